Context: an optimization exercise on an open-source flow, tuned for small area, a short achievable clock period and few clock cycles. The choices shown serve that exercise and are no tape-out recipe. At most, simulation tests tie the RTL to the original design; equivalence was not proved. Order is by start time. A run may have started before the one above it ended, and the first run may already hold edits. Not every run is shown, and edits may drop behaviour that the tests do not exercise. No functional check of the RTL was part of runs 1, 4, 5 and 7 to 15.

--- flow/constraint.sdc ---
create_clock -name core_clock -period 10.0 [get_ports {clk}]
set_input_delay 2.0000 -clock core_clock [delete_from_list [all_inputs] [get_ports {clk}]]
set_output_delay 2.0000 -clock core_clock [all_outputs]
set_load 0.01 [all_outputs]
--- flow/config.mk ---
export PLATFORM = sky130hd
export DESIGN_NAME = sm1_codec
export DESIGN_NICKNAME = sm1_codec
export VERILOG_FILES = /design/flow/design.v
export SDC_FILE = /design/flow/constraint.sdc
export NUM_CORES = 4
export LEC_CHECK = 0
export CAP_MARGIN = 20
export CORE_MARGIN = 2
export CORE_UTILIZATION = 40
export SLEW_MARGIN = 20
--- flow/run.sh ---
#!/bin/bash
# synth_recipe.tcl (not shown) runs the flow's synth.tcl, then flattens the netlist and writes it again
# the make line also repeats each setting of config.mk as NAME=value (left out here)
make -C /OpenROAD-flow-scripts/flow DESIGN_CONFIG=/design/flow/config.mk WORK_HOME=/design/flow/orfs CLKGATE_MAP_FILE= SYNTH_SCRIPT=/design/flow/synth_recipe.tcl finish
--- flow/design.v ---
module sm1_frame_decode (
    input  wire [79:0]  f,
    input  wire [7:0]   n,         
    input  wire         dir,       
    input  wire         ver,       
    input  wire         cken,      
    input  wire         ch,        
    output reg  [159:0] rsp,       
    output reg  [2:0]   rsp_n,     
    output reg  [1:0]   kind       
);
    localparam KIND_REC = 2'd0, KIND_CKF = 2'd1, KIND_MAL = 2'd2;
    wire [7:0] f0 = f[7:0];
    wire [7:0] f1 = f[15:8];
    wire [7:0] f2 = f[23:16];
    wire [7:0] f3 = f[31:24];
    wire [7:0] f4 = f[39:32];
    wire [7:0] f5 = f[47:40];
    wire [7:0] f6 = f[55:48];
    wire [7:0] f7 = f[63:56];
    wire [7:0] lexp = !dir ? 8'd7 : (ver ? 8'd10 : 8'd9);
    reg [7:0] last_b, cks_rx, cks_calc;
    always @(*) begin
        case (lexp)
            8'd7:    begin last_b = f[55:48]; cks_rx = f[47:40]; end
            8'd9:    begin last_b = f[71:64]; cks_rx = f[63:56]; end
            default: begin last_b = f[79:72]; cks_rx = f[71:64]; end
        endcase
        cks_calc = f1 + f2 + f3 + f4;
        if (lexp >= 8'd9)  cks_calc = cks_calc + f5 + f6;
        if (lexp == 8'd10) cks_calc = cks_calc + f7;
    end
    wire stxbad = (f0 != 8'h02);
    wire etxbad = (last_b != 8'h03);
    wire [15:0] raw23 = {f2, f3};
    wire [15:0] raw45 = {f4, f5};
    wire [15:0] raw67 = {f6, f7};
    always @(*) begin
        rsp   = 160'd0;
        rsp_n = 3'd1;
        kind  = KIND_MAL;
        if (n != lexp) begin
            rsp[31:0] = {4'h5, ch, ver, dir, 9'd0, n, 4'd0, 4'd1};
        end else if (stxbad || etxbad) begin
            rsp[31:0] = {4'h5, ch, ver, dir, 9'd0, n, 2'd0, stxbad, etxbad, 4'd2};
        end else if (cken && (cks_calc != cks_rx)) begin
            kind      = KIND_CKF;
            rsp[31:0] = {4'h4, ch, ver, dir, 9'd0, cks_calc, cks_rx};
        end else if (!dir) begin
            kind  = KIND_REC;
            rsp_n = 3'd3;
            if (f1[7:3] == 5'd0) begin
                rsp[31:0]  = {4'h1, ch, ver, f1[1:0], f1, raw23};
                rsp[63:32] = ver ? {16'd0, raw23} : {{16{raw23[15]}}, raw23};
                rsp[95:64] = {24'd0, f4};
            end else begin
                rsp[31:0]  = {4'h2, ch, ver, f1[0], 1'b0, f1, raw23};
                rsp[63:32] = ver ? {{16{~raw23[15]}}, ~raw23[15], raw23[14:0]}
                                 : {{16{raw23[15]}}, raw23};
                rsp[95:64] = {24'd0, f4};
            end
        end else begin
            kind  = KIND_REC;
            rsp_n = 3'd5;
            rsp[31:0]  = {4'h3, ch, ver, ver, (ver ? f1[2:1] : 2'd0), f1[0], 14'd0, f1};
            rsp[63:32] = {{16{raw23[15]}}, raw23};
            rsp[95:64] = {{16{raw45[15]}}, raw45};
            if (ver) begin
                rsp[127:96]  = {{16{~raw67[15]}}, ~raw67[15], raw67[14:0]};
                rsp[159:128] = {16'd0, raw67};
            end else begin
                rsp[127:96]  = {{24{f6[7]}}, f6};
                rsp[159:128] = {24'd0, f6};
            end
        end
    end
endmodule
module sm1_frame_encode (
    input  wire         ver,
    input  wire [1:0]   mode,
    input  wire         start,
    input  wire [31:0]  maxv,
    input  wire [31:0]  minv,
    input  wire [31:0]  cur,
    output reg  [127:0] rsp,      
    output reg  [2:0]   rsp_n
);
    /*verilator lint_off UNUSEDSIGNAL*/
    function fits16(input [31:0] x);
        fits16 = (x[31:15] == 17'h00000) || (x[31:15] == 17'h1FFFF);
    endfunction
    function fits8(input [31:0] x);
        fits8 = (x[31:7] == 25'h0000000) || (x[31:7] == 25'h1FFFFFF);
    endfunction
    /*verilator lint_on UNUSEDSIGNAL*/
    reg [3:0]  field;
    reg [7:0]  b1, b6, b7, cks;
    reg [15:0] craw;
    always @(*) begin
        if ((!ver && mode != 2'd0) || (ver && mode == 2'd3)) field = 4'd1;
        else if (!fits16(maxv))                              field = 4'd2;
        else if (!fits16(minv))                              field = 4'd3;
        else if (ver ? !fits16(cur) : !fits8(cur))           field = 4'd4;
        else                                                 field = 4'd0;
        b1   = ver ? {5'd0, mode, start} : {7'd0, start};
        craw = cur[15:0] ^ 16'h8000;           
        b6   = ver ? craw[15:8] : cur[7:0];
        b7   = craw[7:0];
        cks  = b1 + maxv[15:8] + maxv[7:0] + minv[15:8] + minv[7:0] + b6;
        if (ver) cks = cks + b7;
        rsp   = 128'd0;
        if (field != 4'd0) begin
            rsp_n      = 3'd1;
            rsp[31:0]  = {4'h7, 24'd0, field};
        end else begin
            rsp_n      = 3'd4;
            rsp[31:0]  = {4'h6, 20'd0, (ver ? 8'd10 : 8'd9)};
            rsp[63:32] = {8'h02, b1, maxv[15:8], maxv[7:0]};
            if (ver) begin
                rsp[95:64]  = {minv[15:8], minv[7:0], b6, b7};
                rsp[127:96] = {cks, 8'h03, 16'd0};
            end else begin
                rsp[95:64]  = {minv[15:8], minv[7:0], b6, cks};
                rsp[127:96] = {8'h03, 24'd0};
            end
        end
    end
endmodule
module sm1_codec (
    input  wire        clk,
    input  wire        rst,           
    input  wire        cmd_valid,
    output wire        cmd_ready,
    input  wire [31:0] cmd_data,
    input  wire        cmd_last,
    input  wire [31:0] ts_in,         
    output wire        rsp_valid,
    input  wire        rsp_ready,
    output wire [31:0] rsp_data,
    output wire        rsp_last
);
    localparam OP_FEED   = 4'h1, OP_DECODE = 4'h2, OP_ENCODE = 4'h3,
               OP_RSTASM = 4'h4, OP_RSTST  = 4'h5, OP_RSTCH  = 4'h6,
               OP_RDST   = 4'h7, OP_WRCFG  = 4'h8, OP_RDCFG  = 4'h9;
    localparam S_CMD  = 2'd0,    
               S_EXEC = 2'd1,    
               S_SCAN = 2'd2,    
               S_RSP  = 2'd3;    
    reg [1:0] state;
    reg        cfg_ver, cfg_cken, cfg_rxdir;
    reg [79:0] buf0, buf1;            
    reg [3:0]  len0, len1;
    reg [31:0] ok0, ok1, ckf0, ckf1, mal0, mal1, lts0, lts1;
    reg        seen0, seen1;
    reg [31:0] w0, w1, w2, w3;        
    reg [6:0]  wcnt;                  
    reg [31:0] ts_cmd;
    assign cmd_ready = (state == S_CMD);
    always @(posedge clk) begin
        if (rst) begin
            wcnt <= 7'd0;
        end else if (state == S_CMD && cmd_valid) begin
            case (wcnt)
                7'd0: begin w0 <= cmd_data; ts_cmd <= ts_in; end
                7'd1: w1 <= cmd_data;
                7'd2: w2 <= cmd_data;
                7'd3: w3 <= cmd_data;
                default: ;
            endcase
            if (wcnt != 7'd127) wcnt <= wcnt + 7'd1;
        end else if (state == S_RSP && rsp_ready && rsp_last) begin
            wcnt <= 7'd0;
        end
    end
    wire [3:0] op  = w0[31:28];
    wire       cch = w0[27];
    reg [31:0] resv;
    reg [6:0]  nwords;
    always @(*) begin
        nwords = 7'd1;
        case (op)
            OP_FEED:   resv = 32'h07FFFF00;
            OP_DECODE: begin
                resv   = 32'h09FFFF00;
                nwords = 7'd1 + {1'b0, w0[7:2]} + {6'd0, (w0[1:0] != 2'd0)};
            end
            OP_ENCODE: begin resv = 32'h0DFFFFF8; nwords = 7'd4; end
            OP_RSTASM, OP_RSTST, OP_RSTCH, OP_RDST: resv = 32'h07FFFFFF;
            OP_WRCFG:  resv = 32'h0FFFFFF8;
            OP_RDCFG:  resv = 32'h0FFFFFFF;
            default:   resv = 32'h00000000;
        endcase
    end
    wire       bad_op  = (op == 4'h0) || (op >= 4'hA);
    wire       bad_res = (w0 & resv) != 32'd0;
    wire       bad_len = (wcnt != nwords);
    wire       illegal = bad_op || bad_res || bad_len;
    wire [3:0] ill_why = bad_op ? 4'd1 : (bad_res ? 4'd2 : 4'd3);
    wire [79:0] abuf = cch ? buf1 : buf0;
    wire [3:0]  alen = cch ? len1 : len0;
    wire [3:0]  lrx  = !cfg_rxdir ? 4'd7 : (cfg_ver ? 4'd10 : 4'd9);
    reg  [7:0]  etx_b;
    always @(*) begin
        case (lrx)
            4'd7:    etx_b = abuf[55:48];
            4'd9:    etx_b = abuf[71:64];
            default: etx_b = abuf[79:72];
        endcase
    end
    wire        is_dec = (state == S_EXEC);   
    wire [95:0] opbytes = {w1, w2, w3};
    reg  [79:0] dframe;
    integer j;
    always @(*) begin
        for (j = 0; j < 10; j = j + 1)
            dframe[8*j +: 8] = opbytes[95 - 8*j -: 8];
    end
    wire [159:0] dec_rsp;
    wire [2:0]   dec_n;
    wire [1:0]   dec_kind;
    sm1_frame_decode u_dec (
        .f    (is_dec ? dframe : abuf),
        .n    (is_dec ? w0[7:0] : {4'd0, lrx}),
        .dir  (is_dec ? w0[26] : cfg_rxdir),
        .ver  (is_dec ? w0[25] : cfg_ver),
        .cken (cfg_cken),
        .ch   (is_dec ? 1'b0 : cch),
        .rsp  (dec_rsp),
        .rsp_n(dec_n),
        .kind (dec_kind)
    );
    wire [127:0] enc_rsp;
    wire [2:0]   enc_n;
    sm1_frame_encode u_enc (
        .ver  (w0[25]),
        .mode (w0[2:1]),
        .start(w0[0]),
        .maxv (w1),
        .minv (w2),
        .cur  (w3),
        .rsp  (enc_rsp),
        .rsp_n(enc_n)
    );
    reg [159:0] rw;                    
    reg [2:0]   rn, ridx;
    assign rsp_valid = (state == S_RSP);
    assign rsp_data  = rw[32*ridx +: 32];
    assign rsp_last  = (ridx == rn - 3'd1);
    function [31:0] sat_inc(input [31:0] x);
        sat_inc = (x == 32'hFFFFFFFF) ? x : x + 32'd1;
    endfunction
    always @(posedge clk) begin
        if (rst) begin
            state     <= S_CMD;
            cfg_ver   <= 1'b1;
            cfg_cken  <= 1'b1;
            cfg_rxdir <= 1'b0;
            len0 <= 4'd0;  len1 <= 4'd0;
            ok0  <= 32'd0; ok1  <= 32'd0;
            ckf0 <= 32'd0; ckf1 <= 32'd0;
            mal0 <= 32'd0; mal1 <= 32'd0;
            lts0 <= 32'd0; lts1 <= 32'd0;
            seen0 <= 1'b0; seen1 <= 1'b0;
            ridx <= 3'd0;
            rn   <= 3'd1;
        end else begin
            case (state)
            S_CMD: begin
                if (cmd_valid && cmd_last) state <= S_EXEC;
            end
            S_EXEC: begin
                ridx  <= 3'd0;
                rn    <= 3'd1;
                rw[31:0] <= 32'd0;                
                state <= S_RSP;
                if (illegal) begin
                    rw[31:0] <= {4'hF, 24'd0, ill_why};
                end else begin
                    case (op)
                    OP_FEED: begin
                        if (cch) begin
                            buf1[8*len1 +: 8] <= w0[7:0];
                            len1 <= len1 + 4'd1;
                        end else begin
                            buf0[8*len0 +: 8] <= w0[7:0];
                            len0 <= len0 + 4'd1;
                        end
                        state <= S_SCAN;
                    end
                    OP_DECODE: begin
                        rn <= dec_n;
                        rw <= dec_rsp;
                    end
                    OP_ENCODE: begin
                        rn <= enc_n;
                        rw[127:0] <= enc_rsp;
                    end
                    OP_RSTASM, OP_RSTCH: begin
                        if (cch) len1 <= 4'd0; else len0 <= 4'd0;
                        if (op == OP_RSTCH) begin
                            if (cch) begin
                                ok1 <= 32'd0; ckf1 <= 32'd0; mal1 <= 32'd0;
                                lts1 <= 32'd0; seen1 <= 1'b0;
                            end else begin
                                ok0 <= 32'd0; ckf0 <= 32'd0; mal0 <= 32'd0;
                                lts0 <= 32'd0; seen0 <= 1'b0;
                            end
                        end
                    end
                    OP_RSTST: begin
                        if (cch) begin
                            ok1 <= 32'd0; ckf1 <= 32'd0; mal1 <= 32'd0;
                            lts1 <= 32'd0; seen1 <= 1'b0;
                        end else begin
                            ok0 <= 32'd0; ckf0 <= 32'd0; mal0 <= 32'd0;
                            lts0 <= 32'd0; seen0 <= 1'b0;
                        end
                    end
                    OP_RDST: begin
                        rn <= 3'd5;
                        if (cch) begin
                            rw[31:0] <= {4'h8, 1'b1, seen1, 22'd0, len1};
                            rw[159:32] <= {lts1, mal1, ckf1, ok1};
                        end else begin
                            rw[31:0] <= {4'h8, 1'b0, seen0, 22'd0, len0};
                            rw[159:32] <= {lts0, mal0, ckf0, ok0};
                        end
                    end
                    OP_WRCFG: begin
                        if (w0[0] != cfg_ver || w0[2] != cfg_rxdir) begin
                            len0 <= 4'd0;
                            len1 <= 4'd0;
                        end
                        cfg_ver   <= w0[0];
                        cfg_cken  <= w0[1];
                        cfg_rxdir <= w0[2];
                    end
                    OP_RDCFG: begin
                        rw[31:0] <= {4'h9, 25'd0, cfg_rxdir, cfg_cken, cfg_ver};
                    end
                    default: ;
                    endcase
                end
            end
            S_SCAN: begin
                if (alen == 4'd0) begin
                    state <= S_RSP;
                end else if (abuf[7:0] != 8'h02) begin
                    if (cch) begin buf1 <= buf1 >> 8; len1 <= len1 - 4'd1; end
                    else     begin buf0 <= buf0 >> 8; len0 <= len0 - 4'd1; end
                end else if (alen < lrx) begin
                    state <= S_RSP;
                end else if (etx_b == 8'h03) begin
                    rn <= dec_n;
                    rw <= dec_rsp;
                    if (cch) begin
                        len1 <= 4'd0;
                        if (dec_kind == 2'd0) ok1  <= sat_inc(ok1);
                        else                  ckf1 <= sat_inc(ckf1);
                        lts1  <= ts_cmd;
                        seen1 <= 1'b1;
                    end else begin
                        len0 <= 4'd0;
                        if (dec_kind == 2'd0) ok0  <= sat_inc(ok0);
                        else                  ckf0 <= sat_inc(ckf0);
                        lts0  <= ts_cmd;
                        seen0 <= 1'b1;
                    end
                end else begin
                    rn    <= 3'd1;
                    rw[31:0] <= {4'h5, cch, cfg_ver, cfg_rxdir, 9'd0, 4'd0, lrx,
                              2'd0, 1'b0, 1'b1, 4'd2};
                    if (cch) begin
                        buf1 <= buf1 >> 8; len1 <= len1 - 4'd1;
                        mal1 <= sat_inc(mal1);
                    end else begin
                        buf0 <= buf0 >> 8; len0 <= len0 - 4'd1;
                        mal0 <= sat_inc(mal0);
                    end
                end
            end
            S_RSP: begin
                if (rsp_ready) begin
                    if (rsp_last) state <= S_CMD;
                    else          ridx  <= ridx + 3'd1;
                end
            end
            endcase
        end
    end
endmodule
==> metrics.csv, run 1 <==
stage,metric,value,unit
sta,setup TNS,0,ps
critical_path,critical path capture point type,flip-flop,
detailed_routing,Post-route DRC,0,
critical_path,worst r2r path cells,29,
clock_network,number of gates resized after CTS,0,
placed_design,PortBufs,103,
placed_design,Final GP Congestion,1.01,
sta,Slew Limit Fails,0,
critical_path,Crit Reg-Reg Startpoint,w0[27],
clock_network,H-tree levels,3,
critical_path,CP Launch Point,w0[27],
clock_network,later-pin clock latency in the skew report,690,ps
die,die height,331,um
critical_path,crit path DAT,9460,ps
detailed_routing,initial drt markers,4612,
global_route,largest net degree at the start of global routing,288,
synthesis,syn nets,4608,
clock_network,CTS Hold Buffers Added,0,
sta,fin crit share,90.9,%
critical_path,slowest CP cell,edfxtp_1,
worst_hold_path,Hold Crit Depth,2,
synthesis,cell count after synthesis,4424,
global_route,initial antenna violation count,7,
detailed_routing,WL/cell,26.4,um
sta,Worst slew margin,17.0,%
synthesis,area of the mapped netlist,42800,um2
die,Top Ports,104,
synthesis,dominant synthesized flop cell,edfxtp_1,
die,FP Rows,120,
clock_network,# Post-CTS Setup Buffers,0,
sta,Slew @ Worst Pin,1250,ps
sta,Final Hold Viols,0,
global_route,met1 GRT Util,39.4,%
sta,Final WS setup,911,ps
critical_path,reg2reg setup slack,910,ps
global_route,all-layer global routing usage,27.8,%
worst_hold_path,Hold Crit Endpoint,lts1[28],
detailed_routing,via total after detailed routing,34842,
die,Die Area,110000,um2
die,Initial Util,40.2,%
global_route,gr ovfl total,0,
worst_hold_path,hold_sp,lts1[28],
sta,post-route minimum period,9090,ps
clock_network,Num Clock Sinks,764,
synthesis,"Distinct cells, synth",104,
detailed_routing,ANT nets after route,0,
sta,unrepaired setup endpoints after global routing,no,
layout,fill count,10267,
critical_path,Worst path most repeated cell,fa_1,
layout,Syn-to-layout area delta,12.3,%
placed_design,pre-CTS setup slack,1100,ps
critical_path,CP peak stage delay,870,ps
synthesis,Post-synth EDFFs,480,
clock_network,CTS tree,done,
critical_path,Worst Setup Start Kind,flip-flop,
detailed_routing,via count normalized by instance count,5.94,
worst_hold_path,Hold Crit Class,flip-flop to flip-flop,
global_route,GR Util met3,5.08,%
layout,share of layout cells above drive strength 1,8.13,%
global_route,grt peak-use layer,met2,
clock_network,Bufs on Longest Clock Path,3,
sta,Fmax,110,MHz
synthesis,"Seq/Total Area, Yosys",47.0,%
clock_network,CTS buffer count,86,
layout,nets,4580,
die,core box area,107000,um2
critical_path,worst-path fanout max,17,
global_route,vias in the first global route,32641,
synthesis,Seq cells post-synth,764,
global_route,first-pass GRT wire length,224,mm
synthesis,asr flop ratio synth,0,%
clock_network,"Reg clk slew, reported paths",60,ps
critical_path,critical path class,flip-flop to flip-flop,
status,status,"complete, no violations",
global_route,GR Util met2,42.7,%
detailed_routing,first-pass iteration count of the detailed router,8,
critical_path,R2R Path End,rw[115],
clock_network,clock root buffer master,clkbuf_16,
critical_path,Worst EP required,10370,ps
sta,final setup skew,40.0,ps
die,die width,331,um
job,# Max-Cap Violations,0,
detailed_routing,"wirelength, routed",155,mm
sta,endpoints failing setup,0,
placed_design,Detail Placement HPWL,113,mm
synthesis,YS warnings,3,
synthesis,synthesized area per cell,9.68,um2
[final cells by class]
| cell class | count | area [um2] | share of cell area, % |
|---|---|---|---|
| diodes | 1 | 2.50 | 0.00521 |
| repair buffers | 183 | 1640 | 3.42 |
| multi-input cells | 3217 | 21100 | 43.9 |
| clock buffers | 119 | 2400 | 5.00 |
| well taps | 1403 | 1760 | 3.65 |
| inverters | 144 | 541 | 1.12 |
| clock inverters | 38 | 495 | 1.03 |
| flip-flops and latches | 764 | 20100 | 41.8 |
[state kept, by name, summed over array words and instances, names as in the netlist, 2 cells and up]
name,flops
mal1,32
w2,32
len1,4
ckf1,32
lts0,32
w1,32
rn,3
mal0,32
rw,160
ridx,3
w0,32
ckf0,32
w3,32
ok0,32
ok1,32
buf0,80
lts1,32
buf1,80
state,2
wcnt,7
len0,4
ts_cmd,32
[cell usage after synthesis, drive strengths merged (9+ instances only)]
master  number  area (um2)
nor4        70         599
o211ai      13        97.6
o21a        12        90.1
nand2b      21         131
o22ai       33         206
mux2        32         368
a211o       10        87.6
nand2      573        2150
ha          68         851
nor3b       14         110
nor3        88         485
a21oi      252        1260
and3        54         338
or2          9        56.3
nor2b       14        87.6
inv        140         526
xnor2      159        1420
mux4        32         721
nand3b      10        75.1
dfxtp      284        5690
mux2i      347        3490
a21o        15         113
nor2       448        1710
a211oi      28         210
clkbuf     225         846
and4        19         166
o21ai      381        1910
nand4       54         344
or3         22         138
nor4b       12         154
edfxtp     480       14400
and2        19         119
nand3      184         921
buf         74         389
fa          47         941
a31oi       19         119
xor2        57         499
[critical path, delay by kind of cell (launching register included)]
family / cells / cell delay [ps]
fa+ha+maj: 7 / 2700
simple gates: 8 / 2060
compound gates: 6 / 1450
buf+inv: 4 / 640
flops: 1 / 870
mux: 1 / 210
xor+xnor: 3 / 830
[cell families (layout without fill, tap and decap cells)]
kind of cell             count (synthesis)  count (layout)  synth area share, %
AO/OA/AOI/OAI                          841             841                 11.3
XOR/XNOR                               219             219                 4.64
adder cells (fa/ha/maj)                115             115                 4.19
buffers and inverters                  443             484                 4.15
flip-flops                             764             764                 47.0
multiplexers                           411             411                 10.7
other                                    0               1                    0
AND/OR/NAND/NOR                       1631            1631                 18.1
[how the worst max path moves through the flow]
stage              end  cells after the start
2_1_floorplan  rw[100]                     16
3_3_place_gp   rw[117]                     28
3_5_place_dp   rw[115]                     29
4_1_cts        rw[115]                     29
5_1_grt        rw[116]                     28
6_report       rw[115]                     29
[cell usage in the layout, fill, tap and decap left out, types with 54 or more instances in the layout]
master	synthesis	routed
o21ai_0	361	360
ha_1	68	66
mux2i_1	346	345
nor2_1	446	444
buf_4	5	80
clkdlybuf4s50_1	0	102
xor2_1	57	57
xnor2_1	157	157
dfxtp_1	284	283
edfxtp_1	480	480
nand3_1	184	183
nand2_1	572	571
and3_1	54	54
a21oi_1	251	249
inv_1	139	139
clkbuf_16	0	90
nor3_1	79	77
[routing by layer]
| layer | routed length [um] | vias to the layer above |
|---|---|---|
| met1 | 66900 | 17116 |
| met4 | 5890 | 6 |
| met2 | 68100 | 1671 |
| met3 | 13800 | 276 |
| li1 | - | 15773 |
| met5 | 34 | - |
[metrics by stage]
stage / cells / instance area [um2] / util, % / hold WS, ps
after global routing: 5868 / 48000 / 45.1 / 466
after floorplan: 4424 / 42800 / - / 432
after CTS: 5867 / 48000 / 45.1 / 455
after global placement: 5710 / 45100 / 42.3 / 442
final: 5869 / 48100 / 45.1 / 454
after detailed placement: 5710 / 45100 / 42.3 / 446
Power of run 1 is not shown: the default activity estimate is doubtful for this run.
==> run 2: changes to the inputs <==
==> flow/design.v (replaced) <==
module sm1_frame_decode (
    input  wire [7:0]  f1, f2, f3, f4, f5, f6, f7,
    input  wire [1:0]  rt,        
    input  wire        ch,
    input  wire        ver,
    input  wire [2:0]  k,
    output reg  [31:0] w
);
    wire [15:0] r23 = {f2, f3};
    wire [15:0] r45 = {f4, f5};
    wire [15:0] r67 = {f6, f7};
    always @(*) begin
        w = 32'd0;
        case (rt)
        2'd1: case (k)
            3'd0:    w = {4'h1, ch, ver, f1[1:0], f1, r23};
            3'd1:    w = ver ? {16'd0, r23} : {{16{r23[15]}}, r23};
            default: w = {24'd0, f4};
            endcase
        2'd2: case (k)
            3'd0:    w = {4'h2, ch, ver, f1[0], 1'b0, f1, r23};
            3'd1:    w = ver ? {{17{~r23[15]}}, r23[14:0]} : {{16{r23[15]}}, r23};
            default: w = {24'd0, f4};
            endcase
        default: case (k)
            3'd0:    w = {4'h3, ch, ver, ver, (ver ? f1[2:1] : 2'd0), f1[0], 14'd0, f1};
            3'd1:    w = {{16{r23[15]}}, r23};
            3'd2:    w = {{16{r45[15]}}, r45};
            3'd3:    w = ver ? {{17{~r67[15]}}, r67[14:0]} : {{24{f6[7]}}, f6};
            default: w = ver ? {16'd0, r67} : {24'd0, f6};
            endcase
        endcase
    end
endmodule
module sm1_frame_encode (
    input  wire [31:0] x,         
    input  wire        wide,      
    output wire        fits,
    input  wire [7:0]  f1, f2, f3, f4, f5, f6, f7, cks,
    input  wire        ver,
    input  wire [1:0]  k,
    output reg  [31:0] w
);
    assign fits = wide ? ((x[31:15] == 17'h00000) || (x[31:15] == 17'h1FFFF))
                       : ((x[31:7]  == 25'h0000000) || (x[31:7]  == 25'h1FFFFFF));
    always @(*) begin
        case (k)
            2'd0:    w = {4'h6, 20'd0, (ver ? 8'd10 : 8'd9)};
            2'd1:    w = {8'h02, f1, f2, f3};
            2'd2:    w = ver ? {f4, f5, f6, f7} : {f4, f5, f6, cks};
            default: w = ver ? {cks, 8'h03, 16'd0} : {8'h03, 24'd0};
        endcase
    end
endmodule
module sm1_codec (
    input  wire        clk,
    input  wire        rst,           
    input  wire        cmd_valid,
    output wire        cmd_ready,
    input  wire [31:0] cmd_data,
    input  wire        cmd_last,
    input  wire [31:0] ts_in,         
    output wire        rsp_valid,
    input  wire        rsp_ready,
    output wire [31:0] rsp_data,
    output wire        rsp_last
);
    localparam OP_FEED   = 4'h1, OP_DECODE = 4'h2, OP_ENCODE = 4'h3,
               OP_RSTASM = 4'h4, OP_RSTST  = 4'h5, OP_RSTCH  = 4'h6,
               OP_RDST   = 4'h7, OP_WRCFG  = 4'h8, OP_RDCFG  = 4'h9;
    localparam G_DEC = 2'd0, G_STATS = 2'd1, G_FRAME = 2'd2;
    reg        cfg_ver, cfg_cken, cfg_rxdir;
    reg [63:0] s0, s1;                
    reg [3:0]  len0, len1;
    reg [31:0] ok0, ok1, ckf0, ckf1, mal0, mal1, lts0, lts1;
    reg        seen0, seen1;
    reg        cv, cc;                
    reg [3:0]  c_op;
    reg        c_ch, c_b26, c_b25;
    reg [7:0]  c_lo;
    reg [31:0] c_ts;
    reg        c_badop, c_badres, c_badlen, c_ovf;
    reg [6:0]  c_rem;                 
    reg [1:0]  c_wi;                  
    reg [63:0] opr;                   
    reg        fl1, fl2, fl3, fl4;    
    reg        q0v, q1v, q0l, q1l;
    reg [31:0] q0d, q1d;
    reg        gbusy;
    reg [2:0]  gk, glast;
    reg [1:0]  gtype, x_rt;
    reg        x_ch, x_ver, x_opr, x_n9, x_n10;
    reg        pend_v, pend_ch;
    reg [1:0]  pend_kind;             
    reg        rdy;
    assign cmd_ready = rdy;
    assign rsp_valid = q0v;
    assign rsp_data  = q0d;
    assign rsp_last  = q0l;
    wire exec  = cv && cc && !gbusy && !q1v;
    wire gstep = gbusy && !q1v;
    wire push  = exec || gstep;
    wire pop   = q0v && rsp_ready;
    wire       take     = cmd_valid && rdy;
    wire       is_hdr   = !cv || cc;
    wire       take_hdr = take && is_hdr;
    wire       take_opd = take && !is_hdr;
    wire [3:0] i_op     = cmd_data[31:28];
    reg [31:0] i_resv;
    reg [6:0]  i_rem;
    always @(*) begin
        i_rem = 7'd0;
        case (i_op)
            OP_FEED:   i_resv = 32'h07FFFF00;
            OP_DECODE: begin
                i_resv = 32'h09FFFF00;
                i_rem  = {1'b0, cmd_data[7:2]} + {6'd0, (cmd_data[1:0] != 2'd0)};
            end
            OP_ENCODE: begin i_resv = 32'h0DFFFFF8; i_rem = 7'd3; end
            OP_RSTASM, OP_RSTST, OP_RSTCH, OP_RDST: i_resv = 32'h07FFFFFF;
            OP_WRCFG:  i_resv = 32'h0FFFFFF8;
            OP_RDCFG:  i_resv = 32'h0FFFFFFF;
            default:   i_resv = 32'h00000000;
        endcase
    end
    wire [7:0] ln0 = cmd_data[31:24], ln1 = cmd_data[23:16],
               ln2 = cmd_data[15:8],  ln3 = cmd_data[7:0];
    wire       is_enc = (c_op == OP_ENCODE);
    wire       i_fits;
    wire [7:0] b1 = c_b25 ? {5'd0, c_lo[2:1], c_lo[0]} : {7'd0, c_lo[0]};
    wire       sel_opr = gbusy ? x_opr : (c_op == OP_DECODE || c_op == OP_ENCODE);
    wire       sel_ch  = gbusy ? x_ch  : c_ch;
    wire [63:0] fv = sel_opr ? opr : (sel_ch ? s1 : s0);
    wire [7:0] f1 = fv[7:0],   f2 = fv[15:8],  f3 = fv[23:16], f4 = fv[31:24],
               f5 = fv[39:32], f6 = fv[47:40], f7 = fv[55:48], f8 = fv[63:56];
    reg e_n9, e_n10;
    always @(*) begin
        if (gbusy) begin
            e_n9 = x_n9; e_n10 = x_n10;
        end else if (c_op == OP_DECODE) begin
            e_n9 = c_b26; e_n10 = c_b26 & c_b25;
        end else if (c_op == OP_ENCODE) begin
            e_n9 = 1'b1; e_n10 = c_b25;
        end else begin
            e_n9 = cfg_rxdir; e_n10 = cfg_rxdir & cfg_ver;
        end
    end
    wire [7:0] sum = (f1 + f2) + (f3 + f4) + (e_n9 ? (f5 + f6) : 8'd0) + (e_n10 ? f7 : 8'd0);
    wire [7:0] cks_rx = e_n10 ? f8 : (e_n9 ? f7 : f5);
    wire       ckbad  = cfg_cken && (sum != cks_rx);
    wire       illegal = c_badop || c_badres || c_badlen;
    wire [3:0] ill_why = c_badop ? 4'd1 : (c_badres ? 4'd2 : 4'd3);
    wire       e_dec   = (c_op == OP_DECODE);
    wire       e_ver   = e_dec ? c_b25 : cfg_ver;
    wire       e_dir   = e_dec ? c_b26 : cfg_rxdir;
    wire       e_ch    = e_dec ? 1'b0 : c_ch;
    wire [1:0] rec_rt  = e_dir ? 2'd3 : ((f1[7:3] == 5'd0) ? 2'd1 : 2'd2);
    wire [3:0] lrx  = !cfg_rxdir ? 4'd7 : (cfg_ver ? 4'd10 : 4'd9);
    wire [3:0] alen = c_ch ? len1 : len0;
    wire       b02  = (c_lo == 8'h02);
    wire       b03  = (c_lo == 8'h03);
    wire       at_end = (alen == lrx - 4'd1);
    wire       f_done = at_end && b03;        
    wire       f_mal  = at_end && !b03;       
    reg [3:0] f_len;
    integer k;
    always @(*) begin
        if (f_mal) begin
            f_len = b02 ? 4'd1 : 4'd0;
            for (k = 8; k >= 1; k = k - 1)
                if (fv[8*(k-1) +: 8] == 8'h02 && k <= lrx - 2)
                    f_len = lrx - k[3:0];
        end else if (f_done) begin
            f_len = 4'd0;
        end else if (alen == 4'd0) begin
            f_len = b02 ? 4'd1 : 4'd0;
        end else begin
            f_len = alen + 4'd1;
        end
    end
    wire [7:0] d_lexp = !c_b26 ? 8'd7 : (c_b25 ? 8'd10 : 8'd9);
    wire       d_lenbad = (c_lo != d_lexp);
    wire       d_stx = fl1;
    wire       d_etx = e_n10 ? fl4 : (e_n9 ? fl3 : fl2);
    wire [1:0] mode = c_lo[2:1];
    wire [3:0] field = ((!c_b25 && mode != 2'd0) || (c_b25 && mode == 2'd3)) ? 4'd1 :
                       fl1 ? 4'd2 : fl2 ? 4'd3 : fl3 ? 4'd4 : 4'd0;
    wire [2:0]  dk = gbusy ? gk : 3'd0;
    wire [31:0] dec_w;
    sm1_frame_decode u_dec (
        .f1(f1), .f2(f2), .f3(f3), .f4(f4), .f5(f5), .f6(f6), .f7(f7),
        .rt   (gbusy ? x_rt  : rec_rt),
        .ch   (gbusy ? x_ch  : e_ch),
        .ver  (gbusy ? x_ver : e_ver),
        .k    (dk),
        .w    (dec_w)
    );
    wire [31:0] enc_w;
    sm1_frame_encode u_enc (
        .x(cmd_data), .wide(!(c_wi == 2'd3 && !c_b25)), .fits(i_fits),
        .f1(f1), .f2(f2), .f3(f3), .f4(f4), .f5(f5), .f6(f6), .f7(f7), .cks(sum),
        .ver  (gbusy ? x_ver : c_b25),
        .k    (gbusy ? gk[1:0] : 2'd0),
        .w    (enc_w)
    );
    wire       cs_ch   = pend_v ? pend_ch : x_ch;
    wire [1:0] cs_kind = pend_v ? pend_kind : (gk[1:0] - 2'd1);
    reg [31:0] cm;
    always @(*) begin
        case ({cs_ch, cs_kind})
            3'd0: cm = ok0;  3'd1: cm = ckf0; 3'd2: cm = mal0; 3'd3: cm = lts0;
            3'd4: cm = ok1;  3'd5: cm = ckf1; 3'd6: cm = mal1; default: cm = lts1;
        endcase
    end
    wire [31:0] cinc = (cm == 32'hFFFFFFFF) ? cm : cm + 32'd1;
    reg [31:0] x_w;
    reg [2:0]  x_n;
    reg [1:0]  x_gt;
    reg        x_dn;                  
    always @(*) begin
        x_w  = 32'd0;
        x_n  = 3'd1;
        x_gt = G_DEC;
        x_dn = 1'b0;
        if (illegal) begin
            x_w = {4'hF, 24'd0, ill_why};
        end else begin
            case (c_op)
            OP_FEED: begin
                if (f_done) begin
                    x_dn = 1'b1;
                    if (ckbad) x_w = {4'h4, c_ch, cfg_ver, cfg_rxdir, 9'd0, sum, cks_rx};
                    else begin
                        x_w = dec_w;
                        x_n = cfg_rxdir ? 3'd5 : 3'd3;
                    end
                end else if (f_mal) begin
                    x_w = {4'h5, c_ch, cfg_ver, cfg_rxdir, 9'd0, 4'd0, lrx, 2'd0, 1'b0, 1'b1, 4'd2};
                end
            end
            OP_DECODE: begin
                if (d_lenbad)
                    x_w = {4'h5, 1'b0, c_b25, c_b26, 9'd0, c_lo, 4'd0, 4'd1};
                else if (d_stx || d_etx)
                    x_w = {4'h5, 1'b0, c_b25, c_b26, 9'd0, c_lo, 2'd0, d_stx, d_etx, 4'd2};
                else if (ckbad)
                    x_w = {4'h4, 1'b0, c_b25, c_b26, 9'd0, sum, cks_rx};
                else begin
                    x_w = dec_w;
                    x_n = c_b26 ? 3'd5 : 3'd3;
                end
            end
            OP_ENCODE: begin
                if (field != 4'd0) x_w = {4'h7, 24'd0, field};
                else begin
                    x_w  = enc_w;
                    x_n  = 3'd4;
                    x_gt = G_FRAME;
                end
            end
            OP_RDST: begin
                x_w  = c_ch ? {4'h8, 1'b1, seen1, 22'd0, len1}
                            : {4'h8, 1'b0, seen0, 22'd0, len0};
                x_n  = 3'd5;
                x_gt = G_STATS;
            end
            OP_RDCFG: x_w = {4'h9, 25'd0, cfg_rxdir, cfg_cken, cfg_ver};
            default: ;
            endcase
        end
    end
    wire [31:0] g_w    = (gtype == G_STATS) ? cm : ((gtype == G_FRAME) ? enc_w : dec_w);
    wire        g_last = (gk == glast);
    wire [31:0] p_w    = gbusy ? g_w : x_w;
    wire        p_l    = gbusy ? g_last : (x_n == 3'd1);
    wire cv_n    = take_hdr ? 1'b1 : (exec ? 1'b0 : cv);
    wire cc_n    = take_hdr ? cmd_last : (cc || (take_opd && cmd_last));
    wire gbusy_n = exec ? (x_n != 3'd1) : ((gstep && g_last) ? 1'b0 : gbusy);
    wire x_opr_n = exec ? (c_op == OP_DECODE || c_op == OP_ENCODE) : x_opr;
    wire q1v_n   = q1v ? !pop : (q0v && push && !pop);
    wire q0v_n   = q1v ? 1'b1 : (push || (q0v && !pop));
    wire rdy_n   = !cv_n || (cc_n && !gbusy_n && !q1v_n) || (!cc_n && !(gbusy_n && x_opr_n));
    wire legal = exec && !illegal;
    wire do_feed  = legal && (c_op == OP_FEED);
    wire do_rstst = legal && (c_op == OP_RSTST || c_op == OP_RSTCH);
    wire do_rstas = legal && (c_op == OP_RSTASM || c_op == OP_RSTCH);
    wire do_wrcfg = legal && (c_op == OP_WRCFG);
    wire cfg_chg  = (c_lo[0] != cfg_ver) || (c_lo[2] != cfg_rxdir);
    wire [63:0] s_in  = c_ch ? s1 : s0;
    wire [7:0]  nb5 = (lrx == 4'd7)  ? c_lo : s_in[47:40];
    wire [7:0]  nb7 = (lrx == 4'd9)  ? c_lo : s_in[63:56];
    wire [63:0] s_sh  = {c_lo, nb7, s_in[55:48], nb5, s_in[39:8]};
    always @(posedge clk) begin
        if (rst) begin
            cv <= 1'b0; cc <= 1'b0;
            gbusy <= 1'b0;
            q0v <= 1'b0; q1v <= 1'b0;
            pend_v <= 1'b0;
            rdy <= 1'b1;
            x_opr <= 1'b0;
        end else begin
            cv <= cv_n; cc <= cc_n;
            gbusy <= gbusy_n;
            q0v <= q0v_n; q1v <= q1v_n;
            pend_v <= do_feed && (f_done || f_mal);
            rdy <= rdy_n;
            x_opr <= x_opr_n;
        end
    end
    always @(posedge clk) begin
        if (take_hdr) begin
            c_op     <= i_op;
            c_ch     <= cmd_data[27];
            c_b26    <= cmd_data[26];
            c_b25    <= cmd_data[25];
            c_lo     <= cmd_data[7:0];
            c_ts     <= ts_in;
            c_badop  <= (i_op == 4'h0) || (i_op >= 4'hA);
            c_badres <= (cmd_data & i_resv) != 32'd0;
            c_badlen <= (i_rem != 7'd0);
            c_rem    <= i_rem;
            c_ovf    <= 1'b0;
            c_wi     <= 2'd1;
        end else if (take_opd) begin
            if (c_rem == 7'd0) c_ovf <= 1'b1;
            else               c_rem <= c_rem - 7'd1;
            c_badlen <= c_ovf || (c_rem != 7'd1);
            if (c_wi != 2'd0) c_wi <= (c_wi == 2'd3) ? 2'd0 : c_wi + 2'd1;
            case (c_wi)
            2'd1: begin
                opr[7:0]   <= is_enc ? b1 : ln1;
                opr[15:8]  <= ln2;
                opr[23:16] <= ln3;
                fl1 <= is_enc ? !i_fits : (ln0 != 8'h02);
            end
            2'd2: begin
                opr[31:24] <= is_enc ? ln2 : ln0;
                opr[39:32] <= is_enc ? ln3 : ln1;
                opr[47:40] <= ln2;
                opr[55:48] <= ln3;
                fl2 <= is_enc ? !i_fits : (ln2 != 8'h03);
            end
            2'd3: begin
                if (is_enc) begin
                    opr[47:40] <= c_b25 ? (ln2 ^ 8'h80) : ln3;
                    opr[55:48] <= ln3;
                end
                opr[63:56] <= ln0;
                fl3 <= is_enc ? !i_fits : (ln0 != 8'h03);
                fl4 <= (ln1 != 8'h03);
            end
            default: ;
            endcase
        end
    end
    always @(posedge clk) begin
        if (q1v) begin
            if (pop) begin q0d <= q1d; q0l <= q1l; end
        end else if (push && (!q0v || pop)) begin
            q0d <= p_w; q0l <= p_l;
        end else if (push) begin
            q1d <= p_w; q1l <= p_l;
        end
        if (exec) begin
            gk    <= 3'd1;
            glast <= x_n - 3'd1;
            gtype <= x_gt;
            x_rt  <= rec_rt;
            x_ch  <= e_ch;
            x_ver <= (c_op == OP_ENCODE) ? c_b25 : e_ver;
            x_n9  <= e_n9;
            x_n10 <= e_n10;
        end else if (gstep) begin
            gk <= gk + 3'd1;
        end
    end
    always @(posedge clk) begin
        if (rst) begin
            cfg_ver   <= 1'b1;
            cfg_cken  <= 1'b1;
            cfg_rxdir <= 1'b0;
            len0 <= 4'd0;  len1 <= 4'd0;
            ok0  <= 32'd0; ok1  <= 32'd0;
            ckf0 <= 32'd0; ckf1 <= 32'd0;
            mal0 <= 32'd0; mal1 <= 32'd0;
            lts0 <= 32'd0; lts1 <= 32'd0;
            seen0 <= 1'b0; seen1 <= 1'b0;
        end else begin
            if (pend_v) begin
                case ({pend_ch, pend_kind})
                    3'd0: ok0  <= cinc;
                    3'd1: ckf0 <= cinc;
                    3'd2: mal0 <= cinc;
                    3'd4: ok1  <= cinc;
                    3'd5: ckf1 <= cinc;
                    3'd6: mal1 <= cinc;
                    default: ;
                endcase
            end
            if (do_feed) begin
                if (c_ch) len1 <= f_len; else len0 <= f_len;
                if (!f_done) begin
                    if (c_ch) s1 <= s_sh; else s0 <= s_sh;
                end
                if (f_done) begin
                    if (c_ch) begin lts1 <= c_ts; seen1 <= 1'b1; end
                    else      begin lts0 <= c_ts; seen0 <= 1'b1; end
                end
            end
            if (do_rstas) begin
                if (c_ch) len1 <= 4'd0; else len0 <= 4'd0;
            end
            if (do_rstst) begin
                if (c_ch) begin
                    ok1 <= 32'd0; ckf1 <= 32'd0; mal1 <= 32'd0;
                    lts1 <= 32'd0; seen1 <= 1'b0;
                end else begin
                    ok0 <= 32'd0; ckf0 <= 32'd0; mal0 <= 32'd0;
                    lts0 <= 32'd0; seen0 <= 1'b0;
                end
            end
            if (do_wrcfg) begin
                if (cfg_chg) begin len0 <= 4'd0; len1 <= 4'd0; end
                cfg_ver   <= c_lo[0];
                cfg_cken  <= c_lo[1];
                cfg_rxdir <= c_lo[2];
            end
        end
        if (do_feed) begin
            pend_ch   <= c_ch;
            pend_kind <= f_mal ? 2'd2 : (ckbad ? 2'd1 : 2'd0);
        end
    end
endmodule
==> run 2 against run 1 <==
Cell count fell by 18%. Worst setup slack improved by 73 ps. Clock-buffer cell count fell by 22. Non-clock buffer count rose by 19. Final area fell by 20%. Global-route usage rose by 3.7 points. Die area fell by 20%. First-iteration DRC count fell by 16%. Area after synthesis fell by 21%. Register-to-register slack improved by 70 ps. Critical path type unchanged. Largest cell class unchanged.
==> metrics.csv, run 2 <==
stage,metric,value,unit,change
detailed_routing,via total after detailed routing,30233,,-13%
clock_network,H-tree levels,3,,unchanged
critical_path,worst-path fanout max,34,,+17
critical_path,critical path class,flip-flop to flip-flop,,
sta,endpoints failing setup,0,,unchanged
critical_path,CP peak stage delay,930,ps,+60 ps
die,FP Rows,106,,-12%
detailed_routing,via count normalized by instance count,6.25,,+5.2%
clock_network,later-pin clock latency in the skew report,660,ps,-30 ps
detailed_routing,first-pass iteration count of the detailed router,6,,-2
global_route,largest net degree at the start of global routing,76,,-74%
sta,final setup skew,48.0,ps,+8.00 ps
critical_path,slowest CP cell,o21ai_4,,
critical_path,worst r2r path cells,29,,unchanged
synthesis,"Distinct cells, synth",102,,-1.9%
synthesis,largest cells by area after synthesis,"edfxtp_1 (29%), dfxtp_1 (17%), a21oi_1 (4.8%), nor2_1 (4.7%), o21ai_0 (4.2%)",,
placed_design,dpl cell area,36200,um2,-20%
placed_design,Final GP Congestion,1.04,,+2.4%
detailed_routing,WL/cell,28.9,um,+9.5%
worst_hold_path,Hold Crit Endpoint,ckf0[24],,
detailed_routing,Post-route DRC,0,,unchanged
synthesis,asr flop ratio synth,0,%,unchanged
clock_network,Bufs on Longest Clock Path,3,,unchanged
synthesis,YS warnings,3,,unchanged
sta,Slew Limit Fails,0,,unchanged
sta,fin crit share,90.2,%,-0.73 points
sta,Final Hold Viols,0,,unchanged
critical_path,CP Launch Point,c_op[3],,
die,Initial Util,40.5,%,+0.37 points
synthesis,synth cell count leaders,"nor2_1 (427), edfxtp_1 (333), nand2_1 (327)",,
critical_path,critical path capture point type,flip-flop,,
clock_network,CTS tree,done,,
synthesis,dominant synthesized flop cell,edfxtp_1,,
layout,"commonest cells after routing, fill and taps aside","nor2_1 (420), edfxtp_1 (333), nand2_1 (327), a21oi_1 (321)",,
synthesis,Yosys top cell by area,edfxtp_1,,
layout,Syn-to-layout area delta,13.8,%,
job,# Max-Cap Violations,0,,unchanged
die,die width,295,um,-11%
clock_network,# Post-CTS Setup Buffers,0,,unchanged
worst_hold_path,Hold Crit Depth,2,,unchanged
critical_path,Crit Reg-Reg Startpoint,c_op[3],,
clock_network,clock root buffer master,clkbuf_16,,
synthesis,syn nets,3757,,-18%
critical_path,reg2reg setup slack,980,ps,+70 ps
detailed_routing,initial drt markers,3882,,-16%
synthesis,Post-synth EDFFs,333,,-31%
global_route,initial antenna violation count,3,,-4
clock_network,CTS Hold Buffers Added,0,,unchanged
critical_path,crit path DAT,9370,ps,-90 ps
critical_path,Worst Setup Start Kind,flip-flop,,
critical_path,Worst EP required,10350,ps,-20 ps
worst_hold_path,Hold Crit Class,flip-flop to flip-flop,,
layout,share of layout cells above drive strength 1,11.0,%,+2.8 points
synthesis,synthesized area per cell,9.37,um2,-3.2%
sta,post-route minimum period,9020,ps,-73.0 ps
sta,Fmax,111,MHz,+0.81%
synthesis,most frequent cell after synthesis,nor2_1,,
sta,Worst slew margin,20.3,%,+3.3 points
die,die height,295,um,-11%
synthesis,cell count after synthesis,3627,,-18%
global_route,first-pass GRT wire length,201,mm,-11%
global_route,gr ovfl total,0,,unchanged
clock_network,Num Clock Sinks,616,,-19%
layout,Largest regs,"opr (64), s0 (64), s1 (64)",,
sta,Min Hold Slack,453,ps,-0.703 ps
status,status,"complete, no violations",,
sta,unrepaired setup endpoints after global routing,no,,
critical_path,R2R Path End,q0l,,
layout,"commonest non-fill, non-tap cell in the layout",nor2_1,,
synthesis,top cell type's share of synthesized area,29.4,%,-4.2 points
synthesis,area of the mapped netlist,34000,um2,-21%
detailed_routing,"wirelength, routed",140,mm,-9.7%
placed_design,Detail Placement HPWL,99.8,mm,-12%
clock_network,CTS buffer count,71,,-17%
clock_network,"Reg clk slew, reported paths",70,ps,about the same
layout,design area,38700,um2,-20%
die,core box area,83800,um2,-21%
layout,fill count,8070,,-21%
global_route,vias in the first global route,28297,,-13%
worst_hold_path,hold_sp,ckf0[24],,
placed_design,PortBufs,103,,unchanged
sta,Slew @ Worst Pin,1180,ps,-62.7 ps
clock_network,number of gates resized after CTS,0,,unchanged
sta,setup TNS,0,ps,unchanged
layout,nets,3776,,-18%
synthesis,"Seq/Total Area, Yosys",46.1,%,-0.84 points
die,Top Ports,104,,unchanged
synthesis,Seq cells post-synth,616,,-19%
global_route,all-layer global routing usage,31.5,%,+3.7 points
die,Die Area,87300,um2,-20%
detailed_routing,ANT nets after route,0,,unchanged
run 2: cell count changes after synthesis, moves of 78 or more:
cell      previous run  this run
o21ai_0            361       283
nand3_1            184        76
mux2i_1            346       120
a22oi_1              2        97
mux2_2              25       113
nand2_1            572       327
xnor2_1            157        51
edfxtp_1           480       333
run 2: logic make-up (layout without fill, tap and decap cells):
| group | Yosys count | after routing | synth area share (%) |
|---|---|---|---|
| simple gates | 1120 | 1120 | 15.0 |
| mux | 243 | 243 | 7.79 |
| flops | 616 | 616 | 46.1 |
| other cells | 0 | 3 | 0 |
| compound gates | 1151 | 1151 | 21.5 |
| xor+xnor | 78 | 78 | 2.18 |
| fa+ha+maj | 64 | 64 | 2.95 |
| buf+inv | 355 | 432 | 4.41 |
run 2: critical path, delay by kind of cell, from the launching register on:
family	cells	cell delay [ps]
flops	1	530
buf+inv	5	400
compound gates	6	1720
mux	1	450
simple gates	7	2310
xor+xnor	2	250
fa+ha+maj	8	3000
run 2: area by class of cell:
cell class	instances	area (um2)	share of cell area (%)
tap	1134	1420	3.67
clock inverter	34	513	1.33
clock buffer	97	2000	5.16
antenna	3	7.51	0.0194
timing repair buffer	202	1770	4.57
inverter	99	372	0.961
sequential	616	15700	40.5
multi-input combinational	2656	16900	43.8
run 2: routing by layer:
metal / vias to the layer above / part of all wire, % / global-route usage [%]
li1: 13452 / - / -
met1: 14726 / 39 / 40.9
met2: 1689 / 46 / 50.3
met3: 362 / 8.5 / 5.27
met4: 4 / 5.9 / 16.8
met5: - / 0.016 / 0
run 2: metrics by stage:
stage	worst slack (ps)	std cells	utilization, %
after floorplan	1940	3627	-
after global placement	1120	4707	43.1
after detailed placement	1110	4707	43.1
after CTS	1030	4838	46.1
after global routing	447	4839	46.1
final	984	4841	46.1
run 2: worst max-delay path by stage:
stage | slack [ps] | depth (start not counted) | endpoint
2_1_floorplan | 1940 | 39 | q0l
3_3_place_gp | 1120 | 29 | q0l
3_5_place_dp | 1110 | 29 | q0l
4_1_cts | 1030 | 29 | q0l
5_1_grt | 450 | 29 | q0l
6_report | 980 | 29 | q0l
Testbench counts for the RTL of run 2, summed over its fixed seeds: cycles 24,764.
Power of run 2 is not shown: the default activity estimate is doubtful for this run.
==> run 3: changes to the inputs <==
--- a/flow/config.mk
+++ b/flow/config.mk
@@ -5,7 +5,9 @@
 export SDC_FILE = /design/flow/constraint.sdc
 export NUM_CORES = 4
 export LEC_CHECK = 0
+export ABC_CLOCK_PERIOD_IN_PS = 3500
 export CAP_MARGIN = 20
 export CORE_MARGIN = 2
 export CORE_UTILIZATION = 40
+export SETUP_SLACK_MARGIN = 5
 export SLEW_MARGIN = 20
==> run 3 against run 2 <==
Cell count grew 1.3%. Wire length grew 1.3%. Final area grew 3.4%. Flip-flop and latch count is the same. Maximum frequency grew 22%. Via count grew 1.9%. Clock skew shrank 20 ps. Critical endpoint is now q0d[17]. Highest routed layer unchanged.
==> metrics.csv, run 3 <==
stage,metric,value,unit,change
detailed_routing,Post-route DRC,0,,unchanged
critical_path,worst-path fanout max,7,,-79%
sta,fin crit share,74.0,%,-16 points
synthesis,syn nets,3757,,unchanged
synthesis,largest cells by area after synthesis,"edfxtp_1 (29%), dfxtp_1 (17%), a21oi_1 (4.8%), nor2_1 (4.7%), o21ai_0 (4.2%)",,
die,Initial Util,40.5,%,unchanged
synthesis,Seq cells post-synth,616,,unchanged
placed_design,Final GP Congestion,1.04,,+0.11%
clock_network,"Reg clk slew, reported paths",60,ps,about the same
synthesis,area of the mapped netlist,34000,um2,unchanged
critical_path,Worst path most repeated cell,fa_1,,
die,core box area,83800,um2,unchanged
worst_hold_path,Hold Crit Class,flip-flop to flip-flop,,
clock_network,Num Clock Sinks,616,,unchanged
critical_path,critical path capture point type,flip-flop,,
job,# Max-Cap Violations,0,,unchanged
detailed_routing,WL/cell,28.9,um,about the same
synthesis,YS warnings,3,,unchanged
layout,Final Util,47.7,%,+1.6 points
detailed_routing,via total after detailed routing,30812,,+1.9%
global_route,gr ovfl total,0,,unchanged
critical_path,Crit Reg-Reg Startpoint,c_op[3],,
sta,Slew Limit Fails,0,,unchanged
critical_path,reg2reg setup slack,2600,ps,+1620 ps
synthesis,"Distinct cells, synth",102,,unchanged
global_route,initial antenna violation count,3,,unchanged
die,Die Area,87300,um2,unchanged
critical_path,slowest CP cell,or4b_4,,
clock_network,Bufs on Longest Clock Path,3,,unchanged
critical_path,worst r2r path cells,28,,-3.4%
synthesis,top cell type's share of synthesized area,29.4,%,unchanged
critical_path,crit path DAT,7780,ps,-1590 ps
sta,Slew @ Worst Pin,1170,ps,-9.37 ps
synthesis,most frequent cell after synthesis,nor2_1,,
sta,final setup skew,28.4,ps,-19.5 ps
layout,nets,3843,,+1.8%
sta,endpoints failing setup,0,,unchanged
detailed_routing,ANT nets after route,0,,unchanged
worst_hold_path,Hold Crit Endpoint,ok0[24],,
layout,post-route insts no fill,4903,,+1.3%
die,FP Rows,106,,unchanged
global_route,largest net degree at the start of global routing,73,,-3.9%
clock_network,later-pin clock latency in the skew report,640,ps,-20 ps
synthesis,Post-synth EDFFs,333,,unchanged
sta,Fmax,135,MHz,+22%
status,status,"complete, no violations",,
layout,"commonest non-fill, non-tap cell in the layout",nor2_1,,
layout,Syn-to-layout area delta,17.7,%,
die,die width,295,um,unchanged
detailed_routing,via count normalized by instance count,6.28,,+0.63%
detailed_routing,initial drt markers,3928,,+1.2%
clock_network,CTS buffer count,69,,-2.8%
layout,share of layout cells above drive strength 1,15.8,%,+4.9 points
detailed_routing,"wirelength, routed",141,mm,+1.3%
synthesis,synthesized area per cell,9.37,um2,unchanged
placed_design,PortBufs,103,,unchanged
layout,multi-input logic area,17900,um2,+5.7%
layout,fill count,8017,,-0.66%
synthesis,Yosys top cell by area,edfxtp_1,,
sta,Final Hold Viols,0,,unchanged
critical_path,critical path class,flip-flop to flip-flop,,
synthesis,cell count after synthesis,3627,,unchanged
sta,post-route minimum period,7400,ps,-1620 ps
clock_network,CTS Hold Buffers Added,0,,unchanged
sta,Worst slew margin,21.3,%,+0.99 points
sta,Min Hold Slack,451,ps,-1.66 ps
worst_hold_path,Hold Crit Depth,2,,unchanged
placed_design,Post-Place Cells,4700,,-0.15%
global_route,first-pass GRT wire length,203,mm,+0.82%
critical_path,Worst Setup Start Kind,flip-flop,,
synthesis,synth cell count leaders,"nor2_1 (427), edfxtp_1 (333), nand2_1 (327)",,
placed_design,Detail Placement HPWL,99.0,mm,-0.73%
critical_path,R2R Path End,q0d[17],,
clock_network,clock root buffer master,clkbuf_16,,
layout,FF+latch area,15700,um2,about the same
synthesis,"Seq/Total Area, Yosys",46.1,%,unchanged
layout,ant diodes,0,,-3
die,Top Ports,104,,unchanged
layout,Largest regs,"opr (64), s0 (64), s1 (64)",,
layout,"commonest cells after routing, fill and taps aside","nor2_1 (416), edfxtp_1 (333), nand2_1 (325), a21oi_1 (300), dfxtp_1 (281)",,
detailed_routing,first-pass iteration count of the detailed router,8,,+2
global_route,vias in the first global route,28845,,+1.9%
critical_path,CP peak stage delay,590,ps,-340 ps
sta,setup TNS,0,ps,unchanged
sta,unrepaired setup endpoints after global routing,yes,,
synthesis,dominant synthesized flop cell,edfxtp_1,,
synthesis,asr flop ratio synth,0,%,unchanged
global_route,all-layer global routing usage,31.8,%,+0.29 points
clock_network,H-tree levels,3,,unchanged
clock_network,CTS tree,done,,
critical_path,Worst EP required,10380,ps,+30 ps
die,die height,295,um,unchanged
worst_hold_path,hold_sp,ok0[24],,
run 3: metrics by stage:
step / instance area [um2] / worst slack, ps
floorplan: 34200 / 2480
global placement: 36200 / 1160
detailed placement: 36200 / 1060
CTS: 39400 / 2670
global route: 40000 / 2390
finish: 40000 / 2600
run 3: final cells by class:
type | instances | share of cell area (%)
Sequential cell | 616 | 39.2
Timing Repair Buffer | 266 | 6.08
Clock inverter | 38 | 0.754
Clock buffer | 89 | 4.76
Multi-Input combinational cell | 2661 | 44.8
Inverter | 99 | 0.929
Tap cell | 1134 | 3.55
run 3: cells by family (layout without fill, tap and decap cells):
logic type	after synthesis	count (layout)	synth area share [%]
AO/OA/AOI/OAI	1151	1153	21.5
AND/OR/NAND/NOR	1120	1122	15.0
flip-flops	616	616	46.1
buffers and inverters	355	492	4.41
multiplexers	243	243	7.79
XOR/XNOR	78	79	2.18
adder cells (fa/ha/maj)	64	64	2.95
run 3: worst max-delay path: cells and delay by family (launching register included):
family	cells	cell delay (ps)
xor gates and xnor gates	4	1010
adders and majority gates	5	2100
DFF	1	400
AOI/OAI and AO/OA	6	1340
buffers and inverters	5	510
and+or+nand+nor	6	1190
muxes	2	610
run 3: worst max-delay path by stage:
stage,endpoint,slack [ps],depth (start not counted),startpoint
2_1_floorplan,q0d[27],2480,38,c_op[3]
3_3_place_gp,q0l,1160,28,gbusy
3_5_place_dp,q0l,1060,28,gbusy
4_1_cts,q0d[25],2670,30,c_op[2]
5_1_grt,q0d[3],2390,30,c_op[3]
6_report,q0d[17],2600,28,c_op[3]
run 3: what timing repair did:
item / CTS / global route
resized for setup: 108 / 75
setup buffers: 48 / 22
pin swaps: 49 / 52
setup endpoints to repair: 267 / 213
cloned: 6 / 0
hold endpoints to repair: 0 / 0
run 3: per-layer routing:
layer,vias to the layer above,share of wire [%],GRT usage [%]
li1,13574,-,-
met1,14984,39,40.9
met2,1835,46,51.3
met3,417,9.1,5.74
met4,2,5.8,16.0
met5,-,0.0092,0
Power of run 3 is not shown: the default activity estimate is doubtful for this run.
==> run 4: changes to the inputs <==
==> flow/design.v (replaced) <==
module sm1_frame_decode (
    input  wire [7:0]  f1, f2, f3, f4, f5, f6, f7,
    input  wire [1:0]  rt,        
    input  wire        ch,
    input  wire        ver,
    input  wire [2:0]  k,
    output reg  [31:0] w
);
    wire [15:0] r23 = {f2, f3};
    wire [15:0] r45 = {f4, f5};
    wire [15:0] r67 = {f6, f7};
    always @(*) begin
        w = 32'd0;
        case (rt)
        2'd1: case (k)
            3'd0:    w = {4'h1, ch, ver, f1[1:0], f1, r23};
            3'd1:    w = ver ? {16'd0, r23} : {{16{r23[15]}}, r23};
            default: w = {24'd0, f4};
            endcase
        2'd2: case (k)
            3'd0:    w = {4'h2, ch, ver, f1[0], 1'b0, f1, r23};
            3'd1:    w = ver ? {{17{~r23[15]}}, r23[14:0]} : {{16{r23[15]}}, r23};
            default: w = {24'd0, f4};
            endcase
        default: case (k)
            3'd0:    w = {4'h3, ch, ver, ver, (ver ? f1[2:1] : 2'd0), f1[0], 14'd0, f1};
            3'd1:    w = {{16{r23[15]}}, r23};
            3'd2:    w = {{16{r45[15]}}, r45};
            3'd3:    w = ver ? {{17{~r67[15]}}, r67[14:0]} : {{24{f6[7]}}, f6};
            default: w = ver ? {16'd0, r67} : {24'd0, f6};
            endcase
        endcase
    end
endmodule
module sm1_frame_encode (
    input  wire [31:0] x,         
    input  wire        wide,      
    output wire        fits,
    input  wire [7:0]  f1, f2, f3, f4, f5, f6, f7, cks,
    input  wire        ver,
    input  wire [1:0]  k,         
    output reg  [31:0] w
);
    assign fits = wide ? ((x[31:15] == 17'h00000) || (x[31:15] == 17'h1FFFF))
                       : ((x[31:7]  == 25'h0000000) || (x[31:7]  == 25'h1FFFFFF));
    always @(*) begin
        case (k)
            2'd1:    w = {8'h02, f1, f2, f3};
            2'd2:    w = ver ? {f4, f5, f6, f7} : {f4, f5, f6, cks};
            default: w = ver ? {cks, 8'h03, 16'd0} : {8'h03, 24'd0};
        endcase
    end
endmodule
module sm1_codec (
    input  wire        clk,
    input  wire        rst,           
    input  wire        cmd_valid,
    output wire        cmd_ready,
    input  wire [31:0] cmd_data,
    input  wire        cmd_last,
    input  wire [31:0] ts_in,         
    output wire        rsp_valid,
    input  wire        rsp_ready,
    output wire [31:0] rsp_data,
    output wire        rsp_last
);
    localparam G_DEC = 2'd0, G_STATS = 2'd1, G_FRAME = 2'd2;
    reg        cfg_ver, cfg_cken, cfg_rxdir;
    reg [63:0] s0, s1;                
    reg [3:0]  len0, len1;
    reg [7:0]  wsum0, wsum1;
    reg [31:0] ok0, ok1, ckf0, ckf1, mal0, mal1, lts0, lts1;
    reg        seen0, seen1;
    reg        cv, cc;                
    reg        c_feed, c_dec, c_enc, c_rsta, c_rsts, c_rdst, c_wrcfg, c_rdcfg, c_badop;
    reg        c_mid;                 
    reg        c_ch, c_b26, c_b25, c_b24;
    reg [7:0]  c_lo;
    reg [31:0] c_ts;
    reg [6:0]  c_cnt;                 
    reg        c_badlen;
    reg [63:0] opr;                   
    reg        fl1, fl2, fl3, fl4;    
    reg [7:0]  osa, osb, osr;         
    reg        cst;                   
    reg        gbusy;
    reg [2:0]  gk, glast;
    reg [1:0]  gtype, x_rt;
    reg        x_ch, x_ver, x_opr;
    reg [31:0] w0r;
    reg        q0v, q1v, q0l, q1l;
    reg [31:0] q0d, q1d;
    reg        pend_v, pend_ch;       
    reg [1:0]  pend_kind;             
    reg        rdy;
    assign cmd_ready = rdy;
    assign rsp_valid = q0v;
    assign rsp_data  = q0d;
    assign rsp_last  = q0l;
    function [7:0] add8(input [7:0] a, input [7:0] b);
        reg [7:0] g, p, gg, pp, g2, p2;
        integer i;
        begin
            g = a & b; p = a ^ b;
            gg = g; pp = p;
            for (i = 1; i < 8; i = i + 1) begin
                g2[i] = gg[i] | (pp[i] & gg[i-1]); p2[i] = pp[i] & pp[i-1];
            end
            g2[0] = gg[0]; p2[0] = pp[0];
            gg = g2; pp = p2;
            for (i = 2; i < 8; i = i + 1) begin
                g2[i] = gg[i] | (pp[i] & gg[i-2]); p2[i] = pp[i] & pp[i-2];
            end
            gg = g2; pp = p2;
            for (i = 4; i < 8; i = i + 1) begin
                g2[i] = gg[i] | (pp[i] & gg[i-4]); p2[i] = pp[i] & pp[i-4];
            end
            gg = g2;
            add8 = p ^ {gg[6:0], 1'b0};
        end
    endfunction
    function [15:0] csa(input [7:0] a, input [7:0] b, input [7:0] c);
        reg [7:0] t;
        begin
            t = (a & b) | (a & c) | (b & c);
            csa = {t[6:0], 1'b0, a ^ b ^ c};
        end
    endfunction
    function [31:0] sat_inc(input [31:0] x);
        integer i;
        begin
            for (i = 0; i < 32; i = i + 1)
                sat_inc[i] = (&x) | (x[i] ^ (&(x | ~((32'd1 << i) - 32'd1))));
        end
    endfunction
    wire gpush  = gbusy && !q1v;
    wire g_last = (gk == glast);
    wire pop    = q0v && rsp_ready;
    wire c_opr  = c_dec || c_enc;
    wire exec   = cv && cc && (!gbusy || (gpush && g_last)) && (!c_dec || cst);
    wire direct = exec && !gbusy && !q1v;       
    wire push   = gpush || direct;
    wire       is_hdr   = !cv || cc;
    wire       ld_hdr   = rdy && is_hdr;      
    wire       ld_opd   = rdy && !is_hdr;
    wire       take     = cmd_valid && rdy;
    wire       take_hdr = take && is_hdr;
    wire       take_opd = take && !is_hdr;
    wire [3:0] i_op     = cmd_data[31:28];
    wire [7:0] ln0 = cmd_data[31:24], ln1 = cmd_data[23:16],
               ln2 = cmd_data[15:8],  ln3 = cmd_data[7:0];
    wire       i_fits;
    wire [7:0] b1 = c_b25 ? {5'd0, c_lo[2:1], c_lo[0]} : {7'd0, c_lo[0]};
    wire [63:0] fve = c_opr ? opr : (c_ch ? s1 : s0);
    wire [7:0]  e1 = fve[7:0],   e2 = fve[15:8],  e3 = fve[23:16], e4 = fve[31:24],
                e5 = fve[39:32], e6 = fve[47:40], e7 = fve[55:48], e8 = fve[63:56];
    wire [63:0] fvg = x_opr ? opr : (x_ch ? s1 : s0);
    wire [7:0]  g1 = fvg[7:0],   g2 = fvg[15:8],  g3 = fvg[23:16], g4 = fvg[31:24],
                g5 = fvg[39:32], g6 = fvg[47:40], g7 = fvg[55:48];
    wire       c_g47   = c_rsta || c_rsts || c_rdst;
    wire       res_hi  = ((c_feed || c_g47) && (c_b26 || c_b25 || c_b24)) ||
                         (c_dec && (c_ch || c_b24)) ||
                         (c_enc && (c_ch || c_b26 || c_b24)) ||
                         ((c_wrcfg || c_rdcfg) && (c_ch || c_b26 || c_b25 || c_b24));
    wire       res_lo  = ((c_enc || c_wrcfg) && (c_lo[7:3] != 5'd0)) ||
                         ((c_g47 || c_rdcfg) && (c_lo != 8'd0));
    wire       c_res   = c_mid || res_hi || res_lo;
    wire       illegal = c_badop || c_res || c_badlen;
    wire [3:0] ill_why = c_badop ? 4'd1 : (c_res ? 4'd2 : 4'd3);
    wire       e_ver = c_dec ? c_b25 : cfg_ver;
    wire       e_dir = c_dec ? c_b26 : cfg_rxdir;
    wire       e_ch  = c_dec ? 1'b0 : c_ch;
    wire       e_n9  = c_dec ? c_b26 : cfg_rxdir;
    wire       e_n10 = c_dec ? (c_b26 & c_b25) : (cfg_rxdir & cfg_ver);
    wire [7:0] cks_rx = e_n10 ? e8 : (e_n9 ? e7 : e5);    
    wire [7:0] csum   = c_dec ? osr : (c_ch ? wsum1 : wsum0);
    wire       ckbad  = cfg_cken && (csum != cks_rx);
    wire [1:0] rec_rt = e_dir ? 2'd3 : ((e1[7:3] == 5'd0) ? 2'd1 : 2'd2);
    wire [3:0] lrx  = !cfg_rxdir ? 4'd7 : (cfg_ver ? 4'd10 : 4'd9);
    wire [3:0] alen = c_ch ? len1 : len0;
    wire       b02  = (c_lo == 8'h02);
    wire       b03  = (c_lo == 8'h03);
    wire       at_end = (alen == lrx - 4'd1);
    wire       f_done = at_end && b03;        
    wire       f_mal  = at_end && !b03;       
    reg [3:0] f_len;
    integer k;
    always @(*) begin
        if (f_mal) begin
            f_len = b02 ? 4'd1 : 4'd0;
            for (k = 8; k >= 1; k = k - 1)
                if (fve[8*(k-1) +: 8] == 8'h02 && k <= lrx - 2)
                    f_len = lrx - k[3:0];
        end else if (f_done) begin
            f_len = 4'd0;
        end else if (alen == 4'd0) begin
            f_len = b02 ? 4'd1 : 4'd0;
        end else begin
            f_len = alen + 4'd1;
        end
    end
    wire [7:0] d_lexp   = !c_b26 ? 8'd7 : (c_b25 ? 8'd10 : 8'd9);
    wire       d_lenbad = (c_lo != d_lexp);
    wire       d_stx    = fl1;
    wire       d_etx    = e_n10 ? fl4 : (e_n9 ? fl3 : fl2);
    wire [1:0] mode  = c_lo[2:1];
    wire [3:0] field = ((!c_b25 && mode != 2'd0) || (c_b25 && mode == 2'd3)) ? 4'd1 :
                       fl1 ? 4'd2 : fl2 ? 4'd3 : fl3 ? 4'd4 : 4'd0;
    wire [31:0] rec_w0;
    sm1_frame_decode u_dec0 (
        .f1(e1), .f2(e2), .f3(e3), .f4(e4), .f5(e5), .f6(e6), .f7(e7),
        .rt(rec_rt), .ch(e_ch), .ver(e_ver), .k(3'd0), .w(rec_w0)
    );
    reg [31:0] x_w;
    reg [2:0]  x_n;
    reg [1:0]  x_gt;
    always @(*) begin
        x_w  = 32'd0;
        x_n  = 3'd1;
        x_gt = G_DEC;
        if (illegal) begin
            x_w = {4'hF, 24'd0, ill_why};
        end else if (c_feed) begin
            if (f_done) begin
                if (ckbad) x_w = {4'h4, c_ch, cfg_ver, cfg_rxdir, 9'd0, csum, cks_rx};
                else begin
                    x_w = rec_w0;
                    x_n = cfg_rxdir ? 3'd5 : 3'd3;
                end
            end else if (f_mal) begin
                x_w = {4'h5, c_ch, cfg_ver, cfg_rxdir, 9'd0, 4'd0, lrx, 2'd0, 1'b0, 1'b1, 4'd2};
            end
        end else if (c_dec) begin
            if (d_lenbad)
                x_w = {4'h5, 1'b0, c_b25, c_b26, 9'd0, c_lo, 4'd0, 4'd1};
            else if (d_stx || d_etx)
                x_w = {4'h5, 1'b0, c_b25, c_b26, 9'd0, c_lo, 2'd0, d_stx, d_etx, 4'd2};
            else if (ckbad)
                x_w = {4'h4, 1'b0, c_b25, c_b26, 9'd0, csum, cks_rx};
            else begin
                x_w = rec_w0;
                x_n = c_b26 ? 3'd5 : 3'd3;
            end
        end else if (c_enc) begin
            if (field != 4'd0) x_w = {4'h7, 24'd0, field};
            else begin
                x_w  = {4'h6, 20'd0, (c_b25 ? 8'd10 : 8'd9)};
                x_n  = 3'd4;
                x_gt = G_FRAME;
            end
        end else if (c_rdst) begin
            x_w  = c_ch ? {4'h8, 1'b1, seen1, 22'd0, len1}
                        : {4'h8, 1'b0, seen0, 22'd0, len0};
            x_n  = 3'd5;
            x_gt = G_STATS;
        end else if (c_rdcfg) begin
            x_w = {4'h9, 25'd0, cfg_rxdir, cfg_cken, cfg_ver};
        end
    end
    wire [31:0] dec_w;
    sm1_frame_decode u_dec (
        .f1(g1), .f2(g2), .f3(g3), .f4(g4), .f5(g5), .f6(g6), .f7(g7),
        .rt(x_rt), .ch(x_ch), .ver(x_ver), .k(gk), .w(dec_w)
    );
    wire [31:0] enc_w;
    sm1_frame_encode u_enc (
        .x(cmd_data), .wide(!(c_cnt == 7'd2 && !c_b25)), .fits(i_fits),
        .f1(g1), .f2(g2), .f3(g3), .f4(g4), .f5(g5), .f6(g6), .f7(g7), .cks(osr),
        .ver(x_ver), .k(gk[1:0]), .w(enc_w)
    );
    wire       cs_ch   = pend_v ? pend_ch : x_ch;
    wire [1:0] cs_kind = pend_v ? pend_kind : (gk[1:0] - 2'd1);
    reg [31:0] cm;
    always @(*) begin
        case ({cs_ch, cs_kind})
            3'd0: cm = ok0;  3'd1: cm = ckf0; 3'd2: cm = mal0; 3'd3: cm = lts0;
            3'd4: cm = ok1;  3'd5: cm = ckf1; 3'd6: cm = mal1; default: cm = lts1;
        endcase
    end
    wire [31:0] cinc = sat_inc(cm);
    wire [31:0] g_w = (gk == 3'd0) ? w0r :
                      (gtype == G_STATS) ? cm : ((gtype == G_FRAME) ? enc_w : dec_w);
    wire [31:0] p_w = direct ? x_w : g_w;
    wire        p_l = direct ? (x_n == 3'd1) : g_last;
    wire       cv_n    = take_hdr ? 1'b1 : (exec ? 1'b0 : cv);
    wire       cc_n    = take_hdr ? cmd_last : (cc || (take_opd && cmd_last));
    wire       gbusy_n = exec ? !(direct && x_n == 3'd1) : ((gpush && g_last) ? 1'b0 : gbusy);
    wire [2:0] gk_n    = exec ? {2'd0, direct} : (gpush ? gk + 3'd1 : gk);
    wire [2:0] glast_n = exec ? x_n - 3'd1 : glast;
    wire       x_opr_n = exec ? c_opr : x_opr;
    wire       q1v_n   = q1v ? !pop : (q0v && push && !pop);
    wire       q0v_n   = q1v ? 1'b1 : (push || (q0v && !pop));
    wire       gfree_n = !gbusy_n || (!q1v_n && gk_n == glast_n);
    wire       cst_n   = !take_hdr && cc;
    wire       cdec_n  = ld_hdr ? (i_op == 4'h2) : c_dec;
    wire       rdy_n   = !cv_n || (cc_n && gfree_n && (!cdec_n || cst_n)) ||
                         (!cc_n && !(gbusy_n && x_opr_n));
    wire legal    = exec && !illegal;
    wire do_feed  = legal && c_feed;
    wire do_rstst = legal && c_rsts;
    wire do_rstas = legal && c_rsta;
    wire do_wrcfg = legal && c_wrcfg;
    wire cfg_chg  = (c_lo[0] != cfg_ver) || (c_lo[2] != cfg_rxdir);
    wire [7:0]  nb5  = (lrx == 4'd7) ? c_lo : e6;
    wire [7:0]  nb7  = (lrx == 4'd9) ? c_lo : e8;
    wire [63:0] s_sh = {c_lo, nb7, e7, nb5, e5, e4, e3, e2};
    wire [7:0]  top0 = (lrx == 4'd7) ? s0[39:32] : ((lrx == 4'd9) ? s0[55:48] : s0[63:56]);
    wire [7:0]  top1 = (lrx == 4'd7) ? s1[39:32] : ((lrx == 4'd9) ? s1[55:48] : s1[63:56]);
    wire [15:0] wc0  = csa(wsum0, top0, ~s0[7:0]);
    wire [15:0] wc1  = csa(wsum1, top1, ~s1[7:0]);
    wire [7:0]  wsh0 = add8(wc0[7:0], {wc0[15:9], 1'b1});
    wire [7:0]  wsh1 = add8(wc1[7:0], {wc1[15:9], 1'b1});
    wire        sclr = rst || (do_wrcfg && cfg_chg);
    wire       o_job = gbusy && (gtype == G_FRAME);
    wire       o_n9  = o_job || c_enc || (c_dec && c_b26);
    wire       o_n10 = o_job ? x_ver : (c_b25 && (c_enc || (c_dec && c_b26)));
    wire [15:0] oca  = csa(opr[7:0], opr[15:8], opr[23:16]);
    wire [15:0] ocb  = csa(opr[31:24], opr[39:32], opr[47:40]);
    wire [15:0] ocb2 = csa(ocb[7:0], ocb[15:8], o_n10 ? opr[55:48] : 8'd0);
    always @(posedge clk) begin
        if (rst) begin
            cv <= 1'b0; cc <= 1'b0; cst <= 1'b0;
            gbusy <= 1'b0;
            q0v <= 1'b0; q1v <= 1'b0;
            pend_v <= 1'b0;
            rdy <= 1'b1;
            x_opr <= 1'b0;
            c_dec <= 1'b0; c_enc <= 1'b0;
        end else begin
            cv <= cv_n; cc <= cc_n; cst <= cst_n;
            gbusy <= gbusy_n;
            q0v <= q0v_n; q1v <= q1v_n;
            pend_v <= do_feed && (f_done || f_mal);
            rdy <= rdy_n;
            x_opr <= x_opr_n;
            if (ld_hdr) begin
                c_dec <= (i_op == 4'h2);
                c_enc <= (i_op == 4'h3);
            end
        end
    end
    always @(posedge clk) begin
        osa <= add8(oca[7:0], oca[15:8]);
        osb <= add8(ocb2[7:0], ocb2[15:8]);
        osr <= add8(osa, o_n9 ? osb : opr[31:24]);
        if (ld_hdr) begin
            c_feed   <= (i_op == 4'h1);
            c_rsta   <= (i_op == 4'h4) || (i_op == 4'h6);
            c_rsts   <= (i_op == 4'h5) || (i_op == 4'h6);
            c_rdst   <= (i_op == 4'h7);
            c_wrcfg  <= (i_op == 4'h8);
            c_rdcfg  <= (i_op == 4'h9);
            c_badop  <= (i_op == 4'h0) || (i_op >= 4'hA);
            c_mid    <= (cmd_data[23:8] != 16'd0);
            c_ch     <= cmd_data[27];
            c_b26    <= cmd_data[26];
            c_b25    <= cmd_data[25];
            c_b24    <= cmd_data[24];
            c_lo     <= cmd_data[7:0];
            c_ts     <= ts_in;
            c_cnt    <= 7'd0;
            c_badlen <= (i_op == 4'h3) || (i_op == 4'h2 && cmd_data[7:0] != 8'd0);
        end else if (take_opd) begin
            if (c_cnt != 7'd127) c_cnt <= c_cnt + 7'd1;
            if (c_enc)      c_badlen <= (c_cnt != 7'd2);
            else if (c_dec) c_badlen <= (c_cnt + 7'd1 != {1'b0, c_lo[7:2]} + {6'd0, (c_lo[1:0] != 2'd0)});
            else            c_badlen <= 1'b1;
        end
        if (ld_opd) begin
            case (c_cnt)
            7'd0: begin
                opr[7:0]   <= c_enc ? b1 : ln1;
                opr[15:8]  <= ln2;
                opr[23:16] <= ln3;
                fl1 <= c_enc ? !i_fits : (ln0 != 8'h02);
            end
            7'd1: begin
                opr[31:24] <= c_enc ? ln2 : ln0;
                opr[39:32] <= c_enc ? ln3 : ln1;
                opr[47:40] <= ln2;
                opr[55:48] <= ln3;
                fl2 <= c_enc ? !i_fits : (ln2 != 8'h03);
            end
            7'd2: begin
                if (c_enc) begin
                    opr[47:40] <= c_b25 ? (ln2 ^ 8'h80) : ln3;
                    opr[55:48] <= ln3;
                end
                opr[63:56] <= ln0;
                fl3 <= c_enc ? !i_fits : (ln0 != 8'h03);
                fl4 <= (ln1 != 8'h03);
            end
            default: ;
            endcase
        end
    end
    always @(posedge clk) begin
        if (q1v) begin
            if (pop) begin q0d <= q1d; q0l <= q1l; end
        end else if (push && (!q0v || pop)) begin
            q0d <= p_w; q0l <= p_l;
        end else if (push) begin
            q1d <= p_w; q1l <= p_l;
        end
        gk    <= gk_n;
        glast <= glast_n;
        if (exec) begin
            w0r   <= x_w;
            gtype <= x_gt;
            x_rt  <= rec_rt;
            x_ch  <= e_ch;
            x_ver <= c_enc ? c_b25 : e_ver;
        end
    end
    always @(posedge clk) begin
        if (rst) begin
            cfg_ver   <= 1'b1;
            cfg_cken  <= 1'b1;
            cfg_rxdir <= 1'b0;
            len0 <= 4'd0;  len1 <= 4'd0;
            ok0  <= 32'd0; ok1  <= 32'd0;
            ckf0 <= 32'd0; ckf1 <= 32'd0;
            mal0 <= 32'd0; mal1 <= 32'd0;
            lts0 <= 32'd0; lts1 <= 32'd0;
            seen0 <= 1'b0; seen1 <= 1'b0;
        end else begin
            if (pend_v) begin
                case ({pend_ch, pend_kind})
                    3'd0: ok0  <= cinc;
                    3'd1: ckf0 <= cinc;
                    3'd2: mal0 <= cinc;
                    3'd4: ok1  <= cinc;
                    3'd5: ckf1 <= cinc;
                    3'd6: mal1 <= cinc;
                    default: ;
                endcase
            end
            if (do_feed) begin
                if (c_ch) len1 <= f_len; else len0 <= f_len;
                if (f_done) begin
                    if (c_ch) begin lts1 <= c_ts; seen1 <= 1'b1; end
                    else      begin lts0 <= c_ts; seen0 <= 1'b1; end
                end
            end
            if (do_rstas) begin
                if (c_ch) len1 <= 4'd0; else len0 <= 4'd0;
            end
            if (do_rstst) begin
                if (c_ch) begin
                    ok1 <= 32'd0; ckf1 <= 32'd0; mal1 <= 32'd0;
                    lts1 <= 32'd0; seen1 <= 1'b0;
                end else begin
                    ok0 <= 32'd0; ckf0 <= 32'd0; mal0 <= 32'd0;
                    lts0 <= 32'd0; seen0 <= 1'b0;
                end
            end
            if (do_wrcfg) begin
                if (cfg_chg) begin len0 <= 4'd0; len1 <= 4'd0; end
                cfg_ver   <= c_lo[0];
                cfg_cken  <= c_lo[1];
                cfg_rxdir <= c_lo[2];
            end
        end
        if (sclr) begin
            s0 <= 64'd0; s1 <= 64'd0; wsum0 <= 8'd0; wsum1 <= 8'd0;
        end else if (do_feed && !f_done) begin
            if (c_ch) begin s1 <= s_sh; wsum1 <= wsh1; end
            else      begin s0 <= s_sh; wsum0 <= wsh0; end
        end
        if (do_feed) begin
            pend_ch   <= c_ch;
            pend_kind <= f_mal ? 2'd2 : (ckbad ? 2'd1 : 2'd0);
        end
    end
endmodule
--- a/flow/config.mk
+++ b/flow/config.mk
@@ -5,9 +5,7 @@
 export SDC_FILE = /design/flow/constraint.sdc
 export NUM_CORES = 4
 export LEC_CHECK = 0
-export ABC_CLOCK_PERIOD_IN_PS = 3500
 export CAP_MARGIN = 20
 export CORE_MARGIN = 2
 export CORE_UTILIZATION = 40
-export SETUP_SLACK_MARGIN = 5
 export SLEW_MARGIN = 20
==> run 4 against run 3 <==
First-iteration DRC count is 12% higher. Highest routed layer unchanged. Flip-flop and latch count is 73 higher. Critical endpoint is now ckf1[16]. Cell count is 14% higher. Sequential share of layout area is 1.2 points lower.
==> metrics.csv, run 4 <==
stage,metric,value,unit,change
layout,post-route insts no fill,5584,,+14%
clock_network,H-tree levels,3,,unchanged
critical_path,crit path DAT,6950,ps,-830 ps
die,die height,310,um,+5.0%
sta,Worst slew margin,26.4,%,+5.0 points
detailed_routing,Post-route DRC,0,,unchanged
synthesis,most frequent cell after synthesis,nand2_1,,
detailed_routing,via total after detailed routing,34216,,+11%
clock_network,Bufs on Longest Clock Path,3,,unchanged
sta,endpoints failing setup,0,,unchanged
global_route,largest net degree at the start of global routing,100,,+37%
clock_network,CTS tree,done,,
critical_path,R2R Path End,ckf1[16],,
die,Die Area,96300,um2,+10%
sta,setup TNS,0,ps,unchanged
layout,Syn-to-layout area delta,13.0,%,
placed_design,PortBufs,103,,unchanged
clock_network,later-pin clock latency in the skew report,670,ps,+30 ps
critical_path,Worst EP required,10500,ps,+120 ps
clock_network,CTS Hold Buffers Added,0,,unchanged
job,# Max-Cap Violations,0,,unchanged
synthesis,area of the mapped netlist,37500,um2,+10%
global_route,vias in the first global route,31638,,+9.7%
synthesis,Post-synth EDFFs,228,,-32%
worst_hold_path,Hold Crit Class,flip-flop to flip-flop,,
critical_path,critical path class,flip-flop to flip-flop,,
sta,Fmax,155,MHz,+15%
synthesis,top cell type's share of synthesized area,24.6,%,-4.8 points
die,Initial Util,40.3,%,-0.26 points
synthesis,synthesized area per cell,8.71,um2,-7.0%
worst_hold_path,Hold Crit Depth,2,,unchanged
placed_design,Post-Place Cells,5442,,+16%
detailed_routing,ANT nets after route,0,,unchanged
clock_network,clock root buffer master,clkbuf_16,,
critical_path,worst-path fanout max,42,,+35
detailed_routing,initial drt markers,4389,,+12%
global_route,gr ovfl total,0,,unchanged
clock_network,# Post-CTS Setup Buffers,0,,-100%
clock_network,CTS buffer count,78,,+13%
die,Top Ports,104,,unchanged
sta,fin crit share,64.5,%,-9.5 points
synthesis,cell count after synthesis,4306,,+19%
sta,unrepaired setup endpoints after global routing,no,,
worst_hold_path,hold_sp,lts1[28],,
layout,share of layout cells above drive strength 1,9.49,%,-6.3 points
synthesis,Yosys top cell by area,dfxtp_1,,
layout,ant diodes,0,,unchanged
critical_path,Crit Reg-Reg Startpoint,gk[0],,
placed_design,Final GP Congestion,0.999,,-3.9%
clock_network,"Reg clk slew, reported paths",60,ps,about the same
die,die width,310,um,+5.0%
sta,Slew @ Worst Pin,1100,ps,-71.3 ps
layout,"commonest cells after routing, fill and taps aside","nand2_1 (529), a21oi_1 (491), dfxtp_1 (458), o21ai_0 (411), nor2_1 (361)",,
clock_network,number of gates resized after CTS,0,,-100%
layout,"commonest non-fill, non-tap cell in the layout",nand2_1,,
synthesis,dominant synthesized flop cell,dfxtp_1,,
clock_network,Num Clock Sinks,689,,+12%
sta,Final Hold Viols,0,,unchanged
detailed_routing,"wirelength, routed",146,mm,+2.8%
synthesis,"Distinct cells, synth",97,,-4.9%
die,core box area,93200,um2,+11%
synthesis,synth cell count leaders,"nand2_1 (529), a21oi_1 (492), dfxtp_1 (461)",,
sta,post-route minimum period,6450,ps,-951 ps
synthesis,largest cells by area after synthesis,"dfxtp_1 (25%), edfxtp_1 (18%), a21oi_1 (6.6%), o21ai_0 (5.5%), nand2_1 (5.3%)",,
synthesis,"Seq/Total Area, Yosys",42.8,%,-3.3 points
global_route,all-layer global routing usage,29.6,%,-2.2 points
placed_design,dpl cell area,39700,um2,+9.5%
detailed_routing,WL/cell,26.1,um,-9.7%
sta,final setup skew,35.5,ps,+7.12 ps
synthesis,Seq cells post-synth,689,,+12%
die,FP Rows,112,,+5.7%
global_route,initial antenna violation count,2,,-1
critical_path,reg2reg setup slack,3550,ps,+950 ps
critical_path,worst r2r path cells,17,,-39%
worst_hold_path,Hold Crit Endpoint,lts1[28],,
detailed_routing,via count normalized by instance count,6.13,,-2.5%
placed_design,Detail Placement HPWL,101,mm,+2.1%
global_route,first-pass GRT wire length,213,mm,+5.1%
status,status,"complete, no violations",,
detailed_routing,first-pass iteration count of the detailed router,8,,unchanged
layout,nets,4436,,+15%
synthesis,asr flop ratio synth,0,%,unchanged
layout,Final Util,45.5,%,-2.2 points
critical_path,Worst Setup Start Kind,flip-flop,,
sta,Slew Limit Fails,0,,unchanged
synthesis,YS warnings,3,,unchanged
layout,Largest regs,"opr (64), s0 (64), s1 (64)",,
layout,design area,42400,um2,+6.0%
synthesis,syn nets,4474,,+19%
critical_path,critical path capture point type,flip-flop,,
run 4: changes by cell type after synthesis, sizes merged, moves of 60 or more:
cell	previous run	this run
nand2	328	530
dfxtp	283	461
a21oi	330	494
o21ai	298	421
edfxtp	333	228
nor2	431	371
run 4: critical path, stage by stage, from the launching register on:
cell	delay, ps
dfxtp_1	630
inv_1	270
ha_1	760
nand2b_4	440
nand2_2	170
buf_4	500
nand2_1	110
a31oi_1	170
o21ai_0	90
a21oi_1	360
ha_1	290
inv_1	80
a2111oi_4	300
nand4b_2	390
nor4_2	820
ha_1	370
nor2_1	350
a21oi_1	130
run 4: logic make-up after synthesis:
family / count (synthesis) / synth area share (%)
buffers and inverters: 423 / 4.63
XOR/XNOR: 94 / 2.19
multiplexers: 268 / 7.54
AO/OA/AOI/OAI: 1413 / 22.8
adder cells (fa/ha/maj): 114 / 4.48
flip-flops: 689 / 42.8
AND/OR/NAND/NOR: 1305 / 15.6
run 4: how the worst max path moves through the flow:
| stage | from | cells after the start | slack, ps | to |
|---|---|---|---|---|
| 3_3_place_gp | gk[0] | 17 | 3990 | ckf1[25] |
| 3_5_place_dp | gk[0] | 18 | 3820 | mal0[17] |
| 6_report | gk[0] | 17 | 3550 | ckf1[16] |
| 4_1_cts | gk[0] | 18 | 3740 | mal0[17] |
| 2_1_floorplan | rsp_ready | 6 | 4590 | rdy |
| 5_1_grt | gk[0] | 18 | 3080 | mal1[17] |
run 4: per-stage QoR:
stage                     setup WS (ps)  hold WS, ps
after floorplan                    4590          421
final                              3550          454
after CTS                          3740          458
after detailed placement           3820          449
after global placement             3990          436
after global routing               3080          480
run 4: layout make-up:
cell class	count	area [um2]
Inverter	104	390
Clock buffer	105	2230
Fill cell	9093	50800
Sequential cell	689	16100
Multi-Input combinational cell	3194	19900
Clock inverter	37	484
Timing Repair Buffer	201	1770
Tap cell	1254	1570
run 4: layer usage:
| layer | vias up | global-route usage [%] | wire length [um] | share of wire [%] |
|---|---|---|---|---|
| met5 | - | 0 | 16 | 0.011 |
| met4 | 2 | 14.5 | 8180 | 5.6 |
| met3 | 361 | 5.31 | 13900 | 9.5 |
| met2 | 1905 | 46.7 | 65300 | 45 |
| met1 | 16461 | 39.1 | 58200 | 40 |
| li1 | 15487 | - | - | - |
Power of run 4 is not shown: the default activity estimate is doubtful for this run.
==> run 5: changes to the inputs <==
--- a/flow/design.v
+++ b/flow/design.v
@@ -66,6 +66,7 @@
 );
     localparam G_DEC = 2'd0, G_STATS = 2'd1, G_FRAME = 2'd2;
     reg        cfg_ver, cfg_cken, cfg_rxdir;
+    reg        lt7, lt9, lt10;        
     reg [63:0] s0, s1;                
     reg [3:0]  len0, len1;
     reg [7:0]  wsum0, wsum1;
@@ -73,8 +74,8 @@
     reg        seen0, seen1;
     reg        cv, cc;                
     reg        c_feed, c_dec, c_enc, c_rsta, c_rsts, c_rdst, c_wrcfg, c_rdcfg, c_badop;
-    reg        c_mid;                 
-    reg        c_ch, c_b26, c_b25, c_b24;
+    reg        c_mid, c_resx;         
+    reg        c_ch, c_b26, c_b25;
     reg [7:0]  c_lo;
     reg [31:0] c_ts;
     reg [6:0]  c_cnt;                 
@@ -90,8 +91,7 @@
     reg [31:0] w0r;
     reg        q0v, q1v, q0l, q1l;
     reg [31:0] q0d, q1d;
-    reg        pend_v, pend_ch;       
-    reg [1:0]  pend_kind;             
+    reg        pend_v;                
     reg        rdy;
     assign cmd_ready = rdy;
     assign rsp_valid = q0v;
@@ -137,7 +137,8 @@
     wire g_last = (gk == glast);
     wire pop    = q0v && rsp_ready;
     wire c_opr  = c_dec || c_enc;
-    wire exec   = cv && cc && (!gbusy || (gpush && g_last)) && (!c_dec || cst);
+    reg  sclr;                                  
+    wire exec   = cv && cc && (!gbusy || (gpush && g_last)) && (!c_dec || cst) && !sclr;
     wire direct = exec && !gbusy && !q1v;       
     wire push   = gpush || direct;
     wire       is_hdr   = !cv || cc;
@@ -147,6 +148,18 @@
     wire       take_hdr = take && is_hdr;
     wire       take_opd = take && !is_hdr;
     wire [3:0] i_op     = cmd_data[31:28];
+    reg  [11:0] i_mask;               
+    always @(*) begin
+        case (i_op)
+            4'h1:                   i_mask = 12'h700;
+            4'h2:                   i_mask = 12'h900;
+            4'h3:                   i_mask = 12'hDF8;
+            4'h4, 4'h5, 4'h6, 4'h7: i_mask = 12'h7FF;
+            4'h8:                   i_mask = 12'hFF8;
+            4'h9:                   i_mask = 12'hFFF;
+            default:                i_mask = 12'h000;
+        endcase
+    end
     wire [7:0] ln0 = cmd_data[31:24], ln1 = cmd_data[23:16],
                ln2 = cmd_data[15:8],  ln3 = cmd_data[7:0];
     wire       i_fits;
@@ -157,40 +170,38 @@
     wire [63:0] fvg = x_opr ? opr : (x_ch ? s1 : s0);
     wire [7:0]  g1 = fvg[7:0],   g2 = fvg[15:8],  g3 = fvg[23:16], g4 = fvg[31:24],
                 g5 = fvg[39:32], g6 = fvg[47:40], g7 = fvg[55:48];
-    wire       c_g47   = c_rsta || c_rsts || c_rdst;
-    wire       res_hi  = ((c_feed || c_g47) && (c_b26 || c_b25 || c_b24)) ||
-                         (c_dec && (c_ch || c_b24)) ||
-                         (c_enc && (c_ch || c_b26 || c_b24)) ||
-                         ((c_wrcfg || c_rdcfg) && (c_ch || c_b26 || c_b25 || c_b24));
-    wire       res_lo  = ((c_enc || c_wrcfg) && (c_lo[7:3] != 5'd0)) ||
-                         ((c_g47 || c_rdcfg) && (c_lo != 8'd0));
-    wire       c_res   = c_mid || res_hi || res_lo;
+    wire       c_res   = c_mid || c_resx;
     wire       illegal = c_badop || c_res || c_badlen;
     wire [3:0] ill_why = c_badop ? 4'd1 : (c_res ? 4'd2 : 4'd3);
     wire       e_ver = c_dec ? c_b25 : cfg_ver;
     wire       e_dir = c_dec ? c_b26 : cfg_rxdir;
     wire       e_ch  = c_dec ? 1'b0 : c_ch;
-    wire       e_n9  = c_dec ? c_b26 : cfg_rxdir;
-    wire       e_n10 = c_dec ? (c_b26 & c_b25) : (cfg_rxdir & cfg_ver);
+    wire       e_n9  = c_dec ? c_b26 : !lt7;
+    wire       e_n10 = c_dec ? (c_b26 & c_b25) : lt10;
     wire [7:0] cks_rx = e_n10 ? e8 : (e_n9 ? e7 : e5);    
     wire [7:0] csum   = c_dec ? osr : (c_ch ? wsum1 : wsum0);
     wire       ckbad  = cfg_cken && (csum != cks_rx);
     wire [1:0] rec_rt = e_dir ? 2'd3 : ((e1[7:3] == 5'd0) ? 2'd1 : 2'd2);
-    wire [3:0] lrx  = !cfg_rxdir ? 4'd7 : (cfg_ver ? 4'd10 : 4'd9);
+    wire [3:0] lrx  = {lt9 | lt10, lt7, lt7 | lt10, lt7 | lt9};
     wire [3:0] alen = c_ch ? len1 : len0;
     wire       b02  = (c_lo == 8'h02);
     wire       b03  = (c_lo == 8'h03);
-    wire       at_end = (alen == lrx - 4'd1);
+    wire       at_end = lt7 ? (alen == 4'd6) : (lt9 ? (alen == 4'd8) : (alen == 4'd9));
     wire       f_done = at_end && b03;        
     wire       f_mal  = at_end && !b03;       
-    reg [3:0] f_len;
+    reg [3:0] f_len, m7, m9, m10;
+    reg [8:1] eq02;
     integer k;
     always @(*) begin
+        for (k = 1; k <= 8; k = k + 1) eq02[k] = (fve[8*(k-1) +: 8] == 8'h02);
+        m7 = b02 ? 4'd1 : 4'd0;
+        for (k = 5; k >= 1; k = k - 1) if (eq02[k]) m7 = 7 - k;
+        m9 = b02 ? 4'd1 : 4'd0;
+        for (k = 7; k >= 1; k = k - 1) if (eq02[k]) m9 = 9 - k;
+        m10 = b02 ? 4'd1 : 4'd0;
+        for (k = 8; k >= 1; k = k - 1) if (eq02[k]) m10 = 10 - k;
         if (f_mal) begin
-            f_len = b02 ? 4'd1 : 4'd0;
-            for (k = 8; k >= 1; k = k - 1)
-                if (fve[8*(k-1) +: 8] == 8'h02 && k <= lrx - 2)
-                    f_len = lrx - k[3:0];
+            f_len = lt7 ? m7 : (lt9 ? m9 : m10);
         end else if (f_done) begin
             f_len = 4'd0;
         end else if (alen == 4'd0) begin
@@ -268,15 +279,11 @@
         .f1(g1), .f2(g2), .f3(g3), .f4(g4), .f5(g5), .f6(g6), .f7(g7), .cks(osr),
         .ver(x_ver), .k(gk[1:0]), .w(enc_w)
     );
-    wire       cs_ch   = pend_v ? pend_ch : x_ch;
-    wire [1:0] cs_kind = pend_v ? pend_kind : (gk[1:0] - 2'd1);
-    reg [31:0] cm;
-    always @(*) begin
-        case ({cs_ch, cs_kind})
-            3'd0: cm = ok0;  3'd1: cm = ckf0; 3'd2: cm = mal0; 3'd3: cm = lts0;
-            3'd4: cm = ok1;  3'd5: cm = ckf1; 3'd6: cm = mal1; default: cm = lts1;
-        endcase
-    end
+    reg [7:0]  csel;                  
+    wire [31:0] cm = ({32{csel[0]}} & ok0) | ({32{csel[1]}} & ckf0) |
+                     ({32{csel[2]}} & mal0) | ({32{csel[3]}} & lts0) |
+                     ({32{csel[4]}} & ok1) | ({32{csel[5]}} & ckf1) |
+                     ({32{csel[6]}} & mal1) | ({32{csel[7]}} & lts1);
     wire [31:0] cinc = sat_inc(cm);
     wire [31:0] g_w = (gk == 3'd0) ? w0r :
                       (gtype == G_STATS) ? cm : ((gtype == G_FRAME) ? enc_w : dec_w);
@@ -290,10 +297,13 @@
     wire       x_opr_n = exec ? c_opr : x_opr;
     wire       q1v_n   = q1v ? !pop : (q0v && push && !pop);
     wire       q0v_n   = q1v ? 1'b1 : (push || (q0v && !pop));
-    wire       gfree_n = !gbusy_n || (!q1v_n && gk_n == glast_n);
+    wire       single  = illegal || c_rsta || c_rsts || c_wrcfg || c_rdcfg || (c_feed && !f_done) ||
+                         (c_enc && field != 4'd0) || (c_dec && (d_lenbad || d_stx || d_etx));
+    wire       gfree_n = exec ? (single && (direct || !q1v_n))
+                              : (!gbusy_n || (!q1v_n && gk_n == glast_n));
     wire       cst_n   = !take_hdr && cc;
     wire       cdec_n  = ld_hdr ? (i_op == 4'h2) : c_dec;
-    wire       rdy_n   = !cv_n || (cc_n && gfree_n && (!cdec_n || cst_n)) ||
+    wire       rdy_n   = !cv_n || (cc_n && gfree_n && (!cdec_n || cst_n) && !(exec && c_wrcfg)) ||
                          (!cc_n && !(gbusy_n && x_opr_n));
     wire legal    = exec && !illegal;
     wire do_feed  = legal && c_feed;
@@ -301,16 +311,15 @@
     wire do_rstas = legal && c_rsta;
     wire do_wrcfg = legal && c_wrcfg;
     wire cfg_chg  = (c_lo[0] != cfg_ver) || (c_lo[2] != cfg_rxdir);
-    wire [7:0]  nb5  = (lrx == 4'd7) ? c_lo : e6;
-    wire [7:0]  nb7  = (lrx == 4'd9) ? c_lo : e8;
+    wire [7:0]  nb5  = lt7 ? c_lo : e6;
+    wire [7:0]  nb7  = lt9 ? c_lo : e8;
     wire [63:0] s_sh = {c_lo, nb7, e7, nb5, e5, e4, e3, e2};
-    wire [7:0]  top0 = (lrx == 4'd7) ? s0[39:32] : ((lrx == 4'd9) ? s0[55:48] : s0[63:56]);
-    wire [7:0]  top1 = (lrx == 4'd7) ? s1[39:32] : ((lrx == 4'd9) ? s1[55:48] : s1[63:56]);
+    wire [7:0]  top0 = ({8{lt7}} & s0[39:32]) | ({8{lt9}} & s0[55:48]) | ({8{lt10}} & s0[63:56]);
+    wire [7:0]  top1 = ({8{lt7}} & s1[39:32]) | ({8{lt9}} & s1[55:48]) | ({8{lt10}} & s1[63:56]);
     wire [15:0] wc0  = csa(wsum0, top0, ~s0[7:0]);
     wire [15:0] wc1  = csa(wsum1, top1, ~s1[7:0]);
     wire [7:0]  wsh0 = add8(wc0[7:0], {wc0[15:9], 1'b1});
     wire [7:0]  wsh1 = add8(wc1[7:0], {wc1[15:9], 1'b1});
-    wire        sclr = rst || (do_wrcfg && cfg_chg);
     wire       o_job = gbusy && (gtype == G_FRAME);
     wire       o_n9  = o_job || c_enc || (c_dec && c_b26);
     wire       o_n10 = o_job ? x_ver : (c_b25 && (c_enc || (c_dec && c_b26)));
@@ -325,6 +334,7 @@
             pend_v <= 1'b0;
             rdy <= 1'b1;
             x_opr <= 1'b0;
+            sclr  <= 1'b1;
             c_dec <= 1'b0; c_enc <= 1'b0;
         end else begin
             cv <= cv_n; cc <= cc_n; cst <= cst_n;
@@ -333,6 +343,7 @@
             pend_v <= do_feed && (f_done || f_mal);
             rdy <= rdy_n;
             x_opr <= x_opr_n;
+            sclr  <= do_wrcfg && cfg_chg;
             if (ld_hdr) begin
                 c_dec <= (i_op == 4'h2);
                 c_enc <= (i_op == 4'h3);
@@ -355,7 +366,7 @@
             c_ch     <= cmd_data[27];
             c_b26    <= cmd_data[26];
             c_b25    <= cmd_data[25];
-            c_b24    <= cmd_data[24];
+            c_resx   <= ({cmd_data[27:24], cmd_data[7:0]} & i_mask) != 12'd0;
             c_lo     <= cmd_data[7:0];
             c_ts     <= ts_in;
             c_cnt    <= 7'd0;
@@ -417,6 +428,7 @@
             cfg_ver   <= 1'b1;
             cfg_cken  <= 1'b1;
             cfg_rxdir <= 1'b0;
+            lt7 <= 1'b1; lt9 <= 1'b0; lt10 <= 1'b0;
             len0 <= 4'd0;  len1 <= 4'd0;
             ok0  <= 32'd0; ok1  <= 32'd0;
             ckf0 <= 32'd0; ckf1 <= 32'd0;
@@ -425,15 +437,12 @@
             seen0 <= 1'b0; seen1 <= 1'b0;
         end else begin
             if (pend_v) begin
-                case ({pend_ch, pend_kind})
-                    3'd0: ok0  <= cinc;
-                    3'd1: ckf0 <= cinc;
-                    3'd2: mal0 <= cinc;
-                    3'd4: ok1  <= cinc;
-                    3'd5: ckf1 <= cinc;
-                    3'd6: mal1 <= cinc;
-                    default: ;
-                endcase
+                if (csel[0]) ok0  <= cinc;
+                if (csel[1]) ckf0 <= cinc;
+                if (csel[2]) mal0 <= cinc;
+                if (csel[4]) ok1  <= cinc;
+                if (csel[5]) ckf1 <= cinc;
+                if (csel[6]) mal1 <= cinc;
             end
             if (do_feed) begin
                 if (c_ch) len1 <= f_len; else len0 <= f_len;
@@ -459,6 +468,9 @@
                 cfg_ver   <= c_lo[0];
                 cfg_cken  <= c_lo[1];
                 cfg_rxdir <= c_lo[2];
+                lt7  <= !c_lo[2];
+                lt9  <= c_lo[2] && !c_lo[0];
+                lt10 <= c_lo[2] && c_lo[0];
             end
         end
         if (sclr) begin
@@ -467,9 +479,9 @@
             if (c_ch) begin s1 <= s_sh; wsum1 <= wsh1; end
             else      begin s0 <= s_sh; wsum0 <= wsh0; end
         end
-        if (do_feed) begin
-            pend_ch   <= c_ch;
-            pend_kind <= f_mal ? 2'd2 : (ckbad ? 2'd1 : 2'd0);
-        end
+        if (do_feed && (f_done || f_mal))
+            csel <= 8'd1 << {c_ch, (f_mal ? 2'd2 : (ckbad ? 2'd1 : 2'd0))};
+        else
+            csel <= 8'd1 << {(exec ? e_ch : x_ch), gk_n[1:0] - 2'd1};
     end
 endmodule
--- a/flow/config.mk
+++ b/flow/config.mk
@@ -8,4 +8,5 @@
 export CAP_MARGIN = 20
 export CORE_MARGIN = 2
 export CORE_UTILIZATION = 40
+export SETUP_SLACK_MARGIN = 5
 export SLEW_MARGIN = 20
==> run 5 against run 4 <==
Still clean. Maximum frequency up 34%. Non-clock buffer count decreased by 18. Register-to-register slack better by 1600 ps. Worst setup slack better by 1600 ps.
==> metrics.csv, run 5 <==
stage,metric,value,unit,change
status,status,"complete, no violations",,
die,Initial Util,40.4,%,+0.098 points
clock_network,CTS Hold Buffers Added,0,,unchanged
die,Die Area,95100,um2,-1.2%
clock_network,# Post-CTS Setup Buffers,0,,unchanged
sta,Slew Limit Fails,0,,unchanged
synthesis,asr flop ratio synth,0,%,unchanged
global_route,vias in the first global route,30736,,-2.9%
detailed_routing,initial drt markers,4318,,-1.6%
critical_path,family with the most delay on the worst path,simple AND/OR/NAND/NOR gates,,
global_route,initial antenna violation count,6,,+4
clock_network,CTS buffer count,80,,+2.6%
global_route,largest net degree at the start of global routing,95,,-5.0%
critical_path,worst-path fanout max,28,,-33%
detailed_routing,via total after detailed routing,33046,,-3.4%
critical_path,Worst EP required,10520,ps,+20 ps
critical_path,Crit Reg-Reg Startpoint,gtype[1],,
critical_path,worst r2r path cells,15,,-2
critical_path,critical path class,flip-flop to flip-flop,,
sta,endpoints failing setup,0,,unchanged
layout,Largest regs,"opr (64), s0 (64), s1 (64)",,
clock_network,Num Clock Sinks,698,,+1.3%
die,die height,308,um,-0.62%
detailed_routing,via count normalized by instance count,6.09,,-0.57%
detailed_routing,Post-route DRC,0,,unchanged
detailed_routing,Met3 Routed Length,13.6,mm,-2.1%
critical_path,CP Launch Point,gtype[1],,
layout,multi-input logic area,19100,um2,-3.9%
sta,Worst slew margin,18.4,%,-7.9 points
critical_path,critical path capture point type,flip-flop,,
placed_design,PortBufs,103,,unchanged
critical_path,CP cell instances,nor2b_2 -> nand2_1 -> nand3b_1 -> a21boi_1 -> and2_1 -> fa_1 -> ha_1 -> inv_1 -> fa_1 -> inv_1 -> a21o_1 -> a21oi_1 -> o21bai_1 -> a21oi_1 -> xnor2_1,,
global_route,gr ovfl total,0,,unchanged
detailed_routing,met1 WL,57.6,mm,-1.1%
clock_network,later-pin clock latency in the skew report,650,ps,-20 ps
critical_path,Worst Setup Start Kind,flip-flop,,
die,core box area,91800,um2,-1.5%
synthesis,area of the mapped netlist,37100,um2,-1.3%
sta,Fmax,208,MHz,+34%
sta,setup TNS,0,ps,unchanged
detailed_routing,metal2 WL,63.0,mm,-3.5%
layout,"commonest cells after routing, fill and taps aside","a21oi_1 (504), nand2_1 (473), dfxtp_1 (468), o21ai_0 (369), nor2_1 (322)",,
layout,fill count,8991,,-1.1%
sta,Final Hold Viols,0,,unchanged
synthesis,most frequent cell after synthesis,a21oi_1,,
synthesis,dominant synthesized flop cell,dfxtp_1,,
layout,Syn-to-layout area delta,12.7,%,
placed_design,Detail Placement HPWL,98.7,mm,-2.3%
synthesis,top cell type's share of synthesized area,25.6,%,+1.0 points
global_route,first-pass GRT wire length,209,mm,-1.9%
sta,fin crit share,48.2,%,-16 points
layout,nets,4275,,-3.6%
die,FP Rows,111,,-0.89%
detailed_routing,"wirelength, routed",143,mm,-1.8%
critical_path,slowest CP cell,edfxtp_1,,
worst_hold_path,Hold Crit Endpoint,lts1[27],,
synthesis,"Distinct cells, synth",114,,+18%
worst_hold_path,Hold Crit Depth,2,,unchanged
critical_path,reg2reg setup slack,5180,ps,+1630 ps
critical_path,R2R Path End,osb[7],,
detailed_routing,WL/cell,26.3,um,+1.1%
clock_network,Bufs on Longest Clock Path,3,,unchanged
synthesis,largest cells by area after synthesis,"dfxtp_1 (26%), edfxtp_1 (18%), a21oi_1 (6.8%), o21ai_0 (5.0%), nand2_1 (4.8%)",,
placed_design,Final GP Congestion,0.981,,-1.7%
detailed_routing,ANT nets after route,0,,unchanged
synthesis,Post-synth EDFFs,224,,-1.8%
sta,Slew @ Worst Pin,1210,ps,+106 ps
layout,FF+latch area,16200,um2,+0.93%
global_route,all-layer global routing usage,29.3,%,-0.24 points
detailed_routing,first-pass iteration count of the detailed router,10,,+2
critical_path,crit path DAT,5340,ps,-1610 ps
clock_network,clock root buffer master,clkbuf_16,,
synthesis,cell count after synthesis,4166,,-3.3%
layout,"commonest non-fill, non-tap cell in the layout",a21oi_1,,
layout,share of layout cells above drive strength 1,9.32,%,-0.18 points
synthesis,YS warnings,3,,unchanged
synthesis,synth cell count leaders,"a21oi_1 (507), dfxtp_1 (474), nand2_1 (474)",,
worst_hold_path,Hold Crit Class,flip-flop to flip-flop,,
synthesis,synthesized area per cell,8.89,um2,+2.1%
synthesis,Seq cells post-synth,698,,+1.3%
die,Top Ports,104,,unchanged
detailed_routing,Top Layer Used,met5,,
clock_network,CTS tree,done,,
die,die width,308,um,-0.62%
clock_network,"Reg clk slew, reported paths",60,ps,about the same
worst_hold_path,hold_sp,lts1[27],,
sta,final setup skew,24.2,ps,-11.3 ps
sta,unrepaired setup endpoints after global routing,yes,,
job,# Max-Cap Violations,0,,unchanged
critical_path,Worst Path Buf+Inv,2,,-1
synthesis,syn nets,4330,,-3.2%
synthesis,"Seq/Total Area, Yosys",43.8,%,+0.92 points
clock_network,H-tree levels,3,,unchanged
sta,post-route minimum period,4820,ps,-1630 ps
critical_path,CP peak stage delay,880,ps,+60 ps
synthesis,Yosys top cell by area,dfxtp_1,,
-- run 5: what timing repair did --
| action | 4_1_cts | 5_1_grt |
|---|---|---|
| resized for setup | 2 | 7 |
| endpoints found under the setup margin | 5 | 196 |
| gates cloned | 0 | 1 |
| pin swaps | 0 | 1 |
-- run 5: worst max path at each step --
stage / cells after the start / slack, ps / endpoint
2_1_floorplan: 2 / 5100 / q1d[0]
3_3_place_gp: 16 / 4820 / rdy
3_5_place_dp: 16 / 4810 / rdy
4_1_cts: 16 / 4980 / rdy
5_1_grt: 15 / 4910 / osb[7]
6_report: 15 / 5180 / osb[7]
-- run 5: cells by family (layout without fill, tap and decap cells) --
logic type / Yosys count / count (layout) / synth area share [%]
xor+xnor: 97 / 97 / 2.29
buf+inv: 439 / 448 / 4.94
fa+ha+maj: 96 / 96 / 4.02
flops: 698 / 698 / 43.8
other cells: 0 / 5 / 0
simple gates: 1152 / 1153 / 14.0
compound gates: 1468 / 1468 / 24.5
mux: 216 / 216 / 6.40
-- run 5: metal layers --
layer / vias to the layer above / track usage, %
met2: 1772 / 45.4
met1: 15842 / 38.8
met4: 6 / 15.5
met5: - / 0
met3: 403 / 5.60
li1: 15023 / -
-- run 5: layout make-up --
class	count	share of cell area [%]
Sequential cell	698	38.8
Inverter	118	1.06
Antenna cell	5	0.0299
Clock buffer	113	5.66
Tap cell	1243	3.72
Multi-Input combinational cell	3030	45.7
Clock inverter	34	1.05
Timing Repair Buffer	183	3.93
-- run 5: tightest hold or removal path, delay by kind of cell (launching register included) --
kind             cells  cell delay (ps)
AO/OA/AOI/OAI        1               50
flip-flops           1              310
AND/OR/NAND/NOR      1               50
-- run 5: through the flow --
step | utilization [%] | cell area, um2 | setup WS (ps) | hold slack (ps) | std cells
5_1_grt | 45.5 | 41800 | 4910 | 473 | 5419
3_3_place_gp | 42.4 | 38900 | 4820 | 442 | 5271
6_report | 45.5 | 41800 | 5180 | 457 | 5424
2_1_floorplan | - | 37100 | 5100 | 429 | 4166
4_1_cts | 45.5 | 41700 | 4980 | 458 | 5418
3_5_place_dp | 42.4 | 38900 | 4810 | 449 | 5271
Power of run 5 is not shown: the default activity estimate is doubtful for this run.
==> run 6: changes to the inputs <==
--- a/flow/design.v
+++ b/flow/design.v
@@ -66,7 +66,6 @@
 );
     localparam G_DEC = 2'd0, G_STATS = 2'd1, G_FRAME = 2'd2;
     reg        cfg_ver, cfg_cken, cfg_rxdir;
-    reg        lt7, lt9, lt10;        
     reg [63:0] s0, s1;                
     reg [3:0]  len0, len1;
     reg [7:0]  wsum0, wsum1;
@@ -176,32 +175,27 @@
     wire       e_ver = c_dec ? c_b25 : cfg_ver;
     wire       e_dir = c_dec ? c_b26 : cfg_rxdir;
     wire       e_ch  = c_dec ? 1'b0 : c_ch;
-    wire       e_n9  = c_dec ? c_b26 : !lt7;
-    wire       e_n10 = c_dec ? (c_b26 & c_b25) : lt10;
+    wire       e_n9  = c_dec ? c_b26 : cfg_rxdir;
+    wire       e_n10 = c_dec ? (c_b26 & c_b25) : (cfg_rxdir & cfg_ver);
     wire [7:0] cks_rx = e_n10 ? e8 : (e_n9 ? e7 : e5);    
     wire [7:0] csum   = c_dec ? osr : (c_ch ? wsum1 : wsum0);
     wire       ckbad  = cfg_cken && (csum != cks_rx);
     wire [1:0] rec_rt = e_dir ? 2'd3 : ((e1[7:3] == 5'd0) ? 2'd1 : 2'd2);
-    wire [3:0] lrx  = {lt9 | lt10, lt7, lt7 | lt10, lt7 | lt9};
+    wire [3:0] lrx  = !cfg_rxdir ? 4'd7 : (cfg_ver ? 4'd10 : 4'd9);
     wire [3:0] alen = c_ch ? len1 : len0;
     wire       b02  = (c_lo == 8'h02);
     wire       b03  = (c_lo == 8'h03);
-    wire       at_end = lt7 ? (alen == 4'd6) : (lt9 ? (alen == 4'd8) : (alen == 4'd9));
+    wire       at_end = (alen == lrx - 4'd1);
     wire       f_done = at_end && b03;        
     wire       f_mal  = at_end && !b03;       
-    reg [3:0] f_len, m7, m9, m10;
-    reg [8:1] eq02;
+    reg [3:0] f_len;
     integer k;
     always @(*) begin
-        for (k = 1; k <= 8; k = k + 1) eq02[k] = (fve[8*(k-1) +: 8] == 8'h02);
-        m7 = b02 ? 4'd1 : 4'd0;
-        for (k = 5; k >= 1; k = k - 1) if (eq02[k]) m7 = 7 - k;
-        m9 = b02 ? 4'd1 : 4'd0;
-        for (k = 7; k >= 1; k = k - 1) if (eq02[k]) m9 = 9 - k;
-        m10 = b02 ? 4'd1 : 4'd0;
-        for (k = 8; k >= 1; k = k - 1) if (eq02[k]) m10 = 10 - k;
         if (f_mal) begin
-            f_len = lt7 ? m7 : (lt9 ? m9 : m10);
+            f_len = b02 ? 4'd1 : 4'd0;
+            for (k = 8; k >= 1; k = k - 1)
+                if (fve[8*(k-1) +: 8] == 8'h02 && k <= lrx - 2)
+                    f_len = lrx - k[3:0];
         end else if (f_done) begin
             f_len = 4'd0;
         end else if (alen == 4'd0) begin
@@ -279,11 +273,14 @@
         .f1(g1), .f2(g2), .f3(g3), .f4(g4), .f5(g5), .f6(g6), .f7(g7), .cks(osr),
         .ver(x_ver), .k(gk[1:0]), .w(enc_w)
     );
-    reg [7:0]  csel;                  
-    wire [31:0] cm = ({32{csel[0]}} & ok0) | ({32{csel[1]}} & ckf0) |
-                     ({32{csel[2]}} & mal0) | ({32{csel[3]}} & lts0) |
-                     ({32{csel[4]}} & ok1) | ({32{csel[5]}} & ckf1) |
-                     ({32{csel[6]}} & mal1) | ({32{csel[7]}} & lts1);
+    reg [2:0]  csel;                  
+    reg [31:0] cm;
+    always @(*) begin
+        case (csel)
+            3'd0: cm = ok0;  3'd1: cm = ckf0; 3'd2: cm = mal0; 3'd3: cm = lts0;
+            3'd4: cm = ok1;  3'd5: cm = ckf1; 3'd6: cm = mal1; default: cm = lts1;
+        endcase
+    end
     wire [31:0] cinc = sat_inc(cm);
     wire [31:0] g_w = (gk == 3'd0) ? w0r :
                       (gtype == G_STATS) ? cm : ((gtype == G_FRAME) ? enc_w : dec_w);
@@ -297,10 +294,7 @@
     wire       x_opr_n = exec ? c_opr : x_opr;
     wire       q1v_n   = q1v ? !pop : (q0v && push && !pop);
     wire       q0v_n   = q1v ? 1'b1 : (push || (q0v && !pop));
-    wire       single  = illegal || c_rsta || c_rsts || c_wrcfg || c_rdcfg || (c_feed && !f_done) ||
-                         (c_enc && field != 4'd0) || (c_dec && (d_lenbad || d_stx || d_etx));
-    wire       gfree_n = exec ? (single && (direct || !q1v_n))
-                              : (!gbusy_n || (!q1v_n && gk_n == glast_n));
+    wire       gfree_n = !gbusy_n || (!q1v_n && gk_n == glast_n);
     wire       cst_n   = !take_hdr && cc;
     wire       cdec_n  = ld_hdr ? (i_op == 4'h2) : c_dec;
     wire       rdy_n   = !cv_n || (cc_n && gfree_n && (!cdec_n || cst_n) && !(exec && c_wrcfg)) ||
@@ -311,11 +305,11 @@
     wire do_rstas = legal && c_rsta;
     wire do_wrcfg = legal && c_wrcfg;
     wire cfg_chg  = (c_lo[0] != cfg_ver) || (c_lo[2] != cfg_rxdir);
-    wire [7:0]  nb5  = lt7 ? c_lo : e6;
-    wire [7:0]  nb7  = lt9 ? c_lo : e8;
+    wire [7:0]  nb5  = (lrx == 4'd7) ? c_lo : e6;
+    wire [7:0]  nb7  = (lrx == 4'd9) ? c_lo : e8;
     wire [63:0] s_sh = {c_lo, nb7, e7, nb5, e5, e4, e3, e2};
-    wire [7:0]  top0 = ({8{lt7}} & s0[39:32]) | ({8{lt9}} & s0[55:48]) | ({8{lt10}} & s0[63:56]);
-    wire [7:0]  top1 = ({8{lt7}} & s1[39:32]) | ({8{lt9}} & s1[55:48]) | ({8{lt10}} & s1[63:56]);
+    wire [7:0]  top0 = (lrx == 4'd7) ? s0[39:32] : ((lrx == 4'd9) ? s0[55:48] : s0[63:56]);
+    wire [7:0]  top1 = (lrx == 4'd7) ? s1[39:32] : ((lrx == 4'd9) ? s1[55:48] : s1[63:56]);
     wire [15:0] wc0  = csa(wsum0, top0, ~s0[7:0]);
     wire [15:0] wc1  = csa(wsum1, top1, ~s1[7:0]);
     wire [7:0]  wsh0 = add8(wc0[7:0], {wc0[15:9], 1'b1});
@@ -428,7 +422,6 @@
             cfg_ver   <= 1'b1;
             cfg_cken  <= 1'b1;
             cfg_rxdir <= 1'b0;
-            lt7 <= 1'b1; lt9 <= 1'b0; lt10 <= 1'b0;
             len0 <= 4'd0;  len1 <= 4'd0;
             ok0  <= 32'd0; ok1  <= 32'd0;
             ckf0 <= 32'd0; ckf1 <= 32'd0;
@@ -437,12 +430,15 @@
             seen0 <= 1'b0; seen1 <= 1'b0;
         end else begin
             if (pend_v) begin
-                if (csel[0]) ok0  <= cinc;
-                if (csel[1]) ckf0 <= cinc;
-                if (csel[2]) mal0 <= cinc;
-                if (csel[4]) ok1  <= cinc;
-                if (csel[5]) ckf1 <= cinc;
-                if (csel[6]) mal1 <= cinc;
+                case (csel)
+                    3'd0: ok0  <= cinc;
+                    3'd1: ckf0 <= cinc;
+                    3'd2: mal0 <= cinc;
+                    3'd4: ok1  <= cinc;
+                    3'd5: ckf1 <= cinc;
+                    3'd6: mal1 <= cinc;
+                    default: ;
+                endcase
             end
             if (do_feed) begin
                 if (c_ch) len1 <= f_len; else len0 <= f_len;
@@ -468,9 +464,6 @@
                 cfg_ver   <= c_lo[0];
                 cfg_cken  <= c_lo[1];
                 cfg_rxdir <= c_lo[2];
-                lt7  <= !c_lo[2];
-                lt9  <= c_lo[2] && !c_lo[0];
-                lt10 <= c_lo[2] && c_lo[0];
             end
         end
         if (sclr) begin
@@ -480,8 +473,8 @@
             else      begin s0 <= s_sh; wsum0 <= wsh0; end
         end
         if (do_feed && (f_done || f_mal))
-            csel <= 8'd1 << {c_ch, (f_mal ? 2'd2 : (ckbad ? 2'd1 : 2'd0))};
+            csel <= {c_ch, (f_mal ? 2'd2 : (ckbad ? 2'd1 : 2'd0))};
         else
-            csel <= 8'd1 << {(exec ? e_ch : x_ch), gk_n[1:0] - 2'd1};
+            csel <= {(exec ? e_ch : x_ch), gk_n[1:0] - 2'd1};
     end
 endmodule
==> run 6 against run 5 <==
Critical endpoint is now rdy. Non-clock buffer count is 17 higher. Synthesized cell count is 2.3% higher. Die area up 1.3%. Largest cell class unchanged. Worst hold slack got worse by 3.5 ps.
==> metrics.csv, run 6 <==
stage,metric,value,unit,change
synthesis,synth cell count leaders,"nand2_1 (533), a21oi_1 (494), dfxtp_1 (466)",,
critical_path,crit path DAT,5320,ps,-20 ps
placed_design,PortBufs,103,,unchanged
critical_path,family with the most delay on the worst path,compound AO/OA/AOI/OAI gates,,
placed_design,Final GP Congestion,0.992,,+1.1%
synthesis,Seq cells post-synth,690,,-1.1%
layout,Syn-to-layout area delta,13.2,%,
layout,"commonest cells after routing, fill and taps aside","nand2_1 (532), a21oi_1 (493), dfxtp_1 (456), o21ai_0 (394), nor2_1 (391)",,
layout,"commonest non-fill, non-tap cell in the layout",nand2_1,,
synthesis,dominant synthesized flop cell,dfxtp_1,,
synthesis,Yosys top cell by area,dfxtp_1,,
die,die height,310,um,+0.63%
clock_network,H-tree levels,3,,unchanged
sta,endpoints failing setup,0,,unchanged
global_route,gr ovfl total,0,,unchanged
clock_network,CTS tree,done,,
worst_hold_path,Hold Crit Class,flip-flop to flip-flop,,
die,FP Rows,112,,+0.90%
synthesis,"Distinct cells, synth",105,,-7.9%
global_route,initial antenna violation count,3,,-3
die,Die Area,96300,um2,+1.3%
synthesis,synthesized area per cell,8.81,um2,-0.97%
sta,Final WS setup,5210,ps,+26.8 ps
detailed_routing,ANT nets after route,0,,unchanged
placed_design,Detail Placement HPWL,98.5,mm,-0.23%
layout,nets,4396,,+2.8%
sta,post-route minimum period,4790,ps,-26.8 ps
sta,Slew Limit Fails,0,,unchanged
synthesis,cell count after synthesis,4261,,+2.3%
critical_path,CP peak stage delay,590,ps,-290 ps
detailed_routing,Post-route DRC,0,,unchanged
critical_path,critical path capture point type,flip-flop,,
global_route,all-layer global routing usage,28.8,%,-0.51 points
sta,Fmax,209,MHz,+0.56%
critical_path,worst-path fanout max,60,,+110%
clock_network,clock root buffer master,clkbuf_16,,
synthesis,largest cells by area after synthesis,"dfxtp_1 (25%), edfxtp_1 (18%), a21oi_1 (6.6%), mux2i_1 (5.4%), nand2_1 (5.3%)",,
clock_network,CTS buffer count,78,,-2.5%
die,die width,310,um,+0.63%
critical_path,Worst Path Buf+Inv,3,,+1
detailed_routing,via total after detailed routing,33593,,+1.7%
detailed_routing,initial drt markers,3894,,-9.8%
sta,Worst slew margin,16.7,%,-1.7 points
die,Top Ports,104,,unchanged
synthesis,Post-synth EDFFs,224,,unchanged
sta,Min Hold Slack,454,ps,-3.48 ps
critical_path,slowest CP cell,a2111o_1,,
synthesis,syn nets,4429,,+2.3%
sta,setup TNS,0,ps,unchanged
clock_network,later-pin clock latency in the skew report,660,ps,about the same
synthesis,asr flop ratio synth,0,%,unchanged
job,# Max-Cap Violations,0,,unchanged
critical_path,Worst EP required,10530,ps,about the same
global_route,vias in the first global route,31410,,+2.2%
clock_network,Num Clock Sinks,690,,-1.1%
critical_path,Worst Setup Start Kind,flip-flop,,
clock_network,Bufs on Longest Clock Path,3,,unchanged
synthesis,"Seq/Total Area, Yosys",42.8,%,-0.98 points
critical_path,CP cell instances,buf_12 -> or2_1 -> buf_6 -> a211oi_2 -> a2bb2oi_1 -> o22ai_1 -> a2111o_1 -> o31a_1 -> buf_4 -> or3_1 -> ha_1 -> or4_1 -> o211a_1 -> a211o_1,,
detailed_routing,WL/cell,25.8,um,-2.1%
critical_path,critical path class,flip-flop to flip-flop,,
die,core box area,93200,um2,+1.5%
sta,final setup skew,33.4,ps,+9.15 ps
clock_network,"Reg clk slew, reported paths",60,ps,about the same
synthesis,area of the mapped netlist,37500,um2,+1.3%
sta,fin crit share,47.9,%,-0.27 points
synthesis,YS warnings,3,,unchanged
sta,unrepaired setup endpoints after global routing,no,,
sta,Final Hold Viols,0,,unchanged
synthesis,most frequent cell after synthesis,nand2_1,,
detailed_routing,"wirelength, routed",143,mm,+0.12%
layout,Largest regs,"opr (64), s0 (64), s1 (64)",,
placed_design,pre-CTS setup slack,4500,ps,-305 ps
global_route,largest net degree at the start of global routing,94,,-1.1%
synthesis,top cell type's share of synthesized area,24.9,%,-0.75 points
die,Initial Util,40.3,%,-0.091 points
layout,share of layout cells above drive strength 1,10.1,%,+0.78 points
detailed_routing,first-pass iteration count of the detailed router,6,,-4
global_route,first-pass GRT wire length,208,mm,-0.48%
sta,Slew @ Worst Pin,1210,ps,+6.78 ps
detailed_routing,via count normalized by instance count,6.06,,-0.56%
status,status,"complete, no violations",,
## run 6: tightest hold or removal path, stage by stage (launching register included)
cell     delay, ps
dfxtp_1        300
nand2_1         50
a21oi_1         50
## run 6: what timing repair did
item | in CTS | in global routing
pin swaps | 0 | 3
resized for setup | 5 | 30
setup buffers | 0 | 6
gates cloned | 0 | 3
endpoints found under the setup margin | 91 | 205
hold buffers | 0 | 0
## run 6: per-layer routing
layer / track usage, % / part of all wire, % / vias to the layer above
met1: 37.8 / 40 / 16244
li1: - / - / 15225
met2: 44.9 / 45 / 1709
met4: 16.4 / 6.3 / 6
met3: 5.03 / 8.8 / 409
met5: 0 / 0.028 / -
## run 6: final timing paths
check | end | cells after the start | from | slack, ps
setup reg to reg | rdy | 14 | c_dec | 5210
hold / removal | lts1[17] | 2 | lts1[17] | 450
hold reg to reg | lts1[17] | 2 | lts1[17] | 450
setup / recovery | rdy | 14 | c_dec | 5210
## run 6: layout make-up
| class | count | area, um2 |
|---|---|---|
| fill | 9062 | 50700 |
| multi-input combinational | 3154 | 19900 |
| sequential | 690 | 16100 |
| clock buffer | 118 | 2330 |
| timing repair buffer | 200 | 1870 |
| tap | 1254 | 1570 |
| inverter | 104 | 398 |
| clock inverter | 24 | 304 |
| antenna | 1 | 2.50 |
## run 6: stage by stage
stage	instance area [um2]	cells	util, %
5_1_grt	42500	5544	45.6
4_1_cts	42300	5534	45.4
3_5_place_dp	39600	5392	42.5
2_1_floorplan	37500	4261	-
3_3_place_gp	39600	5390	42.5
6_report	42500	5545	45.6
## run 6: cells by family after synthesis
kind of cell / Yosys count / synth area share [%]
AOI/OAI and AO/OA: 1368 / 21.9
xor gates and xnor gates: 93 / 2.17
buffers and inverters: 418 / 4.68
and+or+nand+nor: 1260 / 14.8
muxes: 326 / 9.39
adders and majority gates: 106 / 4.27
DFF: 690 / 42.8
Testbench counts for the RTL of run 6, summed over its fixed seeds: cycles 24,429.
Power of run 6 is not shown: the default activity estimate is doubtful for this run.
==> run 7: changes to the inputs <==
--- a/flow/design.v
+++ b/flow/design.v
@@ -66,6 +66,7 @@
 );
     localparam G_DEC = 2'd0, G_STATS = 2'd1, G_FRAME = 2'd2;
     reg        cfg_ver, cfg_cken, cfg_rxdir;
+    reg        lt7, lt9, lt10;        
     reg [63:0] s0, s1;                
     reg [3:0]  len0, len1;
     reg [7:0]  wsum0, wsum1;
@@ -76,12 +77,13 @@
     reg        c_mid, c_resx;         
     reg        c_ch, c_b26, c_b25;
     reg [7:0]  c_lo;
+    reg        c_b02, c_b03;          
     reg [31:0] c_ts;
     reg [6:0]  c_cnt;                 
     reg        c_badlen;
     reg [63:0] opr;                   
     reg        fl1, fl2, fl3, fl4;    
-    reg [7:0]  osa, osb, osr;         
+    reg [7:0]  osa, osr;              
     reg        cst;                   
     reg        gbusy;
     reg [2:0]  gk, glast;
@@ -126,10 +128,16 @@
         end
     endfunction
     function [31:0] sat_inc(input [31:0] x);
-        integer i;
+        reg [31:0] a, b;
+        integer i, d;
         begin
-            for (i = 0; i < 32; i = i + 1)
-                sat_inc[i] = (&x) | (x[i] ^ (&(x | ~((32'd1 << i) - 32'd1))));
+            a = x;                        
+            for (d = 1; d < 32; d = d * 2) begin
+                b = a;
+                for (i = d; i < 32; i = i + 1) b[i] = a[i] & a[i-d];
+                a = b;
+            end
+            sat_inc = (x ^ {a[30:0], 1'b1}) | {32{a[31]}};
         end
     endfunction
     wire gpush  = gbusy && !q1v;
@@ -137,7 +145,7 @@
     wire pop    = q0v && rsp_ready;
     wire c_opr  = c_dec || c_enc;
     reg  sclr;                                  
-    wire exec   = cv && cc && (!gbusy || (gpush && g_last)) && (!c_dec || cst) && !sclr;
+    wire exec   = cv && cc && (!gbusy || (gpush && g_last)) && (!c_dec || c_b26 || cst) && !sclr;
     wire direct = exec && !gbusy && !q1v;       
     wire push   = gpush || direct;
     wire       is_hdr   = !cv || cc;
@@ -163,9 +171,8 @@
                ln2 = cmd_data[15:8],  ln3 = cmd_data[7:0];
     wire       i_fits;
     wire [7:0] b1 = c_b25 ? {5'd0, c_lo[2:1], c_lo[0]} : {7'd0, c_lo[0]};
-    wire [63:0] fve = c_opr ? opr : (c_ch ? s1 : s0);
-    wire [7:0]  e1 = fve[7:0],   e2 = fve[15:8],  e3 = fve[23:16], e4 = fve[31:24],
-                e5 = fve[39:32], e6 = fve[47:40], e7 = fve[55:48], e8 = fve[63:56];
+    wire [23:0] fve = c_opr ? opr[23:0] : (c_ch ? s1[23:0] : s0[23:0]);
+    wire [7:0]  e1 = fve[7:0],   e2 = fve[15:8],  e3 = fve[23:16];
     wire [63:0] fvg = x_opr ? opr : (x_ch ? s1 : s0);
     wire [7:0]  g1 = fvg[7:0],   g2 = fvg[15:8],  g3 = fvg[23:16], g4 = fvg[31:24],
                 g5 = fvg[39:32], g6 = fvg[47:40], g7 = fvg[55:48];
@@ -175,35 +182,43 @@
     wire       e_ver = c_dec ? c_b25 : cfg_ver;
     wire       e_dir = c_dec ? c_b26 : cfg_rxdir;
     wire       e_ch  = c_dec ? 1'b0 : c_ch;
-    wire       e_n9  = c_dec ? c_b26 : cfg_rxdir;
-    wire       e_n10 = c_dec ? (c_b26 & c_b25) : (cfg_rxdir & cfg_ver);
-    wire [7:0] cks_rx = e_n10 ? e8 : (e_n9 ? e7 : e5);    
+    wire       e_n9  = c_dec ? c_b26 : !lt7;
+    wire       e_n10 = c_dec ? (c_b26 & c_b25) : lt10;
+    wire [7:0]  top0 = ({8{lt7}} & s0[39:32]) | ({8{lt9}} & s0[55:48]) | ({8{lt10}} & s0[63:56]);
+    wire [7:0]  top1 = ({8{lt7}} & s1[39:32]) | ({8{lt9}} & s1[55:48]) | ({8{lt10}} & s1[63:56]);
+    wire [7:0] d_cks  = e_n10 ? opr[63:56] : (e_n9 ? opr[55:48] : opr[39:32]);
+    wire [7:0] cks_rx = c_dec ? d_cks : (c_ch ? top1 : top0);
     wire [7:0] csum   = c_dec ? osr : (c_ch ? wsum1 : wsum0);
-    wire       ckbad  = cfg_cken && (csum != cks_rx);
+    wire       ck0    = cfg_cken && (wsum0 != top0);
+    wire       ck1    = cfg_cken && (wsum1 != top1);
+    wire       ckbad  = c_dec ? (cfg_cken && (osr != d_cks)) : (c_ch ? ck1 : ck0);
     wire [1:0] rec_rt = e_dir ? 2'd3 : ((e1[7:3] == 5'd0) ? 2'd1 : 2'd2);
-    wire [3:0] lrx  = !cfg_rxdir ? 4'd7 : (cfg_ver ? 4'd10 : 4'd9);
-    wire [3:0] alen = c_ch ? len1 : len0;
-    wire       b02  = (c_lo == 8'h02);
-    wire       b03  = (c_lo == 8'h03);
-    wire       at_end = (alen == lrx - 4'd1);
-    wire       f_done = at_end && b03;        
-    wire       f_mal  = at_end && !b03;       
-    reg [3:0] f_len;
-    integer k;
-    always @(*) begin
-        if (f_mal) begin
-            f_len = b02 ? 4'd1 : 4'd0;
-            for (k = 8; k >= 1; k = k - 1)
-                if (fve[8*(k-1) +: 8] == 8'h02 && k <= lrx - 2)
-                    f_len = lrx - k[3:0];
-        end else if (f_done) begin
-            f_len = 4'd0;
-        end else if (alen == 4'd0) begin
-            f_len = b02 ? 4'd1 : 4'd0;
-        end else begin
-            f_len = alen + 4'd1;
+    wire [3:0] lrx  = {lt9 | lt10, lt7, lt7 | lt10, lt7 | lt9};
+    wire       ate0 = lt7 ? (len0 == 4'd6) : (lt9 ? (len0 == 4'd8) : (len0 == 4'd9));
+    wire       ate1 = lt7 ? (len1 == 4'd6) : (lt9 ? (len1 == 4'd8) : (len1 == 4'd9));
+    wire       at_end = c_ch ? ate1 : ate0;
+    wire       f_done = at_end && c_b03;      
+    wire       f_mal  = at_end && !c_b03;     
+    function [3:0] feed_len(input [63:0] sb, input [3:0] ln, input ate);
+        reg [3:0] m7, m9, m10;
+        integer k;
+        begin
+            m7 = c_b02 ? 4'd1 : 4'd0;
+            for (k = 5; k >= 1; k = k - 1) if (sb[8*(k-1) +: 8] == 8'h02) m7 = 7 - k;
+            m9 = c_b02 ? 4'd1 : 4'd0;
+            for (k = 7; k >= 1; k = k - 1) if (sb[8*(k-1) +: 8] == 8'h02) m9 = 9 - k;
+            m10 = c_b02 ? 4'd1 : 4'd0;
+            for (k = 8; k >= 1; k = k - 1) if (sb[8*(k-1) +: 8] == 8'h02) m10 = 10 - k;
+            if (ate)
+                feed_len = c_b03 ? 4'd0 : (lt7 ? m7 : (lt9 ? m9 : m10));
+            else if (ln == 4'd0)
+                feed_len = c_b02 ? 4'd1 : 4'd0;
+            else
+                feed_len = ln + 4'd1;
         end
-    end
+    endfunction
+    wire [3:0] flen0 = feed_len(s0, len0, ate0);
+    wire [3:0] flen1 = feed_len(s1, len1, ate1);
     wire [7:0] d_lexp   = !c_b26 ? 8'd7 : (c_b25 ? 8'd10 : 8'd9);
     wire       d_lenbad = (c_lo != d_lexp);
     wire       d_stx    = fl1;
@@ -213,7 +228,7 @@
                        fl1 ? 4'd2 : fl2 ? 4'd3 : fl3 ? 4'd4 : 4'd0;
     wire [31:0] rec_w0;
     sm1_frame_decode u_dec0 (
-        .f1(e1), .f2(e2), .f3(e3), .f4(e4), .f5(e5), .f6(e6), .f7(e7),
+        .f1(e1), .f2(e2), .f3(e3), .f4(8'd0), .f5(8'd0), .f6(8'd0), .f7(8'd0),
         .rt(rec_rt), .ch(e_ch), .ver(e_ver), .k(3'd0), .w(rec_w0)
     );
     reg [31:0] x_w;
@@ -273,14 +288,11 @@
         .f1(g1), .f2(g2), .f3(g3), .f4(g4), .f5(g5), .f6(g6), .f7(g7), .cks(osr),
         .ver(x_ver), .k(gk[1:0]), .w(enc_w)
     );
-    reg [2:0]  csel;                  
-    reg [31:0] cm;
-    always @(*) begin
-        case (csel)
-            3'd0: cm = ok0;  3'd1: cm = ckf0; 3'd2: cm = mal0; 3'd3: cm = lts0;
-            3'd4: cm = ok1;  3'd5: cm = ckf1; 3'd6: cm = mal1; default: cm = lts1;
-        endcase
-    end
+    reg [7:0]  csel;                  
+    wire [31:0] cm = ({32{csel[0]}} & ok0) | ({32{csel[1]}} & ckf0) |
+                     ({32{csel[2]}} & mal0) | ({32{csel[3]}} & lts0) |
+                     ({32{csel[4]}} & ok1) | ({32{csel[5]}} & ckf1) |
+                     ({32{csel[6]}} & mal1) | ({32{csel[7]}} & lts1);
     wire [31:0] cinc = sat_inc(cm);
     wire [31:0] g_w = (gk == 3'd0) ? w0r :
                       (gtype == G_STATS) ? cm : ((gtype == G_FRAME) ? enc_w : dec_w);
@@ -294,10 +306,14 @@
     wire       x_opr_n = exec ? c_opr : x_opr;
     wire       q1v_n   = q1v ? !pop : (q0v && push && !pop);
     wire       q0v_n   = q1v ? 1'b1 : (push || (q0v && !pop));
-    wire       gfree_n = !gbusy_n || (!q1v_n && gk_n == glast_n);
+    wire       single  = illegal || c_rsta || c_rsts || c_wrcfg || c_rdcfg || (c_feed && !f_done) ||
+                         (c_enc && field != 4'd0) || (c_dec && (d_lenbad || d_stx || d_etx));
+    wire       gfree_n = exec ? (single && (direct || !q1v_n))
+                              : (!gbusy_n || (!q1v_n && gk_n == glast_n));
     wire       cst_n   = !take_hdr && cc;
     wire       cdec_n  = ld_hdr ? (i_op == 4'h2) : c_dec;
-    wire       rdy_n   = !cv_n || (cc_n && gfree_n && (!cdec_n || cst_n) && !(exec && c_wrcfg)) ||
+    wire       cb26_n  = ld_hdr ? cmd_data[26] : c_b26;
+    wire       rdy_n   = !cv_n || (cc_n && gfree_n && (!cdec_n || cb26_n || cst_n) && !(exec && c_wrcfg)) ||
                          (!cc_n && !(gbusy_n && x_opr_n));
     wire legal    = exec && !illegal;
     wire do_feed  = legal && c_feed;
@@ -305,11 +321,9 @@
     wire do_rstas = legal && c_rsta;
     wire do_wrcfg = legal && c_wrcfg;
     wire cfg_chg  = (c_lo[0] != cfg_ver) || (c_lo[2] != cfg_rxdir);
-    wire [7:0]  nb5  = (lrx == 4'd7) ? c_lo : e6;
-    wire [7:0]  nb7  = (lrx == 4'd9) ? c_lo : e8;
-    wire [63:0] s_sh = {c_lo, nb7, e7, nb5, e5, e4, e3, e2};
-    wire [7:0]  top0 = (lrx == 4'd7) ? s0[39:32] : ((lrx == 4'd9) ? s0[55:48] : s0[63:56]);
-    wire [7:0]  top1 = (lrx == 4'd7) ? s1[39:32] : ((lrx == 4'd9) ? s1[55:48] : s1[63:56]);
+    function [63:0] shift_in(input [63:0] sb);
+        shift_in = {c_lo, (lt9 ? c_lo : sb[63:56]), sb[55:48], (lt7 ? c_lo : sb[47:40]), sb[39:8]};
+    endfunction
     wire [15:0] wc0  = csa(wsum0, top0, ~s0[7:0]);
     wire [15:0] wc1  = csa(wsum1, top1, ~s1[7:0]);
     wire [7:0]  wsh0 = add8(wc0[7:0], {wc0[15:9], 1'b1});
@@ -318,8 +332,9 @@
     wire       o_n9  = o_job || c_enc || (c_dec && c_b26);
     wire       o_n10 = o_job ? x_ver : (c_b25 && (c_enc || (c_dec && c_b26)));
     wire [15:0] oca  = csa(opr[7:0], opr[15:8], opr[23:16]);
-    wire [15:0] ocb  = csa(opr[31:24], opr[39:32], opr[47:40]);
-    wire [15:0] ocb2 = csa(ocb[7:0], ocb[15:8], o_n10 ? opr[55:48] : 8'd0);
+    wire [15:0] ocb  = csa(osa, opr[31:24], o_n9 ? opr[39:32] : 8'd0);
+    wire [15:0] ocb2 = csa(ocb[7:0], ocb[15:8], o_n9 ? opr[47:40] : 8'd0);
+    wire [15:0] ocb3 = csa(ocb2[7:0], ocb2[15:8], o_n10 ? opr[55:48] : 8'd0);
     always @(posedge clk) begin
         if (rst) begin
             cv <= 1'b0; cc <= 1'b0; cst <= 1'b0;
@@ -346,8 +361,7 @@
     end
     always @(posedge clk) begin
         osa <= add8(oca[7:0], oca[15:8]);
-        osb <= add8(ocb2[7:0], ocb2[15:8]);
-        osr <= add8(osa, o_n9 ? osb : opr[31:24]);
+        osr <= add8(ocb3[7:0], ocb3[15:8]);
         if (ld_hdr) begin
             c_feed   <= (i_op == 4'h1);
             c_rsta   <= (i_op == 4'h4) || (i_op == 4'h6);
@@ -362,6 +376,8 @@
             c_b25    <= cmd_data[25];
             c_resx   <= ({cmd_data[27:24], cmd_data[7:0]} & i_mask) != 12'd0;
             c_lo     <= cmd_data[7:0];
+            c_b02    <= (cmd_data[7:0] == 8'h02);
+            c_b03    <= (cmd_data[7:0] == 8'h03);
             c_ts     <= ts_in;
             c_cnt    <= 7'd0;
             c_badlen <= (i_op == 4'h3) || (i_op == 4'h2 && cmd_data[7:0] != 8'd0);
@@ -422,6 +438,7 @@
             cfg_ver   <= 1'b1;
             cfg_cken  <= 1'b1;
             cfg_rxdir <= 1'b0;
+            lt7 <= 1'b1; lt9 <= 1'b0; lt10 <= 1'b0;
             len0 <= 4'd0;  len1 <= 4'd0;
             ok0  <= 32'd0; ok1  <= 32'd0;
             ckf0 <= 32'd0; ckf1 <= 32'd0;
@@ -430,18 +447,15 @@
             seen0 <= 1'b0; seen1 <= 1'b0;
         end else begin
             if (pend_v) begin
-                case (csel)
-                    3'd0: ok0  <= cinc;
-                    3'd1: ckf0 <= cinc;
-                    3'd2: mal0 <= cinc;
-                    3'd4: ok1  <= cinc;
-                    3'd5: ckf1 <= cinc;
-                    3'd6: mal1 <= cinc;
-                    default: ;
-                endcase
+                if (csel[0]) ok0  <= cinc;
+                if (csel[1]) ckf0 <= cinc;
+                if (csel[2]) mal0 <= cinc;
+                if (csel[4]) ok1  <= cinc;
+                if (csel[5]) ckf1 <= cinc;
+                if (csel[6]) mal1 <= cinc;
             end
             if (do_feed) begin
-                if (c_ch) len1 <= f_len; else len0 <= f_len;
+                if (c_ch) len1 <= flen1; else len0 <= flen0;
                 if (f_done) begin
                     if (c_ch) begin lts1 <= c_ts; seen1 <= 1'b1; end
                     else      begin lts0 <= c_ts; seen0 <= 1'b1; end
@@ -464,17 +478,20 @@
                 cfg_ver   <= c_lo[0];
                 cfg_cken  <= c_lo[1];
                 cfg_rxdir <= c_lo[2];
+                lt7  <= !c_lo[2];
+                lt9  <= c_lo[2] && !c_lo[0];
+                lt10 <= c_lo[2] && c_lo[0];
             end
         end
         if (sclr) begin
             s0 <= 64'd0; s1 <= 64'd0; wsum0 <= 8'd0; wsum1 <= 8'd0;
         end else if (do_feed && !f_done) begin
-            if (c_ch) begin s1 <= s_sh; wsum1 <= wsh1; end
-            else      begin s0 <= s_sh; wsum0 <= wsh0; end
+            if (c_ch) begin s1 <= shift_in(s1); wsum1 <= wsh1; end
+            else      begin s0 <= shift_in(s0); wsum0 <= wsh0; end
         end
         if (do_feed && (f_done || f_mal))
-            csel <= {c_ch, (f_mal ? 2'd2 : (ckbad ? 2'd1 : 2'd0))};
+            csel <= 8'd1 << {c_ch, (f_mal ? 2'd2 : (ckbad ? 2'd1 : 2'd0))};
         else
-            csel <= {(exec ? e_ch : x_ch), gk_n[1:0] - 2'd1};
+            csel <= 8'd1 << {(exec ? e_ch : x_ch), gk_n[1:0] - 2'd1};
     end
 endmodule
==> run 7 against run 6 <==
Maximum frequency grew 1.4%. Worst hold slack gained 2.2 ps. Final area shrank 3.3%. Critical path depth grew 6. Largest cell class unchanged. Still clean. Die area shrank 2.4%. Worst setup slack gained 64 ps.
==> metrics.csv, run 7 <==
stage,metric,value,unit,change
die,die height,307,um,-1.2%
clock_network,CTS buffer count,79,,+1.3%
global_route,vias in the first global route,29796,,-5.1%
clock_network,Bufs on Longest Clock Path,3,,unchanged
critical_path,Worst path most repeated cell,inv_1,,
critical_path,crit path DAT,5300,ps,-20 ps
synthesis,Compound-Gate Fraction of Synth Area,23.3,%,+1.5 points
synthesis,Yosys top cell by area,dfxtp_1,,
synthesis,asr flop ratio synth,0,%,unchanged
sta,unrepaired setup endpoints after global routing,no,,
critical_path,Worst EP required,10580,ps,+50 ps
critical_path,CP cell instances,inv_1 -> nor2_1 -> buf_4 -> nand2_1 -> nand3_2 -> and2_1 -> fa_1 -> inv_1 -> fa_1 -> fa_1 -> inv_1 -> ha_1 -> inv_1 -> fa_1 -> inv_1 -> a21o_1 -> a21oi_1 -> o21bai_1 -> a21oi_1 -> xnor2_1,,
detailed_routing,ANT nets after route,0,,unchanged
critical_path,critical path capture point type,flip-flop,,
synthesis,top cell type's share of synthesized area,25.5,%,+0.66 points
layout,Syn-to-layout area delta,12.1,%,
critical_path,CP peak stage delay,560,ps,-30 ps
synthesis,most frequent cell after synthesis,nand2_1,,
layout,"commonest non-fill, non-tap cell in the layout",nand2_1,,
sta,Worst slew margin,22.9,%,+6.2 points
synthesis,Seq cells post-synth,692,,+0.29%
die,core box area,90400,um2,-3.0%
clock_network,Num Clock Sinks,692,,+0.29%
sta,setup TNS,0,ps,unchanged
synthesis,Simple-Gate Fraction of Synth Area,15.2,%,+0.40 points
clock_network,later-pin clock latency in the skew report,670,ps,about the same
critical_path,worst-path fanout max,16,,-73%
clock_network,H-tree levels,3,,unchanged
synthesis,"Distinct cells, synth",100,,-4.8%
synthesis,Post-synth EDFFs,225,,+0.45%
die,die width,307,um,-1.2%
sta,Fmax,212,MHz,+1.4%
synthesis,syn nets,4280,,-3.4%
detailed_routing,via count normalized by instance count,6.17,,+1.8%
critical_path,Worst Path Buf+Inv,6,,+3
sta,Slew @ Worst Pin,1150,ps,-68.8 ps
detailed_routing,via total after detailed routing,32577,,-3.0%
critical_path,critical path class,flip-flop to flip-flop,,
synthesis,dominant synthesized flop cell,dfxtp_1,,
synthesis,Adder-Cell Fraction of Synth Area,4.71,%,+0.45 points
synthesis,main combinational cell family by area after synthesis,compound AO/OA/AOI/OAI gates,,
clock_network,CTS Hold Buffers Added,0,,unchanged
synthesis,"Seq/Total Area, Yosys",44.0,%,+1.2 points
worst_hold_path,Hold Crit Class,flip-flop to flip-flop,,
synthesis,area of the mapped netlist,36600,um2,-2.4%
layout,nets,4214,,-4.1%
placed_design,Final GP Congestion,1.03,,+4.2%
layout,"commonest cells after routing, fill and taps aside","nand2_1 (547), dfxtp_1 (461), a21oi_1 (412), o21ai_0 (295), nor2_1 (283)",,
critical_path,family with the most delay on the worst path,adder cells,,
synthesis,synth cell count leaders,"nand2_1 (550), dfxtp_1 (467), a21oi_1 (414)",,
global_route,initial antenna violation count,4,,+1
sta,Final Hold Viols,0,,unchanged
sta,endpoints failing setup,0,,unchanged
critical_path,slowest CP cell,edfxtp_1,,
placed_design,PortBufs,103,,unchanged
global_route,largest net degree at the start of global routing,91,,-3.2%
sta,Min Hold Slack,456,ps,+2.20 ps
layout,Largest regs,"opr (64), s0 (64), s1 (64)",,
sta,fin crit share,47.3,%,-0.64 points
detailed_routing,first-pass iteration count of the detailed router,9,,+3
placed_design,Detail Placement HPWL,100,mm,+1.9%
synthesis,largest cells by area after synthesis,"dfxtp_1 (26%), edfxtp_1 (18%), a21oi_1 (5.7%), nand2_1 (5.6%), o21ai_0 (4.0%)",,
synthesis,YS warnings,3,,unchanged
detailed_routing,Post-route DRC,0,,unchanged
sta,final setup skew,38.3,ps,+4.99 ps
status,status,"complete, no violations",,
critical_path,Worst Setup Start Kind,flip-flop,,
global_route,all-layer global routing usage,29.5,%,+0.63 points
clock_network,CTS tree,done,,
clock_network,# Post-CTS Setup Buffers,0,,unchanged
sta,post-route minimum period,4730,ps,-63.9 ps
die,Top Ports,104,,unchanged
sta,Slew Limit Fails,0,,unchanged
detailed_routing,initial drt markers,4565,,+17%
job,# Max-Cap Violations,0,,unchanged
layout,share of layout cells above drive strength 1,8.53,%,-1.6 points
global_route,gr ovfl total,0,,unchanged
die,Initial Util,40.5,%,+0.24 points
clock_network,number of gates resized after CTS,0,,-5
die,Die Area,94000,um2,-2.4%
detailed_routing,WL/cell,26.8,um,+3.9%
synthesis,cell count after synthesis,4105,,-3.7%
synthesis,multiplexer share of the synthesized area,5.14,%,-4.3 points
clock_network,"Reg clk slew, reported paths",60,ps,about the same
synthesis,synthesized area per cell,8.92,um2,+1.3%
die,FP Rows,110,,-1.8%
synthesis,post-synthesis xor/xnor area fraction,2.63,%,+0.46 points
global_route,first-pass GRT wire length,207,mm,-0.50%
clock_network,clock root buffer master,clkbuf_16,,
detailed_routing,"wirelength, routed",142,mm,-1.0%
-- run 7: path summary, 6_finish.rpt --
kind / cells after the start / end / startpoint / slack, ps
worst max register to register: 20 / osr[7] / gtype[1] / 5270
worst min register to register: 2 / mal1[31] / mal1[31] / 460
worst min-delay path: 2 / mal1[31] / mal1[31] / 460
worst max-delay path: 20 / osr[7] / gtype[1] / 5270
-- run 7: routing by layer --
layer | wire [um] | global-route usage, % | vias to the layer above
met2 | 59400 | 42.7 | 1664
met4 | 5450 | 10.8 | 0
met1 | 62400 | 43.5 | 15865
met3 | 14300 | 5.17 | 233
li1 | - | - | 14815
met5 | 0 | 0 | -
-- run 7: logic make-up after synthesis --
| group | count (synthesis) |
|---|---|
| XOR/XNOR | 110 |
| AND/OR/NAND/NOR | 1212 |
| multiplexers | 180 |
| flip-flops | 692 |
| adder cells (fa/ha/maj) | 113 |
| AO/OA/AOI/OAI | 1361 |
| buffers and inverters | 437 |
-- run 7: area by class of cell --
class                   count  area, um2
multi-input cells        2976      18800
diodes                      1       2.50
clock buffers             108       2260
well taps                1176       1470
clock inverters            37        394
inverters                 120        450
repair buffers            170       1560
fillers                  8735      49300
flip-flops and latches    692      16100
-- run 7: through the flow --
stage               instances  setup WS (ps)  util (%)  instance area [um2]
floorplan                4105           5060         -                36600
global placement         5132           5170      42.4                38400
detailed placement       5134           5190      42.5                38400
CTS                      5279           5140      45.4                41100
global route             5279           5030      45.4                41100
finish                   5280           5270      45.4                41100
-- run 7: worst register-to-register path, cell delays in order (launching register included) --
cell and delay (ps):
edfxtp_1 560, inv_1 310, nor2_1 70, buf_4 220
nand2_1 130, nand3_2 310, and2_1 320, fa_1 350
inv_1 80, fa_1 440, fa_1 500, inv_1 50
ha_1 190, inv_1 80, fa_1 210, inv_1 50
a21o_1 160, a21oi_1 220, o21bai_1 90, a21oi_1 170
xnor2_1 140
Power of run 7 is not shown: the default activity estimate is doubtful for this run.
==> run 8: changes to the inputs <==
--- a/flow/config.mk
+++ b/flow/config.mk
@@ -7,6 +7,6 @@
 export LEC_CHECK = 0
 export CAP_MARGIN = 20
 export CORE_MARGIN = 2
-export CORE_UTILIZATION = 40
+export CORE_UTILIZATION = 60
 export SETUP_SLACK_MARGIN = 5
 export SLEW_MARGIN = 20
==> run 8 against run 7 <==
Flip-flop and latch count unchanged. Area after synthesis unchanged. Sequential share of layout area rose by 0.44 points. Non-clock buffer count up 6. Worst setup slack got worse by 110 ps. Global-route usage is 18 points higher. Die area fell by 33%. First-iteration DRC count rose by 35%. Critical path depth is 1 lower. Critical path type unchanged. Highest routed layer is now met5.
==> metrics.csv, run 8 <==
stage,metric,value,unit,change
synthesis,Post-synth EDFFs,225,,unchanged
clock_network,later-pin clock latency in the skew report,660,ps,about the same
critical_path,Worst path most repeated cell,fa_1,,
clock_network,CTS tree,done,,
sta,endpoints failing setup,0,,unchanged
synthesis,cell count after synthesis,4105,,unchanged
clock_network,CTS buffer count,76,,-3.8%
clock_network,Num Clock Sinks,692,,unchanged
clock_network,CTS Hold Buffers Added,0,,unchanged
die,Initial Util,60.7,%,+20 points
critical_path,Worst Setup Start Kind,flip-flop,,
synthesis,synthesized area per cell,8.92,um2,unchanged
synthesis,top cell type's share of synthesized area,25.5,%,unchanged
sta,setup TNS,0,ps,unchanged
synthesis,syn nets,4280,,unchanged
critical_path,slowest CP cell,edfxtp_1,,
layout,"commonest non-fill, non-tap cell in the layout",nand2_1,,
synthesis,synth cell count leaders,"nand2_1 (550), dfxtp_1 (467), a21oi_1 (414)",,
sta,fin crit share,48.4,%,+1.1 points
die,die width,251,um,-18%
detailed_routing,ANT nets after route,0,,unchanged
synthesis,YS warnings,3,,unchanged
layout,Largest regs,"opr (64), s0 (64), s1 (64)",,
placed_design,Detail Placement HPWL,108,mm,+7.9%
layout,post-route insts no fill,4889,,-7.4%
sta,Final WS setup,5160,ps,-114 ps
critical_path,critical path class,flip-flop to flip-flop,,
global_route,gr ovfl total,0,,unchanged
sta,post-route minimum period,4840,ps,+114 ps
global_route,GR Util met3,13.5,%,+8.3 points
synthesis,"Distinct cells, synth",100,,unchanged
detailed_routing,"wirelength, routed",153,mm,+8.1%
die,core box area,60400,um2,-33%
placed_design,PortBufs,103,,unchanged
worst_hold_path,Hold Crit Class,flip-flop to flip-flop,,
critical_path,Worst EP required,10580,ps,about the same
sta,Fmax,207,MHz,-2.3%
layout,"commonest cells after routing, fill and taps aside","nand2_1 (547), dfxtp_1 (461), a21oi_1 (412), o21ai_0 (295), nor2_1 (284)",,
global_route,initial antenna violation count,8,,+4
clock_network,Bufs on Longest Clock Path,3,,unchanged
die,FP Rows,90,,-18%
critical_path,CP peak stage delay,570,ps,about the same
clock_network,clock root buffer master,clkbuf_16,,
synthesis,dominant synthesized flop cell,dfxtp_1,,
global_route,all-layer global routing usage,47.4,%,+18 points
detailed_routing,first-pass iteration count of the detailed router,10,,+1
global_route,GR Util met2,70.0,%,+27 points
synthesis,Seq cells post-synth,692,,unchanged
placed_design,Final GP Congestion,1.10,,+5.9%
clock_network,"Reg clk slew, reported paths",60,ps,about the same
placed_design,Post-Place Cells,4742,,-7.6%
critical_path,critical path capture point type,flip-flop,,
synthesis,largest cells by area after synthesis,"dfxtp_1 (26%), edfxtp_1 (18%), a21oi_1 (5.7%), nand2_1 (5.6%), o21ai_0 (4.0%)",,
detailed_routing,via count normalized by instance count,7.24,,+17%
detailed_routing,via total after detailed routing,35402,,+8.7%
critical_path,crit path DAT,5420,ps,+120 ps
critical_path,CP cell instances,clkinvlp_4 -> nor2_1 -> buf_4 -> nand2_1 -> nand3_4 -> nand2_1 -> fa_1 -> fa_1 -> fa_1 -> inv_1 -> ha_1 -> inv_1 -> fa_1 -> inv_1 -> a21o_1 -> a21oi_1 -> o21bai_1 -> a21oi_1 -> xnor2_1,,
layout,Syn-to-layout area delta,10.9,%,
status,status,"complete, no violations",,
critical_path,Crit Reg-Reg Startpoint,gtype[1],,
sta,Worst slew margin,18.0,%,-4.9 points
sta,Slew Limit Fails,0,,unchanged
global_route,grt peak-use layer,met2,,
synthesis,"Seq/Total Area, Yosys",44.0,%,unchanged
global_route,largest net degree at the start of global routing,91,,unchanged
global_route,met1 GRT Util,62.1,%,+19 points
sta,final setup skew,43.4,ps,+5.03 ps
global_route,vias in the first global route,32796,,+10%
clock_network,H-tree levels,3,,unchanged
synthesis,asr flop ratio synth,0,%,unchanged
sta,Slew @ Worst Pin,1220,ps,+70.9 ps
placed_design,pre-CTS setup slack,5080,ps,-102 ps
synthesis,Yosys top cell by area,dfxtp_1,,
sta,unrepaired setup endpoints after global routing,yes,,
layout,share of layout cells above drive strength 1,8.60,%,+0.069 points
sta,Min Hold Slack,462,ps,+6.67 ps
die,Die Area,63000,um2,-33%
job,# Max-Cap Violations,0,,unchanged
sta,Final Hold Viols,0,,unchanged
layout,nets,4217,,+0.071%
layout,fill count,4680,,-46%
die,die height,251,um,-18%
critical_path,CP Launch Point,gtype[1],,
synthesis,most frequent cell after synthesis,nand2_1,,
detailed_routing,initial drt markers,6157,,+35%
detailed_routing,WL/cell,31.3,um,+17%
detailed_routing,Post-route DRC,0,,unchanged
critical_path,worst-path fanout max,16,,unchanged
worst_hold_path,hold_sp,mal0[31],,
die,Top Ports,104,,unchanged
global_route,first-pass GRT wire length,221,mm,+7.0%
synthesis,area of the mapped netlist,36600,um2,unchanged
## run 8: cell counts after synthesis
Identical to the previous run, type by type.
## run 8: logic make-up (layout without fill, tap and decap cells)
group                      count (synthesis)  after routing  share of synthesized area [%]
AOI/OAI and AO/OA                       1361           1361                           23.3
and+or+nand+nor                         1212           1212                           15.2
xor gates and xnor gates                 110            110                           2.63
other                                      0              2                              0
buffers and inverters                    437            437                           4.98
adders and majority gates                113            113                           4.71
DFF                                      692            692                           44.0
muxes                                    180            180                           5.14
## run 8: stage by stage
step / util [%] / cell area, um2
floorplan: - / 36600
finish: 67.3 / 40600
CTS: 67.2 / 40600
detailed placement: 62.8 / 37900
global route: 67.3 / 40600
global placement: 62.8 / 37900
## run 8: routing by layer
metal,share of wire [%],vias to the layer above
li1,-,14802
met1,36,16847
met2,42,3034
met3,14,703
met4,7.5,16
met5,0.13,-
## run 8: final timing paths
check             endpoint  slack (ps)  depth (start not counted)
setup / recovery    osr[7]        5160                         19
hold / removal    mal0[31]         460                          2
setup reg to reg    osr[7]        5160                         19
hold reg to reg   mal0[31]         460                          2
## run 8: timing repair
action	4_1_cts	5_1_grt
setup endpoints to repair	0	4
resized for setup	0	8
setup buffers	0	4
## run 8: critical path: cells and delay by family, from the launching register on
| family | cells | cell delay [ps] |
|---|---|---|
| adders and majority gates | 5 | 1870 |
| and+or+nand+nor | 4 | 820 |
| buffers and inverters | 5 | 720 |
| AOI/OAI and AO/OA | 4 | 670 |
| DFF | 1 | 570 |
| xor gates and xnor gates | 1 | 130 |
## run 8: layout make-up
| type | instances | area [um2] | area share [%] |
|---|---|---|---|
| Sequential cell | 692 | 16100 | 39.7 |
| Antenna cell | 2 | 5.00 | 0.0123 |
| Multi-Input combinational cell | 2976 | 18800 | 46.4 |
| Clock inverter | 37 | 455 | 1.12 |
| Timing Repair Buffer | 176 | 1600 | 3.93 |
| Tap cell | 782 | 978 | 2.41 |
| Inverter | 120 | 454 | 1.12 |
| Clock buffer | 104 | 2180 | 5.37 |
Power of run 8 is not shown: the default activity estimate is doubtful for this run.
==> run 9: changes to the inputs <==
--- a/flow/design.v
+++ b/flow/design.v
@@ -87,6 +87,8 @@
     reg        cst;                   
     reg        gbusy;
     reg [2:0]  gk, glast;
+    reg        gl_r, gp_r;            
+    reg        ex_r;                  
     reg [1:0]  gtype, x_rt;
     reg        x_ch, x_ver, x_opr;
     reg [31:0] w0r;
@@ -141,11 +143,11 @@
         end
     endfunction
     wire gpush  = gbusy && !q1v;
-    wire g_last = (gk == glast);
+    wire g_last = gl_r;
     wire pop    = q0v && rsp_ready;
     wire c_opr  = c_dec || c_enc;
     reg  sclr;                                  
-    wire exec   = cv && cc && (!gbusy || (gpush && g_last)) && (!c_dec || c_b26 || cst) && !sclr;
+    wire exec   = ex_r;
     wire direct = exec && !gbusy && !q1v;       
     wire push   = gpush || direct;
     wire       is_hdr   = !cv || cc;
@@ -309,12 +311,13 @@
     wire       single  = illegal || c_rsta || c_rsts || c_wrcfg || c_rdcfg || (c_feed && !f_done) ||
                          (c_enc && field != 4'd0) || (c_dec && (d_lenbad || d_stx || d_etx));
     wire       gfree_n = exec ? (single && (direct || !q1v_n))
-                              : (!gbusy_n || (!q1v_n && gk_n == glast_n));
+                              : (!gbusy_n || (!q1v_n && (gpush ? gp_r : gl_r)));
     wire       cst_n   = !take_hdr && cc;
     wire       cdec_n  = ld_hdr ? (i_op == 4'h2) : c_dec;
     wire       cb26_n  = ld_hdr ? cmd_data[26] : c_b26;
-    wire       rdy_n   = !cv_n || (cc_n && gfree_n && (!cdec_n || cb26_n || cst_n) && !(exec && c_wrcfg)) ||
-                         (!cc_n && !(gbusy_n && x_opr_n));
+    wire       sched_n = cc_n && gfree_n && (!cdec_n || cb26_n || cst_n) && !(exec && c_wrcfg);
+    wire       ex_n    = cv_n && sched_n;
+    wire       rdy_n   = !cv_n || sched_n || (!cc_n && !(gbusy_n && x_opr_n));
     wire legal    = exec && !illegal;
     wire do_feed  = legal && c_feed;
     wire do_rstst = legal && c_rsts;
@@ -342,6 +345,7 @@
             q0v <= 1'b0; q1v <= 1'b0;
             pend_v <= 1'b0;
             rdy <= 1'b1;
+            ex_r <= 1'b0;
             x_opr <= 1'b0;
             sclr  <= 1'b1;
             c_dec <= 1'b0; c_enc <= 1'b0;
@@ -351,6 +355,7 @@
             q0v <= q0v_n; q1v <= q1v_n;
             pend_v <= do_feed && (f_done || f_mal);
             rdy <= rdy_n;
+            ex_r <= ex_n;
             x_opr <= x_opr_n;
             sclr  <= do_wrcfg && cfg_chg;
             if (ld_hdr) begin
@@ -425,6 +430,8 @@
         end
         gk    <= gk_n;
         glast <= glast_n;
+        gl_r  <= (gk_n == glast_n);
+        gp_r  <= (gk_n + 3'd1 == glast_n);
         if (exec) begin
             w0r   <= x_w;
             gtype <= x_gt;
--- a/flow/config.mk
+++ b/flow/config.mk
@@ -7,6 +7,6 @@
 export LEC_CHECK = 0
 export CAP_MARGIN = 20
 export CORE_MARGIN = 2
-export CORE_UTILIZATION = 60
+export CORE_UTILIZATION = 40
 export SETUP_SLACK_MARGIN = 5
 export SLEW_MARGIN = 20
==> run 9 against run 8 <==
Register-to-register slack lost 30 ps. Wire length decreased by 8.4%. First-iteration DRC count down 25%. Critical path type unchanged. Via count fell by 7.7%.
==> metrics.csv, run 9 <==
stage,metric,value,unit,change
status,status,"complete, no violations",,
critical_path,CP peak stage delay,730,ps,+160 ps
synthesis,syn nets,4332,,+1.2%
synthesis,cell count after synthesis,4156,,+1.2%
synthesis,top cell type's share of synthesized area,25.7,%,+0.14 points
die,core box area,90300,um2,+50%
critical_path,Worst Setup Start Kind,flip-flop,,
critical_path,critical path class,flip-flop to flip-flop,,
layout,"commonest cells after routing, fill and taps aside","nand2_1 (629), dfxtp_1 (462), nor2_1 (393), a21oi_1 (364), edfxtp_1 (225)",,
sta,Slew @ Worst Pin,1190,ps,-22.1 ps
critical_path,reg2reg setup slack,5130,ps,-30 ps
die,FP Rows,110,,+22%
critical_path,worst r2r path cells,10,,-9
detailed_routing,Top Layer Used,met5,,
job,# Max-Cap Violations,0,,unchanged
clock_network,CTS tree,done,,
sta,Min Hold Slack,454,ps,-8.77 ps
die,Initial Util,40.5,%,-20 points
layout,nets,4273,,+1.3%
worst_hold_path,hold_sp,lts1[23],,
sta,Slew Limit Fails,0,,unchanged
layout,Syn-to-layout area delta,12.4,%,
critical_path,worst-path fanout max,44,,+28
sta,Fmax,205,MHz,-0.65%
global_route,all-layer global routing usage,29.2,%,-18 points
synthesis,Seq cells post-synth,694,,+0.29%
synthesis,"Seq/Total Area, Yosys",44.1,%,+0.16 points
critical_path,Crit Reg-Reg Startpoint,lt7,,
synthesis,synth cell count leaders,"nand2_1 (634), dfxtp_1 (469), nor2_1 (396)",,
sta,Final Hold Viols,0,,unchanged
clock_network,Num Clock Sinks,694,,+0.29%
placed_design,Final GP Congestion,1.01,,-7.9%
placed_design,PortBufs,103,,unchanged
synthesis,YS warnings,3,,unchanged
critical_path,CP cell instances,buf_4 -> or4b_2 -> o22ai_1 -> mux2_2 -> and3_1 -> a21o_1 -> and2_1 -> o211ai_1 -> a32oi_1 -> mux2_2,,
sta,final setup skew,35.5,ps,-7.89 ps
detailed_routing,via count normalized by instance count,6.12,,-15%
detailed_routing,Met3 Routed Length,14.1,mm,-37%
die,die width,306,um,+22%
synthesis,Post-synth EDFFs,225,,unchanged
detailed_routing,metal2 WL,59.0,mm,-8.0%
critical_path,Worst EP required,10540,ps,-40 ps
global_route,first-pass GRT wire length,205,mm,-7.3%
worst_hold_path,Hold Crit Depth,2,,unchanged
detailed_routing,Post-route DRC,0,,unchanged
detailed_routing,ANT nets after route,0,,unchanged
placed_design,pre-CTS setup slack,5240,ps,+153 ps
sta,fin crit share,48.7,%,+0.32 points
layout,post-route insts no fill,5341,,+9.2%
clock_network,# Post-CTS Setup Buffers,0,,unchanged
synthesis,area of the mapped netlist,36600,um2,-0.12%
layout,fill count,8852,,+89%
layout,Largest regs,"opr (64), s0 (64), s1 (64)",,
critical_path,crit path DAT,5410,ps,about the same
die,Die Area,93900,um2,+49%
critical_path,critical path capture point type,flip-flop,,
synthesis,Yosys top cell by area,dfxtp_1,,
critical_path,slowest CP cell,or4b_2,,
detailed_routing,via total after detailed routing,32682,,-7.7%
critical_path,R2R Path End,q0d[3],,
placed_design,Detail Placement HPWL,98.4,mm,-9.2%
worst_hold_path,Hold Crit Class,flip-flop to flip-flop,,
sta,Worst slew margin,19.5,%,+1.5 points
layout,"commonest non-fill, non-tap cell in the layout",nand2_1,,
sta,unrepaired setup endpoints after global routing,no,,
sta,setup TNS,0,ps,unchanged
placed_design,Post-Place Cells,5191,,+9.5%
global_route,gr ovfl total,0,,unchanged
clock_network,H-tree levels,3,,unchanged
critical_path,Worst path most repeated cell,mux2_2,,
synthesis,synthesized area per cell,8.80,um2,-1.3%
synthesis,most frequent cell after synthesis,nand2_1,,
detailed_routing,initial drt markers,4606,,-25%
clock_network,clock root buffer master,clkbuf_16,,
clock_network,CTS buffer count,80,,+5.3%
detailed_routing,WL/cell,26.2,um,-16%
synthesis,"Distinct cells, synth",88,,-12%
detailed_routing,"wirelength, routed",140,mm,-8.4%
global_route,vias in the first global route,30288,,-7.6%
worst_hold_path,Hold Crit Endpoint,lts1[23],,
layout,multi-input logic area,18800,um2,-0.21%
synthesis,asr flop ratio synth,0,%,unchanged
detailed_routing,first-pass iteration count of the detailed router,7,,-3
sta,post-route minimum period,4870,ps,+31.7 ps
synthesis,largest cells by area after synthesis,"dfxtp_1 (26%), edfxtp_1 (18%), nand2_1 (6.5%), a21oi_1 (5.0%), nor2_1 (4.1%)",,
synthesis,dominant synthesized flop cell,dfxtp_1,,
layout,FF+latch area,16200,um2,+0.26%
sta,endpoints failing setup,0,,unchanged
clock_network,later-pin clock latency in the skew report,690,ps,+30 ps
sta,Final WS setup,5130,ps,-31.7 ps
clock_network,Bufs on Longest Clock Path,3,,unchanged
layout,share of layout cells above drive strength 1,7.52,%,-1.1 points
detailed_routing,met1 WL,62.1,mm,+13%
die,die height,306,um,+22%
global_route,largest net degree at the start of global routing,90,,-1.1%
clock_network,"Reg clk slew, reported paths",60,ps,about the same
global_route,initial antenna violation count,3,,-5
die,Top Ports,104,,unchanged
[run 9: changes by cell type in the layout (fill, tap and decap cells not counted), sizes merged, moves of 9 or more]
cell    before  now
a211oi      75  182
nor2       302  397
o21ai      302  213
nand2      553  634
a31oi       93   16
a21oi      414  365
o211ai      78   37
mux2i      120  142
inv        119  132
o22ai       32   21
clkbuf     104  114
and2        42   33
or3         21   12
[run 9: critical path, delay by kind of cell (launching register included)]
family	cells	cell delay, ps
AO/OA/AOI/OAI	4	1550
buffers and inverters	1	350
multiplexers	2	620
AND/OR/NAND/NOR	3	1770
flip-flops	1	400
[run 9: how the worst max path moves through the flow]
stage	start	depth (start not counted)	to
4_1_cts	c_dec	19	osr[7]
3_5_place_dp	c_dec	19	osr[7]
3_3_place_gp	c_dec	19	osr[7]
2_1_floorplan	rsp_ready	9	rdy
5_1_grt	gtype[0]	19	osr[7]
6_report	lt7	10	q0d[3]
[run 9: kinds of logic after synthesis]
kind of cell             Yosys count  share of synthesized area [%]
AND/OR/NAND/NOR                 1387                           16.6
AO/OA/AOI/OAI                   1226                           21.8
flip-flops                       694                           44.1
buffers and inverters            437                           4.70
multiplexers                     197                           5.58
adder cells (fa/ha/maj)          109                           4.62
XOR/XNOR                         106                           2.54
[run 9: area by class of cell]
type | count | area share, %
Antenna cell | 2 | 0.0122
Clock buffer | 114 | 5.53
Clock inverter | 34 | 1.02
Inverter | 127 | 1.17
Multi-Input combinational cell | 3025 | 45.7
Sequential cell | 694 | 39.3
Tap cell | 1176 | 3.58
Timing Repair Buffer | 169 | 3.70
[run 9: metal layers]
| metal | vias up | track usage (%) |
|---|---|---|
| li1 | 14888 | - |
| met1 | 15799 | 42.9 |
| met2 | 1733 | 42.3 |
| met3 | 260 | 5.95 |
| met4 | 2 | 9.91 |
| met5 | - | 0 |
[run 9: repair_timing]
| item | CTS | global route |
|---|---|---|
| setup endpoints to repair | 0 | 2 |
| hold endpoints to repair | 0 | 0 |
| gates resized for setup | 0 | 4 |
| hold buffers | 0 | 0 |
[run 9: metrics by stage]
step	util, %	cell area [um2]
CTS	45.5	41100
global placement	42.6	38400
detailed placement	42.6	38400
floorplan	-	36600
global route	45.6	41100
finish	45.6	41100
Power of run 9 is not shown: the default activity estimate is doubtful for this run.
==> run 10: changes to the inputs <==
==> flow/flow/run.sh (new file) <==
#!/bin/bash
set -euo pipefail
bash standard.sh SETUP_SLACK_MARGIN=6 finish > standard.log 2>&1
==> flow/standard.sh (new file) <==
#!/bin/bash
# synth_recipe.tcl (not shown) runs the flow's synth.tcl, then flattens the netlist and writes it again
# the make line also repeats each setting of config.mk as NAME=value (left out here)
make -C /OpenROAD-flow-scripts/flow DESIGN_CONFIG=/design/flow/config.mk WORK_HOME=/design/flow/orfs CLKGATE_MAP_FILE= SYNTH_SCRIPT=/design/flow/synth_recipe.tcl "${@:-finish}"
--- a/flow/config.mk
+++ b/flow/config.mk
@@ -8,5 +8,4 @@
 export CAP_MARGIN = 20
 export CORE_MARGIN = 2
 export CORE_UTILIZATION = 40
-export SETUP_SLACK_MARGIN = 5
 export SLEW_MARGIN = 20
removed: flow/run.sh
==> run 10 against run 9 <==
Core utilization increased by 0.66 points. Clock skew is 9.4 ps lower. Still clean on timing, DRC and antenna. Critical path depth is 7 higher.
==> metrics.csv, run 10 <==
stage,metric,value,unit,change
synthesis,"Distinct cells, synth",88,,unchanged
clock_network,"Reg clk slew, reported paths",60,ps,about the same
layout,fill count,8766,,-0.97%
clock_network,later-pin clock latency in the skew report,680,ps,about the same
synthesis,most frequent cell after synthesis,nand2_1,,
synthesis,main combinational cell family by area after synthesis,compound AO/OA/AOI/OAI gates,,
sta,Slew @ Worst Pin,1340,ps,+146 ps
synthesis,Adder-Cell Fraction of Synth Area,4.62,%,unchanged
clock_network,Bufs on Longest Clock Path,3,,unchanged
synthesis,"Seq/Total Area, Yosys",44.1,%,unchanged
layout,FF+latch area,16200,um2,about the same
synthesis,YS warnings,3,,unchanged
global_route,all-layer global routing usage,29.5,%,+0.35 points
detailed_routing,"wirelength, routed",141,mm,+0.92%
critical_path,crit path DAT,4570,ps,-840 ps
synthesis,asr flop ratio synth,0,%,unchanged
detailed_routing,WL/cell,26.3,um,+0.43%
worst_hold_path,Hold Crit Class,flip-flop to flip-flop,,
layout,nets,4305,,+0.75%
global_route,GR Util met3,6.10,%,+0.15 points
placed_design,pre-CTS setup slack,5130,ps,-104 ps
synthesis,dominant synthesized flop cell,dfxtp_1,,
layout,Largest regs,"opr (64), s0 (64), s1 (64)",,
layout,ant diodes,0,,-2
die,core box area,90300,um2,unchanged
placed_design,PortBufs,103,,unchanged
sta,Slew Limit Fails,0,,unchanged
global_route,first-pass GRT wire length,208,mm,+1.2%
synthesis,largest cells by area after synthesis,"dfxtp_1 (26%), edfxtp_1 (18%), nand2_1 (6.5%), a21oi_1 (5.0%), nor2_1 (4.1%)",,
die,Top Ports,104,,unchanged
sta,Worst slew margin,9.69,%,-9.8 points
die,die height,306,um,unchanged
critical_path,CP Launch Point,gtype[0],,
critical_path,reg2reg setup slack,5990,ps,+860 ps
sta,endpoints failing setup,0,,unchanged
synthesis,top cell type's share of synthesized area,25.7,%,unchanged
clock_network,H-tree levels,3,,unchanged
synthesis,synth cell count leaders,"nand2_1 (634), dfxtp_1 (469), nor2_1 (396)",,
sta,Fmax,249,MHz,+21%
synthesis,post-synthesis xor/xnor area fraction,2.54,%,unchanged
clock_network,CTS tree,done,,
sta,fin crit share,40.1,%,-8.6 points
die,die width,306,um,unchanged
synthesis,syn nets,4332,,unchanged
die,FP Rows,110,,unchanged
synthesis,Yosys top cell by area,dfxtp_1,,
synthesis,Compound-Gate Fraction of Synth Area,21.8,%,unchanged
sta,post-route minimum period,4010,ps,-861 ps
die,Initial Util,40.5,%,unchanged
synthesis,Post-synth EDFFs,225,,unchanged
critical_path,critical path capture point type,flip-flop,,
global_route,GR Util met2,43.4,%,+1.1 points
global_route,largest net degree at the start of global routing,90,,unchanged
placed_design,Detail Placement HPWL,99.0,mm,+0.63%
critical_path,worst-path fanout max,10,,-77%
synthesis,synthesized area per cell,8.80,um2,unchanged
critical_path,Crit Reg-Reg Startpoint,gtype[0],,
detailed_routing,via count normalized by instance count,6.10,,-0.25%
synthesis,area of the mapped netlist,36600,um2,unchanged
synthesis,cell count after synthesis,4156,,unchanged
critical_path,Worst EP required,10560,ps,+20 ps
detailed_routing,Post-route DRC,0,,unchanged
detailed_routing,first-pass iteration count of the detailed router,6,,-1
critical_path,worst r2r path cells,17,,+7
layout,multi-input logic area,19100,um2,+1.4%
synthesis,multiplexer share of the synthesized area,5.58,%,unchanged
placed_design,Final GP Congestion,1.01,,+0.44%
sta,final setup skew,26.1,ps,-9.37 ps
critical_path,Worst Setup Start Kind,flip-flop,,
worst_hold_path,Hold Crit Depth,2,,unchanged
clock_network,CTS buffer count,81,,+1.3%
layout,"commonest non-fill, non-tap cell in the layout",nand2_1,,
job,# Max-Cap Violations,0,,unchanged
global_route,met1 GRT Util,42.9,%,about the same
critical_path,Worst Setup EP,osr[7],,
clock_network,Num Clock Sinks,694,,unchanged
global_route,gr ovfl total,0,,unchanged
critical_path,R2R Path End,osr[7],,
critical_path,critical path class,flip-flop to flip-flop,,
layout,"commonest cells after routing, fill and taps aside","nand2_1 (628), dfxtp_1 (458), nor2_1 (391), a21oi_1 (364), edfxtp_1 (225)",,
synthesis,Seq cells post-synth,694,,unchanged
detailed_routing,initial drt markers,4344,,-5.7%
detailed_routing,via total after detailed routing,32760,,+0.24%
synthesis,Simple-Gate Fraction of Synth Area,16.6,%,unchanged
sta,Final Hold Viols,0,,unchanged
die,Die Area,93900,um2,unchanged
global_route,vias in the first global route,30494,,+0.68%
status,status,"complete, no violations",,
layout,share of layout cells above drive strength 1,9.07,%,+1.5 points
sta,Final WS setup,5990,ps,+861 ps
sta,setup TNS,0,ps,unchanged
detailed_routing,ANT nets after route,0,,unchanged
layout,Syn-to-layout area delta,14.1,%,
clock_network,clock root buffer master,clkbuf_16,,
sta,unrepaired setup endpoints after global routing,yes,,
global_route,initial antenna violation count,1,,-2
global_route,grt peak-use layer,met2,,
## run 10: cell counts after synthesis
Identical to the previous run, type by type.
## run 10: cells by family after synthesis
logic type / Yosys count
flip-flops: 694
XOR/XNOR: 106
adder cells (fa/ha/maj): 109
AND/OR/NAND/NOR: 1387
AO/OA/AOI/OAI: 1226
buffers and inverters: 437
multiplexers: 197
## run 10: repair_timing
action | 4_1_cts | 5_1_grt
endpoints found under the setup margin | 236 | 267
cloned | 2 | 0
hold buffers | 0 | 0
pin swaps | 4 | 17
gates resized for setup | 38 | 47
setup buffers | 7 | 21
## run 10: worst min-delay path by stage
stage	start	slack, ps	to
floorplan	flip-flop	430	flip-flop
global placement	ok0[30]	440	ok0[30]
detailed placement	ckf0[30]	450	ckf0[30]
CTS	ckf0[30]	450	ckf0[30]
global route	lts1[18]	470	lts1[18]
finish	lts1[14]	460	lts1[14]
## run 10: through the flow
stage	utilization [%]	cell area [um2]	cells	hold slack, ps
floorplan	-	36600	4156	431
global placement	42.6	38400	5192	442
detailed placement	42.6	38400	5192	447
CTS	45.8	41300	5346	455
global route	46.2	41700	5367	474
finish	46.2	41700	5367	457
## run 10: critical path: stages (launching register included)
cell,delay [ps]
edfxtp_1,460
inv_4,160
nand2_4,120
o21ai_4,280
nand2_1,110
fa_1,460
fa_1,520
fa_1,410
inv_1,60
ha_1,180
inv_1,70
fa_1,450
inv_1,70
a21o_1,110
a21oi_1,90
o21bai_1,130
a21oi_1,90
xnor2_1,120
## run 10: metal layers
layer | part of all wire, % | vias up
li1 | - | 14946
met1 | 44 | 15880
met2 | 42 | 1675
met3 | 10 | 259
met4 | 3.4 | 0
met5 | 0 | -
## run 10: area by class of cell
| cell class | instances | share of cell area [%] |
|---|---|---|
| clock inverter | 21 | 0.477 |
| multi-input combinational | 3025 | 45.7 |
| clock buffer | 124 | 5.86 |
| sequential | 694 | 38.8 |
| tap | 1176 | 3.53 |
| inverter | 127 | 1.15 |
| timing repair buffer | 200 | 4.57 |
Power of run 10 is not shown: the default activity estimate is doubtful for this run.
==> run 11: changes to the inputs <==
--- a/flow/design.v
+++ b/flow/design.v
@@ -86,8 +86,8 @@
     reg [7:0]  osa, osr;              
     reg        cst;                   
     reg        gbusy;
-    reg [2:0]  gk, glast;
-    reg        gl_r, gp_r;            
+    reg [2:0]  gk;                    
+    reg [4:0]  grem;                  
     reg        ex_r;                  
     reg [1:0]  gtype, x_rt;
     reg        x_ch, x_ver, x_opr;
@@ -143,7 +143,7 @@
         end
     endfunction
     wire gpush  = gbusy && !q1v;
-    wire g_last = gl_r;
+    wire g_last = grem[0];
     wire pop    = q0v && rsp_ready;
     wire c_opr  = c_dec || c_enc;
     reg  sclr;                                  
@@ -234,11 +234,11 @@
         .rt(rec_rt), .ch(e_ch), .ver(e_ver), .k(3'd0), .w(rec_w0)
     );
     reg [31:0] x_w;
-    reg [2:0]  x_n;
+    reg        x3, x4, x5;            
     reg [1:0]  x_gt;
     always @(*) begin
         x_w  = 32'd0;
-        x_n  = 3'd1;
+        x3 = 1'b0; x4 = 1'b0; x5 = 1'b0;
         x_gt = G_DEC;
         if (illegal) begin
             x_w = {4'hF, 24'd0, ill_why};
@@ -247,7 +247,7 @@
                 if (ckbad) x_w = {4'h4, c_ch, cfg_ver, cfg_rxdir, 9'd0, csum, cks_rx};
                 else begin
                     x_w = rec_w0;
-                    x_n = cfg_rxdir ? 3'd5 : 3'd3;
+                    x5 = cfg_rxdir; x3 = !cfg_rxdir;
                 end
             end else if (f_mal) begin
                 x_w = {4'h5, c_ch, cfg_ver, cfg_rxdir, 9'd0, 4'd0, lrx, 2'd0, 1'b0, 1'b1, 4'd2};
@@ -261,19 +261,19 @@
                 x_w = {4'h4, 1'b0, c_b25, c_b26, 9'd0, csum, cks_rx};
             else begin
                 x_w = rec_w0;
-                x_n = c_b26 ? 3'd5 : 3'd3;
+                x5 = c_b26; x3 = !c_b26;
             end
         end else if (c_enc) begin
             if (field != 4'd0) x_w = {4'h7, 24'd0, field};
             else begin
                 x_w  = {4'h6, 20'd0, (c_b25 ? 8'd10 : 8'd9)};
-                x_n  = 3'd4;
+                x4 = 1'b1;
                 x_gt = G_FRAME;
             end
         end else if (c_rdst) begin
             x_w  = c_ch ? {4'h8, 1'b1, seen1, 22'd0, len1}
                         : {4'h8, 1'b0, seen0, 22'd0, len0};
-            x_n  = 3'd5;
+            x5 = 1'b1;
             x_gt = G_STATS;
         end else if (c_rdcfg) begin
             x_w = {4'h9, 25'd0, cfg_rxdir, cfg_cken, cfg_ver};
@@ -299,19 +299,21 @@
     wire [31:0] g_w = (gk == 3'd0) ? w0r :
                       (gtype == G_STATS) ? cm : ((gtype == G_FRAME) ? enc_w : dec_w);
     wire [31:0] p_w = direct ? x_w : g_w;
-    wire        p_l = direct ? (x_n == 3'd1) : g_last;
+    wire        x1  = !(x3 || x4 || x5);
+    wire        p_l = direct ? x1 : g_last;
     wire       cv_n    = take_hdr ? 1'b1 : (exec ? 1'b0 : cv);
     wire       cc_n    = take_hdr ? cmd_last : (cc || (take_opd && cmd_last));
-    wire       gbusy_n = exec ? !(direct && x_n == 3'd1) : ((gpush && g_last) ? 1'b0 : gbusy);
+    wire       gbusy_n = exec ? !(direct && x1) : ((gpush && g_last) ? 1'b0 : gbusy);
     wire [2:0] gk_n    = exec ? {2'd0, direct} : (gpush ? gk + 3'd1 : gk);
-    wire [2:0] glast_n = exec ? x_n - 3'd1 : glast;
+    wire [4:0] grem_n  = exec ? (direct ? {1'b0, x5, x4, x3, 1'b0} : {x5, x4, x3, 1'b0, x1})
+                              : (gpush ? {1'b0, grem[4:1]} : grem);
     wire       x_opr_n = exec ? c_opr : x_opr;
     wire       q1v_n   = q1v ? !pop : (q0v && push && !pop);
     wire       q0v_n   = q1v ? 1'b1 : (push || (q0v && !pop));
     wire       single  = illegal || c_rsta || c_rsts || c_wrcfg || c_rdcfg || (c_feed && !f_done) ||
                          (c_enc && field != 4'd0) || (c_dec && (d_lenbad || d_stx || d_etx));
     wire       gfree_n = exec ? (single && (direct || !q1v_n))
-                              : (!gbusy_n || (!q1v_n && (gpush ? gp_r : gl_r)));
+                              : (!gbusy_n || (!q1v_n && (gpush ? grem[1] : grem[0])));
     wire       cst_n   = !take_hdr && cc;
     wire       cdec_n  = ld_hdr ? (i_op == 4'h2) : c_dec;
     wire       cb26_n  = ld_hdr ? cmd_data[26] : c_b26;
@@ -331,9 +333,12 @@
     wire [15:0] wc1  = csa(wsum1, top1, ~s1[7:0]);
     wire [7:0]  wsh0 = add8(wc0[7:0], {wc0[15:9], 1'b1});
     wire [7:0]  wsh1 = add8(wc1[7:0], {wc1[15:9], 1'b1});
-    wire       o_job = gbusy && (gtype == G_FRAME);
-    wire       o_n9  = o_job || c_enc || (c_dec && c_b26);
-    wire       o_n10 = o_job ? x_ver : (c_b25 && (c_enc || (c_dec && c_b26)));
+    reg        o_n9, o_n10;
+    wire       oj_n  = gbusy_n && (exec ? (x_gt == G_FRAME) : (gtype == G_FRAME));
+    wire       xv_n  = exec ? (c_enc ? c_b25 : e_ver) : x_ver;
+    wire       cenc_n = ld_hdr ? (i_op == 4'h3) : c_enc;
+    wire       cb25_n = ld_hdr ? cmd_data[25] : c_b25;
+    wire       od_n  = cenc_n || (cdec_n && cb26_n);
     wire [15:0] oca  = csa(opr[7:0], opr[15:8], opr[23:16]);
     wire [15:0] ocb  = csa(osa, opr[31:24], o_n9 ? opr[39:32] : 8'd0);
     wire [15:0] ocb2 = csa(ocb[7:0], ocb[15:8], o_n9 ? opr[47:40] : 8'd0);
@@ -367,6 +372,8 @@
     always @(posedge clk) begin
         osa <= add8(oca[7:0], oca[15:8]);
         osr <= add8(ocb3[7:0], ocb3[15:8]);
+        o_n9  <= oj_n || od_n;
+        o_n10 <= oj_n ? xv_n : (cb25_n && od_n);
         if (ld_hdr) begin
             c_feed   <= (i_op == 4'h1);
             c_rsta   <= (i_op == 4'h4) || (i_op == 4'h6);
@@ -429,9 +436,7 @@
             q1d <= p_w; q1l <= p_l;
         end
         gk    <= gk_n;
-        glast <= glast_n;
-        gl_r  <= (gk_n == glast_n);
-        gp_r  <= (gk_n + 3'd1 == glast_n);
+        grem  <= grem_n;
         if (exec) begin
             w0r   <= x_w;
             gtype <= x_gt;
==> run 11 against run 10 <==
Still clean. Global-route usage fell by 0.48 points. Wire length fell by 0.89%. Core utilization fell by 0.93 points. First-iteration DRC count fell by 3.7%. Maximum frequency rose by 1.8%. Critical path depth fell by 6. Cell count fell by 0.43%. Die area rose by 0.57%. Critical endpoint is now q0d[0]. Highest routed layer is now met5.
==> metrics.csv, run 11 <==
stage,metric,value,unit,change
status,status,"complete, no violations",,
synthesis,syn nets,4315,,-0.39%
sta,Worst slew margin,23.1,%,+13 points
placed_design,Final GP Congestion,1.00,,-0.91%
synthesis,Yosys top cell by area,dfxtp_1,,
critical_path,critical path class,flip-flop to flip-flop,,
detailed_routing,ANT nets after route,0,,unchanged
sta,unrepaired setup endpoints after global routing,yes,,
synthesis,dominant synthesized flop cell,dfxtp_1,,
global_route,initial antenna violation count,4,,+3
synthesis,"Distinct cells, synth",100,,+14%
placed_design,dpl cell area,38700,um2,+0.63%
global_route,first-pass GRT wire length,205,mm,-1.1%
critical_path,Worst EP required,10420,ps,-140 ps
job,# Max-Cap Violations,0,,unchanged
detailed_routing,initial drt markers,4183,,-3.7%
worst_hold_path,Hold Crit Class,flip-flop to flip-flop,,
sta,setup TNS,0,ps,unchanged
clock_network,"Reg clk slew, reported paths",60,ps,about the same
critical_path,worst-path fanout max,33,,+23
synthesis,area of the mapped netlist,36800,um2,+0.58%
critical_path,crit path DAT,4360,ps,-210 ps
detailed_routing,via count normalized by instance count,6.08,,-0.34%
sta,Fmax,254,MHz,+1.8%
critical_path,Worst Setup Start Kind,flip-flop,,
die,core box area,91400,um2,+1.2%
critical_path,critical path capture point type,flip-flop,,
synthesis,top cell type's share of synthesized area,25.5,%,-0.20 points
detailed_routing,Post-route DRC,0,,unchanged
synthesis,cell count after synthesis,4142,,-0.34%
die,Die Area,94400,um2,+0.57%
global_route,gr ovfl total,0,,unchanged
layout,Largest regs,"opr (64), s0 (64), s1 (64)",,
detailed_routing,first-pass iteration count of the detailed router,7,,+1
sta,post-route minimum period,3940,ps,-72.2 ps
clock_network,clock root buffer master,clkbuf_16,,
layout,nets,4264,,-0.95%
clock_network,H-tree levels,3,,unchanged
synthesis,synth cell count leaders,"nand2_1 (596), dfxtp_1 (468), nor2_1 (441)",,
detailed_routing,WL/cell,26.2,um,-0.46%
die,die height,307,um,+0.28%
global_route,all-layer global routing usage,29.0,%,-0.48 points
clock_network,CTS buffer count,80,,-1.2%
layout,design area,41400,um2,-0.81%
placed_design,Detail Placement HPWL,99.5,mm,+0.49%
placed_design,PortBufs,103,,unchanged
sta,Slew Limit Fails,0,,unchanged
global_route,largest net degree at the start of global routing,92,,+2.2%
clock_network,Num Clock Sinks,696,,+0.29%
synthesis,YS warnings,3,,unchanged
synthesis,Seq cells post-synth,696,,+0.29%
die,FP Rows,111,,+0.91%
detailed_routing,via total after detailed routing,32509,,-0.77%
synthesis,most frequent cell after synthesis,nand2_1,,
synthesis,"Seq/Total Area, Yosys",44.1,%,-0.063 points
layout,share of layout cells above drive strength 1,7.99,%,-1.1 points
layout,Syn-to-layout area delta,12.5,%,
sta,Slew @ Worst Pin,1140,ps,-200 ps
die,Top Ports,104,,unchanged
layout,"commonest non-fill, non-tap cell in the layout",nand2_1,,
detailed_routing,"wirelength, routed",140,mm,-0.89%
die,die width,307,um,+0.28%
synthesis,asr flop ratio synth,0,%,unchanged
synthesis,synthesized area per cell,8.88,um2,+0.92%
layout,fill count,8948,,+2.1%
synthesis,largest cells by area after synthesis,"dfxtp_1 (25%), edfxtp_1 (19%), nand2_1 (6.1%), a21oi_1 (5.0%), a211oi_1 (4.5%)",,
sta,Min Hold Slack,454,ps,-3.72 ps
clock_network,CTS tree,done,,
sta,Final Hold Viols,0,,unchanged
clock_network,CTS Hold Buffers Added,0,,unchanged
clock_network,later-pin clock latency in the skew report,680,ps,about the same
synthesis,Post-synth EDFFs,228,,+1.3%
layout,"commonest cells after routing, fill and taps aside","nand2_1 (594), dfxtp_1 (458), nor2_1 (435), a21oi_1 (365), edfxtp_1 (228)",,
sta,endpoints failing setup,0,,unchanged
die,Initial Util,40.3,%,-0.26 points
sta,final setup skew,33.6,ps,+7.49 ps
clock_network,Bufs on Longest Clock Path,3,,unchanged
sta,fin crit share,39.4,%,-0.72 points
global_route,vias in the first global route,29953,,-1.8%
-- run 11: cell types whose count changed after synthesis, sizes merged, moves of 12 or more --
cell,previous run,this run
nor3,39,51
nand4,41,55
o211ai,37,70
nand3,64,48
o21ai,213,129
a211oi,182,221
nand2b,32,46
nand2,634,596
nor2,397,445
-- run 11: worst max-delay path: stages (launching register included) --
cell and delay [ps]:
dfxtp_2 320, buf_6 300, buf_6 380, mux2_2 420, mux2i_2 460, or2_2 210, a21oi_1 70, o41ai_1 490
o21ai_0 200, a211o_1 290, o21a_1 260, mux2_2 290
-- run 11: timing repair --
action | 4_1_cts | 5_1_grt
pin swaps | 2 | 0
cloned | 0 | 0
hold endpoints to repair | 0 | 0
gates resized for setup | 13 | 27
setup buffers | 2 | 0
endpoints found under the setup margin | 167 | 121
-- run 11: cell type report --
cell class | count | area, um2 | share of cell area, %
Multi-Input combinational cell | 3009 | 19000 | 45.9
Sequential cell | 696 | 16200 | 39.2
Clock buffer | 105 | 2210 | 5.33
Timing Repair Buffer | 180 | 1660 | 4.02
Tap cell | 1186 | 1480 | 3.58
Inverter | 124 | 465 | 1.12
Clock inverter | 43 | 329 | 0.795
Antenna cell | 1 | 2.50 | 0.00605
-- run 11: path summary, 6_finish.rpt --
| check | slack (ps) | startpoint | depth (start not counted) | endpoint |
|---|---|---|---|---|
| worst min-delay path | 450 | ok0[30] | 2 | ok0[30] |
| worst min register to register | 450 | ok0[30] | 2 | ok0[30] |
| worst max register to register | 6060 | x_ch | 11 | q0d[0] |
| worst max-delay path | 6060 | x_ch | 11 | q0d[0] |
-- run 11: routing by layer --
metal	vias to the layer above	part of all wire, %	global-route usage (%)
li1	14922	-	-
met1	15717	44	42.1
met2	1646	42	41.9
met3	220	10	6.94
met4	4	3.5	10.1
met5	-	0.013	0
-- run 11: through the flow --
stage,cells,utilization (%),setup slack (ps)
2_1_floorplan,4142,-,6430
3_3_place_gp,5192,42.3,5510
3_5_place_dp,5192,42.3,5450
4_1_cts,5342,45.2,6010
5_1_grt,5343,45.3,5940
6_report,5344,45.3,6060
-- run 11: logic make-up after synthesis --
logic type,synth area share (%)
AND/OR/NAND/NOR,17.0
AO/OA/AOI/OAI,21.9
flip-flops,44.1
buffers and inverters,4.78
multiplexers,5.57
adder cells (fa/ha/maj),4.46
XOR/XNOR,2.17
Power of run 11 is not shown: the default activity estimate is doubtful for this run.
==> run 12: changes to the inputs <==
--- a/flow/design.v
+++ b/flow/design.v
@@ -84,7 +84,6 @@
     reg [63:0] opr;                   
     reg        fl1, fl2, fl3, fl4;    
     reg [7:0]  osa, osr;              
-    reg        cst;                   
     reg        gbusy;
     reg [2:0]  gk;                    
     reg [4:0]  grem;                  
@@ -129,6 +128,13 @@
             csa = {t[6:0], 1'b0, a ^ b ^ c};
         end
     endfunction
+    function sum_is(input [7:0] a, input [7:0] b, input [7:0] c);
+        reg [7:0] cy;
+        begin
+            cy = (a & b) | ((a ^ b) & ~c);
+            sum_is = ((a ^ b ^ c) == {cy[6:0], 1'b0});
+        end
+    endfunction
     function [31:0] sat_inc(input [31:0] x);
         reg [31:0] a, b;
         integer i, d;
@@ -190,10 +196,12 @@
     wire [7:0]  top1 = ({8{lt7}} & s1[39:32]) | ({8{lt9}} & s1[55:48]) | ({8{lt10}} & s1[63:56]);
     wire [7:0] d_cks  = e_n10 ? opr[63:56] : (e_n9 ? opr[55:48] : opr[39:32]);
     wire [7:0] cks_rx = c_dec ? d_cks : (c_ch ? top1 : top0);
-    wire [7:0] csum   = c_dec ? osr : (c_ch ? wsum1 : wsum0);
+    wire [7:0] osa4   = add8(osa, opr[31:24]);
+    wire [7:0] csum   = c_dec ? (c_b26 ? osr : osa4) : (c_ch ? wsum1 : wsum0);
     wire       ck0    = cfg_cken && (wsum0 != top0);
     wire       ck1    = cfg_cken && (wsum1 != top1);
-    wire       ckbad  = c_dec ? (cfg_cken && (osr != d_cks)) : (c_ch ? ck1 : ck0);
+    wire       ckd    = c_b26 ? (osr != d_cks) : !sum_is(osa, opr[31:24], opr[39:32]);
+    wire       ckbad  = c_dec ? (cfg_cken && ckd) : (c_ch ? ck1 : ck0);
     wire [1:0] rec_rt = e_dir ? 2'd3 : ((e1[7:3] == 5'd0) ? 2'd1 : 2'd2);
     wire [3:0] lrx  = {lt9 | lt10, lt7, lt7 | lt10, lt7 | lt9};
     wire       ate0 = lt7 ? (len0 == 4'd6) : (lt9 ? (len0 == 4'd8) : (len0 == 4'd9));
@@ -314,10 +322,9 @@
                          (c_enc && field != 4'd0) || (c_dec && (d_lenbad || d_stx || d_etx));
     wire       gfree_n = exec ? (single && (direct || !q1v_n))
                               : (!gbusy_n || (!q1v_n && (gpush ? grem[1] : grem[0])));
-    wire       cst_n   = !take_hdr && cc;
     wire       cdec_n  = ld_hdr ? (i_op == 4'h2) : c_dec;
     wire       cb26_n  = ld_hdr ? cmd_data[26] : c_b26;
-    wire       sched_n = cc_n && gfree_n && (!cdec_n || cb26_n || cst_n) && !(exec && c_wrcfg);
+    wire       sched_n = cc_n && gfree_n && !(exec && c_wrcfg);
     wire       ex_n    = cv_n && sched_n;
     wire       rdy_n   = !cv_n || sched_n || (!cc_n && !(gbusy_n && x_opr_n));
     wire legal    = exec && !illegal;
@@ -345,7 +352,7 @@
     wire [15:0] ocb3 = csa(ocb2[7:0], ocb2[15:8], o_n10 ? opr[55:48] : 8'd0);
     always @(posedge clk) begin
         if (rst) begin
-            cv <= 1'b0; cc <= 1'b0; cst <= 1'b0;
+            cv <= 1'b0; cc <= 1'b0;
             gbusy <= 1'b0;
             q0v <= 1'b0; q1v <= 1'b0;
             pend_v <= 1'b0;
@@ -355,7 +362,7 @@
             sclr  <= 1'b1;
             c_dec <= 1'b0; c_enc <= 1'b0;
         end else begin
-            cv <= cv_n; cc <= cc_n; cst <= cst_n;
+            cv <= cv_n; cc <= cc_n;
             gbusy <= gbusy_n;
             q0v <= q0v_n; q1v <= q1v_n;
             pend_v <= do_feed && (f_done || f_mal);
==> flow/flow/run.sh (replaced) <==
#!/bin/bash
set -euo pipefail
bash standard.sh SETUP_SLACK_MARGIN=7 finish > standard.log 2>&1
==> run 12 against run 11 <==
Wire length is 12% higher. Non-clock buffer count is 277 higher. Global-route usage is 2.5 points higher. Sequential share of layout area is 4.6 points lower. Core utilization is 6.1 points higher. Clock-buffer cell count is 3 higher. Worst setup slack better by 350 ps. Area after synthesis is 0.69% higher. Die area is 0.68% higher. Flip-flop and latch count stayed put. Register-to-register slack better by 350 ps.
==> metrics.csv, run 12 <==
stage,metric,value,unit,change
synthesis,area of the mapped netlist,37100,um2,+0.69%
global_route,largest net degree at the start of global routing,90,,-2.2%
sta,Final Hold Viols,0,,unchanged
clock_network,Bufs on Longest Clock Path,3,,unchanged
sta,final setup skew,34.7,ps,+1.07 ps
global_route,GR Util met2,48.7,%,+6.8 points
synthesis,asr flop ratio synth,0,%,unchanged
placed_design,Detail Placement HPWL,100,mm,+0.89%
synthesis,synth cell count leaders,"nand2_1 (681), dfxtp_1 (468), a21oi_1 (406)",,
critical_path,Worst path most repeated cell,buf_6,,
die,Initial Util,40.4,%,+0.15 points
global_route,all-layer global routing usage,31.5,%,+2.5 points
synthesis,"Seq/Total Area, Yosys",43.8,%,-0.30 points
critical_path,CP cell instances,buf_6 -> a222oi_1 -> buf_4 -> inv_4 -> buf_6 -> ha_4 -> nor4b_4 -> nand3_4 -> a21oi_4 -> buf_12 -> buf_6 -> o21ai_4 -> a31o_4 -> a21bo_4 -> mux2_4,,
critical_path,CP peak stage delay,400,ps,-90 ps
clock_network,H-tree levels,3,,unchanged
die,die height,308,um,+0.34%
synthesis,Simple-Gate Fraction of Synth Area,17.0,%,-0.045 points
die,Top Ports,104,,unchanged
synthesis,main combinational cell family by area after synthesis,compound AO/OA/AOI/OAI gates,,
clock_network,clock root buffer master,clkbuf_16,,
detailed_routing,Post-route DRC,0,,unchanged
die,Die Area,95100,um2,+0.68%
clock_network,CTS buffer count,77,,-3.8%
layout,fill count,8445,,-5.6%
detailed_routing,via count normalized by instance count,6.17,,+1.5%
synthesis,largest cells by area after synthesis,"dfxtp_1 (25%), edfxtp_1 (18%), nand2_1 (6.9%), a21oi_1 (5.5%), nor2_1 (3.9%)",,
status,status,"complete, no violations",,
synthesis,Seq cells post-synth,696,,unchanged
layout,Syn-to-layout area delta,27.1,%,
clock_network,Num Clock Sinks,696,,unchanged
critical_path,Worst Setup Start Kind,flip-flop,,
synthesis,Post-synth EDFFs,228,,unchanged
critical_path,crit path DAT,4010,ps,-350 ps
critical_path,slowest CP cell,dfxtp_4,,
critical_path,Worst EP required,10420,ps,about the same
detailed_routing,"wirelength, routed",157,mm,+12%
synthesis,syn nets,4422,,+2.5%
clock_network,later-pin clock latency in the skew report,670,ps,about the same
placed_design,PortBufs,103,,unchanged
synthesis,post-synthesis xor/xnor area fraction,2.43,%,+0.27 points
synthesis,Adder-Cell Fraction of Synth Area,5.18,%,+0.72 points
detailed_routing,first-pass iteration count of the detailed router,6,,-1
layout,ant diodes,0,,-1
global_route,initial antenna violation count,0,,-4
critical_path,worst-path fanout max,6,,-82%
clock_network,"Reg clk slew, reported paths",60,ps,about the same
detailed_routing,via total after detailed routing,35284,,+8.5%
layout,share of layout cells above drive strength 1,21.5,%,+14 points
synthesis,YS warnings,3,,unchanged
critical_path,critical path class,flip-flop to flip-flop,,
layout,multi-input logic area,21500,um2,+13%
synthesis,synthesized area per cell,8.75,um2,-1.5%
worst_hold_path,Hold Crit Class,flip-flop to flip-flop,,
die,die width,308,um,+0.34%
synthesis,top cell type's share of synthesized area,25.3,%,-0.17 points
detailed_routing,WL/cell,27.5,um,+4.8%
die,FP Rows,111,,unchanged
layout,nets,4654,,+9.1%
layout,"commonest cells after routing, fill and taps aside","nand2_1 (657), dfxtp_1 (442), a21oi_1 (362), nor2_1 (340), buf_4 (233)",,
synthesis,multiplexer share of the synthesized area,5.05,%,-0.52 points
synthesis,Compound-Gate Fraction of Synth Area,21.9,%,about the same
sta,setup TNS,0,ps,unchanged
synthesis,most frequent cell after synthesis,nand2_1,,
synthesis,Yosys top cell by area,dfxtp_1,,
synthesis,"Distinct cells, synth",100,,unchanged
sta,Fmax,279,MHz,+9.9%
global_route,first-pass GRT wire length,222,mm,+7.9%
layout,Largest regs,"opr (64), s0 (64), s1 (64)",,
global_route,met1 GRT Util,40.7,%,-1.4 points
placed_design,Final GP Congestion,1.04,,+3.9%
detailed_routing,initial drt markers,4967,,+19%
layout,"commonest non-fill, non-tap cell in the layout",nand2_1,,
detailed_routing,ANT nets after route,0,,unchanged
job,# Max-Cap Violations,0,,unchanged
sta,unrepaired setup endpoints after global routing,yes,,
sta,Slew Limit Fails,0,,unchanged
die,core box area,91700,um2,+0.30%
global_route,gr ovfl total,0,,unchanged
global_route,grt peak-use layer,met2,,
sta,endpoints failing setup,0,,unchanged
sta,Worst slew margin,19.8,%,-3.4 points
sta,Slew @ Worst Pin,1190,ps,+50.4 ps
synthesis,dominant synthesized flop cell,dfxtp_1,,
global_route,vias in the first global route,32480,,+8.4%
synthesis,cell count after synthesis,4234,,+2.2%
clock_network,CTS tree,done,,
global_route,GR Util met3,5.72,%,-1.2 points
layout,FF+latch area,16300,um2,+0.37%
critical_path,critical path capture point type,flip-flop,,
sta,fin crit share,35.8,%,-3.5 points
sta,post-route minimum period,3580,ps,-355 ps
run 12: what timing repair did:
action	in CTS	in global routing
hold buffers	0	0
gates cloned	26	3
setup endpoints to repair	621	604
pin swaps	91	163
setup buffers	141	114
gates resized for setup	446	329
run 12: cells by family (layout without fill, tap and decap cells):
group | after synthesis | in the layout
simple gates | 1425 | 1429
compound gates | 1272 | 1273
flops | 696 | 696
buf+inv | 435 | 725
mux | 180 | 180
fa+ha+maj | 123 | 124
xor+xnor | 103 | 103
run 12: worst paths after layout:
check,start,slack (ps),cells after the start,endpoint
setup reg to reg,lt10,6420,15,q0d[0]
hold reg to reg,ok1[28],450,2,ok1[28]
setup / recovery,lt10,6420,15,q0d[0]
hold / removal,ok1[28],450,2,ok1[28]
run 12: worst max-delay path, delay by kind of cell, from the launching register on:
family / cells / cell delay [ps]
flip-flops: 1 / 400
adder cells (fa/ha/maj): 1 / 210
AO/OA/AOI/OAI: 5 / 1090
buffers and inverters: 6 / 780
multiplexers: 1 / 250
AND/OR/NAND/NOR: 2 / 600
run 12: per-layer routing:
layer	routed length (um)	vias up	share of wire, %
met5	0	-	0
met4	12400	0	7.9
met3	13800	537	8.8
met2	69000	1934	44
met1	62000	17057	39
li1	-	15756	-
run 12: area by class of cell:
class,count,area share [%]
Multi-Input combinational cell,3109,45.6
Sequential cell,696,34.6
Timing Repair Buffer,457,10.1
Clock buffer,108,4.73
Tap cell,1186,3.15
Inverter,125,1.03
Clock inverter,35,0.810
run 12: metrics by stage:
| stage | hold slack, ps | setup WS (ps) | instances | area (um2) | utilization (%) |
|---|---|---|---|---|---|
| floorplan | 433 | 6580 | 4234 | 37500 | - |
| global placement | 441 | 5450 | 5288 | 39200 | 42.7 |
| detailed placement | 446 | 5400 | 5288 | 39200 | 42.7 |
| CTS | 455 | 6560 | 5598 | 44700 | 48.7 |
| global route | 474 | 6400 | 5716 | 47100 | 51.4 |
| finish | 455 | 6420 | 5716 | 47100 | 51.4 |
Power of run 12 is not shown: the default activity estimate is doubtful for this run.
==> run 13: changes to the inputs <==
==> flow/flow/run.sh (replaced) <==
#!/bin/bash
set -euo pipefail
bash standard.sh SETUP_SLACK_MARGIN=6 finish > standard.log 2>&1
==> run 13 against run 12 <==
Still clean on timing, DRC and antenna. Clock skew rose by 1.4 ps. Synthesized cell count did not move. Global-route usage down 1.5 points. Largest cell class unchanged. Highest routed layer is now met5.
==> metrics.csv, run 13 <==
stage,metric,value,unit,change
clock_network,clock root buffer master,clkbuf_16,,
synthesis,largest cells by area after synthesis,"dfxtp_1 (25%), edfxtp_1 (18%), nand2_1 (6.9%), a21oi_1 (5.5%), nor2_1 (3.9%)",,
sta,Slew Limit Fails,0,,unchanged
synthesis,post-synthesis xor/xnor area fraction,2.43,%,unchanged
die,Initial Util,40.4,%,unchanged
sta,post-route minimum period,3920,ps,+341 ps
synthesis,synth cell count leaders,"nand2_1 (681), dfxtp_1 (468), a21oi_1 (406)",,
synthesis,syn nets,4422,,unchanged
sta,Final WS setup,6080,ps,-341 ps
placed_design,dpl cell area,38900,um2,-0.59%
synthesis,Seq cells post-synth,696,,unchanged
worst_hold_path,hold_sp,lts1[14],,
clock_network,Num Clock Sinks,696,,unchanged
layout,Largest regs,"opr (64), s0 (64), s1 (64)",,
clock_network,CTS buffer count,81,,+5.2%
sta,fin crit share,39.2,%,+3.4 points
synthesis,top cell type's share of synthesized area,25.3,%,unchanged
clock_network,H-tree levels,3,,unchanged
detailed_routing,via total after detailed routing,33534,,-5.0%
synthesis,most frequent cell after synthesis,nand2_1,,
sta,Min Hold Slack,456,ps,+1.25 ps
critical_path,crit path DAT,4330,ps,+320 ps
global_route,gr ovfl total,0,,unchanged
layout,share of layout cells above drive strength 1,8.87,%,-13 points
die,die height,308,um,unchanged
synthesis,dominant synthesized flop cell,dfxtp_1,,
sta,Final Hold Viols,0,,unchanged
clock_network,later-pin clock latency in the skew report,680,ps,about the same
critical_path,critical path capture point type,flip-flop,,
sta,endpoints failing setup,0,,unchanged
layout,nets,4403,,-5.4%
global_route,initial antenna violation count,3,,+3
synthesis,Post-synth EDFFs,228,,unchanged
synthesis,"Seq/Total Area, Yosys",43.8,%,unchanged
worst_hold_path,Hold Crit Endpoint,lts1[14],,
placed_design,PortBufs,103,,unchanged
layout,Syn-to-layout area delta,13.8,%,
synthesis,Simple-Gate Fraction of Synth Area,17.0,%,unchanged
critical_path,worst-path fanout max,23,,+17
detailed_routing,Post-route DRC,0,,unchanged
placed_design,Detail Placement HPWL,102,mm,+1.6%
layout,"commonest cells after routing, fill and taps aside","nand2_1 (679), dfxtp_1 (455), a21oi_1 (406), nor2_1 (382), o21ai_0 (253)",,
placed_design,pre-CTS setup slack,5050,ps,-345 ps
placed_design,Final GP Congestion,1.05,,+0.33%
synthesis,asr flop ratio synth,0,%,unchanged
sta,unrepaired setup endpoints after global routing,yes,,
sta,Slew @ Worst Pin,1120,ps,-70.5 ps
sta,setup TNS,0,ps,unchanged
detailed_routing,initial drt markers,4531,,-8.8%
critical_path,R2R Path End,q0d[5],,
detailed_routing,first-pass iteration count of the detailed router,8,,+2
synthesis,area of the mapped netlist,37100,um2,unchanged
critical_path,Worst Setup Start Kind,flip-flop,,
global_route,largest net degree at the start of global routing,93,,+3.3%
synthesis,Compound-Gate Fraction of Synth Area,21.9,%,unchanged
synthesis,cell count after synthesis,4234,,unchanged
status,status,"complete, no violations",,
detailed_routing,WL/cell,26.6,um,-3.3%
critical_path,Crit Reg-Reg Startpoint,gk[2],,
clock_network,CTS tree,done,,
detailed_routing,ANT nets after route,0,,unchanged
synthesis,synthesized area per cell,8.75,um2,unchanged
die,Die Area,95100,um2,unchanged
die,die width,308,um,unchanged
die,Top Ports,104,,unchanged
layout,design area,42200,um2,-10%
synthesis,multiplexer share of the synthesized area,5.05,%,unchanged
global_route,vias in the first global route,30854,,-5.0%
critical_path,reg2reg setup slack,6080,ps,-340 ps
sta,Worst slew margin,24.5,%,+4.7 points
synthesis,YS warnings,3,,unchanged
die,core box area,91700,um2,unchanged
detailed_routing,via count normalized by instance count,6.13,,-0.67%
synthesis,main combinational cell family by area after synthesis,compound AO/OA/AOI/OAI gates,,
sta,final setup skew,36.0,ps,+1.36 ps
layout,"commonest non-fill, non-tap cell in the layout",nand2_1,,
clock_network,Bufs on Longest Clock Path,3,,unchanged
synthesis,Adder-Cell Fraction of Synth Area,5.18,%,unchanged
global_route,all-layer global routing usage,30.0,%,-1.5 points
worst_hold_path,Hold Crit Depth,2,,unchanged
critical_path,worst r2r path cells,11,,-4
clock_network,CTS Hold Buffers Added,0,,unchanged
critical_path,Worst EP required,10410,ps,about the same
die,FP Rows,111,,unchanged
worst_hold_path,Hold Crit Class,flip-flop to flip-flop,,
synthesis,Yosys top cell by area,dfxtp_1,,
synthesis,"Distinct cells, synth",100,,unchanged
sta,Fmax,255,MHz,-8.7%
global_route,first-pass GRT wire length,212,mm,-4.4%
job,# Max-Cap Violations,0,,unchanged
clock_network,"Reg clk slew, reported paths",60,ps,about the same
detailed_routing,"wirelength, routed",145,mm,-7.4%
critical_path,critical path class,flip-flop to flip-flop,,
-- run 13: cell counts after synthesis --
Identical to the previous run, type by type.
-- run 13: metrics by stage --
step / utilization, % / instances
CTS: 45.6 / 5448
finish: 46.0 / 5469
detailed placement: 42.5 / 5283
global route: 46.0 / 5468
global placement: 42.5 / 5283
floorplan: - / 4234
-- run 13: final cells by class --
| class | instances | area, um2 |
|---|---|---|
| diodes | 1 | 2.50 |
| clock inverters | 36 | 400 |
| multi-input cells | 3103 | 19400 |
| flip-flops and latches | 696 | 16200 |
| repair buffers | 208 | 1910 |
| fillers | 8991 | 49500 |
| well taps | 1186 | 1480 |
| inverters | 125 | 473 |
| clock buffers | 114 | 2290 |
-- run 13: worst max path at each step --
stage / startpoint / endpoint / depth (start not counted)
after floorplan: rsp_ready / q1d[0] / 2
final: gk[2] / q0d[5] / 11
after detailed placement: x_ch / q0d[21] / 13
after CTS: c_ch / q0d[25] / 11
after global placement: x_ch / q0d[30] / 12
after global routing: csel[6] / ok1[26] / 12
-- run 13: metal layers --
metal | vias to the layer above | GRT usage, % | part of all wire [%]
li1 | 15211 | - | -
met1 | 16125 | 41.7 | 42
met2 | 1847 | 43.8 | 42
met3 | 347 | 6.54 | 10
met4 | 4 | 15.0 | 5.6
met5 | - | 0 | 0.016
-- run 13: cell families (layout without fill, tap and decap cells) --
logic type | Yosys count | count (layout)
fa+ha+maj | 123 | 123
other cells | 0 | 1
mux | 180 | 180
simple gates | 1425 | 1425
compound gates | 1272 | 1272
buf+inv | 435 | 483
flops | 696 | 696
xor+xnor | 103 | 103
-- run 13: worst max-delay path, cell delays in order, from the launching register on --
cell and delay [ps]:
dfxtp_1 300, buf_4 290, clkinv_1 420, ha_1 460, o21ai_0 560, a21oi_1 90
a211oi_1 590, a21o_1 210, o31ai_1 60, o221ai_1 180, o21ai_0 200, mux2_2 310
-- run 13: timing repair --
action / 4_1_cts / 5_1_grt
gates resized for setup: 26 / 31
pin swaps: 9 / 4
setup endpoints to repair: 209 / 220
setup buffers: 15 / 18
Power of run 13 is not shown: the default activity estimate is doubtful for this run.
==> run 14: changes to the inputs <==
--- a/flow/design.v
+++ b/flow/design.v
@@ -452,8 +452,10 @@
             x_ver <= c_enc ? c_b25 : e_ver;
         end
     end
+    reg rst_r;
+    always @(posedge clk) rst_r <= rst;
     always @(posedge clk) begin
-        if (rst) begin
+        if (rst_r) begin
             cfg_ver   <= 1'b1;
             cfg_cken  <= 1'b1;
             cfg_rxdir <= 1'b0;
==> flow/flow/run.sh (replaced) <==
#!/bin/bash
set -euo pipefail
bash standard.sh SETUP_SLACK_MARGIN=6.5 finish > standard.log 2>&1
==> run 14 against run 13 <==
Area after synthesis is essentially flat. Critical path depth grew 2. Clock-buffer cell count shrank 3. Still clean.
==> metrics.csv, run 14 <==
stage,metric,value,unit,change
status,status,"complete, no violations",,
critical_path,critical path class,flip-flop to flip-flop,,
critical_path,Worst EP required,10530,ps,+120 ps
critical_path,Worst Setup Start Kind,flip-flop,,
die,die width,308,um,about the same
worst_hold_path,Hold Crit Class,flip-flop to flip-flop,,
synthesis,syn nets,4425,,+0.068%
layout,Largest regs,"opr (64), s0 (64), s1 (64)",,
sta,unrepaired setup endpoints after global routing,yes,,
synthesis,Seq cells post-synth,697,,+0.14%
synthesis,synthesized area per cell,8.74,um2,-0.16%
sta,Fmax,284,MHz,+12%
die,die height,308,um,about the same
synthesis,synth cell count leaders,"nand2_1 (640), dfxtp_1 (469), a21oi_1 (452)",,
synthesis,area of the mapped netlist,37000,um2,about the same
detailed_routing,Post-route DRC,0,,unchanged
die,core box area,91700,um2,unchanged
placed_design,Detail Placement HPWL,104,mm,+2.0%
critical_path,CP peak stage delay,480,ps,-110 ps
clock_network,clock root buffer master,clkbuf_16,,
sta,Slew Limit Fails,0,,unchanged
sta,fin crit share,35.2,%,-4.1 points
synthesis,most frequent cell after synthesis,nand2_1,,
layout,fill count,8882,,-1.2%
die,Die Area,95000,um2,about the same
layout,share of layout cells above drive strength 1,11.1,%,+2.3 points
synthesis,top cell type's share of synthesized area,25.4,%,+0.076 points
placed_design,PortBufs,103,,unchanged
global_route,largest net degree at the start of global routing,90,,-3.2%
global_route,first-pass GRT wire length,220,mm,+3.9%
die,FP Rows,111,,unchanged
synthesis,YS warnings,3,,unchanged
synthesis,"Seq/Total Area, Yosys",43.9,%,+0.093 points
sta,Final Hold Viols,0,,unchanged
clock_network,"Reg clk slew, reported paths",60,ps,about the same
sta,final setup skew,30.5,ps,-5.55 ps
job,# Max-Cap Violations,0,,unchanged
sta,endpoints failing setup,0,,unchanged
sta,post-route minimum period,3520,ps,-405 ps
detailed_routing,ANT nets after route,0,,unchanged
layout,Syn-to-layout area delta,16.3,%,
global_route,vias in the first global route,31930,,+3.5%
synthesis,Yosys top cell by area,dfxtp_1,,
clock_network,later-pin clock latency in the skew report,670,ps,about the same
synthesis,cell count after synthesis,4237,,+0.071%
critical_path,slowest CP cell,a222oi_1,,
clock_network,Bufs on Longest Clock Path,3,,unchanged
layout,nets,4455,,+1.2%
detailed_routing,initial drt markers,4136,,-8.7%
clock_network,CTS tree,done,,
detailed_routing,WL/cell,27.5,um,+3.2%
global_route,initial antenna violation count,2,,-1
sta,Worst slew margin,16.9,%,-7.6 points
critical_path,CP cell instances,a222oi_1 -> inv_1 -> ha_1 -> nor4_4 -> nand3_1 -> nor2_2 -> a41oi_2 -> nand3_4 -> buf_4 -> a21oi_4 -> nand3_2 -> o311ai_2 -> o221a_2,,
clock_network,Num Clock Sinks,697,,+0.14%
layout,"commonest cells after routing, fill and taps aside","nand2_1 (637), dfxtp_1 (453), a21oi_1 (441), nor2_1 (339), o21ai_0 (332)",,
synthesis,largest cells by area after synthesis,"dfxtp_1 (25%), edfxtp_1 (18%), nand2_1 (6.5%), a21oi_1 (6.1%), o21ai_0 (4.6%)",,
sta,setup TNS,0,ps,unchanged
synthesis,Post-synth EDFFs,228,,unchanged
die,Top Ports,104,,unchanged
critical_path,critical path capture point type,flip-flop,,
synthesis,dominant synthesized flop cell,dfxtp_1,,
clock_network,CTS buffer count,77,,-4.9%
die,Initial Util,40.4,%,about the same
global_route,all-layer global routing usage,31.3,%,+1.3 points
detailed_routing,via count normalized by instance count,6.20,,+1.1%
detailed_routing,via total after detailed routing,34222,,+2.1%
critical_path,worst-path fanout max,11,,-52%
detailed_routing,first-pass iteration count of the detailed router,8,,unchanged
placed_design,Final GP Congestion,1.02,,-2.0%
synthesis,"Distinct cells, synth",107,,+7.0%
global_route,gr ovfl total,0,,unchanged
critical_path,crit path DAT,4050,ps,-280 ps
clock_network,H-tree levels,3,,unchanged
sta,Slew @ Worst Pin,1210,ps,+91.2 ps
synthesis,asr flop ratio synth,0,%,unchanged
detailed_routing,"wirelength, routed",152,mm,+4.2%
layout,"commonest non-fill, non-tap cell in the layout",nand2_1,,
## run 14: cell count changes after synthesis, sizes merged, moves of 7 or more
cell / delta
nor2: -37
buf: +9
o31ai: -10
a211oi: -82
nand3: -16
a21oi: +46
o32ai: +7
a31oi: +38
o21ai: +94
nand2: -44
a221oi: +13
o22ai: +11
mux2: -10
## run 14: per-layer routing
metal / wire length (um) / track usage [%]
met1: 60600 / 40.7
met3: 13200 / 5.82
met4: 10100 / 17.7
met5: 0 / 0
met2: 67700 / 48.7
## run 14: worst max-delay path, delay by kind of cell (launching register included)
family | cells | cell delay [ps]
adders and majority gates | 1 | 360
and+or+nand+nor | 5 | 570
DFF | 1 | 410
buffers and inverters | 2 | 380
AOI/OAI and AO/OA | 5 | 1640
## run 14: cells by family after synthesis
group	synth area share, %
mux	4.73
simple gates	16.2
buf+inv	4.73
xor+xnor	2.48
flops	43.9
fa+ha+maj	5.13
compound gates	22.9
## run 14: timing repair
item	CTS	global route
endpoints found under the setup margin	418	171
pin swaps	16	39
gates cloned	5	2
setup buffers	36	40
hold buffers	0	0
resized for setup	116	97
## run 14: area by class of cell
cell class              count  area, um2  area share (%)
clock buffers             111       2210            5.13
well taps                1186       1480            3.45
repair buffers            259       2470            5.75
diodes                      2       5.00          0.0116
multi-input cells        3109      19700            45.8
flip-flops and latches    697      16300            37.8
inverters                 123        468            1.09
clock inverters            31        444            1.03
## run 14: stage by stage
| stage | cell area [um2] | hold WS, ps | util [%] | instances | setup slack [ps] |
|---|---|---|---|---|---|
| final | 43100 | 454 | 47.0 | 5518 | 6480 |
| after global routing | 43100 | 475 | 47.0 | 5516 | 6360 |
| after CTS | 42300 | 457 | 46.1 | 5471 | 6500 |
| after detailed placement | 38900 | 447 | 42.5 | 5288 | 5490 |
| after global placement | 38900 | 443 | 42.5 | 5288 | 5540 |
| after floorplan | 37100 | 434 | - | 4237 | 6490 |
## run 14: path summary, 6_finish.rpt
kind | from | endpoint | slack, ps | cells past startpoint
hold / removal | lts1[28] | lts1[28] | 450 | 2
hold reg to reg | lts1[28] | lts1[28] | 450 | 2
setup / recovery | lt10 | q0d[9] | 6480 | 13
setup reg to reg | lt10 | q0d[9] | 6480 | 13
Power of run 14 is not shown: the default activity estimate is doubtful for this run.
==> run 15: changes to the inputs <==
--- a/flow/design.v
+++ b/flow/design.v
@@ -69,7 +69,9 @@
     reg        lt7, lt9, lt10;        
     reg [63:0] s0, s1;                
     reg [3:0]  len0, len1;
+    reg        ate0, ate1;            
     reg [7:0]  wsum0, wsum1;
+    reg        weq0, weq1;            
     reg [31:0] ok0, ok1, ckf0, ckf1, mal0, mal1, lts0, lts1;
     reg        seen0, seen1;
     reg        cv, cc;                
@@ -198,14 +200,12 @@
     wire [7:0] cks_rx = c_dec ? d_cks : (c_ch ? top1 : top0);
     wire [7:0] osa4   = add8(osa, opr[31:24]);
     wire [7:0] csum   = c_dec ? (c_b26 ? osr : osa4) : (c_ch ? wsum1 : wsum0);
-    wire       ck0    = cfg_cken && (wsum0 != top0);
-    wire       ck1    = cfg_cken && (wsum1 != top1);
+    wire       ck0    = cfg_cken && !weq0;
+    wire       ck1    = cfg_cken && !weq1;
     wire       ckd    = c_b26 ? (osr != d_cks) : !sum_is(osa, opr[31:24], opr[39:32]);
     wire       ckbad  = c_dec ? (cfg_cken && ckd) : (c_ch ? ck1 : ck0);
     wire [1:0] rec_rt = e_dir ? 2'd3 : ((e1[7:3] == 5'd0) ? 2'd1 : 2'd2);
     wire [3:0] lrx  = {lt9 | lt10, lt7, lt7 | lt10, lt7 | lt9};
-    wire       ate0 = lt7 ? (len0 == 4'd6) : (lt9 ? (len0 == 4'd8) : (len0 == 4'd9));
-    wire       ate1 = lt7 ? (len1 == 4'd6) : (lt9 ? (len1 == 4'd8) : (len1 == 4'd9));
     wire       at_end = c_ch ? ate1 : ate0;
     wire       f_done = at_end && c_b03;      
     wire       f_mal  = at_end && !c_b03;     
@@ -454,13 +454,23 @@
     end
     reg rst_r;
     always @(posedge clk) rst_r <= rst;
+    wire       lclr   = rst_r || (do_wrcfg && cfg_chg);
+    wire [3:0] len0_n = (lclr || (do_rstas && !c_ch)) ? 4'd0 : ((do_feed && !c_ch) ? flen0 : len0);
+    wire [3:0] len1_n = (lclr || (do_rstas &&  c_ch)) ? 4'd0 : ((do_feed &&  c_ch) ? flen1 : len1);
+    wire       lt7_n  = rst_r ? 1'b1 : (do_wrcfg ? !c_lo[2] : lt7);
+    wire       lt9_n  = rst_r ? 1'b0 : (do_wrcfg ? (c_lo[2] && !c_lo[0]) : lt9);
+    wire       lt10_n = rst_r ? 1'b0 : (do_wrcfg ? (c_lo[2] && c_lo[0]) : lt10);
+    always @(posedge clk) begin
+        len0 <= len0_n; len1 <= len1_n;
+        lt7 <= lt7_n; lt9 <= lt9_n; lt10 <= lt10_n;
+        ate0 <= (lt7_n && len0_n == 4'd6) || (lt9_n && len0_n == 4'd8) || (lt10_n && len0_n == 4'd9);
+        ate1 <= (lt7_n && len1_n == 4'd6) || (lt9_n && len1_n == 4'd8) || (lt10_n && len1_n == 4'd9);
+    end
     always @(posedge clk) begin
         if (rst_r) begin
             cfg_ver   <= 1'b1;
             cfg_cken  <= 1'b1;
             cfg_rxdir <= 1'b0;
-            lt7 <= 1'b1; lt9 <= 1'b0; lt10 <= 1'b0;
-            len0 <= 4'd0;  len1 <= 4'd0;
             ok0  <= 32'd0; ok1  <= 32'd0;
             ckf0 <= 32'd0; ckf1 <= 32'd0;
             mal0 <= 32'd0; mal1 <= 32'd0;
@@ -476,15 +486,11 @@
                 if (csel[6]) mal1 <= cinc;
             end
             if (do_feed) begin
-                if (c_ch) len1 <= flen1; else len0 <= flen0;
                 if (f_done) begin
                     if (c_ch) begin lts1 <= c_ts; seen1 <= 1'b1; end
                     else      begin lts0 <= c_ts; seen0 <= 1'b1; end
                 end
             end
-            if (do_rstas) begin
-                if (c_ch) len1 <= 4'd0; else len0 <= 4'd0;
-            end
             if (do_rstst) begin
                 if (c_ch) begin
                     ok1 <= 32'd0; ckf1 <= 32'd0; mal1 <= 32'd0;
@@ -495,20 +501,17 @@
                 end
             end
             if (do_wrcfg) begin
-                if (cfg_chg) begin len0 <= 4'd0; len1 <= 4'd0; end
                 cfg_ver   <= c_lo[0];
                 cfg_cken  <= c_lo[1];
                 cfg_rxdir <= c_lo[2];
-                lt7  <= !c_lo[2];
-                lt9  <= c_lo[2] && !c_lo[0];
-                lt10 <= c_lo[2] && c_lo[0];
             end
         end
         if (sclr) begin
             s0 <= 64'd0; s1 <= 64'd0; wsum0 <= 8'd0; wsum1 <= 8'd0;
+            weq0 <= 1'b1; weq1 <= 1'b1;
         end else if (do_feed && !f_done) begin
-            if (c_ch) begin s1 <= shift_in(s1); wsum1 <= wsh1; end
-            else      begin s0 <= shift_in(s0); wsum0 <= wsh0; end
+            if (c_ch) begin s1 <= shift_in(s1); wsum1 <= wsh1; weq1 <= (wsh1 == c_lo); end
+            else      begin s0 <= shift_in(s0); wsum0 <= wsh0; weq0 <= (wsh0 == c_lo); end
         end
         if (do_feed && (f_done || f_mal))
             csel <= 8'd1 << {c_ch, (f_mal ? 2'd2 : (ckbad ? 2'd1 : 2'd0))};
==> run 15 against run 14 <==
Area after synthesis up 0.93%. Global-route usage down 1.7 points. Critical path depth shrank 6. Worst setup slack worse by 37 ps. Via count decreased by 2.2%. Worst hold slack about the same. Clock-buffer cell count up 11. Sequential share of layout area grew 0.17 points. Register-to-register slack worse by 40 ps. Clock skew shrank 13 ps.
==> metrics.csv, run 15 <==
stage,metric,value,unit,change
sta,Min Hold Slack,455,ps,+0.248 ps
detailed_routing,Post-route DRC,0,,unchanged
synthesis,cell count after synthesis,4186,,-1.2%
global_route,initial antenna violation count,9,,+7
job,# Max-Cap Violations,0,,unchanged
placed_design,Detail Placement HPWL,99.1,mm,-4.6%
sta,post-route minimum period,3560,ps,+36.5 ps
sta,final setup skew,17.9,ps,-12.5 ps
sta,setup TNS,0,ps,unchanged
synthesis,"Seq/Total Area, Yosys",43.7,%,-0.19 points
detailed_routing,"wirelength, routed",145,mm,-4.2%
placed_design,PortBufs,103,,unchanged
clock_network,CTS Hold Buffers Added,0,,unchanged
placed_design,dpl cell area,39300,um2,+1.0%
detailed_routing,via total after detailed routing,33466,,-2.2%
synthesis,syn nets,4360,,-1.5%
global_route,vias in the first global route,31238,,-2.2%
critical_path,critical path capture point type,flip-flop,,
detailed_routing,ANT nets after route,0,,unchanged
synthesis,synth cell count leaders,"nand2_1 (593), dfxtp_1 (473), nor2_1 (436)",,
critical_path,Worst EP required,10480,ps,-50 ps
clock_network,H-tree levels,3,,unchanged
clock_network,"Reg clk slew, reported paths",60,ps,about the same
clock_network,later-pin clock latency in the skew report,650,ps,-20 ps
synthesis,YS warnings,3,,unchanged
clock_network,CTS tree,done,,
clock_network,clock root buffer master,clkbuf_16,,
detailed_routing,initial drt markers,4017,,-2.9%
detailed_routing,via count normalized by instance count,6.07,,-2.1%
layout,nets,4370,,-1.9%
sta,Slew @ Worst Pin,1280,ps,+69.7 ps
global_route,gr ovfl total,0,,unchanged
die,Top Ports,104,,unchanged
layout,"commonest non-fill, non-tap cell in the layout",nand2_1,,
detailed_routing,first-pass iteration count of the detailed router,6,,-2
layout,design area,43100,um2,about the same
detailed_routing,WL/cell,26.3,um,-4.1%
synthesis,most frequent cell after synthesis,nand2_1,,
clock_network,Bufs on Longest Clock Path,3,,unchanged
synthesis,Post-synth EDFFs,228,,unchanged
critical_path,crit path DAT,4040,ps,about the same
clock_network,Num Clock Sinks,701,,+0.57%
sta,fin crit share,35.6,%,+0.37 points
critical_path,critical path class,flip-flop to flip-flop,,
sta,Slew Limit Fails,0,,unchanged
placed_design,Final GP Congestion,1.07,,+4.0%
global_route,first-pass GRT wire length,211,mm,-4.0%
sta,unrepaired setup endpoints after global routing,yes,,
sta,endpoints failing setup,0,,unchanged
layout,Syn-to-layout area delta,15.3,%,
status,status,"complete, no violations",,
die,Die Area,95900,um2,+0.92%
global_route,largest net degree at the start of global routing,92,,+2.2%
worst_hold_path,Hold Crit Class,flip-flop to flip-flop,,
critical_path,worst-path fanout max,13,,+2
die,core box area,92900,um2,+1.4%
synthesis,top cell type's share of synthesized area,25.3,%,about the same
die,Initial Util,40.2,%,-0.17 points
synthesis,dominant synthesized flop cell,dfxtp_1,,
synthesis,asr flop ratio synth,0,%,unchanged
synthesis,Yosys top cell by area,dfxtp_1,,
synthesis,"Distinct cells, synth",103,,-3.7%
sta,Final WS setup,6440,ps,-36.5 ps
sta,Worst slew margin,13.7,%,-3.2 points
layout,share of layout cells above drive strength 1,10.9,%,-0.28 points
sta,Final Hold Viols,0,,unchanged
sta,Fmax,281,MHz,-1.0%
global_route,all-layer global routing usage,29.5,%,-1.7 points
synthesis,area of the mapped netlist,37400,um2,+0.93%
synthesis,synthesized area per cell,8.93,um2,+2.2%
synthesis,Seq cells post-synth,701,,+0.57%
layout,Largest regs,"opr (64), s0 (64), s1 (64)",,
die,FP Rows,112,,+0.90%
clock_network,CTS buffer count,79,,+2.6%
die,die width,310,um,+0.46%
synthesis,largest cells by area after synthesis,"dfxtp_1 (25%), edfxtp_1 (18%), nand2_1 (6.0%), a211oi_1 (4.8%), nor2_1 (4.4%)",,
layout,"commonest cells after routing, fill and taps aside","nand2_1 (589), dfxtp_1 (458), nor2_1 (424), a21oi_1 (296), a211oi_1 (239)",,
critical_path,Worst Setup Start Kind,flip-flop,,
placed_design,pre-CTS setup slack,5590,ps,+103 ps
die,die height,310,um,+0.46%
==> run 15: cell count changes after synthesis, moves of 19 or more <==
cell | previous run | this run
o21ai_0 | 341 | 139
a211oi_1 | 83 | 241
a21oi_1 | 452 | 309
nor2_1 | 347 | 436
nand2_1 | 640 | 593
o211ai_1 | 23 | 67
a22o_1 | 1 | 33
a31oi_1 | 59 | 30
a22oi_1 | 179 | 153
mux2_2 | 38 | 59
xnor2_1 | 67 | 86
==> run 15: timing repair <==
item,4_1_cts,5_1_grt
endpoints found under the hold margin,0,0
gates cloned,2,6
pin swaps,7,30
gates resized for setup,120,70
setup buffers,23,36
setup endpoints to repair,495,285
==> run 15: cells by family (layout without fill, tap and decap cells) <==
logic type,Yosys count,count (layout),share of synthesized area [%]
xor gates and xnor gates,119,119,2.79
muxes,185,185,5.17
DFF,701,701,43.7
other,0,1,0
and+or+nand+nor,1415,1416,17.0
adders and majority gates,109,109,4.67
buffers and inverters,445,516,4.77
AOI/OAI and AO/OA,1212,1212,21.9
==> run 15: path summary, 6_finish.rpt <==
kind	from	endpoint	slack (ps)	depth (start not counted)
max	gtype[0]	q0d[0]	6440	7
min	lts1[22]	lts1[22]	450	2
max reg2reg	gtype[0]	q0d[0]	6440	7
min reg2reg	lts1[22]	lts1[22]	450	2
==> run 15: per-stage QoR <==
step	utilization (%)	instances
final	46.4	5513
after global routing	46.4	5512
after CTS	45.6	5469
after detailed placement	42.3	5301
after global placement	42.3	5301
after floorplan	-	4186
==> run 15: worst max-delay path: stages, from the launching register on <==
cell and delay [ps]:
edfxtp_1 700, inv_1 260, nor2_1 920, buf_4 350, nand2_1 150, o32ai_1 620
a2111oi_2 130, o31ai_1 230
==> run 15: layout make-up <==
cell class | count | area, um2
clock buffers | 122 | 2400
flip-flops and latches | 701 | 16400
diodes | 1 | 2.50
repair buffers | 241 | 2420
inverters | 132 | 500
fillers | 8914 | 49800
clock inverters | 21 | 150
well taps | 1254 | 1570
multi-input cells | 3041 | 19700
==> run 15: per-layer routing <==
metal  global-route usage [%]  part of all wire, %  routed length (um)  vias to the layer above
li1                         -                    -                   -                    15249
met1                     38.8                   41               58900                    16092
met2                     45.4                   44               63400                     1707
met3                     5.36                  8.9               12900                      410
met4                     17.5                  6.8                9880                        8
met5                        0                0.036                  52                        -
Power of run 15 is not shown: the default activity estimate is doubtful for this run.
==> run 16: changes to the inputs <==
--- a/flow/design.v
+++ b/flow/design.v
@@ -318,8 +318,9 @@
     wire       x_opr_n = exec ? c_opr : x_opr;
     wire       q1v_n   = q1v ? !pop : (q0v && push && !pop);
     wire       q0v_n   = q1v ? 1'b1 : (push || (q0v && !pop));
-    wire       single  = illegal || c_rsta || c_rsts || c_wrcfg || c_rdcfg || (c_feed && !f_done) ||
-                         (c_enc && field != 4'd0) || (c_dec && (d_lenbad || d_stx || d_etx));
+    wire       single  = illegal || c_rsta || c_rsts || c_wrcfg || c_rdcfg ||
+                         (c_feed && (!f_done || ckbad)) || (c_enc && field != 4'd0) ||
+                         (c_dec && (d_lenbad || d_stx || d_etx || ckbad));
     wire       gfree_n = exec ? (single && (direct || !q1v_n))
                               : (!gbusy_n || (!q1v_n && (gpush ? grem[1] : grem[0])));
     wire       cdec_n  = ld_hdr ? (i_op == 4'h2) : c_dec;
==> run 16 against run 15 <==
Still clean. Final area increased by 0.64%. Die area increased by 0.72%. Critical path depth increased by 3. Flip-flop and latch count unchanged. Critical path type unchanged. Critical endpoint is now q0d[5]. Highest routed layer unchanged.
==> metrics.csv, run 16 <==
stage,metric,value,unit,change
critical_path,reg2reg setup slack,6500,ps,+50 ps
synthesis,top cell type's share of synthesized area,25.2,%,-0.18 points
global_route,vias in the first global route,32091,,+2.7%
sta,Slew @ Worst Pin,1230,ps,-52.9 ps
sta,Final WS setup,6500,ps,+53.2 ps
clock_network,clock root buffer master,clkbuf_16,,
critical_path,critical path class,flip-flop to flip-flop,,
detailed_routing,WL/cell,27.3,um,+3.6%
layout,"commonest cells after routing, fill and taps aside","nand2_1 (602), dfxtp_1 (457), a21oi_1 (423), o21ai_0 (336), nor2_1 (330)",,
global_route,all-layer global routing usage,30.7,%,+1.2 points
sta,unrepaired setup endpoints after global routing,yes,,
sta,setup TNS,0,ps,unchanged
layout,Largest regs,"opr (64), s0 (64), s1 (64)",,
clock_network,"Reg clk slew, reported paths",60,ps,about the same
synthesis,Simple-Gate Fraction of Synth Area,16.3,%,-0.76 points
synthesis,YS warnings,3,,unchanged
critical_path,family with the most delay on the worst path,compound AO/OA/AOI/OAI gates,,
global_route,gr ovfl total,0,,unchanged
detailed_routing,via count normalized by instance count,6.17,,+1.6%
clock_network,H-tree levels,3,,unchanged
critical_path,worst-path fanout max,8,,-5
sta,endpoints failing setup,0,,unchanged
layout,"commonest non-fill, non-tap cell in the layout",nand2_1,,
synthesis,Post-synth EDFFs,228,,unchanged
clock_network,Num Clock Sinks,701,,unchanged
critical_path,critical path capture point type,flip-flop,,
clock_network,CTS buffer count,80,,+1.3%
synthesis,main combinational cell family by area after synthesis,compound AO/OA/AOI/OAI gates,,
die,Top Ports,104,,unchanged
synthesis,syn nets,4473,,+2.6%
die,die height,311,um,+0.36%
critical_path,Crit Reg-Reg Startpoint,x_ch,,
worst_hold_path,Hold Crit Class,flip-flop to flip-flop,,
sta,final setup skew,36.6,ps,+18.7 ps
placed_design,pre-CTS setup slack,5470,ps,-118 ps
global_route,largest net degree at the start of global routing,93,,+1.1%
synthesis,post-synthesis xor/xnor area fraction,2.65,%,-0.14 points
synthesis,synthesized area per cell,8.75,um2,-1.9%
clock_network,Bufs on Longest Clock Path,3,,unchanged
synthesis,area of the mapped netlist,37600,um2,+0.72%
critical_path,Worst Setup Start Kind,flip-flop,,
layout,Syn-to-layout area delta,15.2,%,about the same
die,Die Area,96600,um2,+0.72%
synthesis,"Distinct cells, synth",102,,-0.97%
synthesis,Seq cells post-synth,701,,unchanged
critical_path,crit path DAT,3950,ps,-90 ps
critical_path,Worst Path Buf+Inv,1,,-1
synthesis,Compound-Gate Fraction of Synth Area,23.0,%,+1.1 points
die,core box area,93300,um2,+0.45%
layout,fill count,9056,,+1.6%
global_route,first-pass GRT wire length,223,mm,+5.6%
sta,fin crit share,35.0,%,-0.53 points
die,Initial Util,40.3,%,+0.11 points
synthesis,cell count after synthesis,4299,,+2.7%
synthesis,asr flop ratio synth,0,%,unchanged
critical_path,R2R Path End,q0d[5],,
synthesis,"Seq/Total Area, Yosys",43.4,%,-0.31 points
sta,Worst slew margin,17.2,%,+3.6 points
placed_design,PortBufs,103,,unchanged
sta,Slew Limit Fails,0,,unchanged
synthesis,dominant synthesized flop cell,dfxtp_1,,
detailed_routing,initial drt markers,4595,,+14%
synthesis,most frequent cell after synthesis,nand2_1,,
critical_path,Worst Setup EP,q0d[5],,
critical_path,Stages on worst setup path,10,,+3
critical_path,worst r2r path cells,10,,+3
critical_path,CP Launch Point,x_ch,,
synthesis,synth cell count leaders,"nand2_1 (604), dfxtp_1 (473), a21oi_1 (433)",,
detailed_routing,via total after detailed routing,34690,,+3.7%
detailed_routing,Post-route DRC,0,,unchanged
die,FP Rows,112,,unchanged
critical_path,CP peak stage delay,650,ps,-270 ps
critical_path,slowest CP cell,a31oi_1,,
placed_design,Detail Placement HPWL,106,mm,+6.7%
detailed_routing,first-pass iteration count of the detailed router,9,,+3
synthesis,multiplexer share of the synthesized area,5.18,%,+0.013 points
layout,share of layout cells above drive strength 1,11.1,%,+0.23 points
job,# Max-Cap Violations,0,,unchanged
clock_network,CTS tree,done,,
sta,post-route minimum period,3500,ps,-53.2 ps
synthesis,Adder-Cell Fraction of Synth Area,4.69,%,+0.020 points
critical_path,Worst EP required,10440,ps,-40 ps
synthesis,largest cells by area after synthesis,"dfxtp_1 (25%), edfxtp_1 (18%), nand2_1 (6.0%), a21oi_1 (5.8%), o21ai_0 (4.5%)",,
synthesis,Yosys top cell by area,dfxtp_1,,
sta,Final Hold Viols,0,,unchanged
clock_network,later-pin clock latency in the skew report,690,ps,+40 ps
detailed_routing,"wirelength, routed",153,mm,+5.7%
status,status,"complete, no violations",,
global_route,initial antenna violation count,4,,-5
detailed_routing,ANT nets after route,0,,unchanged
sta,Fmax,285,MHz,+1.5%
layout,nets,4480,,+2.5%
die,die width,311,um,+0.36%
placed_design,Final GP Congestion,1.05,,-1.7%
critical_path,CP cell instances,buf_12 -> mux2i_1 -> o21ai_0 -> mux2_2 -> nor2b_1 -> a21oi_1 -> o221ai_1 -> a31oi_1 -> nor4_1 -> a221o_1,,
run 16: cell count changes after synthesis, moves of 20 or more:
cell and delta:
a22oi_1 +22, a211oi_1 -180, a22o_1 -32, o21ai_0 +202, a31oi_1 +20, nor2_1 -93, a21oi_1 +124
run 16: timing repair:
action	in CTS	in global routing
setup buffers	39	17
endpoints found under the hold margin	0	0
hold buffers	0	0
resized for setup	112	60
pin swaps	15	13
setup endpoints to repair	385	228
gates cloned	3	2
run 16: worst reg2reg max path: stages, from the launching register on:
cell and delay, ps:
dfxtp_4 390, buf_12 130, mux2i_1 450, o21ai_0 420, mux2_2 400, nor2b_1 130
a21oi_1 140, o221ai_1 140, a31oi_1 650, nor4_1 120, a221o_1 290
run 16: worst min-delay path by stage:
stage,start,endpoint,slack [ps],depth (start not counted)
2_1_floorplan,lts1[21],lts1[21],430,2
3_3_place_gp,mal0[31],mal0[31],440,2
3_5_place_dp,ok1[24],ok1[24],450,2
4_1_cts,mal0[31],mal0[31],450,2
5_1_grt,mal0[31],mal0[31],480,2
6_report,mal0[31],mal0[31],460,2
run 16: metal layers:
metal  track usage [%]  vias to the layer above  wire length, um
li1                  -                    15600                -
met1              40.4                    16785            61800
met2              47.5                     1875            68000
met3              5.46                      428            13400
met4              17.5                        2            10200
met5                 0                        -                9
run 16: cells by family after synthesis:
family	Yosys count
AO/OA/AOI/OAI	1383
XOR/XNOR	114
adder cells (fa/ha/maj)	111
buffers and inverters	453
flip-flops	701
multiplexers	186
AND/OR/NAND/NOR	1351
run 16: final cells by class:
cell class	instances	area, um2	area share, %
repair buffers	241	2330	5.38
clock inverters	46	443	1.02
flip-flops and latches	701	16400	37.7
well taps	1254	1570	3.62
inverters	136	517	1.19
clock buffers	100	2230	5.15
multi-input cells	3146	19900	45.9
diodes	2	5.00	0.0115
run 16: metrics by stage:
stage | utilization [%] | hold slack [ps] | cell area (um2) | std cells
floorplan | - | 432 | 37700 | 4299
global placement | 42.5 | 443 | 39600 | 5417
detailed placement | 42.5 | 447 | 39600 | 5417
CTS | 46.0 | 455 | 43000 | 5605
global route | 46.5 | 476 | 43400 | 5624
finish | 46.5 | 456 | 43400 | 5626
Testbench counts for the RTL of run 16, summed over its fixed seeds: cycles 24,004.
Power of run 16 is not shown: the default activity estimate is doubtful for this run.
==> run 17: changes to the inputs <==
==> flow/flow/run.sh (replaced) <==
#!/bin/bash
set -euo pipefail
bash standard.sh SETUP_SLACK_MARGIN=6.25 finish > standard.log 2>&1
==> run 17 against run 16 <==
Highest routed layer is now met4. Sequential share of layout area increased by 0.44 points. Clock-buffer cell count rose by 8. Largest cell class unchanged. Register-to-register slack got worse by 220 ps. Final area is 1.2% lower. Critical path type unchanged. Cell count down 0.62%. Die area did not move. Critical endpoint is now q0d[6]. Synthesized cell count did not move.
==> metrics.csv, run 17 <==
stage,metric,value,unit,change
sta,post-route minimum period,3720,ps,+221 ps
layout,Largest regs,"opr (64), s0 (64), s1 (64)",,
layout,fill count,9091,,+0.39%
synthesis,most frequent cell after synthesis,nand2_1,,
die,Top Ports,104,,unchanged
sta,unrepaired setup endpoints after global routing,yes,,
layout,share of layout cells above drive strength 1,9.60,%,-1.5 points
die,die width,311,um,unchanged
critical_path,critical path capture point type,flip-flop,,
sta,Min Hold Slack,451,ps,-4.94 ps
clock_network,CTS tree,done,,
synthesis,area of the mapped netlist,37600,um2,unchanged
synthesis,Post-synth EDFFs,228,,unchanged
detailed_routing,"wirelength, routed",151,mm,-1.4%
layout,nets,4444,,-0.80%
detailed_routing,via total after detailed routing,34446,,-0.70%
critical_path,Worst Setup Start Kind,flip-flop,,
job,# Max-Cap Violations,0,,unchanged
global_route,all-layer global routing usage,30.2,%,-0.46 points
status,status,"complete, no violations",,
critical_path,CP cell instances,clkbuf_8 -> inv_6 -> mux2i_2 -> o21ai_0 -> a222oi_1 -> a21oi_1 -> or3_1 -> o211ai_1 -> a2bb2oi_1 -> mux2_2,,
layout,multi-input logic area,19700,um2,-0.84%
synthesis,Yosys top cell by area,dfxtp_1,,
detailed_routing,WL/cell,27.1,um,-0.82%
sta,Fmax,269,MHz,-5.9%
synthesis,syn nets,4473,,unchanged
sta,endpoints failing setup,0,,unchanged
placed_design,PortBufs,103,,unchanged
clock_network,CTS Hold Buffers Added,0,,unchanged
clock_network,Bufs on Longest Clock Path,3,,unchanged
synthesis,Seq cells post-synth,701,,unchanged
layout,post-route insts no fill,5591,,-0.62%
synthesis,YS warnings,3,,unchanged
layout,"commonest non-fill, non-tap cell in the layout",nand2_1,,
global_route,largest net degree at the start of global routing,89,,-4.3%
layout,"commonest cells after routing, fill and taps aside","nand2_1 (601), dfxtp_1 (460), a21oi_1 (428), o21ai_0 (339), nor2_1 (335)",,
synthesis,largest cells by area after synthesis,"dfxtp_1 (25%), edfxtp_1 (18%), nand2_1 (6.0%), a21oi_1 (5.8%), o21ai_0 (4.5%)",,
clock_network,"Reg clk slew, reported paths",60,ps,about the same
synthesis,dominant synthesized flop cell,dfxtp_1,,
synthesis,top cell type's share of synthesized area,25.2,%,unchanged
global_route,vias in the first global route,31738,,-1.1%
synthesis,synth cell count leaders,"nand2_1 (604), dfxtp_1 (473), a21oi_1 (433)",,
detailed_routing,initial drt markers,4226,,-8.0%
synthesis,"Seq/Total Area, Yosys",43.4,%,unchanged
clock_network,H-tree levels,3,,unchanged
synthesis,"Distinct cells, synth",102,,unchanged
global_route,first-pass GRT wire length,220,mm,-1.5%
sta,final setup skew,33.4,ps,-3.18 ps
sta,setup TNS,0,ps,unchanged
synthesis,asr flop ratio synth,0,%,unchanged
sta,fin crit share,37.2,%,+2.2 points
critical_path,critical path class,flip-flop to flip-flop,,
sta,Slew Limit Fails,0,,unchanged
critical_path,worst-path fanout max,71,,+63
worst_hold_path,Hold Crit Class,flip-flop to flip-flop,,
layout,Syn-to-layout area delta,13.8,%,
clock_network,clock root buffer master,clkbuf_16,,
placed_design,Post-Place Cells,5414,,-0.055%
clock_network,CTS buffer count,79,,-1.3%
sta,Worst slew margin,27.7,%,+10 points
global_route,gr ovfl total,0,,unchanged
detailed_routing,Post-route DRC,0,,unchanged
placed_design,Final GP Congestion,1.02,,-2.5%
sta,Slew @ Worst Pin,1080,ps,-154 ps
critical_path,slowest CP cell,mux2i_2,,
detailed_routing,via count normalized by instance count,6.16,,about the same
die,core box area,93300,um2,unchanged
die,Die Area,96600,um2,unchanged
critical_path,Worst EP required,10430,ps,about the same
critical_path,crit path DAT,4150,ps,+200 ps
global_route,initial antenna violation count,3,,-1
sta,Final Hold Viols,0,,unchanged
clock_network,Num Clock Sinks,701,,unchanged
die,die height,311,um,unchanged
synthesis,synthesized area per cell,8.75,um2,unchanged
die,Initial Util,40.3,%,unchanged
die,FP Rows,112,,unchanged
detailed_routing,ANT nets after route,0,,unchanged
critical_path,CP peak stage delay,470,ps,-180 ps
clock_network,later-pin clock latency in the skew report,680,ps,about the same
placed_design,Detail Placement HPWL,106,mm,+0.23%
synthesis,cell count after synthesis,4299,,unchanged
layout,FF+latch area,16300,um2,about the same
detailed_routing,first-pass iteration count of the detailed router,8,,-1
## run 17: per-stage QoR
| stage | utilization (%) | instance area (um2) | setup WS (ps) |
|---|---|---|---|
| 6_report | 45.9 | 42800 | 6280 |
| 5_1_grt | 45.9 | 42800 | 6200 |
| 4_1_cts | 45.6 | 42600 | 6250 |
| 3_5_place_dp | 42.4 | 39600 | 5210 |
| 3_3_place_gp | 42.4 | 39600 | 5350 |
| 2_1_floorplan | - | 37600 | 6430 |
## run 17: repair_timing
item / CTS / global route
resized for setup: 33 / 43
endpoints found under the setup margin: 200 / 175
cloned: 0 / 0
setup buffers: 14 / 15
endpoints found under the hold margin: 0 / 0
pin swaps: 3 / 8
## run 17: kinds of logic (layout without fill, tap and decap cells)
group / count (synthesis) / count (layout) / synth area share [%]
buffers and inverters: 453 / 487 / 4.88
adder cells (fa/ha/maj): 111 / 111 / 4.69
AO/OA/AOI/OAI: 1383 / 1383 / 23.0
XOR/XNOR: 114 / 114 / 2.65
multiplexers: 186 / 186 / 5.18
AND/OR/NAND/NOR: 1351 / 1351 / 16.3
other: 0 / 4 / 0
flip-flops: 701 / 701 / 43.4
## run 17: critical path: cells and delay by family, from the launching register on
kind,cells,cell delay (ps)
muxes,2,770
buffers and inverters,2,630
and+or+nand+nor,1,420
DFF,1,310
AOI/OAI and AO/OA,5,1300
## run 17: area by class of cell
class | instances | area share, %
flip-flops and latches | 701 | 38.2
multi-input cells | 3145 | 46.1
diodes | 4 | 0.0234
well taps | 1254 | 3.66
clock buffers | 108 | 5.32
clock inverters | 36 | 0.993
repair buffers | 207 | 4.54
inverters | 136 | 1.21
## run 17: worst paths after layout
path	from	to	slack [ps]	depth (start not counted)
setup / recovery	x_opr	q0d[6]	6280	10
hold reg to reg	lts1[8]	lts1[8]	450	2
setup reg to reg	x_opr	q0d[6]	6280	10
hold / removal	lts1[8]	lts1[8]	450	2
## run 17: metal layers
layer	GRT usage, %	up-vias	wire length, um
met5	0	-	0
met4	15.5	0	9150
met3	5.50	397	13300
met2	47.4	1766	67800
met1	39.9	16744	61000
li1	-	15539	-
Power of run 17 is not shown: the default activity estimate is doubtful for this run.
==> run 18: changes to the inputs <==
==> flow/flow/run.sh (replaced) <==
#!/bin/bash
set -euo pipefail
bash standard.sh SETUP_SLACK_MARGIN=6.75 finish > standard.log 2>&1
==> run 18 against run 17 <==
Core utilization rose by 1.9 points. First-iteration DRC count up 12%. Highest routed layer is now met5. Still clean. Worst setup slack improved by 320 ps. Critical endpoint unchanged. Largest cell class unchanged.
==> metrics.csv, run 18 <==
stage,metric,value,unit,change
status,status,"complete, no violations",,
worst_hold_path,Hold Crit Class,flip-flop to flip-flop,,
synthesis,largest cells by area after synthesis,"dfxtp_1 (25%), edfxtp_1 (18%), nand2_1 (6.0%), a21oi_1 (5.8%), o21ai_0 (4.5%)",,
sta,Slew @ Worst Pin,1190,ps,+114 ps
synthesis,area of the mapped netlist,37600,um2,unchanged
layout,"commonest cells after routing, fill and taps aside","nand2_1 (594), dfxtp_1 (455), a21oi_1 (411), o21ai_0 (323), nor2_1 (314)",,
sta,setup TNS,0,ps,unchanged
sta,fin crit share,34.0,%,-3.2 points
layout,share of layout cells above drive strength 1,15.5,%,+5.9 points
placed_design,Detail Placement HPWL,106,mm,+0.30%
die,Die Area,96600,um2,unchanged
detailed_routing,Post-route DRC,0,,unchanged
synthesis,YS warnings,3,,unchanged
synthesis,most frequent cell after synthesis,nand2_1,,
detailed_routing,first-pass iteration count of the detailed router,7,,-1
sta,Fmax,294,MHz,+9.4%
global_route,first-pass GRT wire length,228,mm,+3.7%
layout,Largest regs,"opr (64), s0 (64), s1 (64)",,
synthesis,Simple-Gate Fraction of Synth Area,16.3,%,unchanged
sta,unrepaired setup endpoints after global routing,yes,,
synthesis,Compound-Gate Fraction of Synth Area,23.0,%,unchanged
die,Top Ports,104,,unchanged
global_route,initial antenna violation count,3,,unchanged
synthesis,"Distinct cells, synth",102,,unchanged
detailed_routing,"wirelength, routed",158,mm,+4.5%
placed_design,PortBufs,103,,unchanged
critical_path,Worst EP required,10400,ps,-30 ps
synthesis,syn nets,4473,,unchanged
clock_network,CTS buffer count,80,,+1.3%
critical_path,worst-path fanout max,11,,-85%
placed_design,Final GP Congestion,1.03,,+1.0%
synthesis,Yosys top cell by area,dfxtp_1,,
synthesis,synthesized area per cell,8.75,um2,unchanged
sta,Slew Limit Fails,0,,unchanged
clock_network,CTS tree,done,,
clock_network,"Reg clk slew, reported paths",60,ps,about the same
detailed_routing,via count normalized by instance count,6.20,,+0.56%
sta,Worst slew margin,19.9,%,-7.8 points
synthesis,cell count after synthesis,4299,,unchanged
detailed_routing,ANT nets after route,0,,unchanged
sta,Final Hold Viols,0,,unchanged
synthesis,post-synthesis xor/xnor area fraction,2.65,%,unchanged
layout,fill count,9043,,-0.53%
global_route,gr ovfl total,0,,unchanged
synthesis,synth cell count leaders,"nand2_1 (604), dfxtp_1 (473), a21oi_1 (433)",,
critical_path,Worst Setup Start Kind,flip-flop,,
synthesis,Adder-Cell Fraction of Synth Area,4.69,%,unchanged
synthesis,asr flop ratio synth,0,%,unchanged
critical_path,critical path capture point type,flip-flop,,
synthesis,"Seq/Total Area, Yosys",43.4,%,unchanged
sta,endpoints failing setup,0,,unchanged
die,FP Rows,112,,unchanged
die,die width,311,um,unchanged
detailed_routing,WL/cell,27.8,um,+2.7%
clock_network,clock root buffer master,clkbuf_16,,
clock_network,H-tree levels,3,,unchanged
sta,post-route minimum period,3400,ps,-321 ps
synthesis,top cell type's share of synthesized area,25.2,%,unchanged
synthesis,dominant synthesized flop cell,dfxtp_1,,
layout,nets,4544,,+2.3%
layout,Syn-to-layout area delta,18.5,%,
clock_network,Num Clock Sinks,701,,unchanged
synthesis,main combinational cell family by area after synthesis,compound AO/OA/AOI/OAI gates,,
layout,"commonest non-fill, non-tap cell in the layout",nand2_1,,
die,die height,311,um,unchanged
clock_network,Bufs on Longest Clock Path,3,,unchanged
synthesis,Seq cells post-synth,701,,unchanged
die,core box area,93300,um2,unchanged
detailed_routing,via total after detailed routing,35246,,+2.3%
synthesis,Post-synth EDFFs,228,,unchanged
critical_path,crit path DAT,3810,ps,-340 ps
synthesis,multiplexer share of the synthesized area,5.18,%,unchanged
detailed_routing,initial drt markers,4724,,+12%
global_route,all-layer global routing usage,31.3,%,+1.1 points
job,# Max-Cap Violations,0,,unchanged
clock_network,later-pin clock latency in the skew report,660,ps,-20 ps
global_route,largest net degree at the start of global routing,93,,+4.5%
die,Initial Util,40.3,%,unchanged
global_route,vias in the first global route,32898,,+3.7%
sta,final setup skew,33.9,ps,+0.502 ps
critical_path,critical path class,flip-flop to flip-flop,,
==> run 18: per-layer routing <==
layer	global-route usage (%)	vias up	share of wire, %
li1	-	15763	-
met1	40.4	17107	39
met2	49.5	1903	45
met3	5.56	471	8.8
met4	18.0	2	7.3
met5	0	-	0.0082
==> run 18: cells by family after synthesis <==
logic type | after synthesis
buf+inv | 453
mux | 186
fa+ha+maj | 111
xor+xnor | 114
compound gates | 1383
simple gates | 1351
flops | 701
==> run 18: path summary, 6_finish.rpt <==
| path | start | endpoint | slack [ps] | cells after the start |
|---|---|---|---|---|
| setup / recovery | opr[26] | q0d[6] | 6600 | 12 |
| hold / removal | lts1[8] | lts1[8] | 450 | 2 |
| setup reg to reg | opr[26] | q0d[6] | 6600 | 12 |
| hold reg to reg | lts1[8] | lts1[8] | 450 | 2 |
==> run 18: what timing repair did <==
action / 4_1_cts / 5_1_grt
setup buffers: 72 / 40
cloned: 8 / 7
endpoints found under the setup margin: 461 / 398
hold buffers: 0 / 0
hold endpoints to repair: 0 / 0
pin swaps: 39 / 61
resized for setup: 294 / 175
==> run 18: metrics by stage <==
step	setup WS (ps)	utilization, %	instances	hold slack (ps)	cell area (um2)
finish	6600	47.8	5689	451	44600
global route	6550	47.8	5688	467	44600
CTS	6650	46.6	5640	456	43500
detailed placement	5370	42.4	5414	448	39600
global placement	5480	42.4	5414	440	39600
floorplan	6530	-	4299	432	37700
==> run 18: final cells by class <==
| type | count | area, um2 | share of cell area [%] |
|---|---|---|---|
| tap | 1254 | 1570 | 3.52 |
| timing repair buffer | 305 | 3040 | 6.82 |
| sequential | 701 | 16400 | 36.7 |
| multi-input combinational | 3146 | 20500 | 45.9 |
| inverter | 136 | 519 | 1.16 |
| antenna | 1 | 2.50 | 0.00561 |
| clock buffer | 118 | 2310 | 5.18 |
| clock inverter | 28 | 313 | 0.701 |
==> run 18: critical path: stages (launching register included) <==
cell       delay [ps]
edfxtp_1          530
buf_4             200
buf_6             100
fa_1              490
xnor2_1           150
nor3_2            210
a41o_2            320
a21oi_4            70
buf_12            180
buf_4             130
o211a_4           270
a2bb2oi_2         180
mux2_2            300
Power of run 18 is not shown: the default activity estimate is doubtful for this run.

-- what the ideal ports hide --
The flow's constraints put no driver on any port. The routed layouts listed below were extracted and timed again, unchanged, in two steps.
Step 1 sets driving cells, clkbuf_16 on the clock port and buf_2 on the other inputs (assumed; they add their load-dependent delay and slew).
Step 2 also shifts input and output timing later by t, the mid clock arrival at the registers, as if the neighbouring blocks saw the same clock.
a / b / c = no drivers / after step 1 / after step 2; a / b = the first two.
| run | shift t [ns] | setup slack, ns | hold slack, ns | worst setup path after step 2 | worst register clock-pin slew, ns |
|---|---|---|---|---|---|
| run 1 | 0.743 | 0.911 / 0.911 / 0.911 | 0.454 / 0.454 / 0.454 | register to register | 0.07 / 0.07 |
| run 2 | 0.713 | 0.984 / 0.984 / 0.984 | 0.453 / 0.453 / 0.453 | register to register | 0.07 / 0.07 |
| run 3 | 0.697 | 2.601 / 2.601 / 2.601 | 0.451 / 0.451 / 0.451 | register to register | 0.07 / 0.07 |
| run 4 | 0.716 | 3.551 / 3.551 / 3.551 | 0.454 / 0.454 / 0.454 | register to register | 0.07 / 0.07 |
| run 5 | 0.710 | 5.182 / 5.182 / 5.182 | 0.457 / 0.457 / 0.457 | register to register | 0.07 / 0.07 |
| run 6 | 0.708 | 5.209 / 5.209 / 5.209 | 0.454 / 0.454 / 0.454 | register to register | 0.07 / 0.07 |
| run 7 | 0.724 | 5.273 / 5.273 / 5.273 | 0.456 / 0.456 / 0.456 | register to register | 0.07 / 0.07 |
| run 8 | 0.707 | 5.160 / 5.160 / 5.160 | 0.462 / 0.462 / 0.462 | register to register | 0.07 / 0.07 |
| run 9 | 0.744 | 5.128 / 5.128 / 5.128 | 0.454 / 0.454 / 0.454 | register to register | 0.08 / 0.08 |
| run 10 | 0.736 | 5.989 / 5.989 / 5.589 | 0.457 / 0.457 / 0.457 | input to register | 0.07 / 0.07 |
| run 11 | 0.736 | 6.061 / 6.061 / 5.563 | 0.454 / 0.454 / 0.454 | input to register | 0.06 / 0.06 |
| run 12 | 0.728 | 6.416 / 6.416 / 6.377 | 0.455 / 0.455 / 0.455 | input to register | 0.07 / 0.07 |
| run 13 | 0.736 | 6.075 / 6.075 / 5.636 | 0.456 / 0.456 / 0.456 | input to register | 0.07 / 0.07 |
| run 14 | 0.722 | 6.480 / 6.480 / 5.819 | 0.454 / 0.454 / 0.454 | input to register | 0.07 / 0.07 |
| run 15 | 0.718 | 6.444 / 6.444 / 5.962 | 0.455 / 0.455 / 0.455 | input to register | 0.06 / 0.06 |
| run 16 | 0.746 | 6.497 / 6.474 / 5.925 | 0.456 / 0.456 / 0.456 | input to register | 0.07 / 0.07 |
| run 17 | 0.733 | 6.276 / 6.276 / 5.867 | 0.451 / 0.451 / 0.451 | input to register | 0.07 / 0.07 |
| run 18 | 0.719 | 6.596 / 6.596 / 6.188 | 0.451 / 0.451 / 0.451 | input to register | 0.07 / 0.07 |
After both steps every run listed still meets setup and hold. The setup slack of run 14, which loses most, moves by 0.000 ns with the drivers and by -0.661 ns with both steps.
